What follows belongs to an exercise in optimizing a design on an open flow for small area, a short achievable clock period and few clock cycles; a production flow would make more cautious choices. Only simulation tests tie the RTL to the original design; equivalence was not proved. Order is by start time. A run may have started before the one above it ended, and the first run may already hold edits. Some runs may be left out. An edit can pass the tests and still lose a function that they never use.

==> design.v <==
module vcu_core (
    input  wire        clk,
    input  wire        rst,
    input  wire        cmd_valid,
    output wire        cmd_ready,
    input  wire [31:0] cmd_data,
    output wire        rsp_valid,
    input  wire        rsp_ready,
    output wire [31:0] rsp_data,
    output reg         evt_valid,
    output reg  [31:0] evt_data
);
    localparam [31:0] BASE_DOC = 32'h94FF0000;
    localparam [31:0] BASE_DOR = 32'h94FF0800;
    localparam [31:0] BASE_DIR = 32'h94FF0A00;
    localparam [31:0] BASE_AIR = 32'h94FF0D00;
    localparam [31:0] SENTINEL = 32'hFFFFFFFF;
    localparam [31:0] PHASE_TICKS = 32'd500;
    localparam [31:0] DEBOUNCE_TICKS = 32'd20;
    localparam [6:0] P_DUTY   = 7'd100;
    localparam [7:0] LAMP_OFF = {P_DUTY, 1'b0};
    localparam [7:0] LAMP_ON  = {P_DUTY, 1'b1};
    localparam integer P_ROWS   = 2;
    localparam integer P_COLS   = 7;
    localparam integer P_STRIDE = 9;
    localparam [7:0] OP_CLR    = 8'h01;
    localparam [7:0] OP_LOAD   = 8'h02;
    localparam [7:0] OP_PUT    = 8'h03;
    localparam [7:0] OP_GET    = 8'h04;
    localparam [7:0] OP_READ   = 8'h05;
    localparam [7:0] OP_ID     = 8'h06;
    localparam [7:0] OP_LOCATE = 8'h07;
    localparam [7:0] OP_WIREID = 8'h08;
    localparam [7:0] OP_ENQ    = 8'h10;
    localparam [7:0] OP_PULL   = 8'h18;
    localparam [7:0] OP_RESULT = 8'h19;
    localparam [7:0] OP_MAPWR  = 8'h20;
    localparam [7:0] OP_COMMIT = 8'h21;
    localparam [7:0] OP_RX     = 8'h22;
    localparam [7:0] OP_TICK   = 8'h30;
    localparam [7:0] OP_EDGE   = 8'h40;
    localparam [7:0] OP_TASK   = 8'h41;
    localparam [7:0] OP_REG    = 8'hF0;
    localparam [7:0] S_OK      = 8'd0;
    localparam [7:0] S_FULL    = 8'd1;
    localparam [7:0] S_EMPTY   = 8'd2;
    localparam [7:0] S_ILLEGAL = 8'd3;
    localparam [7:0] S_LOCKED  = 8'd4;
    localparam [7:0] S_CFG     = 8'd5;
    localparam [7:0] S_NOTRUN  = 8'd6;
    localparam [7:0] S_TXFAIL  = 8'd7;
    localparam [7:0] S_TXIDLE  = 8'd8;
    localparam [2:0] ST_CMD   = 3'd0;
    localparam [2:0] ST_DATA  = 3'd1;
    localparam [2:0] ST_EXEC  = 3'd2;
    localparam [2:0] ST_RXEV  = 3'd3;
    localparam [2:0] ST_BPH   = 3'd4;
    localparam [2:0] ST_BLAMP = 3'd5;
    localparam [2:0] ST_RSP   = 3'd6;
    reg        ctrl_run, ctrl_locked, ctrl_fatal;
    reg [8:0]  errflags;
    reg [4:0]  map_idx [0:11];
    reg [11:0] map_en;
    reg [63:0] cdc;
    reg [3:0]  head, tail;
    reg [31:0] q_id [0:15];
    reg [63:0] q_pl [0:15];
    reg [15:0] drops, txfails;
    reg        hold_valid;
    reg [31:0] hold_id;
    reg [63:0] hold_pl;
    reg [6:0]  isv_dig;
    reg [13:0] isv_speed;
    reg [31:0] tick, last;
    reg [7:0]  shadow [0:31];
    reg [31:0] now_ms, start;
    reg [1:0]  sstate;
    reg [3:0]  row_idx, col_idx, scan_col;
    reg [1:0]  irq_en;
    reg [15:0] toggle;
    reg [2:0]  state;
    reg [31:0] cw;
    reg [31:0] dw0, dw1, dw2;
    reg [1:0]  dcnt;
    reg [31:0] rbuf [0:4];
    reg [2:0]  rcnt, ridx;
    reg [3:0]  ev_sid;
    reg [6:0]  prev_dig;
    reg [13:0] prev_speed;
    reg        rx_restart;
    reg [1:0]  lamp_k;
    reg        blink_on;
    reg [1:0]  blink_st;
    integer i;
    wire [7:0] opc = cw[31:24];
    wire [1:0] f_kind = cw[1:0];
    wire [2:0] f_slot = cw[4:2];
    wire [4:0] f_i    = cw[6:2];
    wire [3:0] f_sid  = cw[3:0];
    wire [4:0] f_idx  = cw[8:4];
    wire       f_en   = cw[9];
    wire [3:0] f_row  = cw[3:0];
    wire [1:0] f_res  = cw[1:0];
    wire [7:0] f_regno = cw[7:0];
    function [1:0] num_dw;
        input [7:0] op;
        begin
            case (op)
                OP_LOAD:   num_dw = 2'd2;
                OP_PUT:    num_dw = 2'd3;
                OP_WIREID: num_dw = 2'd1;
                OP_ENQ:    num_dw = 2'd3;
                OP_RX:     num_dw = 2'd3;
                OP_TASK:   num_dw = 2'd1;
                default:   num_dw = 2'd0;
            endcase
        end
    endfunction
    reg known_op;
    reg rsvd_bad;
    always @(*) begin
        known_op = 1'b1;
        rsvd_bad = 1'b0;
        case (opc)
            OP_CLR, OP_LOAD, OP_READ, OP_WIREID, OP_ENQ, OP_PULL,
            OP_COMMIT, OP_RX, OP_TICK, OP_TASK:
                rsvd_bad = |cw[23:0];
            OP_PUT, OP_GET, OP_ID:
                rsvd_bad = |cw[23:5];
            OP_LOCATE:
                rsvd_bad = |cw[23:7];
            OP_MAPWR:
                rsvd_bad = |cw[23:10];
            OP_EDGE:
                rsvd_bad = |cw[23:4];
            OP_RESULT:
                rsvd_bad = |cw[23:2];
            OP_REG:
                rsvd_bad = |cw[23:8];
            default:
                known_op = 1'b0;
        endcase
    end
    wire       kind_byte = ~f_kind[0];
    function [31:0] kind_base;
        input [1:0] k;
        begin
            case (k)
                2'd0: kind_base = BASE_DOC;
                2'd1: kind_base = BASE_DOR;
                2'd2: kind_base = BASE_DIR;
                default: kind_base = BASE_AIR;
            endcase
        end
    endfunction
    function [31:0] frame_id;
        input [1:0] k;
        input [2:0] n;
        begin
            frame_id = kind_base(k) + {24'd0, n, 5'd0};
        end
    endfunction
    function [7:0] pbyte;
        input [63:0] p;
        input [2:0]  k;
        begin
            pbyte = p[k*8 +: 8];
        end
    endfunction
    function dig_bit;
        input [63:0] p;
        input [2:0]  k;
        begin
            dig_bit = p[k*8];
        end
    endfunction
    function [15:0] rec_word;
        input [63:0] p;
        input [1:0]  k;
        input [2:0]  s;
        begin
            if (~k[0])
                rec_word = {8'd0, pbyte(p, s)};
            else
                rec_word = {pbyte(p, {s[1:0], 1'b1}), pbyte(p, {s[1:0], 1'b0})};
        end
    endfunction
    reg [31:0] get_f0, get_f1, get_f2;
    always @(*) begin : codec_get
        reg [15:0] w;
        w = rec_word(cdc, f_kind, f_slot);
        get_f0 = 32'd0;
        get_f1 = 32'd0;
        get_f2 = 32'd0;
        case (f_kind)
            2'd0: begin
                get_f0 = {31'd0, w[0]};
                get_f1 = {25'd0, w[7:1]};
            end
            2'd1: begin
                get_f0 = {31'd0, w[0]};
                get_f1 = {29'd0, w[3:1]};
                get_f2 = {20'd0, w[15:4]};
            end
            2'd2: begin
                get_f0 = {31'd0, w[0]};
                get_f1 = {27'd0, w[5:1]};
                get_f2 = {30'd0, w[7:6]};
            end
            default: begin
                get_f0 = {18'd0, w[13:0]};
                get_f1 = {30'd0, w[15:14]};
            end
        endcase
    end
    reg [63:0] put_cdc;
    always @(*) begin : codec_put
        reg [15:0] w;
        case (f_kind)
            2'd0: w = {8'd0, dw1[6:0], dw0[0]};
            2'd1: w = {dw2[11:0], dw1[2:0], dw0[0]};
            2'd2: w = {8'd0, dw2[1:0], dw1[4:0], dw0[0]};
            default: w = {dw1[1:0], dw0[13:0]};
        endcase
        put_cdc = cdc;
        if (kind_byte) begin
            put_cdc[f_slot*8 +: 8] = w[7:0];
        end else begin
            put_cdc[f_slot[1:0]*16 +: 16] = w;
        end
    end
    wire slot_bad  = ~kind_byte & f_slot[2];
    wire frame_bad = kind_byte & f_slot[2];
    wire [2:0] loc_n = kind_byte ? {1'b0, f_i[4:3]} : f_i[4:2];
    wire [2:0] loc_s = kind_byte ? f_i[2:0] : {1'b0, f_i[1:0]};
    wire [3:0] head_inc = head + 4'd1;
    wire       fifo_empty = (head == tail);
    wire       fifo_full  = (head_inc == tail);
    wire [3:0] fifo_count = head - tail;
    wire [63:0] rx_pl = {dw2, dw1};
    reg [7:0]  rx_match;
    reg [6:0]  rx_dig;
    reg [13:0] rx_speed;
    reg        rx_ign;
    always @(*) begin : dispatch
        integer s;
        for (s = 0; s < 7; s = s + 1)
            rx_match[s] = map_en[s] &&
                (dw0 == frame_id(2'd2, {1'b0, map_idx[s][4:3]}));
        rx_match[7] = map_en[7] && (dw0 == frame_id(2'd3, map_idx[7][4:2]));
        rx_ign = rx_match[0] ? dig_bit(rx_pl, map_idx[0][2:0]) : isv_dig[0];
        rx_dig = isv_dig;
        rx_dig[0] = rx_ign;
        for (s = 1; s < 7; s = s + 1)
            if (rx_match[s] && rx_ign)
                rx_dig[s] = dig_bit(rx_pl, map_idx[s][2:0]);
        rx_speed = isv_speed;
        if (rx_match[7])
            rx_speed = rec_word(rx_pl, 2'd3, {1'b0, map_idx[7][1:0]});
    end
    wire rx_act_prev = |isv_dig[3:1];
    wire rx_act_next = |rx_dig[3:1];
    wire rx_rise = |(~isv_dig[3:1] & rx_dig[3:1]);
    wire rx_fall = rx_act_prev & ~rx_act_next;
    reg commit_ok;
    always @(*) begin : commit_chk
        integer a, b;
        reg dup_in, dup_out;
        dup_in = 1'b0;
        dup_out = 1'b0;
        for (a = 0; a < 7; a = a + 1)
            for (b = a + 1; b < 7; b = b + 1)
                if (map_en[a] && map_en[b] && map_idx[a] == map_idx[b])
                    dup_in = 1'b1;
        for (a = 8; a < 12; a = a + 1)
            for (b = a + 1; b < 12; b = b + 1)
                if (map_en[a] && map_en[b] && map_idx[a] == map_idx[b])
                    dup_out = 1'b1;
        commit_ok = (|map_en[6:0]) && (|map_en[11:8]) && !dup_in && !dup_out;
    end
    wire [1:0] bstate = isv_dig[3] ? 2'd3 :
                        isv_dig[1] ? 2'd1 :
                        isv_dig[2] ? 2'd2 : 2'd0;
    wire [31:0] phase = tick / PHASE_TICKS;
    wire [3:0] lamp_sid = {2'b10, lamp_k};
    wire [4:0] lamp_x   = map_idx[lamp_sid];
    wire       lamp_act = lamp_k[1] ? (blink_st == 2'd3 || blink_st == 2'd2)
                                    : (blink_st == 2'd3 || blink_st == 2'd1);
    wire [7:0] lamp_v   = (lamp_act && blink_on) ? LAMP_ON : LAMP_OFF;
    wire       lamp_chg = map_en[lamp_sid] && (shadow[lamp_x] != lamp_v);
    reg [63:0] lamp_pl;
    always @(*) begin : lamp_frame
        integer b;
        for (b = 0; b < 8; b = b + 1)
            lamp_pl[b*8 +: 8] = (b[2:0] == lamp_x[2:0]) ? lamp_v
                                : shadow[{lamp_x[4:3], b[2:0]}];
    end
    wire [31:0] elapsed = now_ms - start;
    wire [6:0]  row_keys = row_idx[0] ? dw0[13:7] : dw0[6:0];
    reg        scan_found;
    reg [3:0]  scan_c;
    always @(*) begin : col_scan
        integer c;
        scan_found = 1'b0;
        scan_c = 4'd0;
        for (c = P_COLS - 1; c >= 0; c = c - 1)
            if (row_keys[c]) begin
                scan_found = 1'b1;
                scan_c = c[3:0];
            end
    end
    wire [3:0] scan_cell = (row_idx[0] ? P_STRIDE[3:0] : 4'd0) + scan_c;
    wire       still_pressed = row_keys[col_idx[2:0]];
    reg [31:0] reg_val;
    reg        reg_bad;
    always @(*) begin : regread
        reg_val = 32'd0;
        reg_bad = 1'b0;
        casez (f_regno)
            8'h00: reg_val = {29'd0, ctrl_fatal, ctrl_locked, ctrl_run};
            8'h01: reg_val = {23'd0, errflags};
            8'h02: reg_val = {12'd0, fifo_count, 4'd0, tail, head,
                              2'd0, fifo_full, fifo_empty};
            8'h03: reg_val = {16'd0, drops};
            8'h04: reg_val = {31'd0, hold_valid};
            8'h05: reg_val = {16'd0, txfails};
            8'h06: reg_val = hold_id;
            8'h07: reg_val = hold_pl[31:0];
            8'h08: reg_val = hold_pl[63:32];
            8'h09: reg_val = cdc[31:0];
            8'h0A: reg_val = cdc[63:32];
            8'h0B: reg_val = {25'd0, isv_dig};
            8'h0C: reg_val = {18'd0, isv_speed};
            8'h0D: reg_val = tick;
            8'h0E: reg_val = last;
            8'h0F: begin
                reg_val[1:0] = bstate;
                for (i = 0; i < 4; i = i + 1)
                    reg_val[8 + i] = map_en[8 + i] & shadow[map_idx[8 + i]][0];
            end
            8'h10: reg_val = now_ms;
            8'h11: reg_val = {16'd0, scan_col, col_idx, row_idx, 2'd0, sstate};
            8'h12: reg_val = start;
            8'h13: reg_val = {30'd0, irq_en};
            8'h14: reg_val = {16'd0, toggle};
            8'h2?: begin
                if (f_regno[3:2] == 2'b11)
                    reg_bad = 1'b1;
                else
                    reg_val = {23'd0, map_en[f_regno[3:0]], 3'd0, map_idx[f_regno[3:0]]};
            end
            8'h3?: begin
                if (!f_regno[3])
                    reg_val = {shadow[{f_regno[2:0], 2'd3}], shadow[{f_regno[2:0], 2'd2}],
                               shadow[{f_regno[2:0], 2'd1}], shadow[{f_regno[2:0], 2'd0}]};
                else if (!f_regno[2])
                    reg_val = {7'd0, toggle[{f_regno[1:0], 2'd3}],
                               7'd0, toggle[{f_regno[1:0], 2'd2}],
                               7'd0, toggle[{f_regno[1:0], 2'd1}],
                               7'd0, toggle[{f_regno[1:0], 2'd0}]};
            end
            default: reg_bad = 1'b1;
        endcase
    end
    assign cmd_ready = (state == ST_CMD) || (state == ST_DATA);
    assign rsp_valid = (state == ST_RSP);
    assign rsp_data  = rbuf[ridx];
    always @(posedge clk) begin
        if (rst) begin
            state       <= ST_CMD;
            cw          <= 32'd0;
            dw0         <= 32'd0;
            dw1         <= 32'd0;
            dw2         <= 32'd0;
            dcnt        <= 2'd0;
            rcnt        <= 3'd0;
            ridx        <= 3'd0;
            ev_sid      <= 4'd0;
            prev_dig    <= 7'd0;
            prev_speed  <= 14'd0;
            rx_restart  <= 1'b0;
            lamp_k      <= 2'd0;
            blink_on    <= 1'b0;
            blink_st    <= 2'd0;
            evt_valid   <= 1'b0;
            evt_data    <= 32'd0;
            for (i = 0; i < 5; i = i + 1)
                rbuf[i] <= 32'd0;
            ctrl_run    <= 1'b0;
            ctrl_locked <= 1'b0;
            ctrl_fatal  <= 1'b0;
            errflags    <= 9'd0;
            map_en      <= 12'd0;
            for (i = 0; i < 12; i = i + 1)
                map_idx[i] <= 5'd0;
            cdc         <= 64'd0;
            head        <= 4'd0;
            tail        <= 4'd0;
            drops       <= 16'd0;
            txfails     <= 16'd0;
            hold_valid  <= 1'b0;
            hold_id     <= 32'd0;
            hold_pl     <= 64'd0;
            isv_dig     <= 7'd0;
            isv_speed   <= 14'd0;
            tick        <= 32'd0;
            last        <= SENTINEL;
            for (i = 0; i < 32; i = i + 1)
                shadow[i] <= 8'd0;
            now_ms      <= 32'd0;
            start       <= 32'd0;
            sstate      <= 2'd0;
            row_idx     <= 4'd0;
            col_idx     <= 4'd0;
            scan_col    <= 4'd0;
            irq_en      <= 2'b11;
            toggle      <= 16'd0;
        end else begin
            evt_valid <= 1'b0;
            case (state)
                ST_CMD: begin
                    if (cmd_valid) begin
                        cw   <= cmd_data;
                        dcnt <= 2'd0;
                        if (num_dw(cmd_data[31:24]) == 2'd0)
                            state <= ST_EXEC;
                        else
                            state <= ST_DATA;
                    end
                end
                ST_DATA: begin
                    if (cmd_valid) begin
                        case (dcnt)
                            2'd0: dw0 <= cmd_data;
                            2'd1: dw1 <= cmd_data;
                            default: dw2 <= cmd_data;
                        endcase
                        dcnt <= dcnt + 2'd1;
                        if (dcnt + 2'd1 == num_dw(opc))
                            state <= ST_EXEC;
                    end
                end
                ST_EXEC: begin
                    ridx  <= 3'd0;
                    rcnt  <= 3'd1;
                    rbuf[0] <= {24'd0, S_OK};
                    state <= ST_RSP;
                    if (!known_op || rsvd_bad) begin
                        rbuf[0] <= {24'd0, S_ILLEGAL};
                        errflags[S_ILLEGAL] <= 1'b1;
                    end else begin
                        case (opc)
                            OP_CLR: cdc <= 64'd0;
                            OP_LOAD: cdc <= {dw1, dw0};
                            OP_PUT: begin
                                if (slot_bad) begin
                                    rbuf[0] <= {24'd0, S_ILLEGAL};
                                    errflags[S_ILLEGAL] <= 1'b1;
                                end else begin
                                    cdc <= put_cdc;
                                end
                            end
                            OP_GET: begin
                                if (slot_bad) begin
                                    rbuf[0] <= {24'd0, S_ILLEGAL};
                                    errflags[S_ILLEGAL] <= 1'b1;
                                end else begin
                                    rbuf[1] <= get_f0;
                                    rbuf[2] <= get_f1;
                                    rbuf[3] <= get_f2;
                                    rcnt    <= 3'd4;
                                end
                            end
                            OP_READ: begin
                                rbuf[1] <= cdc[31:0];
                                rbuf[2] <= cdc[63:32];
                                rcnt    <= 3'd3;
                            end
                            OP_ID: begin
                                if (frame_bad) begin
                                    rbuf[0] <= {24'd0, S_ILLEGAL};
                                    errflags[S_ILLEGAL] <= 1'b1;
                                end else begin
                                    rbuf[1] <= frame_id(f_kind, f_slot);
                                    rcnt    <= 3'd2;
                                end
                            end
                            OP_LOCATE: begin
                                rbuf[1] <= {29'd0, loc_n};
                                rbuf[2] <= {29'd0, loc_s};
                                rbuf[3] <= frame_id(f_kind, loc_n);
                                rcnt    <= 3'd4;
                            end
                            OP_WIREID: begin
                                rbuf[1] <= dw0[31] ? {3'd0, dw0[28:0]} : {21'd0, dw0[10:0]};
                                rbuf[2] <= {31'd0, dw0[31]};
                                rcnt    <= 3'd3;
                            end
                            OP_ENQ: begin
                                if (fifo_full) begin
                                    rbuf[0] <= {24'd0, S_FULL};
                                    errflags[S_FULL] <= 1'b1;
                                    if (drops != 16'hFFFF)
                                        drops <= drops + 16'd1;
                                end else begin
                                    q_id[head] <= dw0;
                                    q_pl[head] <= {dw2, dw1};
                                    head <= head_inc;
                                end
                            end
                            OP_PULL: begin
                                if (hold_valid) begin
                                    rbuf[1] <= hold_id[31] ? {3'd0, hold_id[28:0]}
                                                           : {21'd0, hold_id[10:0]};
                                    rbuf[2] <= {31'd0, hold_id[31]};
                                    rbuf[3] <= hold_pl[31:0];
                                    rbuf[4] <= hold_pl[63:32];
                                    rcnt    <= 3'd5;
                                end else if (fifo_empty) begin
                                    rbuf[0] <= {24'd0, S_EMPTY};
                                end else begin
                                    hold_valid <= 1'b1;
                                    hold_id    <= q_id[tail];
                                    hold_pl    <= q_pl[tail];
                                    tail       <= tail + 4'd1;
                                    rbuf[1] <= q_id[tail][31] ? {3'd0, q_id[tail][28:0]}
                                                              : {21'd0, q_id[tail][10:0]};
                                    rbuf[2] <= {31'd0, q_id[tail][31]};
                                    rbuf[3] <= q_pl[tail][31:0];
                                    rbuf[4] <= q_pl[tail][63:32];
                                    rcnt    <= 3'd5;
                                end
                            end
                            OP_RESULT: begin
                                if (f_res == 2'd3) begin
                                    rbuf[0] <= {24'd0, S_ILLEGAL};
                                    errflags[S_ILLEGAL] <= 1'b1;
                                end else if (!hold_valid) begin
                                    rbuf[0] <= {24'd0, S_TXIDLE};
                                    errflags[S_TXIDLE] <= 1'b1;
                                end else if (f_res == 2'd0) begin
                                    hold_valid <= 1'b0;
                                end else if (f_res == 2'd2) begin
                                    hold_valid <= 1'b0;
                                    if (txfails != 16'hFFFF)
                                        txfails <= txfails + 16'd1;
                                    rbuf[0] <= {24'd0, S_TXFAIL};
                                    errflags[S_TXFAIL] <= 1'b1;
                                end
                            end
                            OP_MAPWR: begin
                                if (ctrl_locked) begin
                                    rbuf[0] <= {24'd0, S_LOCKED};
                                    errflags[S_LOCKED] <= 1'b1;
                                end else if (f_sid >= 4'd12) begin
                                    rbuf[0] <= {24'd0, S_ILLEGAL};
                                    errflags[S_ILLEGAL] <= 1'b1;
                                end else begin
                                    map_idx[f_sid] <= f_idx;
                                    map_en[f_sid]  <= f_en;
                                end
                            end
                            OP_COMMIT: begin
                                if (ctrl_locked) begin
                                    rbuf[0] <= {24'd0, S_LOCKED};
                                    errflags[S_LOCKED] <= 1'b1;
                                end else begin
                                    ctrl_locked <= 1'b1;
                                    if (commit_ok) begin
                                        ctrl_run <= 1'b1;
                                    end else begin
                                        ctrl_fatal <= 1'b1;
                                        rbuf[0] <= {24'd0, S_CFG};
                                        errflags[S_CFG] <= 1'b1;
                                    end
                                end
                            end
                            OP_RX: begin
                                if (!ctrl_run) begin
                                    rbuf[0] <= {24'd0, S_NOTRUN};
                                    errflags[S_NOTRUN] <= 1'b1;
                                end else begin
                                    prev_dig   <= isv_dig;
                                    prev_speed <= isv_speed;
                                    isv_dig    <= rx_dig;
                                    isv_speed  <= rx_speed;
                                    rx_restart <= rx_rise | rx_fall;
                                    if (rx_rise | rx_fall) begin
                                        tick <= 32'd0;
                                        last <= SENTINEL;
                                    end
                                    ev_sid <= 4'd0;
                                    state  <= ST_RXEV;
                                end
                            end
                            OP_TICK: begin
                                tick   <= tick + 32'd1;
                                now_ms <= now_ms + 32'd1;
                                if (ctrl_run)
                                    state <= ST_BPH;
                            end
                            OP_EDGE: begin
                                if (!ctrl_run) begin
                                    rbuf[0] <= {24'd0, S_NOTRUN};
                                    errflags[S_NOTRUN] <= 1'b1;
                                end else if (f_row >= P_ROWS) begin
                                    rbuf[0] <= {24'd0, S_ILLEGAL};
                                    errflags[S_ILLEGAL] <= 1'b1;
                                end else if (irq_en[f_row[0]] && sstate == 2'd0) begin
                                    row_idx <= f_row;
                                    start   <= now_ms;
                                    irq_en[f_row[0]] <= 1'b0;
                                    sstate  <= 2'd1;
                                end
                            end
                            OP_TASK: begin
                                if (!ctrl_run) begin
                                    rbuf[0] <= {24'd0, S_NOTRUN};
                                    errflags[S_NOTRUN] <= 1'b1;
                                end else begin
                                    if (sstate == 2'd1) begin
                                        if (elapsed >= DEBOUNCE_TICKS) begin
                                            if (scan_found) begin
                                                col_idx <= scan_c;
                                                toggle[scan_cell] <= ~toggle[scan_cell];
                                                sstate  <= 2'd2;
                                            end else begin
                                                irq_en[row_idx[0]] <= 1'b1;
                                                sstate <= 2'd0;
                                            end
                                        end
                                    end else if (sstate == 2'd2) begin
                                        if (!still_pressed) begin
                                            irq_en[row_idx[0]] <= 1'b1;
                                            sstate <= 2'd0;
                                        end
                                    end
                                    scan_col <= (scan_col == P_COLS - 1) ? 4'd0
                                                                         : scan_col + 4'd1;
                                end
                            end
                            OP_REG: begin
                                if (reg_bad) begin
                                    rbuf[0] <= {24'd0, S_ILLEGAL};
                                    errflags[S_ILLEGAL] <= 1'b1;
                                end else begin
                                    rbuf[1] <= reg_val;
                                    rcnt    <= 3'd2;
                                end
                            end
                            default: ;
                        endcase
                    end
                end
                ST_RXEV: begin
                    if (ev_sid == 4'd7) begin
                        if (prev_speed != isv_speed) begin
                            evt_valid <= 1'b1;
                            evt_data  <= {2'd0, isv_speed, 12'd0, 4'd7};
                        end
                        state <= rx_restart ? ST_BPH : ST_RSP;
                    end else begin
                        if (prev_dig[ev_sid[2:0]] != isv_dig[ev_sid[2:0]]) begin
                            evt_valid <= 1'b1;
                            evt_data  <= {15'd0, isv_dig[ev_sid[2:0]], 12'd0, ev_sid};
                        end
                    end
                    ev_sid <= ev_sid + 4'd1;
                end
                ST_BPH: begin
                    if (phase == last) begin
                        state <= ST_RSP;
                    end else begin
                        last     <= phase;
                        blink_on <= ~phase[0];
                        blink_st <= bstate;
                        lamp_k   <= 2'd0;
                        state    <= ST_BLAMP;
                    end
                end
                ST_BLAMP: begin
                    if (lamp_chg) begin
                        shadow[lamp_x] <= lamp_v;
                        evt_valid <= 1'b1;
                        evt_data  <= {8'd0, lamp_v, 12'd0, lamp_sid};
                        if (fifo_full) begin
                            errflags[S_FULL] <= 1'b1;
                            if (drops != 16'hFFFF)
                                drops <= drops + 16'd1;
                        end else begin
                            q_id[head] <= frame_id(2'd0, {1'b0, lamp_x[4:3]});
                            q_pl[head] <= lamp_pl;
                            head <= head_inc;
                        end
                    end
                    lamp_k <= lamp_k + 2'd1;
                    if (lamp_k == 2'd3)
                        state <= ST_RSP;
                end
                ST_RSP: begin
                    if (rsp_ready) begin
                        ridx <= ridx + 3'd1;
                        if (ridx + 3'd1 == rcnt)
                            state <= ST_CMD;
                    end
                end
                default: state <= ST_CMD;
            endcase
        end
    end
endmodule
==> run.sh <==
#!/bin/bash
# synth_recipe.tcl (not shown) runs the flow's synth.tcl, then flattens the netlist and writes it again
# the make line also repeats each setting of config.mk as NAME=value (left out here)
make -C /OpenROAD-flow-scripts/flow DESIGN_CONFIG=/design/flow/config.mk WORK_HOME=/design/flow/orfs CLKGATE_MAP_FILE= SYNTH_SCRIPT=/design/flow/synth_recipe.tcl finish
==> config.mk <==
export PLATFORM = sky130hd
export DESIGN_NAME = vcu_core
export DESIGN_NICKNAME = vcu_core
export VERILOG_FILES = /design/flow/design.v
export SDC_FILE = /design/flow/constraint.sdc
export NUM_CORES = 4
export LEC_CHECK = 0
export CAP_MARGIN = 20
export CORE_MARGIN = 2
export CORE_UTILIZATION = 40
export SLEW_MARGIN = 20
==> constraint.sdc <==
create_clock -name core_clock -period 25.0 [get_ports {clk}]
set_input_delay 5.0000 -clock core_clock [delete_from_list [all_inputs] [get_ports {clk}]]
set_output_delay 5.0000 -clock core_clock [all_outputs]
set_load 0.01 [all_outputs]
==> impl_metrics.prom, run 1 <==
# TYPE chip_impl_metric gauge
chip_impl_metric{name="ctsHoldBuffers",unit=""} 0
chip_impl_info{name="hp-start",value="rbuf[2][8]"} 1
chip_impl_metric{name="fill_cells",unit=""} 25800
chip_impl_metric{name="post_drt_wl_per_cell",unit="um"} 32.7
chip_impl_metric{name="yosys.cell_types.count",unit=""} 135
chip_impl_metric{name="maxClockFrequency",unit="MHz"} 45.3
chip_impl_metric{name="initial_utilization",unit=""} 0.403
chip_impl_metric{name="rrSetupSlack",unit="ns"} 2.94
chip_impl_metric{name="clk_latency",unit="ns"} 0.92
chip_impl_metric{name="synth.cell_area",unit="sq um"} 116000
chip_impl_metric{name="final.setup_skew",unit="ns"} 0.0538
chip_impl_metric{name="critical_path.max_fanout",unit=""} 51
chip_impl_info{name="timing.critical_path.from",value="tick[27]"} 1
chip_impl_metric{name="worst-slew-pin-transition",unit="ns"} 1.28
chip_impl_metric{name="maxSlewViolCount",unit=""} 0
chip_impl_metric{name="post_synth.cell_area_avg",unit="sq um"} 12.3
chip_impl_info{name="grt_setup_unrepaired",value="false"} 1
chip_impl_metric{name="grt_antenna_before_repair",unit=""} 42
chip_impl_metric{name="area_growth",unit="%"} 11.7
chip_impl_metric{name="layout_min_cycle_time",unit="ns"} 22.06
chip_impl_info{name="postSynth.topFlopCell",value="sky130_fd_sc_hd__edfxtp_1"} 1
chip_impl_metric{name="grt_use_total",unit=""} 0.291
chip_impl_metric{name="worst_path_largest_cell_delay",unit="ns"} 0.86
chip_impl_info{name="tritoncts",value="built"} 1
chip_impl_metric{name="port_buffers",unit=""} 88
chip_impl_metric{name="max_cap_violations",unit=""} 0
chip_impl_metric{name="vias",unit=""} 86400
chip_impl_metric{name="die_h",unit="um"} 543
chip_impl_info{name="r2r_start",value="tick[27]"} 1
chip_impl_metric{name="maxSlewHeadroom",unit=""} 0.146
chip_impl_metric{name="cts_max_path_buffers",unit=""} 4
chip_impl_metric{name="critPathRequiredTime",unit="ns"} 25.72
chip_impl_metric{name="final_util",unit=""} 0.450
chip_impl_metric{name="fp.dieArea",unit="sq um"} 295000
chip_impl_metric{name="cts_repair_resize_count",unit=""} 0
chip_impl_info{name="setup.worst_path.start_class",value="flip-flop"} 1
chip_impl_metric{name="drive_gt1_frac",unit=""} 0.153
chip_impl_metric{name="fin_tns_setup",unit="ns"} 0
chip_impl_metric{name="synthArstFlopShare",unit=""} 0
chip_impl_info{name="synth.top_cells.by_area",value="sky130_fd_sc_hd__edfxtp_1, sky130_fd_sc_hd__dfxtp_1, sky130_fd_sc_hd__mux4_2, sky130_fd_sc_hd__nand2_1, sky130_fd_sc_hd__a21oi_1"} 1
chip_impl_info{name="netlist.top_cell.by_area",value="sky130_fd_sc_hd__edfxtp_1"} 1
chip_impl_metric{name="ys_ff_latch",unit=""} 2406
chip_impl_metric{name="post-route-drc-count",unit=""} 0
chip_impl_metric{name="route.detailed.vias_per_inst",unit=""} 6.43
chip_impl_metric{name="clock_sink_count",unit=""} 2406
chip_impl_metric{name="overflow",unit=""} 0
chip_impl_metric{name="timing.reg2reg.worst_path_depth",unit=""} 61
chip_impl_metric{name="post-synth-top-area-fraction",unit=""} 0.426
chip_impl_metric{name="drt_first_iter_violations",unit=""} 12300
chip_impl_info{name="timing.rr.end",value="blink_st[0]"} 1
chip_impl_info{name="timing.hold.worst_endpoint",value="rbuf[2][8]"} 1
chip_impl_info{name="crit_path_top_delay_cell",value="sky130_fd_sc_hd__a31oi_2"} 1
chip_impl_metric{name="drtPass1Iterations",unit=""} 9
chip_impl_info{name="hold_path_class",value="reg -> reg"} 1
chip_impl_metric{name="clkTransAtPathRegs",unit="ns"} 0.07
chip_impl_metric{name="grt_pass1_wl",unit="um"} 619000
chip_impl_metric{name="routed_wire_length",unit="um"} 440000
chip_impl_metric{name="remaining_number_of_nets_flagged_by_the_antenna_check_after_routing",unit=""} 0
chip_impl_metric{name="hold_path_depth",unit=""} 2
chip_impl_metric{name="synth_edf_count",unit=""} 1648
chip_impl_metric{name="finalNetCount",unit=""} 9454
chip_impl_metric{name="core-area",unit="sq um"} 289000
chip_impl_metric{name="ctsHtreeMaxLevel",unit=""} 5
chip_impl_info{name="cts_root_buffer",value="sky130_fd_sc_hd__clkbuf_16"} 1
chip_impl_metric{name="grt_max_degree",unit=""} 208
chip_impl_metric{name="setup_viol",unit=""} 0
chip_impl_info{name="critPathCaptureType",value="flip-flop"} 1
chip_impl_info{name="category_of_the_most_critical_setup_path",value="reg -> reg"} 1
chip_impl_metric{name="post-cts-setup-buffers",unit=""} 0
chip_impl_metric{name="synth_warnings",unit=""} 2
chip_impl_metric{name="worst-endpoint-arrival",unit="ns"} 22.78
chip_impl_metric{name="timing_hold_violations_final",unit=""} 0
chip_impl_metric{name="synthesis.instances",unit=""} 9488
chip_impl_metric{name="number_of_rows_created_at_floorplan",unit=""} 197
chip_impl_metric{name="dieWidth",unit="um"} 543
chip_impl_metric{name="dpl.hpwl",unit="um"} 291000
chip_impl_metric{name="number_of_global_route_vias_before_repair",unit=""} 81700
chip_impl_info{name="layout_common_cells",value="sky130_fd_sc_hd__edfxtp_1, sky130_fd_sc_hd__nand2_1, sky130_fd_sc_hd__dfxtp_1"} 1
chip_impl_metric{name="ys_seq_area_frac",unit=""} 0.556
chip_impl_info{name="most_frequent_standard_cell_in_the_layout_excluding_fill_and_tap_cells",value="sky130_fd_sc_hd__edfxtp_1"} 1
chip_impl_metric{name="cts_inserted_buffers",unit=""} 263
chip_impl_metric{name="pin_count",unit=""} 103
chip_impl_info{name="status",value="finished clean"} 1
chip_impl_metric{name="min_period_over_period",unit=""} 0.882
chip_impl_metric{name="place.gp.congestion",unit=""} 1.01
-- flip-flops by register name, summed over array words and instances, names as in the netlist, 16 cells and up, named ones only --
| name | flops |
|---|---|
| cdc | 64 |
| cw | 32 |
| drops | 16 |
| dw0 | 32 |
| dw1 | 32 |
| dw2 | 32 |
| evt_data | 18 |
| hold_id | 32 |
| hold_pl | 64 |
| last | 25 |
| map_idx | 80 |
| now_ms | 32 |
| q_id | 512 |
| q_pl | 1024 |
| rbuf | 132 |
| shadow | 64 |
| start | 32 |
| tick | 32 |
| toggle | 16 |
| txfails | 16 |
-- area by class of cell --
class / instances / area (sq um) / area share
Inverter: 171 / 642 / 0.00494
Timing Repair Buffer: 309 / 2770 / 0.0214
Antenna cell: 16 / 40.0 / 0.000308
Clock buffer: 347 / 7130 / 0.0549
Tap cell: 3880 / 4850 / 0.0374
Clock inverter: 131 / 1310 / 0.0101
Sequential cell: 2406 / 64700 / 0.498
Multi-Input combinational cell: 6189 / 48400 / 0.373
-- through the flow --
stage / area [sq um] / hold WS [ns] / setup WS, ns / instances
after global routing: 130000 / 0.468 / 0.988 / 13400
final: 130000 / 0.451 / 2.94 / 13400
after floorplan: 116000 / 0.432 / 8.36 / 9521
after global placement: 121000 / 0.439 / 3.72 / 13000
after detailed placement: 121000 / 0.444 / 3.21 / 13000
after CTS: 130000 / 0.452 / 3.17 / 13400
-- logic make-up (layout without fill, tap and decap cells) --
logic type	count (synthesis)	in the layout	share of synthesized area
other cells	1	50	0.0000323
xor+xnor	352	352	0.0270
buf+inv	926	958	0.0310
simple gates	2817	2817	0.111
fa+ha+maj	88	88	0.00940
compound gates	2042	2042	0.122
flops	2406	2406	0.556
mux	856	856	0.143
-- synth_stat cells, types with 17 or more instances --
master	count
sky130_fd_sc_hd__nor3_1	225
sky130_fd_sc_hd__nand3_1	223
sky130_fd_sc_hd__nor2_1	725
sky130_fd_sc_hd__nor4_1	77
sky130_fd_sc_hd__ha_1	76
sky130_fd_sc_hd__a21o_1	85
sky130_fd_sc_hd__a22oi_1	176
sky130_fd_sc_hd__and3_1	81
sky130_fd_sc_hd__nand4_1	103
sky130_fd_sc_hd__mux2i_1	164
sky130_fd_sc_hd__clkbuf_1	598
sky130_fd_sc_hd__nand2_1	1018
sky130_fd_sc_hd__a221o_1	26
sky130_fd_sc_hd__xnor2_1	166
sky130_fd_sc_hd__xor2_1	180
sky130_fd_sc_hd__mux2_2	43
sky130_fd_sc_hd__o31ai_1	25
sky130_fd_sc_hd__or2_2	21
sky130_fd_sc_hd__buf_4	21
sky130_fd_sc_hd__a222oi_1	67
sky130_fd_sc_hd__and2_1	107
sky130_fd_sc_hd__buf_2	30
sky130_fd_sc_hd__dfxtp_1	758
sky130_fd_sc_hd__o22ai_1	57
sky130_fd_sc_hd__o21ai_0	216
sky130_fd_sc_hd__buf_1	105
sky130_fd_sc_hd__a31oi_1	58
sky130_fd_sc_hd__nor2b_1	30
sky130_fd_sc_hd__a211oi_1	158
sky130_fd_sc_hd__o21a_1	18
sky130_fd_sc_hd__a211o_1	18
sky130_fd_sc_hd__o221ai_1	27
sky130_fd_sc_hd__edfxtp_1	1648
sky130_fd_sc_hd__or3_1	55
sky130_fd_sc_hd__inv_1	162
sky130_fd_sc_hd__nand2b_1	73
sky130_fd_sc_hd__a22o_1	36
sky130_fd_sc_hd__a32oi_1	22
sky130_fd_sc_hd__a21oi_1	618
sky130_fd_sc_hd__mux4_2	641
sky130_fd_sc_hd__a221oi_1	135
sky130_fd_sc_hd__a311oi_1	17
sky130_fd_sc_hd__o21bai_1	24
sky130_fd_sc_hd__o211ai_1	58
-- critical path, delay by kind of cell, from the launching register on --
kind	cells	cell delay [ns]
multiplexers	9	3.86
flip-flops	1	0.71
adder cells (fa/ha/maj)	1	0.28
AND/OR/NAND/NOR	16	4.14
buffers and inverters	1	0.47
AO/OA/AOI/OAI	29	10.89
XOR/XNOR	5	1.47
-- routing by layer --
metal,wire (um),GRT usage,vias to the layer above,share of wire
met5,96,0,-,0.00022
met4,31800,0.178,14,0.072
met3,44200,0.0650,1132,0.10
met2,192000,0.436,5118,0.44
met1,172000,0.385,43900,0.39
li1,-,-,36200,-
-- worst max-delay path by stage --
stage                       end  slack [ns]  cells past startpoint
global placement    blink_st[0]        3.72                     61
global route        blink_st[0]        0.99                     61
floorplan               last[0]        8.36                     67
CTS                 blink_st[0]        3.17                     61
detailed placement  blink_st[0]        3.21                     61
finish              blink_st[0]        2.94                     61
Testbench counts, summed over its fixed seeds: cycles 436,799.
Power of run 1 is not shown: the default activity estimate is doubtful for this run.
==> run 2, diff against run 1 <==
==> design.v (replaced) <==
module vcu_core (
    input  wire        clk,
    input  wire        rst,
    input  wire        cmd_valid,
    output wire        cmd_ready,
    input  wire [31:0] cmd_data,
    output wire        rsp_valid,
    input  wire        rsp_ready,
    output wire [31:0] rsp_data,
    output reg         evt_valid,
    output reg  [31:0] evt_data
);
    localparam [7:0] OP_CLR    = 8'h01;
    localparam [7:0] OP_LOAD   = 8'h02;
    localparam [7:0] OP_PUT    = 8'h03;
    localparam [7:0] OP_GET    = 8'h04;
    localparam [7:0] OP_READ   = 8'h05;
    localparam [7:0] OP_ID     = 8'h06;
    localparam [7:0] OP_LOCATE = 8'h07;
    localparam [7:0] OP_WIREID = 8'h08;
    localparam [7:0] OP_ENQ    = 8'h10;
    localparam [7:0] OP_PULL   = 8'h18;
    localparam [7:0] OP_RESULT = 8'h19;
    localparam [7:0] OP_MAPWR  = 8'h20;
    localparam [7:0] OP_COMMIT = 8'h21;
    localparam [7:0] OP_RX     = 8'h22;
    localparam [7:0] OP_TICK   = 8'h30;
    localparam [7:0] OP_EDGE   = 8'h40;
    localparam [7:0] OP_TASK   = 8'h41;
    localparam [7:0] OP_REG    = 8'hF0;
    localparam [3:0] S_OK      = 4'd0;
    localparam [3:0] S_FULL    = 4'd1;
    localparam [3:0] S_EMPTY   = 4'd2;
    localparam [3:0] S_ILLEGAL = 4'd3;
    localparam [3:0] S_LOCKED  = 4'd4;
    localparam [3:0] S_CFG     = 4'd5;
    localparam [3:0] S_NOTRUN  = 4'd6;
    localparam [3:0] S_TXFAIL  = 4'd7;
    localparam [3:0] S_TXIDLE  = 4'd8;
    localparam [2:0] R_GET    = 3'd0;
    localparam [2:0] R_READ   = 3'd1;
    localparam [2:0] R_ID     = 3'd2;
    localparam [2:0] R_LOCATE = 3'd3;
    localparam [2:0] R_WIREID = 3'd4;
    localparam [2:0] R_PULL   = 3'd5;
    localparam [2:0] R_REG    = 3'd6;
    localparam [23:0] PH_WRAP  = 24'd8589934;    
    localparam [8:0]  MOD_WRAP = 9'd295;         
    reg        ctrl_run, ctrl_locked, ctrl_fatal;
    reg [8:0]  errflags;
    reg [4:0]  map_idx [0:11];
    reg [11:0] map_en;
    reg [63:0] cdc;
    reg [3:0]  head, tail, hp;           
    reg [95:0] q [0:15];                 
    reg [15:0] drops, txfails;
    reg        hold_valid, hold_ever;
    reg [6:0]  isv_dig;
    reg [13:0] isv_speed;
    reg [23:0] ph;                       
    reg [8:0]  pmod;                     
    reg        last_s;                   
    reg [23:0] last_p;
    reg [1:0]  sh [0:31];                
    reg [31:0] now_ms, start;
    reg [1:0]  sstate;
    reg        row_idx;
    reg [2:0]  col_idx, scan_col;
    reg [1:0]  irq_en;
    reg [15:0] toggle;
    reg        blink_on;
    reg [1:0]  blink_st;
    reg [31:0] cw, d0, d1, d2;
    reg        ib_v, ib_done, ib_isrx;
    reg [1:0]  ib_n;
    reg        r0v, s1v;                 
    reg [31:0] r0;
    reg [3:0]  s1;
    reg        res_busy;
    reg [2:0]  res_op;
    reg [2:0]  res_k;
    reg [7:0]  rs_f;
    reg        wblk;                     
    reg        bl_busy, bl_first;
    reg [11:0] ev_pm;
    reg        ev_busy;
    reg [3:0]  lev_v;
    integer i;
    reg  cmd_ready_q, exec_ok_q;
    wire exec_ok = exec_ok_q;
    wire exec    = ib_done & exec_ok;
    assign cmd_ready = cmd_ready_q;
    wire take    = cmd_valid & cmd_ready;
    wire take_cw = take & (~ib_v | ib_done);
    wire take_dw = take & ib_v & ~ib_done;
    assign rsp_valid = r0v;
    assign rsp_data  = r0;
    function [1:0] num_dw;
        input [7:0] op;
        begin
            case (op)
                OP_LOAD:   num_dw = 2'd2;
                OP_PUT:    num_dw = 2'd3;
                OP_WIREID: num_dw = 2'd1;
                OP_ENQ:    num_dw = 2'd3;
                OP_RX:     num_dw = 2'd3;
                OP_TASK:   num_dw = 2'd1;
                default:   num_dw = 2'd0;
            endcase
        end
    endfunction
    wire [7:0] opc     = cw[31:24];
    wire [1:0] f_kind  = cw[1:0];
    wire [2:0] f_slot  = cw[4:2];
    wire [3:0] f_sid   = cw[3:0];
    wire [4:0] f_idx   = cw[8:4];
    wire       f_en    = cw[9];
    wire [3:0] f_row   = cw[3:0];
    wire [1:0] f_res   = cw[1:0];
    reg known_op, rsvd_bad;
    always @(*) begin
        known_op = 1'b1;
        rsvd_bad = 1'b0;
        case (opc)
            OP_CLR, OP_LOAD, OP_READ, OP_WIREID, OP_ENQ, OP_PULL,
            OP_COMMIT, OP_RX, OP_TICK, OP_TASK:
                rsvd_bad = |cw[23:0];
            OP_PUT, OP_GET, OP_ID:
                rsvd_bad = |cw[23:5];
            OP_LOCATE:
                rsvd_bad = |cw[23:7];
            OP_MAPWR:
                rsvd_bad = |cw[23:10];
            OP_EDGE:
                rsvd_bad = |cw[23:4];
            OP_RESULT:
                rsvd_bad = |cw[23:2];
            OP_REG:
                rsvd_bad = |cw[23:8];
            default:
                known_op = 1'b0;
        endcase
    end
    wire illegal = ~known_op | rsvd_bad;
    wire kind_byte = ~f_kind[0];
    wire slot_bad  = ~kind_byte & f_slot[2];
    wire frame_bad = kind_byte & f_slot[2];
    function [7:0] base_b1;
        input [1:0] k;
        begin
            case (k)
                2'd0: base_b1 = 8'h00;
                2'd1: base_b1 = 8'h08;
                2'd2: base_b1 = 8'h0A;
                default: base_b1 = 8'h0D;
            endcase
        end
    endfunction
    function [31:0] frame_id;
        input [1:0] k;
        input [2:0] n;
        begin
            frame_id = {16'h94FF, base_b1(k), n, 5'd0};
        end
    endfunction
    wire [3:0] head_inc   = head + 4'd1;
    wire       fifo_empty = (head == tail);
    wire       fifo_full  = (head_inc == tail);
    wire [3:0] fifo_count = head - tail;
    wire [95:0] hold_q  = q[hp];
    wire [31:0] hold_id = hold_ever ? hold_q[95:64] : 32'd0;
    wire [63:0] hold_pl = hold_ever ? hold_q[63:0]  : 64'd0;
    reg [63:0] put_cdc;
    always @(*) begin : codec_put
        reg [15:0] w;
        case (f_kind)
            2'd0: w = {8'd0, d1[6:0], d0[0]};
            2'd1: w = {d2[11:0], d1[2:0], d0[0]};
            2'd2: w = {8'd0, d2[1:0], d1[4:0], d0[0]};
            default: w = {d1[1:0], d0[13:0]};
        endcase
        put_cdc = cdc;
        if (kind_byte)
            put_cdc[f_slot*8 +: 8] = w[7:0];
        else
            put_cdc[f_slot[1:0]*16 +: 16] = w;
    end
    wire [63:0] rx_pl = {d2, d1};
    reg [7:0]  rx_match;
    reg [6:0]  rx_dig;
    reg [13:0] rx_speed;
    reg        rx_ign;
    always @(*) begin : dispatch
        integer s;
        for (s = 0; s < 7; s = s + 1)
            rx_match[s] = map_en[s] &&
                (d0 == frame_id(2'd2, {1'b0, map_idx[s][4:3]}));
        rx_match[7] = map_en[7] && (d0 == frame_id(2'd3, map_idx[7][4:2]));
        rx_ign = rx_match[0] ? rx_pl[{map_idx[0][2:0], 3'd0}] : isv_dig[0];
        rx_dig = isv_dig;
        rx_dig[0] = rx_ign;
        for (s = 1; s < 7; s = s + 1)
            if (rx_match[s] && rx_ign)
                rx_dig[s] = rx_pl[{map_idx[s][2:0], 3'd0}];
        rx_speed = isv_speed;
        if (rx_match[7])
            rx_speed = rx_pl[{map_idx[7][1:0], 4'd0} +: 14];
    end
    wire rx_rise = |(~isv_dig[3:1] & rx_dig[3:1]);
    wire rx_fall = (|isv_dig[3:1]) & ~(|rx_dig[3:1]);
    wire rx_restart = rx_rise | rx_fall;
    function [1:0] bst;
        input [6:0] dg;
        begin
            bst = dg[3] ? 2'd3 : dg[1] ? 2'd1 : dg[2] ? 2'd2 : 2'd0;
        end
    endfunction
    reg commit_ok;
    always @(*) begin : commit_chk
        integer a, b;
        reg dup_in, dup_out;
        dup_in = 1'b0;
        dup_out = 1'b0;
        for (a = 0; a < 7; a = a + 1)
            for (b = a + 1; b < 7; b = b + 1)
                if (map_en[a] && map_en[b] && map_idx[a] == map_idx[b])
                    dup_in = 1'b1;
        for (a = 8; a < 12; a = a + 1)
            for (b = a + 1; b < 12; b = b + 1)
                if (map_en[a] && map_en[b] && map_idx[a] == map_idx[b])
                    dup_out = 1'b1;
        commit_ok = (|map_en[6:0]) && (|map_en[11:8]) && !dup_in && !dup_out;
    end
    wire        tk_wrap = (ph == PH_WRAP) && (pmod == MOD_WRAP);
    wire        tk_pinc = (pmod == 9'd499);
    wire [23:0] ph_nx   = tk_wrap ? 24'd0 : tk_pinc ? ph + 24'd1 : ph;
    wire [8:0]  pmod_nx = (tk_wrap | tk_pinc) ? 9'd0 : pmod + 9'd1;
    wire        tk_eval = ctrl_run && (last_s || ph_nx != last_p);
    wire [31:0] tick_val = {ph[22:0], pmod} - {5'd0, ph, 3'd0} - {6'd0, ph, 2'd0};
    reg [1:0] lamp_sh [0:3];
    reg [3:0] lamp_v;
    reg [3:0] lamp_chg;
    always @(*) begin : lamps
        integer k;
        for (k = 0; k < 4; k = k + 1) begin
            lamp_sh[k]  = sh[map_idx[8 + k]];
            lamp_v[k]   = blink_on & blink_st[k / 2];
            lamp_chg[k] = map_en[8 + k] &&
                          (!lamp_sh[k][1] || (lamp_sh[k][0] != lamp_v[k]));
        end
    end
    wire [3:0] lamp_sel = lamp_chg & ~(lamp_chg - 4'd1);    
    wire       lamp_more = |(lamp_chg & ~lamp_sel);
    reg  [1:0] lamp_k;
    always @(*) begin
        casez (lamp_chg)
            4'b???1: lamp_k = 2'd0;
            4'b??10: lamp_k = 2'd1;
            4'b?100: lamp_k = 2'd2;
            default: lamp_k = 2'd3;
        endcase
    end
    wire [4:0] lamp_x  = map_idx[{2'b10, lamp_k}];
    wire       lamp_nv = lamp_v[lamp_k];
    wire       bl_go   = bl_busy & ~(bl_first & (|ev_pm[11:8]));
    wire       bl_wr   = bl_go & (|lamp_chg);
    function [7:0] sh_byte;
        input [1:0] s;
        begin
            sh_byte = {s[1], s[1], 2'b00, s[1], 2'b00, s[0]};
        end
    endfunction
    reg [63:0] lamp_pl;
    always @(*) begin : lamp_frame
        integer b;
        for (b = 0; b < 8; b = b + 1)
            lamp_pl[b*8 +: 8] = (b[2:0] == lamp_x[2:0]) ? sh_byte({1'b1, lamp_nv})
                                : sh_byte(sh[{lamp_x[4:3], b[2:0]}]);
    end
    wire [31:0] elapsed  = now_ms - start;
    wire [6:0]  row_keys = row_idx ? d0[13:7] : d0[6:0];
    reg        scan_found;
    reg [2:0]  scan_c;
    always @(*) begin : col_scan
        integer c;
        scan_found = 1'b0;
        scan_c = 3'd0;
        for (c = 6; c >= 0; c = c - 1)
            if (row_keys[c]) begin
                scan_found = 1'b1;
                scan_c = c[2:0];
            end
    end
    wire [3:0] scan_cell = {row_idx, 3'd0} + {3'd0, row_idx} + {1'b0, scan_c};
    wire       still_pressed = row_keys[col_idx];
    wire [7:0] rg = rs_f;
    reg [31:0] reg_val;
    always @(*) begin : regread
        reg_val = 32'd0;
        casez (rg)
            8'h00: reg_val = {29'd0, ctrl_fatal, ctrl_locked, ctrl_run};
            8'h01: reg_val = {23'd0, errflags};
            8'h02: reg_val = {12'd0, fifo_count, 4'd0, tail, head,
                              2'd0, fifo_full, fifo_empty};
            8'h03: reg_val = {16'd0, drops};
            8'h04: reg_val = {31'd0, hold_valid};
            8'h05: reg_val = {16'd0, txfails};
            8'h06: reg_val = hold_id;
            8'h07: reg_val = hold_pl[31:0];
            8'h08: reg_val = hold_pl[63:32];
            8'h09: reg_val = cdc[31:0];
            8'h0A: reg_val = cdc[63:32];
            8'h0B: reg_val = {25'd0, isv_dig};
            8'h0C: reg_val = {18'd0, isv_speed};
            8'h0D: reg_val = tick_val;
            8'h0E: reg_val = last_s ? 32'hFFFFFFFF : {8'd0, last_p};
            8'h0F: reg_val = {20'd0, map_en[11] & lamp_sh[3][0], map_en[10] & lamp_sh[2][0],
                              map_en[9] & lamp_sh[1][0], map_en[8] & lamp_sh[0][0],
                              6'd0, bst(isv_dig)};
            8'h10: reg_val = now_ms;
            8'h11: reg_val = {16'd0, 1'b0, scan_col, 1'b0, col_idx, 3'd0, row_idx,
                              2'd0, sstate};
            8'h12: reg_val = start;
            8'h13: reg_val = {30'd0, irq_en};
            8'h14: reg_val = {16'd0, toggle};
            8'h2?: reg_val = {23'd0, map_en[rg[3:0]], 3'd0, map_idx[rg[3:0]]};
            8'h3?: begin
                if (!rg[3])
                    reg_val = {sh_byte(sh[{rg[2:0], 2'd3}]), sh_byte(sh[{rg[2:0], 2'd2}]),
                               sh_byte(sh[{rg[2:0], 2'd1}]), sh_byte(sh[{rg[2:0], 2'd0}])};
                else if (!rg[2])
                    reg_val = {7'd0, toggle[{rg[1:0], 2'd3}],
                               7'd0, toggle[{rg[1:0], 2'd2}],
                               7'd0, toggle[{rg[1:0], 2'd1}],
                               7'd0, toggle[{rg[1:0], 2'd0}]};
            end
            default: ;
        endcase
    end
    reg reg_bad;
    always @(*) begin
        casez (cw[7:0])
            8'h00, 8'h01, 8'h02, 8'h03, 8'h04, 8'h05, 8'h06, 8'h07,
            8'h08, 8'h09, 8'h0A, 8'h0B, 8'h0C, 8'h0D, 8'h0E, 8'h0F,
            8'h10, 8'h11, 8'h12, 8'h13, 8'h14, 8'h3?: reg_bad = 1'b0;
            8'h2?: reg_bad = (cw[3:2] == 2'b11);
            default: reg_bad = 1'b1;
        endcase
    end
    wire [1:0] r_kind = rs_f[1:0];
    wire [2:0] r_slot = rs_f[4:2];
    wire [4:0] r_i    = rs_f[6:2];
    wire       r_byte = ~r_kind[0];
    wire [2:0] loc_n  = r_byte ? {1'b0, r_i[4:3]} : r_i[4:2];
    wire [2:0] loc_s  = r_byte ? r_i[2:0] : {1'b0, r_i[1:0]};
    reg [31:0] res_w;
    always @(*) begin : resgen
        reg [15:0] w;
        reg [31:0] f0, f1, f2;
        if (r_byte)
            w = {8'd0, cdc[{r_slot, 3'd0} +: 8]};
        else
            w = cdc[{r_slot[1:0], 4'd0} +: 16];
        f0 = {31'd0, w[0]};
        f1 = 32'd0;
        f2 = 32'd0;
        case (r_kind)
            2'd0: f1 = {25'd0, w[7:1]};
            2'd1: begin f1 = {29'd0, w[3:1]}; f2 = {20'd0, w[15:4]}; end
            2'd2: begin f1 = {27'd0, w[5:1]}; f2 = {30'd0, w[7:6]}; end
            default: begin f0 = {18'd0, w[13:0]}; f1 = {30'd0, w[15:14]}; end
        endcase
        res_w = 32'd0;
        case (res_op)
            R_GET:    res_w = (res_k == 3'd1) ? f0 : (res_k == 3'd2) ? f1 : f2;
            R_READ:   res_w = (res_k == 3'd1) ? cdc[31:0] : cdc[63:32];
            R_ID:     res_w = frame_id(r_kind, r_slot);
            R_LOCATE: res_w = (res_k == 3'd1) ? {29'd0, loc_n} :
                              (res_k == 3'd2) ? {29'd0, loc_s} : frame_id(r_kind, loc_n);
            R_WIREID: res_w = (res_k == 3'd1) ? (d0[31] ? {3'd0, d0[28:0]} : {21'd0, d0[10:0]})
                                              : {31'd0, d0[31]};
            R_PULL:   res_w = (res_k == 3'd1) ? (hold_id[31] ? {3'd0, hold_id[28:0]}
                                                             : {21'd0, hold_id[10:0]}) :
                              (res_k == 3'd2) ? {31'd0, hold_id[31]} :
                              (res_k == 3'd3) ? hold_pl[31:0] : hold_pl[63:32];
            default:  res_w = reg_val;
        endcase
    end
    reg [2:0] res_last;
    always @(*) begin
        case (res_op)
            R_GET:    res_last = 3'd3;
            R_READ:   res_last = 3'd2;
            R_ID:     res_last = 3'd1;
            R_LOCATE: res_last = 3'd3;
            R_WIREID: res_last = 3'd2;
            R_PULL:   res_last = 3'd4;
            default:  res_last = 3'd1;
        endcase
    end
    reg [3:0] ex_st;
    reg       ex_res;
    reg [2:0] ex_rop;
    always @(*) begin
        ex_st  = S_OK;
        ex_res = 1'b0;
        ex_rop = R_REG;
        if (illegal) begin
            ex_st = S_ILLEGAL;
        end else begin
            case (opc)
                OP_PUT:    if (slot_bad) ex_st = S_ILLEGAL;
                OP_GET:    if (slot_bad) ex_st = S_ILLEGAL;
                           else begin ex_res = 1'b1; ex_rop = R_GET; end
                OP_READ:   begin ex_res = 1'b1; ex_rop = R_READ; end
                OP_ID:     if (frame_bad) ex_st = S_ILLEGAL;
                           else begin ex_res = 1'b1; ex_rop = R_ID; end
                OP_LOCATE: begin ex_res = 1'b1; ex_rop = R_LOCATE; end
                OP_WIREID: begin ex_res = 1'b1; ex_rop = R_WIREID; end
                OP_ENQ:    if (fifo_full) ex_st = S_FULL;
                OP_PULL:   if (hold_valid) begin ex_res = 1'b1; ex_rop = R_PULL; end
                           else if (fifo_empty) ex_st = S_EMPTY;
                           else begin ex_res = 1'b1; ex_rop = R_PULL; end
                OP_RESULT: if (f_res == 2'd3) ex_st = S_ILLEGAL;
                           else if (!hold_valid) ex_st = S_TXIDLE;
                           else if (f_res == 2'd2) ex_st = S_TXFAIL;
                OP_MAPWR:  if (ctrl_locked) ex_st = S_LOCKED;
                           else if (f_sid >= 4'd12) ex_st = S_ILLEGAL;
                OP_COMMIT: if (ctrl_locked) ex_st = S_LOCKED;
                           else if (!commit_ok) ex_st = S_CFG;
                OP_RX:     if (!ctrl_run) ex_st = S_NOTRUN;
                OP_EDGE:   if (!ctrl_run) ex_st = S_NOTRUN;
                           else if (f_row >= 4'd2) ex_st = S_ILLEGAL;
                OP_TASK:   if (!ctrl_run) ex_st = S_NOTRUN;
                OP_REG:    if (reg_bad) ex_st = S_ILLEGAL;
                           else begin ex_res = 1'b1; ex_rop = R_REG; end
                default: ;
            endcase
        end
    end
    wire ex_ok = (ex_st == S_OK);
    wire        pop      = r0v & rsp_ready;
    wire        r0_free  = ~r0v | pop;
    wire        res_push = res_busy & ~s1v & r0_free;
    wire ib_v_n     = take_cw | (ib_v & ~(exec & ~take_dw));
    wire ib_done_n  = take_cw ? (num_dw(cmd_data[31:24]) == 2'd0) :
                      take_dw ? (ib_n + 2'd1 == num_dw(opc)) :
                      (ib_done & ~exec);
    wire ib_isrx_n  = take_cw ? (cmd_data[31:24] == OP_RX) : ib_isrx;
    wire s1v_n      = ~r0_free & (s1v | exec);
    wire res_end    = res_push & (res_k == res_last);
    wire res_busy_n = exec ? (ex_ok & ex_res) : (res_busy & ~res_end);
    wire wblk_n     = exec ? (ex_ok & ex_res & (ex_rop == R_WIREID)) : (wblk & ~res_end);
    wire bl_trig    = exec & ~illegal & ctrl_run &
                      (((opc == OP_RX) & rx_restart) | ((opc == OP_TICK) & tk_eval));
    wire bl_busy_n  = bl_trig | (bl_busy & ~(bl_go & ~lamp_more));
    wire ev_rx      = exec & ~illegal & ctrl_run & (opc == OP_RX);
    wire [11:0] ev_set_w = {(bl_wr ? lamp_sel : 4'd0),
                            (ev_rx ? {rx_speed != isv_speed, rx_dig ^ isv_dig} : 8'd0)};
    wire [11:0] ev_nx_w;
    wire ev_busy_n  = |ev_nx_w;
    wire exec_ok_n  = ~s1v_n & ~res_busy_n & ~bl_busy_n & ~(ib_isrx_n & ev_busy_n);
    wire cmd_ready_n = ~ib_v_n | (~ib_done_n & ~wblk_n) | (ib_done_n & exec_ok_n);
    wire [11:0] ev_sel = ev_pm & ~(ev_pm - 12'd1);
    reg  [31:0] ev_w;
    always @(*) begin : evsel
        reg [3:0] s;
        integer e;
        s = 4'd0;
        for (e = 11; e >= 0; e = e - 1)
            if (ev_pm[e]) s = e[3:0];
        if (s[3])
            ev_w = {8'd0, sh_byte({1'b1, lev_v[s[1:0]]}), 12'd0, s};
        else if (s == 4'd7)
            ev_w = {2'd0, isv_speed, 12'd0, 4'd7};
        else
            ev_w = {15'd0, isv_dig[s[2:0]], 12'd0, s};
    end
    wire        do_enq  = exec & ~illegal & (opc == OP_ENQ) & ~fifo_full;
    wire        do_lenq = bl_wr & ~fifo_full;
    wire [95:0] q_wd    = do_lenq ? {frame_id(2'd0, {1'b0, lamp_x[4:3]}), lamp_pl}
                                  : {d0, d2, d1};
    always @(posedge clk) begin
        if (do_enq | do_lenq)
            q[head] <= q_wd;
    end
    assign ev_nx_w = (ev_pm & ~ev_sel) | ev_set_w;
    always @(posedge clk) begin
        if (take_cw) cw <= cmd_data;
        if (take_dw) begin
            case (ib_n)
                2'd0: d0 <= cmd_data;
                2'd1: d1 <= cmd_data;
                default: d2 <= cmd_data;
            endcase
        end
        if (exec) rs_f <= cw[7:0];
        if (r0_free)
            r0 <= s1v ? {28'd0, s1} : exec ? {28'd0, ex_st} : res_w;
        if (exec)
            s1 <= ex_st;
        evt_data <= ev_w;
        if (rst) begin
            ib_v <= 1'b0; ib_done <= 1'b0; ib_isrx <= 1'b0; ib_n <= 2'd0;
            r0v <= 1'b0; s1v <= 1'b0;
            res_busy <= 1'b0; res_op <= 3'd0; res_k <= 3'd0; wblk <= 1'b0;
            bl_busy <= 1'b0; bl_first <= 1'b0;
            ev_pm <= 12'd0; ev_busy <= 1'b0; lev_v <= 4'd0;
            cmd_ready_q <= 1'b1; exec_ok_q <= 1'b1;
            evt_valid <= 1'b0;
            blink_on <= 1'b0; blink_st <= 2'd0;
            ctrl_run <= 1'b0; ctrl_locked <= 1'b0; ctrl_fatal <= 1'b0;
            errflags <= 9'd0;
            map_en <= 12'd0;
            for (i = 0; i < 12; i = i + 1) map_idx[i] <= 5'd0;
            cdc <= 64'd0;
            head <= 4'd0; tail <= 4'd0; hp <= 4'd15;
            drops <= 16'd0; txfails <= 16'd0;
            hold_valid <= 1'b0; hold_ever <= 1'b0;
            isv_dig <= 7'd0; isv_speed <= 14'd0;
            ph <= 24'd0; pmod <= 9'd0;
            last_s <= 1'b1; last_p <= 24'd0;
            for (i = 0; i < 32; i = i + 1) sh[i] <= 2'd0;
            now_ms <= 32'd0; start <= 32'd0;
            sstate <= 2'd0; row_idx <= 1'b0; col_idx <= 3'd0; scan_col <= 3'd0;
            irq_en <= 2'b11; toggle <= 16'd0;
        end else begin
            if (take_cw) begin
                ib_v    <= 1'b1;
                ib_n    <= 2'd0;
                ib_done <= (num_dw(cmd_data[31:24]) == 2'd0);
                ib_isrx <= (cmd_data[31:24] == OP_RX);
            end else if (take_dw) begin
                ib_n    <= ib_n + 2'd1;
                ib_done <= (ib_n + 2'd1 == num_dw(opc));
            end else if (exec) begin
                ib_v    <= 1'b0;
                ib_done <= 1'b0;
            end
            if (~r0v | pop) begin
                r0v <= s1v | exec | res_push;
                s1v <= 1'b0;
            end else if (exec) begin
                s1v <= 1'b1;
            end
            if (exec) begin
                res_busy <= ex_ok & ex_res;
                res_op   <= ex_rop;
                res_k    <= 3'd1;
                wblk     <= ex_ok & ex_res & (ex_rop == R_WIREID);
            end else if (res_push) begin
                res_k <= res_k + 3'd1;
                if (res_k == res_last) begin
                    res_busy <= 1'b0;
                    wblk     <= 1'b0;
                end
            end
            if (exec) begin
                if (ex_st != S_OK && ex_st != S_EMPTY)
                    errflags[ex_st] <= 1'b1;
                if (!illegal) begin
                    case (opc)
                        OP_CLR: cdc <= 64'd0;
                        OP_LOAD: cdc <= {d1, d0};
                        OP_PUT: if (!slot_bad) cdc <= put_cdc;
                        OP_ENQ: begin
                            if (fifo_full) begin
                                if (drops != 16'hFFFF) drops <= drops + 16'd1;
                            end else begin
                                head <= head_inc;
                            end
                        end
                        OP_PULL: begin
                            if (!hold_valid && !fifo_empty) begin
                                hold_valid <= 1'b1;
                                hold_ever  <= 1'b1;
                                hp         <= tail;
                                tail       <= tail + 4'd1;
                            end
                        end
                        OP_RESULT: begin
                            if (f_res != 2'd3 && hold_valid) begin
                                if (f_res == 2'd0) hold_valid <= 1'b0;
                                else if (f_res == 2'd2) begin
                                    hold_valid <= 1'b0;
                                    if (txfails != 16'hFFFF) txfails <= txfails + 16'd1;
                                end
                            end
                        end
                        OP_MAPWR: begin
                            if (!ctrl_locked && f_sid < 4'd12) begin
                                map_idx[f_sid] <= f_idx;
                                map_en[f_sid]  <= f_en;
                            end
                        end
                        OP_COMMIT: begin
                            if (!ctrl_locked) begin
                                ctrl_locked <= 1'b1;
                                if (commit_ok) ctrl_run <= 1'b1;
                                else ctrl_fatal <= 1'b1;
                            end
                        end
                        OP_RX: begin
                            if (ctrl_run) begin
                                isv_dig   <= rx_dig;
                                isv_speed <= rx_speed;
                                if (rx_restart) begin
                                    ph       <= 24'd0;
                                    pmod     <= 9'd0;
                                    last_s   <= 1'b0;
                                    last_p   <= 24'd0;
                                    blink_on <= 1'b1;
                                    blink_st <= bst(rx_dig);
                                    bl_busy  <= 1'b1;
                                    bl_first <= 1'b1;
                                end
                            end
                        end
                        OP_TICK: begin
                            ph     <= ph_nx;
                            pmod   <= pmod_nx;
                            now_ms <= now_ms + 32'd1;
                            if (tk_eval) begin
                                last_s   <= 1'b0;
                                last_p   <= ph_nx;
                                blink_on <= ~ph_nx[0];
                                blink_st <= bst(isv_dig);
                                bl_busy  <= 1'b1;
                                bl_first <= 1'b1;
                            end
                        end
                        OP_EDGE: begin
                            if (ctrl_run && f_row < 4'd2 && irq_en[f_row[0]] && sstate == 2'd0) begin
                                row_idx <= f_row[0];
                                start   <= now_ms;
                                irq_en[f_row[0]] <= 1'b0;
                                sstate  <= 2'd1;
                            end
                        end
                        OP_TASK: begin
                            if (ctrl_run) begin
                                if (sstate == 2'd1) begin
                                    if (elapsed >= 32'd20) begin
                                        if (scan_found) begin
                                            col_idx <= scan_c;
                                            toggle[scan_cell] <= ~toggle[scan_cell];
                                            sstate  <= 2'd2;
                                        end else begin
                                            irq_en[row_idx] <= 1'b1;
                                            sstate <= 2'd0;
                                        end
                                    end
                                end else if (sstate == 2'd2) begin
                                    if (!still_pressed) begin
                                        irq_en[row_idx] <= 1'b1;
                                        sstate <= 2'd0;
                                    end
                                end
                                scan_col <= (scan_col == 3'd6) ? 3'd0 : scan_col + 3'd1;
                            end
                        end
                        default: ;
                    endcase
                end
            end
            if (bl_go) begin
                bl_first <= 1'b0;
                if (!lamp_more) bl_busy <= 1'b0;
                if (|lamp_chg) begin
                    sh[lamp_x] <= {1'b1, lamp_nv};
                    lev_v[lamp_k] <= lamp_nv;
                    if (fifo_full) begin
                        errflags[S_FULL] <= 1'b1;
                        if (drops != 16'hFFFF) drops <= drops + 16'd1;
                    end else begin
                        head <= head_inc;
                    end
                end
            end
            ev_pm     <= ev_nx_w;
            ev_busy   <= ev_busy_n;
            cmd_ready_q <= cmd_ready_n;
            exec_ok_q   <= exec_ok_n;
            evt_valid <= |ev_pm;
        end
    end
endmodule
==> flow/run.sh (new file) <==
#!/bin/bash
# Standard ORFS layout (standard.sh, unchanged synthesis), with the
# timing repair after CTS and global routing asked to leave 18 ns of setup
# slack on the 25 ns clock, so it works the paths down toward a 7 ns period.
# Constraints (SDC) are the standard flow's, unchanged.
set -euo pipefail
bash standard.sh SETUP_SLACK_MARGIN=18 finish > standard_flow.log 2>&1
==> standard.sh (new file) <==
#!/bin/bash
# synth_recipe.tcl (not shown) runs the flow's synth.tcl, then flattens the netlist and writes it again
# the make line also repeats each setting of config.mk as NAME=value (left out here)
make -C /OpenROAD-flow-scripts/flow DESIGN_CONFIG=/design/flow/config.mk WORK_HOME=/design/flow/orfs CLKGATE_MAP_FILE= SYNTH_SCRIPT=/design/flow/synth_recipe.tcl "${@:-finish}"
removed: run.sh
==> run 2 against run 1 <==
Net effect:
- clock skew fell by 0.0025 ns
- global-route usage fell by 1.3 points
- critical endpoint is now rsp_data[1]
- synthesized area fell by 7.1%
- register-to-register slack improved by 15 ns
==> impl_metrics.prom, run 2 <==
# TYPE chip_impl_metric gauge
chip_impl_info{name="tritoncts",value="built"} 1
chip_impl_info{name="synth.top_cells.by_area",value="sky130_fd_sc_hd__edfxtp_1, sky130_fd_sc_hd__mux4_2, sky130_fd_sc_hd__dfxtp_1, sky130_fd_sc_hd__nor2_1, sky130_fd_sc_hd__nand2_1"} 1
chip_impl_metric{name="dpl.hpwl",unit="um"} 265000
chip_impl_info{name="hold_path_class",value="reg -> reg"} 1
chip_impl_metric{name="maxSlewHeadroom",unit=""} 0.160
chip_impl_metric{name="ys_ff_latch",unit=""} 2221
chip_impl_metric{name="drive_gt1_frac",unit=""} 0.169
chip_impl_metric{name="cts_inserted_buffers",unit=""} 236
chip_impl_metric{name="critPathRequiredTime",unit="ns"} 20.00
chip_impl_metric{name="overflow",unit=""} 0
chip_impl_info{name="cts_root_buffer",value="sky130_fd_sc_hd__clkbuf_16"} 1
chip_impl_info{name="post-synth-top-count-cell",value="sky130_fd_sc_hd__edfxtp_1"} 1
chip_impl_info{name="most_frequent_standard_cell_in_the_layout_excluding_fill_and_tap_cells",value="sky130_fd_sc_hd__edfxtp_1"} 1
chip_impl_metric{name="core-area",unit="sq um"} 268000
chip_impl_info{name="grt_setup_unrepaired",value="true"} 1
chip_impl_metric{name="post-synth-top-area-fraction",unit=""} 0.506
chip_impl_info{name="critPathTopFamily",value="buffers and inverters"} 1
chip_impl_metric{name="final.setup_skew",unit="ns"} 0.0514
chip_impl_metric{name="worst-slew-pin-transition",unit="ns"} 1.26
chip_impl_metric{name="die_h",unit="um"} 524
chip_impl_info{name="critPathCaptureType",value="output port"} 1
chip_impl_info{name="largest-register",value="q"} 1
chip_impl_metric{name="maxClockFrequency",unit="MHz"} 142
chip_impl_info{name="category_of_the_most_critical_setup_path",value="reg -> out"} 1
chip_impl_metric{name="grt_use_total",unit=""} 0.278
chip_impl_metric{name="timing_hold_violations_final",unit=""} 0
chip_impl_metric{name="synth_warnings",unit=""} 2
chip_impl_metric{name="clkTransAtPathRegs",unit="ns"} 0.07
chip_impl_metric{name="number_of_global_route_vias_before_repair",unit=""} 70400
chip_impl_metric{name="rrSetupSlack",unit="ns"} 18.12
chip_impl_metric{name="place.gp.congestion",unit=""} 1.01
chip_impl_metric{name="post_synth.cell_area_avg",unit="sq um"} 13.6
chip_impl_metric{name="critical_path.n_buffers_inverters",unit=""} 1
chip_impl_metric{name="synthesis.instances",unit=""} 7941
chip_impl_metric{name="post_drt_wl_per_cell",unit="um"} 33.3
chip_impl_metric{name="cts_max_path_buffers",unit=""} 4
chip_impl_metric{name="grt_pass1_wl",unit="um"} 546000
chip_impl_metric{name="worst_path_largest_cell_delay",unit="ns"} 0.60
chip_impl_info{name="status",value="finished clean"} 1
chip_impl_metric{name="pin_count",unit=""} 103
chip_impl_metric{name="grt_max_degree",unit=""} 163
chip_impl_metric{name="drtPass1Iterations",unit=""} 10
chip_impl_metric{name="yosys.cell_types.count",unit=""} 109
chip_impl_metric{name="min_period_over_period",unit=""} 0.281
chip_impl_metric{name="synth_edf_count",unit=""} 1820
chip_impl_metric{name="vias",unit=""} 74500
chip_impl_metric{name="maxSlewViolCount",unit=""} 0
chip_impl_metric{name="fin_tns_setup",unit="ns"} 0
chip_impl_metric{name="clk_latency",unit="ns"} 0.95
chip_impl_info{name="critical_path.cell_chain",value="clkdlybuf4s50_1"} 1
chip_impl_metric{name="dieWidth",unit="um"} 524
chip_impl_info{name="ys_top_cells_by_count",value="sky130_fd_sc_hd__edfxtp_1, sky130_fd_sc_hd__mux4_2, sky130_fd_sc_hd__nor2_1"} 1
chip_impl_metric{name="clock_sink_count",unit=""} 2221
chip_impl_info{name="setup.worst_path.start_class",value="flip-flop"} 1
chip_impl_info{name="postSynth.topFlopCell",value="sky130_fd_sc_hd__edfxtp_1"} 1
chip_impl_metric{name="max_reg_flops",unit=""} 1536
chip_impl_metric{name="grt_antenna_before_repair",unit=""} 37
chip_impl_metric{name="setup_viol",unit=""} 0
chip_impl_metric{name="remaining_number_of_nets_flagged_by_the_antenna_check_after_routing",unit=""} 0
chip_impl_metric{name="port_buffers",unit=""} 88
chip_impl_metric{name="ys_seq_area_frac",unit=""} 0.580
chip_impl_metric{name="worst-endpoint-arrival",unit="ns"} 2.03
chip_impl_metric{name="area_growth",unit="%"} 11.7
chip_impl_metric{name="layout_min_cycle_time",unit="ns"} 7.03
chip_impl_metric{name="synthArstFlopShare",unit=""} 0
chip_impl_metric{name="synth.cell_area",unit="sq um"} 108000
chip_impl_metric{name="critical_path.max_fanout",unit=""} 1
chip_impl_metric{name="ctsHtreeMaxLevel",unit=""} 4
chip_impl_metric{name="routed_wire_length",unit="um"} 389000
chip_impl_metric{name="number_of_rows_created_at_floorplan",unit=""} 190
chip_impl_metric{name="finalNetCount",unit=""} 8130
chip_impl_metric{name="fp.dieArea",unit="sq um"} 274000
chip_impl_metric{name="drt_first_iter_violations",unit=""} 11100
chip_impl_info{name="regs_by_ff_count",value="q (1536), map_idx (80)"} 1
chip_impl_info{name="crit_path_top_delay_cell",value="sky130_fd_sc_hd__clkdlybuf4s50_1"} 1
chip_impl_metric{name="post-route-drc-count",unit=""} 0
chip_impl_info{name="netlist.top_cell.by_area",value="sky130_fd_sc_hd__edfxtp_1"} 1
chip_impl_metric{name="route.detailed.vias_per_inst",unit=""} 6.38
chip_impl_metric{name="max_cap_violations",unit=""} 0
chip_impl_metric{name="initial_utilization",unit=""} 0.403
chip_impl_info{name="layout_common_cells",value="sky130_fd_sc_hd__edfxtp_1, sky130_fd_sc_hd__mux4_2, sky130_fd_sc_hd__nor2_1"} 1
[run 2: cell types whose count changed after synthesis, moves of 44 or more]
cell                       change
sky130_fd_sc_hd__a22oi_1      -93
sky130_fd_sc_hd__nand2_1     -493
sky130_fd_sc_hd__ha_1         +74
sky130_fd_sc_hd__clkbuf_1    -186
sky130_fd_sc_hd__a21o_1       -56
sky130_fd_sc_hd__a221oi_1     -91
sky130_fd_sc_hd__nor2b_1      +74
sky130_fd_sc_hd__buf_1        -44
sky130_fd_sc_hd__edfxtp_1    +172
sky130_fd_sc_hd__nor3_1      -104
sky130_fd_sc_hd__a21oi_1     -256
sky130_fd_sc_hd__o21ai_0      +71
sky130_fd_sc_hd__nor2_1      -135
sky130_fd_sc_hd__dfxtp_1     -357
[run 2: per-stage QoR]
stage                     hold slack [ns]  instances  setup slack (ns)  utilization  instance area [sq um]
after floorplan                     0.426       7974             17.54            -                 108000
after global placement              0.440      11200             17.08        0.420                 113000
after detailed placement            0.445      11200             17.16        0.421                 113000
after CTS                           0.454      11600             17.99        0.449                 120000
after global routing                0.480      11700             17.94        0.450                 121000
final                               0.456      11700             17.97        0.450                 121000
[run 2: kinds of logic after synthesis]
group	after synthesis	synth area share
AO/OA/AOI/OAI	1450	0.0916
XOR/XNOR	305	0.0249
adder cells (fa/ha/maj)	176	0.0221
buffers and inverters	779	0.0292
flip-flops	2221	0.580
multiplexers	836	0.153
other	1	0.0000347
AND/OR/NAND/NOR	2173	0.0993
[run 2: final cells by class]
cell class | instances | area (sq um)
Timing Repair Buffer | 280 | 2460
Clock buffer | 292 | 6250
Antenna cell | 23 | 57.6
Multi-Input combinational cell | 4975 | 42700
Clock inverter | 131 | 1320
Tap cell | 3552 | 4440
Inverter | 205 | 769
Fill cell | 23600 | 148000
Sequential cell | 2221 | 62700
[run 2: worst paths after layout]
kind / startpoint / end / cells after the start
hold / removal: errflags[8] / errflags[8] / 2
hold reg to reg: errflags[8] / errflags[8] / 2
setup reg to reg: cw[2] / q[8][0] / 13
setup / recovery: r0[1] / rsp_data[1] / 1
[run 2: per-layer routing]
| layer | GRT usage | share of wire | vias to the layer above |
|---|---|---|---|
| li1 | - | - | 31000 |
| met1 | 0.379 | 0.40 | 38200 |
| met2 | 0.411 | 0.44 | 4441 |
| met3 | 0.0730 | 0.11 | 879 |
| met4 | 0.140 | 0.057 | 26 |
| met5 | 0 | 0.00046 | - |
[run 2: tightest hold or removal path, stage by stage (launching register included)]
cell and delay [ns]:
sky130_fd_sc_hd__dfxtp_1 0.31, sky130_fd_sc_hd__inv_1 0.05, sky130_fd_sc_hd__a21oi_1 0.05
[run 2: timing repair]
action,in CTS,in global routing
resized for setup,9,3
hold buffers,0,0
setup buffers,0,6
cloned,0,1
pin swaps,0,4
setup endpoints to repair,9,125
Testbench counts for the RTL of run 2, summed over its fixed seeds: cycles 114,674.
Power of run 2 is not shown: the default activity estimate is doubtful for this run.
==> run 3, diff against run 2 <==
--- a/design.v
+++ b/design.v
@@ -39,9 +39,2 @@
     localparam [3:0] S_TXIDLE  = 4'd8;
-    localparam [2:0] R_GET    = 3'd0;
-    localparam [2:0] R_READ   = 3'd1;
-    localparam [2:0] R_ID     = 3'd2;
-    localparam [2:0] R_LOCATE = 3'd3;
-    localparam [2:0] R_WIREID = 3'd4;
-    localparam [2:0] R_PULL   = 3'd5;
-    localparam [2:0] R_REG    = 3'd6;
     localparam [23:0] PH_WRAP  = 24'd8589934;    
@@ -79,4 +72,4 @@
     reg        res_busy;
-    reg [2:0]  res_op;
-    reg [2:0]  res_k;
+    reg [5:0]  rsrc;                     
+    reg [2:0]  res_n;                    
     reg [7:0]  rs_f;
@@ -169,3 +162,9 @@
     wire [3:0] fifo_count = head - tail;
-    wire [95:0] hold_q  = q[hp];
+    reg [95:0] hold_q;
+    always @(*) begin : hold_rd
+        integer j;
+        hold_q = 96'd0;
+        for (j = 0; j < 16; j = j + 1)
+            hold_q = hold_q | (q[j] & {96{hp == j[3:0]}});
+    end
     wire [31:0] hold_id = hold_ever ? hold_q[95:64] : 32'd0;
@@ -295,42 +294,81 @@
     wire       still_pressed = row_keys[col_idx];
-    wire [7:0] rg = rs_f;
-    reg [31:0] reg_val;
-    always @(*) begin : regread
-        reg_val = 32'd0;
+    localparam [5:0] X_GET0 = 6'h15;
+    localparam [5:0] X_GET1 = 6'h16;
+    localparam [5:0] X_GET2 = 6'h17;
+    localparam [5:0] X_ID   = 6'h18;
+    localparam [5:0] X_LOCN = 6'h19;
+    localparam [5:0] X_LOCS = 6'h1A;
+    localparam [5:0] X_LOCI = 6'h1B;
+    localparam [5:0] X_WIR1 = 6'h1C;
+    localparam [5:0] X_WIR2 = 6'h1D;
+    localparam [5:0] X_PUL1 = 6'h1E;
+    localparam [5:0] X_PUL2 = 6'h1F;
+    wire [5:0] rg     = rsrc;
+    wire [1:0] r_kind = rs_f[1:0];
+    wire [2:0] r_slot = rs_f[4:2];
+    wire [4:0] r_i    = rs_f[6:2];
+    wire       r_byte = ~r_kind[0];
+    wire [2:0] loc_n  = r_byte ? {1'b0, r_i[4:3]} : r_i[4:2];
+    wire [2:0] loc_s  = r_byte ? r_i[2:0] : {1'b0, r_i[1:0]};
+    wire [15:0] get_w = r_byte ? {8'd0, cdc[{r_slot, 3'd0} +: 8]}
+                               : cdc[{r_slot[1:0], 4'd0} +: 16];
+    reg [31:0] res_w;
+    always @(*) begin : resgen
+        res_w = 32'd0;
         casez (rg)
-            8'h00: reg_val = {29'd0, ctrl_fatal, ctrl_locked, ctrl_run};
-            8'h01: reg_val = {23'd0, errflags};
-            8'h02: reg_val = {12'd0, fifo_count, 4'd0, tail, head,
-                              2'd0, fifo_full, fifo_empty};
-            8'h03: reg_val = {16'd0, drops};
-            8'h04: reg_val = {31'd0, hold_valid};
-            8'h05: reg_val = {16'd0, txfails};
-            8'h06: reg_val = hold_id;
-            8'h07: reg_val = hold_pl[31:0];
-            8'h08: reg_val = hold_pl[63:32];
-            8'h09: reg_val = cdc[31:0];
-            8'h0A: reg_val = cdc[63:32];
-            8'h0B: reg_val = {25'd0, isv_dig};
-            8'h0C: reg_val = {18'd0, isv_speed};
-            8'h0D: reg_val = tick_val;
-            8'h0E: reg_val = last_s ? 32'hFFFFFFFF : {8'd0, last_p};
-            8'h0F: reg_val = {20'd0, map_en[11] & lamp_sh[3][0], map_en[10] & lamp_sh[2][0],
-                              map_en[9] & lamp_sh[1][0], map_en[8] & lamp_sh[0][0],
-                              6'd0, bst(isv_dig)};
-            8'h10: reg_val = now_ms;
-            8'h11: reg_val = {16'd0, 1'b0, scan_col, 1'b0, col_idx, 3'd0, row_idx,
-                              2'd0, sstate};
-            8'h12: reg_val = start;
-            8'h13: reg_val = {30'd0, irq_en};
-            8'h14: reg_val = {16'd0, toggle};
-            8'h2?: reg_val = {23'd0, map_en[rg[3:0]], 3'd0, map_idx[rg[3:0]]};
-            8'h3?: begin
+            6'h00: res_w = {29'd0, ctrl_fatal, ctrl_locked, ctrl_run};
+            6'h01: res_w = {23'd0, errflags};
+            6'h02: res_w = {12'd0, fifo_count, 4'd0, tail, head,
+                            2'd0, fifo_full, fifo_empty};
+            6'h03: res_w = {16'd0, drops};
+            6'h04: res_w = {31'd0, hold_valid};
+            6'h05: res_w = {16'd0, txfails};
+            6'h06: res_w = hold_id;
+            6'h07: res_w = hold_pl[31:0];
+            6'h08: res_w = hold_pl[63:32];
+            6'h09: res_w = cdc[31:0];
+            6'h0A: res_w = cdc[63:32];
+            6'h0B: res_w = {25'd0, isv_dig};
+            6'h0C: res_w = {18'd0, isv_speed};
+            6'h0D: res_w = tick_val;
+            6'h0E: res_w = last_s ? 32'hFFFFFFFF : {8'd0, last_p};
+            6'h0F: res_w = {20'd0, map_en[11] & lamp_sh[3][0], map_en[10] & lamp_sh[2][0],
+                            map_en[9] & lamp_sh[1][0], map_en[8] & lamp_sh[0][0],
+                            6'd0, bst(isv_dig)};
+            6'h10: res_w = now_ms;
+            6'h11: res_w = {16'd0, 1'b0, scan_col, 1'b0, col_idx, 3'd0, row_idx,
+                            2'd0, sstate};
+            6'h12: res_w = start;
+            6'h13: res_w = {30'd0, irq_en};
+            6'h14: res_w = {16'd0, toggle};
+            X_GET0: res_w = (r_kind == 2'd3) ? {18'd0, get_w[13:0]} : {31'd0, get_w[0]};
+            X_GET1: case (r_kind)
+                        2'd0: res_w = {25'd0, get_w[7:1]};
+                        2'd1: res_w = {29'd0, get_w[3:1]};
+                        2'd2: res_w = {27'd0, get_w[5:1]};
+                        default: res_w = {30'd0, get_w[15:14]};
+                    endcase
+            X_GET2: case (r_kind)
+                        2'd1: res_w = {20'd0, get_w[15:4]};
+                        2'd2: res_w = {30'd0, get_w[7:6]};
+                        default: res_w = 32'd0;
+                    endcase
+            X_ID:   res_w = frame_id(r_kind, r_slot);
+            X_LOCN: res_w = {29'd0, loc_n};
+            X_LOCS: res_w = {29'd0, loc_s};
+            X_LOCI: res_w = frame_id(r_kind, loc_n);
+            X_WIR1: res_w = d0[31] ? {3'd0, d0[28:0]} : {21'd0, d0[10:0]};
+            X_WIR2: res_w = {31'd0, d0[31]};
+            X_PUL1: res_w = hold_id[31] ? {3'd0, hold_id[28:0]} : {21'd0, hold_id[10:0]};
+            X_PUL2: res_w = {31'd0, hold_id[31]};
+            6'h2?: res_w = {23'd0, map_en[rg[3:0]], 3'd0, map_idx[rg[3:0]]};
+            6'h3?: begin
                 if (!rg[3])
-                    reg_val = {sh_byte(sh[{rg[2:0], 2'd3}]), sh_byte(sh[{rg[2:0], 2'd2}]),
-                               sh_byte(sh[{rg[2:0], 2'd1}]), sh_byte(sh[{rg[2:0], 2'd0}])};
+                    res_w = {sh_byte(sh[{rg[2:0], 2'd3}]), sh_byte(sh[{rg[2:0], 2'd2}]),
+                             sh_byte(sh[{rg[2:0], 2'd1}]), sh_byte(sh[{rg[2:0], 2'd0}])};
                 else if (!rg[2])
-                    reg_val = {7'd0, toggle[{rg[1:0], 2'd3}],
-                               7'd0, toggle[{rg[1:0], 2'd2}],
-                               7'd0, toggle[{rg[1:0], 2'd1}],
-                               7'd0, toggle[{rg[1:0], 2'd0}]};
+                    res_w = {7'd0, toggle[{rg[1:0], 2'd3}],
+                             7'd0, toggle[{rg[1:0], 2'd2}],
+                             7'd0, toggle[{rg[1:0], 2'd1}],
+                             7'd0, toggle[{rg[1:0], 2'd0}]};
             end
@@ -349,56 +387,6 @@
     end
-    wire [1:0] r_kind = rs_f[1:0];
-    wire [2:0] r_slot = rs_f[4:2];
-    wire [4:0] r_i    = rs_f[6:2];
-    wire       r_byte = ~r_kind[0];
-    wire [2:0] loc_n  = r_byte ? {1'b0, r_i[4:3]} : r_i[4:2];
-    wire [2:0] loc_s  = r_byte ? r_i[2:0] : {1'b0, r_i[1:0]};
-    reg [31:0] res_w;
-    always @(*) begin : resgen
-        reg [15:0] w;
-        reg [31:0] f0, f1, f2;
-        if (r_byte)
-            w = {8'd0, cdc[{r_slot, 3'd0} +: 8]};
-        else
-            w = cdc[{r_slot[1:0], 4'd0} +: 16];
-        f0 = {31'd0, w[0]};
-        f1 = 32'd0;
-        f2 = 32'd0;
-        case (r_kind)
-            2'd0: f1 = {25'd0, w[7:1]};
-            2'd1: begin f1 = {29'd0, w[3:1]}; f2 = {20'd0, w[15:4]}; end
-            2'd2: begin f1 = {27'd0, w[5:1]}; f2 = {30'd0, w[7:6]}; end
-            default: begin f0 = {18'd0, w[13:0]}; f1 = {30'd0, w[15:14]}; end
-        endcase
-        res_w = 32'd0;
-        case (res_op)
-            R_GET:    res_w = (res_k == 3'd1) ? f0 : (res_k == 3'd2) ? f1 : f2;
-            R_READ:   res_w = (res_k == 3'd1) ? cdc[31:0] : cdc[63:32];
-            R_ID:     res_w = frame_id(r_kind, r_slot);
-            R_LOCATE: res_w = (res_k == 3'd1) ? {29'd0, loc_n} :
-                              (res_k == 3'd2) ? {29'd0, loc_s} : frame_id(r_kind, loc_n);
-            R_WIREID: res_w = (res_k == 3'd1) ? (d0[31] ? {3'd0, d0[28:0]} : {21'd0, d0[10:0]})
-                                              : {31'd0, d0[31]};
-            R_PULL:   res_w = (res_k == 3'd1) ? (hold_id[31] ? {3'd0, hold_id[28:0]}
-                                                             : {21'd0, hold_id[10:0]}) :
-                              (res_k == 3'd2) ? {31'd0, hold_id[31]} :
-                              (res_k == 3'd3) ? hold_pl[31:0] : hold_pl[63:32];
-            default:  res_w = reg_val;
-        endcase
-    end
-    reg [2:0] res_last;
-    always @(*) begin
-        case (res_op)
-            R_GET:    res_last = 3'd3;
-            R_READ:   res_last = 3'd2;
-            R_ID:     res_last = 3'd1;
-            R_LOCATE: res_last = 3'd3;
-            R_WIREID: res_last = 3'd2;
-            R_PULL:   res_last = 3'd4;
-            default:  res_last = 3'd1;
-        endcase
-    end
     reg [3:0] ex_st;
     reg       ex_res;
-    reg [2:0] ex_rop;
+    reg [5:0] ex_src;
+    reg [2:0] ex_cnt;
     always @(*) begin
@@ -406,3 +394,4 @@
         ex_res = 1'b0;
-        ex_rop = R_REG;
+        ex_src = cw[5:0];
+        ex_cnt = 3'd1;
         if (illegal) begin
@@ -413,12 +402,12 @@
                 OP_GET:    if (slot_bad) ex_st = S_ILLEGAL;
-                           else begin ex_res = 1'b1; ex_rop = R_GET; end
-                OP_READ:   begin ex_res = 1'b1; ex_rop = R_READ; end
+                           else begin ex_res = 1'b1; ex_src = X_GET0; ex_cnt = 3'd3; end
+                OP_READ:   begin ex_res = 1'b1; ex_src = 6'h09; ex_cnt = 3'd2; end
                 OP_ID:     if (frame_bad) ex_st = S_ILLEGAL;
-                           else begin ex_res = 1'b1; ex_rop = R_ID; end
-                OP_LOCATE: begin ex_res = 1'b1; ex_rop = R_LOCATE; end
-                OP_WIREID: begin ex_res = 1'b1; ex_rop = R_WIREID; end
+                           else begin ex_res = 1'b1; ex_src = X_ID; end
+                OP_LOCATE: begin ex_res = 1'b1; ex_src = X_LOCN; ex_cnt = 3'd3; end
+                OP_WIREID: begin ex_res = 1'b1; ex_src = X_WIR1; ex_cnt = 3'd2; end
                 OP_ENQ:    if (fifo_full) ex_st = S_FULL;
-                OP_PULL:   if (hold_valid) begin ex_res = 1'b1; ex_rop = R_PULL; end
+                OP_PULL:   if (hold_valid) begin ex_res = 1'b1; ex_src = X_PUL1; ex_cnt = 3'd4; end
                            else if (fifo_empty) ex_st = S_EMPTY;
-                           else begin ex_res = 1'b1; ex_rop = R_PULL; end
+                           else begin ex_res = 1'b1; ex_src = X_PUL1; ex_cnt = 3'd4; end
                 OP_RESULT: if (f_res == 2'd3) ex_st = S_ILLEGAL;
@@ -435,3 +424,3 @@
                 OP_REG:    if (reg_bad) ex_st = S_ILLEGAL;
-                           else begin ex_res = 1'b1; ex_rop = R_REG; end
+                           else ex_res = 1'b1;
                 default: ;
@@ -450,5 +439,5 @@
     wire s1v_n      = ~r0_free & (s1v | exec);
-    wire res_end    = res_push & (res_k == res_last);
+    wire res_end    = res_push & (res_n == 3'd1);
     wire res_busy_n = exec ? (ex_ok & ex_res) : (res_busy & ~res_end);
-    wire wblk_n     = exec ? (ex_ok & ex_res & (ex_rop == R_WIREID)) : (wblk & ~res_end);
+    wire wblk_n     = exec ? (ex_ok & ex_res & (ex_src == X_WIR1)) : (wblk & ~res_end);
     wire bl_trig    = exec & ~illegal & ctrl_run &
@@ -505,3 +494,3 @@
             r0v <= 1'b0; s1v <= 1'b0;
-            res_busy <= 1'b0; res_op <= 3'd0; res_k <= 3'd0; wblk <= 1'b0;
+            res_busy <= 1'b0; rsrc <= 6'd0; res_n <= 3'd0; wblk <= 1'b0;
             bl_busy <= 1'b0; bl_first <= 1'b0;
@@ -547,8 +536,9 @@
                 res_busy <= ex_ok & ex_res;
-                res_op   <= ex_rop;
-                res_k    <= 3'd1;
-                wblk     <= ex_ok & ex_res & (ex_rop == R_WIREID);
+                rsrc     <= ex_src;
+                res_n    <= ex_cnt;
+                wblk     <= ex_ok & ex_res & (ex_src == X_WIR1);
             end else if (res_push) begin
-                res_k <= res_k + 3'd1;
-                if (res_k == res_last) begin
+                rsrc  <= (rsrc == X_PUL2) ? 6'h07 : rsrc + 6'd1;
+                res_n <= res_n - 3'd1;
+                if (res_n == 3'd1) begin
                     res_busy <= 1'b0;
==> flow/run.sh (replaced) <==
#!/bin/bash
# Standard ORFS layout (standard.sh, unchanged synthesis and SDC),
# with the timing repair after CTS and global routing asked to leave
# 18.7 ns of setup slack on the 25 ns clock, so it works the paths down
# toward a 6.3 ns period.
set -euo pipefail
bash standard.sh SETUP_SLACK_MARGIN=18.7 finish > standard_flow.log 2>&1
--- a/config.mk
+++ b/config.mk
@@ -9,3 +9,3 @@
 export CORE_MARGIN = 2
-export CORE_UTILIZATION = 40
+export CORE_UTILIZATION = 60
 export SLEW_MARGIN = 20
==> run 3 against run 2 <==
Net effect:
- register-to-register slack improved by 0.60 ns
- sequential share of layout area rose by 2.8 points
- design area fell by 5.3%
- critical path depth did not move
- final cell count fell by 9.4%
- synthesized cell count rose by 2.1%
- utilization rose by 22 points
- die area fell by 36%
- clock-buffer cell count fell by 12
- critical endpoint is now rsp_data[21]
==> impl_metrics.prom, run 3 <==
# TYPE chip_impl_metric gauge
chip_impl_info{name="status",value="finished clean"} 1
chip_impl_metric{name="synth_warnings",unit=""} 2
chip_impl_metric{name="die_h",unit="um"} 419
chip_impl_metric{name="fin_tns_setup",unit="ns"} 0
chip_impl_metric{name="number_of_rows_created_at_floorplan",unit=""} 152
chip_impl_metric{name="port_buffers",unit=""} 88
chip_impl_metric{name="grt_use_total",unit=""} 0.437
chip_impl_metric{name="synth_edf_count",unit=""} 1819
chip_impl_metric{name="finalNetCount",unit=""} 8270
chip_impl_metric{name="route.detailed.vias_per_inst",unit=""} 7.45
chip_impl_metric{name="clkTransAtPathRegs",unit="ns"} 0.07
chip_impl_info{name="most_frequent_standard_cell_in_the_layout_excluding_fill_and_tap_cells",value="sky130_fd_sc_hd__edfxtp_1"} 1
chip_impl_metric{name="min_period_over_period",unit=""} 0.264
chip_impl_metric{name="worst_path_largest_cell_delay",unit="ns"} 0.54
chip_impl_metric{name="ys_ff_latch",unit=""} 2219
chip_impl_info{name="grt_setup_unrepaired",value="true"} 1
chip_impl_info{name="largest-register",value="q"} 1
chip_impl_metric{name="synthArstFlopShare",unit=""} 0
chip_impl_metric{name="clock_sink_count",unit=""} 2219
chip_impl_info{name="critPathTopFamily",value="flip-flops"} 1
chip_impl_metric{name="max_cap_violations",unit=""} 0
chip_impl_info{name="cts_root_buffer",value="sky130_fd_sc_hd__clkbuf_16"} 1
chip_impl_metric{name="final_util",unit=""} 0.668
chip_impl_info{name="r2r_start",value="map_idx[9][4]"} 1
chip_impl_info{name="hold_path_class",value="reg -> reg"} 1
chip_impl_info{name="post-synth-top-count-cell",value="sky130_fd_sc_hd__edfxtp_1"} 1
chip_impl_metric{name="vias",unit=""} 78800
chip_impl_info{name="critPathCaptureType",value="output port"} 1
chip_impl_metric{name="worst-endpoint-arrival",unit="ns"} 1.61
chip_impl_metric{name="final.setup_skew",unit="ns"} 0.0854
chip_impl_metric{name="cts_max_path_buffers",unit=""} 3
chip_impl_metric{name="clk_latency",unit="ns"} 0.92
chip_impl_info{name="setup.worst_path.start_class",value="flip-flop"} 1
chip_impl_info{name="layout_common_cells",value="sky130_fd_sc_hd__edfxtp_1, sky130_fd_sc_hd__nor2_1, sky130_fd_sc_hd__nand2_1"} 1
chip_impl_metric{name="setup_slack",unit="ns"} 18.39
chip_impl_metric{name="ctsHtreeMaxLevel",unit=""} 4
chip_impl_metric{name="maxSlewViolCount",unit=""} 0
chip_impl_metric{name="layout_min_cycle_time",unit="ns"} 6.61
chip_impl_metric{name="place.gp.congestion",unit=""} 1.04
chip_impl_metric{name="fp.dieArea",unit="sq um"} 175000
chip_impl_metric{name="dpl.hpwl",unit="um"} 250000
chip_impl_metric{name="critical_path.max_fanout",unit=""} 1
chip_impl_info{name="postSynth.topFlopCell",value="sky130_fd_sc_hd__edfxtp_1"} 1
chip_impl_info{name="netlist.top_cell.by_area",value="sky130_fd_sc_hd__edfxtp_1"} 1
chip_impl_metric{name="number_of_global_route_vias_before_repair",unit=""} 73100
chip_impl_metric{name="post-synth-top-area-fraction",unit=""} 0.529
chip_impl_metric{name="drt_first_iter_violations",unit=""} 14200
chip_impl_metric{name="ys_seq_area_frac",unit=""} 0.607
chip_impl_metric{name="remaining_number_of_nets_flagged_by_the_antenna_check_after_routing",unit=""} 0
chip_impl_metric{name="post-route-drc-count",unit=""} 0
chip_impl_metric{name="dp_worst_setup_slack",unit="ns"} 16.91
chip_impl_metric{name="maxClockFrequency",unit="MHz"} 151
chip_impl_info{name="crit_path_top_delay_cell",value="sky130_fd_sc_hd__edfxtp_1"} 1
chip_impl_metric{name="post_drt_wl_per_cell",unit="um"} 36.7
chip_impl_metric{name="grt_antenna_before_repair",unit=""} 30
chip_impl_info{name="tritoncts",value="built"} 1
chip_impl_metric{name="drtPass1Iterations",unit=""} 12
chip_impl_metric{name="core-area",unit="sq um"} 171000
chip_impl_metric{name="routed_wire_length",unit="um"} 389000
chip_impl_metric{name="critPathRequiredTime",unit="ns"} 20.00
chip_impl_info{name="regs_by_ff_count",value="q (1536), map_idx (80)"} 1
chip_impl_info{name="synth.top_cells.by_area",value="sky130_fd_sc_hd__edfxtp_1, sky130_fd_sc_hd__dfxtp_1, sky130_fd_sc_hd__mux4_2, sky130_fd_sc_hd__a221oi_1, sky130_fd_sc_hd__a22o_1"} 1
chip_impl_info{name="timing.critical_path.from",value="r0[21]"} 1
chip_impl_metric{name="setup_viol",unit=""} 0
chip_impl_metric{name="timing_hold_violations_final",unit=""} 0
chip_impl_info{name="critical_path.cell_chain",value="buf_2"} 1
chip_impl_info{name="ys_top_cells_by_count",value="sky130_fd_sc_hd__edfxtp_1, sky130_fd_sc_hd__nor2_1, sky130_fd_sc_hd__nand2_1"} 1
chip_impl_metric{name="synthesis.instances",unit=""} 8105
chip_impl_metric{name="area_growth",unit="%"} 10.8
chip_impl_metric{name="max_reg_flops",unit=""} 1536
chip_impl_metric{name="drive_gt1_frac",unit=""} 0.122
chip_impl_info{name="category_of_the_most_critical_setup_path",value="reg -> out"} 1
chip_impl_metric{name="grt_pass1_wl",unit="um"} 544000
chip_impl_metric{name="pin_count",unit=""} 103
chip_impl_metric{name="cts_inserted_buffers",unit=""} 216
chip_impl_info{name="hp-start",value="lev_v[3]"} 1
chip_impl_metric{name="critical_path.n_buffers_inverters",unit=""} 1
chip_impl_metric{name="grt_max_degree",unit=""} 149
chip_impl_metric{name="initial_utilization",unit=""} 0.602
chip_impl_metric{name="yosys.cell_types.count",unit=""} 105
chip_impl_metric{name="maxSlewHeadroom",unit=""} 0.158
chip_impl_metric{name="dieWidth",unit="um"} 419
chip_impl_metric{name="synth.cell_area",unit="sq um"} 103000
chip_impl_metric{name="worst-slew-pin-transition",unit="ns"} 1.23
chip_impl_metric{name="post_synth.cell_area_avg",unit="sq um"} 12.7
chip_impl_metric{name="overflow",unit=""} 0
==> run 3: final timing paths <==
kind | endpoint | slack, ns | cells after the start
max | rsp_data[21] | 18.39 | 1
min | lev_v[3] | 0.45 | 2
max reg2reg | q[12][43] | 18.72 | 12
min reg2reg | lev_v[3] | 0.45 | 2
==> run 3: layer usage <==
metal,share of wire,track usage,wire length [um],up-vias
li1,-,-,-,31900
met1,0.36,0.599,142000,39100
met2,0.42,0.625,165000,6607
met3,0.14,0.129,55900,1181
met4,0.067,0.244,25900,18
met5,0.00070,0.00194,273,-
==> run 3: area by class of cell <==
class	instances	area, sq um
sequential	2219	62700
fill	12200	57000
multi-input combinational	5139	38200
clock buffer	280	5900
tap	2310	2890
timing repair buffer	304	2650
clock inverter	122	1300
inverter	180	683
antenna	27	67.6
timing repair inverter	1	5.00
==> run 3: logic make-up (layout without fill, tap and decap cells) <==
group	after synthesis	in the layout	synth area share
AOI/OAI and AO/OA	2186	2186	0.158
xor gates and xnor gates	292	292	0.0248
adders and majority gates	175	175	0.0230
buffers and inverters	781	887	0.0297
DFF	2219	2219	0.607
muxes	336	336	0.0545
other	1	61	0.0000363
and+or+nand+nor	2115	2116	0.103
==> run 3: stage by stage <==
stage                     instances  area, sq um  hold WS, ns
after floorplan                8138       104000        0.432
after global placement        10100       107000        0.443
after detailed placement      10100       107000        0.454
after CTS                     10600       114000        0.461
after global routing          10600       114000        0.477
final                         10600       114000        0.454
==> run 3: what timing repair did <==
action	CTS	global route
gates resized for setup	274	53
cloned	2	0
setup buffers	12	1
hold buffers	0	0
pin swaps	4	1
endpoints found under the setup margin	925	978
Testbench counts for the RTL of run 3, summed over its fixed seeds: cycles 114,674.
Power of run 3 is not shown: the default activity estimate is doubtful for this run.
==> run 4, diff against run 3 <==
--- a/design.v
+++ b/design.v
@@ -46,3 +46,3 @@
     reg [63:0] cdc;
-    reg [3:0]  head, tail, hp;           
+    reg [3:0]  head, tail;               
     reg [95:0] q [0:15];                 
@@ -55,4 +55,2 @@
     reg        last_s;                   
-    reg [23:0] last_p;
-    reg [1:0]  sh [0:31];                
     reg [31:0] now_ms, start;
@@ -63,4 +61,4 @@
     reg [15:0] toggle;
-    reg        blink_on;
-    reg [1:0]  blink_st;
+    wire       blink_on = ~ph[0];
+    wire [1:0] blink_st;
     reg [31:0] cw, d0, d1, d2;
@@ -77,2 +75,3 @@
     reg        bl_busy, bl_first;
+    reg [3:0]  bl_todo;                  
     reg [11:0] ev_pm;
@@ -167,6 +166,6 @@
         for (j = 0; j < 16; j = j + 1)
-            hold_q = hold_q | (q[j] & {96{hp == j[3:0]}});
+            hold_q = hold_q | (q[j] & {96{hold_ever && tail == j[3:0] + 4'd1}});
     end
-    wire [31:0] hold_id = hold_ever ? hold_q[95:64] : 32'd0;
-    wire [63:0] hold_pl = hold_ever ? hold_q[63:0]  : 64'd0;
+    wire [31:0] hold_id = hold_q[95:64];
+    wire [63:0] hold_pl = hold_q[63:0];
     reg [63:0] put_cdc;
@@ -174,2 +173,3 @@
         reg [15:0] w;
+        integer b;
         case (f_kind)
@@ -180,7 +180,6 @@
         endcase
-        put_cdc = cdc;
-        if (kind_byte)
-            put_cdc[f_slot*8 +: 8] = w[7:0];
-        else
-            put_cdc[f_slot[1:0]*16 +: 16] = w;
+        for (b = 0; b < 8; b = b + 1)
+            put_cdc[b*8 +: 8] = (kind_byte ? (f_slot == b[2:0]) : (f_slot[1:0] == b[2:1]))
+                                ? ((!kind_byte && b[0]) ? w[15:8] : w[7:0])
+                                : cdc[b*8 +: 8];
     end
@@ -216,2 +215,3 @@
     endfunction
+    assign blink_st = bst(isv_dig);
     reg commit_ok;
@@ -236,3 +236,3 @@
     wire [8:0]  pmod_nx = (tk_wrap | tk_pinc) ? 9'd0 : pmod + 9'd1;
-    wire        tk_eval = ctrl_run && (last_s || ph_nx != last_p);
+    wire        tk_eval = ctrl_run && (last_s || tk_pinc || tk_wrap);
     wire [31:0] tick_val = {ph[22:0], pmod} - {5'd0, ph, 3'd0} - {6'd0, ph, 2'd0};
@@ -244,3 +244,2 @@
         for (k = 0; k < 4; k = k + 1) begin
-            lamp_sh[k]  = sh[map_idx[8 + k]];
             lamp_v[k]   = blink_on & blink_st[k / 2];
@@ -250,7 +249,9 @@
     end
-    wire [3:0] lamp_sel = lamp_chg & ~(lamp_chg - 4'd1);    
-    wire       lamp_more = |(lamp_chg & ~lamp_sel);
+    wire       bl_init  = bl_busy & bl_first & ~(|ev_pm[11:8]);
+    wire       bl_wr    = bl_busy & ~bl_first;
+    wire [3:0] lamp_sel = bl_todo & ~(bl_todo - 4'd1);      
+    wire       lamp_more = |(bl_todo & ~lamp_sel);
     reg  [1:0] lamp_k;
     always @(*) begin
-        casez (lamp_chg)
+        casez (bl_todo)
             4'b???1: lamp_k = 2'd0;
@@ -263,4 +264,2 @@
     wire       lamp_nv = lamp_v[lamp_k];
-    wire       bl_go   = bl_busy & ~(bl_first & (|ev_pm[11:8]));
-    wire       bl_wr   = bl_go & (|lamp_chg);
     function [7:0] sh_byte;
@@ -271,2 +270,17 @@
     endfunction
+    reg [15:0] sh_lrow;      
+    reg [7:0]  sh_rrow;      
+    always @(*) begin : shadow_rd
+        integer b, k;
+        sh_lrow = 16'd0;
+        sh_rrow = 8'd0;
+        for (b = 0; b < 8; b = b + 1)
+            for (k = 0; k < 4; k = k + 1)
+                if (map_en[8 + k] && map_idx[8 + k] == {lamp_x[4:3], b[2:0]})
+                    sh_lrow[b*2 +: 2] = sh_lrow[b*2 +: 2] | lamp_sh[k];
+        for (b = 0; b < 4; b = b + 1)
+            for (k = 0; k < 4; k = k + 1)
+                if (map_en[8 + k] && map_idx[8 + k] == {rsrc[2:0], b[1:0]})
+                    sh_rrow[b*2 +: 2] = sh_rrow[b*2 +: 2] | lamp_sh[k];
+    end
     reg [63:0] lamp_pl;
@@ -276,3 +290,3 @@
             lamp_pl[b*8 +: 8] = (b[2:0] == lamp_x[2:0]) ? sh_byte({1'b1, lamp_nv})
-                                : sh_byte(sh[{lamp_x[4:3], b[2:0]}]);
+                                : sh_byte(sh_lrow[b*2 +: 2]);
     end
@@ -333,3 +347,3 @@
             6'h0D: res_w = tick_val;
-            6'h0E: res_w = last_s ? 32'hFFFFFFFF : {8'd0, last_p};
+            6'h0E: res_w = last_s ? 32'hFFFFFFFF : {8'd0, ph};
             6'h0F: res_w = {20'd0, map_en[11] & lamp_sh[3][0], map_en[10] & lamp_sh[2][0],
@@ -366,4 +380,4 @@
                 if (!rg[3])
-                    res_w = {sh_byte(sh[{rg[2:0], 2'd3}]), sh_byte(sh[{rg[2:0], 2'd2}]),
-                             sh_byte(sh[{rg[2:0], 2'd1}]), sh_byte(sh[{rg[2:0], 2'd0}])};
+                    res_w = {sh_byte(sh_rrow[7:6]), sh_byte(sh_rrow[5:4]),
+                             sh_byte(sh_rrow[3:2]), sh_byte(sh_rrow[1:0])};
                 else if (!rg[2])
@@ -444,3 +458,3 @@
                       (((opc == OP_RX) & rx_restart) | ((opc == OP_TICK) & tk_eval));
-    wire bl_busy_n  = bl_trig | (bl_busy & ~(bl_go & ~lamp_more));
+    wire bl_busy_n  = bl_trig | (bl_busy & ~(bl_init & ~(|lamp_chg)) & ~(bl_wr & ~lamp_more));
     wire ev_rx      = exec & ~illegal & ctrl_run & (opc == OP_RX);
@@ -450,4 +464,25 @@
     wire ev_busy_n  = |ev_nx_w;
-    wire exec_ok_n  = ~s1v_n & ~res_busy_n & ~bl_busy_n & ~(ib_isrx_n & ev_busy_n);
-    wire cmd_ready_n = ~ib_v_n | (~ib_done_n & ~wblk_n) | (ib_done_n & exec_ok_n);
+    wire hasres     = ex_ok & ex_res;
+    wire rlast      = res_busy & ~s1v & (res_n == 3'd1);
+    wire rb_n0      = exec ? hasres : (res_busy & ~(rlast & ~r0v));   
+    wire rb_n1      = exec ? hasres : (res_busy & ~rlast);            
+    wire wbx        = hasres & (ex_src == X_WIR1);
+    wire wb_n0      = exec ? wbx : (wblk & ~(rlast & ~r0v));
+    wire wb_n1      = exec ? wbx : (wblk & ~rlast);
+    wire base0      = ~(r0v & (s1v | exec)) & ~rb_n0 & ~bl_busy_n;
+    wire base1      = ~rb_n1 & ~bl_busy_n;
+    wire base       = rsp_ready ? base1 : base0;
+    wire wbn        = rsp_ready ? wb_n1 : wb_n0;
+    wire cwslot     = ~ib_v | ib_done;
+    wire lastdw     = (ib_n + 2'd1 == num_dw(opc));
+    wire nd0_cd     = (num_dw(cmd_data[31:24]) == 2'd0);
+    wire isrx_cd    = (cmd_data[31:24] == OP_RX);
+    wire eo_keep    = base & ~(ib_isrx & ev_busy_n);
+    wire eo_cw      = base & ~(isrx_cd & ev_busy_n);
+    wire cr_none    = ~(ib_v & ~exec) | (~(ib_done & ~exec) & ~wbn) |
+                      ((ib_done & ~exec) & eo_keep);
+    wire cr_dw      = lastdw ? eo_keep : ~wbn;
+    wire cr_cw      = nd0_cd ? eo_cw : ~wbn;
+    wire exec_ok_n  = (take & cwslot) ? eo_cw : eo_keep;
+    wire cmd_ready_n = ~take ? cr_none : cwslot ? cr_cw : cr_dw;
     wire [11:0] ev_sel = ev_pm & ~(ev_pm - 12'd1);
@@ -495,3 +530,3 @@
             res_busy <= 1'b0; rsrc <= 6'd0; res_n <= 3'd0; wblk <= 1'b0;
-            bl_busy <= 1'b0; bl_first <= 1'b0;
+            bl_busy <= 1'b0; bl_first <= 1'b0; bl_todo <= 4'd0;
             ev_pm <= 12'd0; ev_busy <= 1'b0; lev_v <= 4'd0;
@@ -499,3 +534,2 @@
             evt_valid <= 1'b0;
-            blink_on <= 1'b0; blink_st <= 2'd0;
             ctrl_run <= 1'b0; ctrl_locked <= 1'b0; ctrl_fatal <= 1'b0;
@@ -505,3 +539,3 @@
             cdc <= 64'd0;
-            head <= 4'd0; tail <= 4'd0; hp <= 4'd15;
+            head <= 4'd0; tail <= 4'd0; 
             drops <= 16'd0; txfails <= 16'd0;
@@ -510,4 +544,4 @@
             ph <= 24'd0; pmod <= 9'd0;
-            last_s <= 1'b1; last_p <= 24'd0;
-            for (i = 0; i < 32; i = i + 1) sh[i] <= 2'd0;
+            last_s <= 1'b1;
+            for (i = 0; i < 4; i = i + 1) lamp_sh[i] <= 2'd0;
             now_ms <= 32'd0; start <= 32'd0;
@@ -566,3 +600,2 @@
                                 hold_ever  <= 1'b1;
-                                hp         <= tail;
                                 tail       <= tail + 4'd1;
@@ -600,5 +633,2 @@
                                     last_s   <= 1'b0;
-                                    last_p   <= 24'd0;
-                                    blink_on <= 1'b1;
-                                    blink_st <= bst(rx_dig);
                                     bl_busy  <= 1'b1;
@@ -614,5 +644,2 @@
                                 last_s   <= 1'b0;
-                                last_p   <= ph_nx;
-                                blink_on <= ~ph_nx[0];
-                                blink_st <= bst(isv_dig);
                                 bl_busy  <= 1'b1;
@@ -655,7 +682,12 @@
             end
-            if (bl_go) begin
+            if (bl_init) begin
                 bl_first <= 1'b0;
+                bl_todo  <= lamp_chg;
+                if (!(|lamp_chg)) bl_busy <= 1'b0;
+            end
+            if (bl_wr) begin
+                bl_todo <= bl_todo & ~lamp_sel;
                 if (!lamp_more) bl_busy <= 1'b0;
-                if (|lamp_chg) begin
-                    sh[lamp_x] <= {1'b1, lamp_nv};
+                begin
+                    lamp_sh[lamp_k] <= {1'b1, lamp_nv};
                     lev_v[lamp_k] <= lamp_nv;
==> flow/run.sh (replaced) <==
#!/bin/bash
# Standard ORFS layout (standard.sh, unchanged synthesis and SDC),
# with the timing repair after CTS and global routing asked to leave
# 18.8 ns of setup slack on the 25 ns clock, so it works the paths down
# toward a 6.2 ns period.
set -euo pipefail
bash standard.sh SETUP_SLACK_MARGIN=18.8 finish > standard_flow.log 2>&1
--- a/config.mk
+++ b/config.mk
@@ -9,3 +9,3 @@
 export CORE_MARGIN = 2
-export CORE_UTILIZATION = 60
+export CORE_UTILIZATION = 65
 export SLEW_MARGIN = 20
==> run 4 against run 3 <==
Net effect:
- maximum frequency increased by 2.3%
- sequential cell count decreased by 83
- global-route usage increased by 2.4 points
- synthesized cell count decreased by 10%
- via count decreased by 10%
==> impl_metrics.prom, run 4 <==
# TYPE chip_impl_metric gauge
chip_impl_metric{name="fp.dieArea",unit="sq um"} 149000
chip_impl_info{name="category_of_the_most_critical_setup_path",value="reg -> out"} 1
chip_impl_metric{name="synth_warnings",unit=""} 1
chip_impl_metric{name="drive_gt1_frac",unit=""} 0.108
chip_impl_metric{name="number_of_rows_created_at_floorplan",unit=""} 140
chip_impl_metric{name="dieWidth",unit="um"} 386
chip_impl_metric{name="worst-endpoint-arrival",unit="ns"} 1.46
chip_impl_info{name="post-synth-top-count-cell",value="sky130_fd_sc_hd__edfxtp_1"} 1
chip_impl_metric{name="route.detailed.vias_per_inst",unit=""} 7.54
chip_impl_metric{name="clkTransAtPathRegs",unit="ns"} 0.06
chip_impl_metric{name="synthesis.instances",unit=""} 7262
chip_impl_info{name="layout_common_cells",value="sky130_fd_sc_hd__edfxtp_1, sky130_fd_sc_hd__nor2_1, sky130_fd_sc_hd__nand2_1"} 1
chip_impl_info{name="dominant_combinational_cell_family_by_area_after_synthesis",value="compound AO/OA/AOI/OAI gates"} 1
chip_impl_info{name="critPathCaptureType",value="output port"} 1
chip_impl_metric{name="maxClockFrequency",unit="MHz"} 155
chip_impl_info{name="status",value="finished clean"} 1
chip_impl_metric{name="yosys.cell_types.count",unit=""} 98
chip_impl_metric{name="maxSlewViolCount",unit=""} 0
chip_impl_info{name="synth.top_cells.by_area",value="sky130_fd_sc_hd__edfxtp_1, sky130_fd_sc_hd__dfxtp_1, sky130_fd_sc_hd__a221oi_1, sky130_fd_sc_hd__a22oi_1, sky130_fd_sc_hd__a22o_1"} 1
chip_impl_metric{name="core-area",unit="sq um"} 145000
chip_impl_metric{name="hold_path_depth",unit=""} 2
chip_impl_metric{name="max_reg_flops",unit=""} 1536
chip_impl_metric{name="synth_fa_ha_area_frac",unit=""} 0.0244
chip_impl_metric{name="synthArstFlopShare",unit=""} 0
chip_impl_metric{name="remaining_number_of_nets_flagged_by_the_antenna_check_after_routing",unit=""} 0
chip_impl_metric{name="ctsHoldBuffers",unit=""} 0
chip_impl_metric{name="fill_cells",unit=""} 9476
chip_impl_info{name="timing.rr.end",value="cmd_ready_q"} 1
chip_impl_metric{name="cts_inserted_buffers",unit=""} 203
chip_impl_metric{name="routed_wire_length",unit="um"} 347000
chip_impl_metric{name="grt_antenna_before_repair",unit=""} 25
chip_impl_info{name="critPathTopFamily",value="flip-flops"} 1
chip_impl_metric{name="ys_seq_area_frac",unit=""} 0.640
chip_impl_metric{name="setup_viol",unit=""} 0
chip_impl_metric{name="pin_count",unit=""} 103
chip_impl_metric{name="min_period_over_period",unit=""} 0.258
chip_impl_metric{name="fraction_of_synthesized_cell_area_in_xor_and_xnor_cells",unit=""} 0.0306
chip_impl_metric{name="layout_min_cycle_time",unit="ns"} 6.46
chip_impl_info{name="netlist.top_cell.by_area",value="sky130_fd_sc_hd__edfxtp_1"} 1
chip_impl_metric{name="grt_max_degree",unit=""} 110
chip_impl_metric{name="final_util",unit=""} 0.723
chip_impl_metric{name="post_synth.cell_area_avg",unit="sq um"} 13.1
chip_impl_metric{name="fin_tns_setup",unit="ns"} 0
chip_impl_metric{name="post-route-cell-area",unit="sq um"} 105000
chip_impl_metric{name="grt_use_total",unit=""} 0.460
chip_impl_metric{name="post_drt_wl_per_cell",unit="um"} 37.0
chip_impl_metric{name="drtPass1Iterations",unit=""} 10
chip_impl_info{name="ys_top_cells_by_count",value="sky130_fd_sc_hd__edfxtp_1, sky130_fd_sc_hd__nor2_1, sky130_fd_sc_hd__nand2_1"} 1
chip_impl_metric{name="critical_path.n_buffers_inverters",unit=""} 1
chip_impl_info{name="largest-register",value="q"} 1
chip_impl_info{name="most_frequent_standard_cell_in_the_layout_excluding_fill_and_tap_cells",value="sky130_fd_sc_hd__edfxtp_1"} 1
chip_impl_info{name="cts_root_buffer",value="sky130_fd_sc_hd__clkbuf_16"} 1
chip_impl_metric{name="hold-worst-slack",unit="ns"} 0.453
chip_impl_info{name="hp-start",value="lev_v[1]"} 1
chip_impl_info{name="crit_path_top_delay_cell",value="sky130_fd_sc_hd__edfxtp_1"} 1
chip_impl_metric{name="clock_sink_count",unit=""} 2136
chip_impl_metric{name="vias",unit=""} 70800
chip_impl_metric{name="portion_of_netlist_area_occupied_by_mux_cells",unit=""} 0.0327
chip_impl_metric{name="clk_latency",unit="ns"} 0.89
chip_impl_metric{name="post-route-drc-count",unit=""} 0
chip_impl_info{name="tritoncts",value="built"} 1
chip_impl_metric{name="ctsHtreeMaxLevel",unit=""} 4
chip_impl_metric{name="die_h",unit="um"} 386
chip_impl_metric{name="dpl.hpwl",unit="um"} 221000
chip_impl_metric{name="initial_utilization",unit=""} 0.653
chip_impl_metric{name="synth-compound-area-share",unit=""} 0.144
chip_impl_info{name="setup.worst_path.start_class",value="flip-flop"} 1
chip_impl_metric{name="rrSetupSlack",unit="ns"} 19.08
chip_impl_metric{name="max_cap_violations",unit=""} 0
chip_impl_metric{name="worst_path_largest_cell_delay",unit="ns"} 0.46
chip_impl_info{name="r2r_start",value="d0[31]"} 1
chip_impl_metric{name="drt_first_iter_violations",unit=""} 12900
chip_impl_info{name="grt_setup_unrepaired",value="true"} 1
chip_impl_metric{name="worst-slew-pin-transition",unit="ns"} 1.35
chip_impl_metric{name="path_depth",unit=""} 1
chip_impl_info{name="regs_by_ff_count",value="q (1536), map_idx (80), cdc (64)"} 1
chip_impl_metric{name="final.setup_skew",unit="ns"} 0.0882
chip_impl_metric{name="ys_ff_latch",unit=""} 2136
chip_impl_info{name="timing.hold.worst_endpoint",value="lev_v[1]"} 1
chip_impl_info{name="postSynth.topFlopCell",value="sky130_fd_sc_hd__edfxtp_1"} 1
chip_impl_metric{name="placement.cell_area",unit="sq um"} 97900
chip_impl_metric{name="cts_max_path_buffers",unit=""} 3
chip_impl_metric{name="place.gp.congestion",unit=""} 1.13
chip_impl_metric{name="maxSlewHeadroom",unit=""} 0.0865
chip_impl_metric{name="timing_hold_violations_final",unit=""} 0
chip_impl_info{name="hold_path_class",value="reg -> reg"} 1
chip_impl_info{name="timing.critical_path.from",value="r0[5]"} 1
chip_impl_metric{name="post-synth-top-area-fraction",unit=""} 0.568
chip_impl_metric{name="critPathRequiredTime",unit="ns"} 20.00
chip_impl_metric{name="grt_pass1_wl",unit="um"} 481000
chip_impl_metric{name="finalNetCount",unit=""} 7466
chip_impl_info{name="critical_path.cell_chain",value="buf_2"} 1
chip_impl_metric{name="number_of_global_route_vias_before_repair",unit=""} 64400
chip_impl_metric{name="area_growth",unit="%"} 10.8
chip_impl_metric{name="port_buffers",unit=""} 88
chip_impl_metric{name="critical_path.max_fanout",unit=""} 1
chip_impl_metric{name="synth_simple_gate_area_share",unit=""} 0.100
chip_impl_metric{name="synth.cell_area",unit="sq um"} 94800
chip_impl_metric{name="synth_edf_count",unit=""} 1795
chip_impl_metric{name="timing.reg2reg.worst_path_depth",unit=""} 13
chip_impl_metric{name="overflow",unit=""} 0
==> run 4: cell count changes after synthesis, sizes merged, moves of 64 or more <==
| cell | before | now |
|---|---|---|
| a221oi | 393 | 302 |
| a22o | 348 | 275 |
| buf | 157 | 88 |
| mux4 | 178 | 100 |
| a22oi | 250 | 321 |
| o21ai | 256 | 180 |
| nor2 | 569 | 484 |
| mux2i | 129 | 65 |
==> run 4: cell type report <==
cell class                      count  area [sq um]  area share
Sequential cell                  2136         60800       0.578
Multi-Input combinational cell   4491         32200       0.306
Inverter                          156           598     0.00569
Tap cell                         1917          2400      0.0228
Timing Repair inverter              1          7.51   0.0000715
Clock buffer                      257          5440      0.0518
Timing Repair Buffer              274          2380      0.0226
Antenna cell                       34          85.1    0.000810
Clock inverter                    123          1240      0.0118
==> run 4: repair_timing <==
item | 4_1_cts | 5_1_grt
gates cloned | 6 | 3
setup buffers | 8 | 6
pin swaps | 8 | 8
resized for setup | 273 | 46
endpoints found under the hold margin | 0 | 0
setup endpoints to repair | 996 | 832
==> run 4: logic make-up (layout without fill, tap and decap cells) <==
kind of cell / Yosys count / in the layout
AOI/OAI and AO/OA: 1863 / 1863
xor gates and xnor gates: 331 / 331
adders and majority gates: 171 / 171
buffers and inverters: 675 / 811
DFF: 2136 / 2136
muxes: 182 / 182
other: 1 / 68
and+or+nand+nor: 1903 / 1910
==> run 4: per-stage QoR <==
step / cells / setup slack (ns)
6_report: 9389 / 18.54
3_5_place_dp: 8950 / 17.17
2_1_floorplan: 7295 / 18.48
3_3_place_gp: 8949 / 17.17
4_1_cts: 9344 / 18.53
5_1_grt: 9357 / 18.52
==> run 4: how the worst max path moves through the flow <==
stage,end,slack (ns)
finish,rsp_data[5],18.54
detailed placement,ph[23],17.17
global route,rsp_data[8],18.52
global placement,ph[23],17.17
floorplan,cmd_ready_q,18.48
CTS,rsp_data[8],18.53
==> run 4: metal layers <==
metal  up-vias  part of all wire  GRT usage
met2      6478              0.41      0.628
met5         -           0.00097    0.00520
li1      28500                 -          -
met4        26             0.074      0.279
met3      1221              0.16      0.170
met1     34500              0.35      0.628
Testbench counts for the RTL of run 4, summed over its fixed seeds: cycles 114,871.
Power of run 4 is not shown: the default activity estimate is doubtful for this run.
==> run 5, diff against run 4 <==
--- a/design.v
+++ b/design.v
@@ -64,3 +64,3 @@
     reg [31:0] cw, d0, d1, d2;
-    reg        ib_v, ib_done, ib_isrx;
+    reg        ib_v, ib_done, ib_isrx, ib_istick;
     reg [1:0]  ib_n;
@@ -471,4 +471,4 @@
     wire wb_n1      = exec ? wbx : (wblk & ~rlast);
-    wire base0      = ~(r0v & (s1v | exec)) & ~rb_n0 & ~bl_busy_n;
-    wire base1      = ~rb_n1 & ~bl_busy_n;
+    wire base0      = ~(r0v & (s1v | exec)) & ~rb_n0;
+    wire base1      = ~rb_n1;
     wire base       = rsp_ready ? base1 : base0;
@@ -479,4 +479,6 @@
     wire isrx_cd    = (cmd_data[31:24] == OP_RX);
-    wire eo_keep    = base & ~(ib_isrx & ev_busy_n);
-    wire eo_cw      = base & ~(isrx_cd & ev_busy_n);
+    wire tick_safe  = ~last_s & (pmod < 9'd490) & (ph != PH_WRAP);
+    wire istick_cd  = (cmd_data[31:24] == OP_TICK);
+    wire eo_keep    = base & ~(bl_busy_n & ~(ib_istick & tick_safe)) & ~(ib_isrx & ev_busy_n);
+    wire eo_cw      = base & ~(bl_busy_n & ~(istick_cd & tick_safe)) & ~(isrx_cd & ev_busy_n);
     wire cr_none    = ~(ib_v & ~exec) | (~(ib_done & ~exec) & ~wbn) |
@@ -527,3 +529,3 @@
         if (rst) begin
-            ib_v <= 1'b0; ib_done <= 1'b0; ib_isrx <= 1'b0; ib_n <= 2'd0;
+            ib_v <= 1'b0; ib_done <= 1'b0; ib_isrx <= 1'b0; ib_istick <= 1'b0; ib_n <= 2'd0;
             r0v <= 1'b0; s1v <= 1'b0;
@@ -555,2 +557,3 @@
                 ib_isrx <= (cmd_data[31:24] == OP_RX);
+                ib_istick <= (cmd_data[31:24] == OP_TICK);
             end else if (take_dw) begin
--- a/config.mk
+++ b/config.mk
@@ -10,2 +10,4 @@
 export CORE_UTILIZATION = 65
+export CTS_CLUSTER_DIAMETER = 80
+export CTS_CLUSTER_SIZE = 20
 export SLEW_MARGIN = 20
==> run 5 against run 4 <==
Net effect:
- still clean
- register-to-register slack worse by 0.20 ns
- clock-buffer cell count down 104
- die area about the same
- via count down 1.6%
- synthesized area about the same
- maximum frequency up 1.2%
- clock skew down 0.041 ns
- sequential cell count up 1
- critical path depth unchanged
- worst setup slack better by 0.080 ns
- sequential share of layout area up 1.6 points
- critical path type unchanged
==> impl_metrics.prom, run 5 <==
# TYPE chip_impl_metric gauge
chip_impl_info{name="status",value="finished clean"} 1
chip_impl_metric{name="maxSlewViolCount",unit=""} 0
chip_impl_metric{name="max_reg_flops",unit=""} 1536
chip_impl_info{name="cts_root_buffer",value="sky130_fd_sc_hd__clkbuf_16"} 1
chip_impl_metric{name="placement.cell_area",unit="sq um"} 98100
chip_impl_metric{name="layout_min_cycle_time",unit="ns"} 6.38
chip_impl_metric{name="grt_antenna_before_repair",unit=""} 35
chip_impl_metric{name="post_synth.cell_area_avg",unit="sq um"} 13.0
chip_impl_metric{name="ys_ff_latch",unit=""} 2137
chip_impl_metric{name="drtPass1Iterations",unit=""} 10
chip_impl_info{name="grt_setup_unrepaired",value="true"} 1
chip_impl_metric{name="cts_max_path_buffers",unit=""} 3
chip_impl_metric{name="number_of_global_route_vias_before_repair",unit=""} 63400
chip_impl_info{name="setup.worst_path.start_class",value="flip-flop"} 1
chip_impl_metric{name="post-route-cell-area",unit="sq um"} 102000
chip_impl_info{name="critPathTopFamily",value="flip-flops"} 1
chip_impl_info{name="routed.top_layer",value="met5"} 1
chip_impl_metric{name="route.detailed.vias_per_inst",unit=""} 7.55
chip_impl_metric{name="final_cells",unit=""} 9217
chip_impl_info{name="largest-register",value="q"} 1
chip_impl_metric{name="synthesis.instances",unit=""} 7294
chip_impl_metric{name="dpl.hpwl",unit="um"} 220000
chip_impl_info{name="hold_path_class",value="reg -> reg"} 1
chip_impl_metric{name="synthArstFlopShare",unit=""} 0
chip_impl_metric{name="ys_seq_area_frac",unit=""} 0.640
chip_impl_info{name="crit_path_top_delay_cell",value="sky130_fd_sc_hd__edfxtp_1"} 1
chip_impl_metric{name="maxClockFrequency",unit="MHz"} 157
chip_impl_info{name="post-synth-top-count-cell",value="sky130_fd_sc_hd__edfxtp_1"} 1
chip_impl_info{name="tritoncts",value="built"} 1
chip_impl_metric{name="post-route-drc-count",unit=""} 0
chip_impl_info{name="postSynth.topFlopCell",value="sky130_fd_sc_hd__edfxtp_1"} 1
chip_impl_metric{name="drive_gt1_frac",unit=""} 0.0892
chip_impl_info{name="ys_top_cells_by_count",value="sky130_fd_sc_hd__edfxtp_1, sky130_fd_sc_hd__nor2_1, sky130_fd_sc_hd__nand2_1"} 1
chip_impl_metric{name="max_cap_violations",unit=""} 0
chip_impl_info{name="synth.top_cells.by_area",value="sky130_fd_sc_hd__edfxtp_1, sky130_fd_sc_hd__dfxtp_1, sky130_fd_sc_hd__a22oi_1, sky130_fd_sc_hd__a221oi_1, sky130_fd_sc_hd__a22o_1"} 1
chip_impl_metric{name="post-synth-top-area-fraction",unit=""} 0.568
chip_impl_metric{name="core-area",unit="sq um"} 145000
chip_impl_metric{name="fin_tns_setup",unit="ns"} 0
chip_impl_metric{name="final.setup_skew",unit="ns"} 0.0476
chip_impl_info{name="r2r_start",value="cw[25]"} 1
chip_impl_metric{name="dp_cells",unit=""} 8989
chip_impl_info{name="layout_common_cells",value="sky130_fd_sc_hd__edfxtp_1, sky130_fd_sc_hd__nor2_1, sky130_fd_sc_hd__nand2_1"} 1
chip_impl_metric{name="post_drt_wl_per_cell",unit="um"} 36.8
chip_impl_metric{name="die_h",unit="um"} 386
chip_impl_info{name="netlist.top_cell.by_area",value="sky130_fd_sc_hd__edfxtp_1"} 1
chip_impl_metric{name="maxSlewHeadroom",unit=""} 0.112
chip_impl_info{name="regs_by_ff_count",value="q (1536), map_idx (80), cdc (64)"} 1
chip_impl_metric{name="worst-slew-pin-transition",unit="ns"} 1.32
chip_impl_metric{name="port_buffers",unit=""} 88
chip_impl_metric{name="cts_inserted_buffers",unit=""} 131
chip_impl_info{name="critical_path.cell_chain",value="buf_2"} 1
chip_impl_metric{name="met2_length",unit="um"} 144000
chip_impl_metric{name="vias",unit=""} 69600
chip_impl_metric{name="dieWidth",unit="um"} 386
chip_impl_metric{name="grt_use_total",unit=""} 0.450
chip_impl_metric{name="place.gp.congestion",unit=""} 1.11
chip_impl_info{name="category_of_the_most_critical_setup_path",value="reg -> out"} 1
chip_impl_metric{name="remaining_number_of_nets_flagged_by_the_antenna_check_after_routing",unit=""} 0
chip_impl_metric{name="timing_hold_violations_final",unit=""} 0
chip_impl_metric{name="synth_warnings",unit=""} 1
chip_impl_metric{name="routed_wire_length",unit="um"} 340000
chip_impl_metric{name="yosys.cell_types.count",unit=""} 97
chip_impl_info{name="most_frequent_standard_cell_in_the_layout_excluding_fill_and_tap_cells",value="sky130_fd_sc_hd__edfxtp_1"} 1
chip_impl_metric{name="synth.cell_area",unit="sq um"} 94900
chip_impl_metric{name="setup_viol",unit=""} 0
chip_impl_metric{name="critical_path.n_buffers_inverters",unit=""} 1
chip_impl_metric{name="grt_max_degree",unit=""} 97
chip_impl_metric{name="worst-endpoint-arrival",unit="ns"} 1.38
chip_impl_metric{name="fp.dieArea",unit="sq um"} 149000
chip_impl_metric{name="drt_first_iter_violations",unit=""} 12600
chip_impl_metric{name="pin_count",unit=""} 103
chip_impl_metric{name="routed_length_on_met1",unit="um"} 119000
chip_impl_metric{name="min_period_over_period",unit=""} 0.255
chip_impl_metric{name="ctsHtreeMaxLevel",unit=""} 4
chip_impl_metric{name="grt_pass1_wl",unit="um"} 472000
chip_impl_metric{name="clkTransAtPathRegs",unit="ns"} 0.08
chip_impl_metric{name="critPathRequiredTime",unit="ns"} 20.00
chip_impl_info{name="hp-start",value="lev_v[0]"} 1
chip_impl_metric{name="clock_sink_count",unit=""} 2137
chip_impl_metric{name="met3RoutedLength",unit="um"} 53100
chip_impl_metric{name="overflow",unit=""} 0
chip_impl_metric{name="clk_latency",unit="ns"} 0.83
chip_impl_metric{name="finalNetCount",unit=""} 7428
chip_impl_info{name="critPathCaptureType",value="output port"} 1
chip_impl_info{name="timing.critical_path.from",value="r0[15]"} 1
chip_impl_metric{name="worst_path_largest_cell_delay",unit="ns"} 0.43
chip_impl_metric{name="number_of_rows_created_at_floorplan",unit=""} 140
chip_impl_metric{name="initial_utilization",unit=""} 0.653
chip_impl_metric{name="area_growth",unit="%"} 7.67
chip_impl_metric{name="critical_path.max_fanout",unit=""} 1
chip_impl_metric{name="synth_edf_count",unit=""} 1795
chip_impl_metric{name="hold-worst-slack",unit="ns"} 0.456
[run 5: changes by cell type after synthesis, sizes merged, moves of 21 or more]
| cell | change |
|---|---|
| buf | +37 |
| a211oi | -31 |
| and2 | -21 |
| a21oi | +30 |
| nor2 | +32 |
| a22oi | +29 |
| clkbuf | -38 |
[run 5: final timing paths]
path,end,slack (ns),cells after the start
worst min-delay path,lev_v[0],0.46,2
worst max-delay path,rsp_data[15],18.62,1
worst min register to register,lev_v[0],0.46,2
worst max register to register,q[1][49],18.88,12
[run 5: routing by layer]
layer	global-route usage	vias up
li1	-	28300
met1	0.610	34300
met2	0.638	5973
met3	0.156	1067
met4	0.253	36
met5	0	-
[run 5: cell families after synthesis]
| kind of cell | Yosys count | share of synthesized area |
|---|---|---|
| buffers and inverters | 673 | 0.0275 |
| xor gates and xnor gates | 317 | 0.0293 |
| muxes | 193 | 0.0337 |
| AOI/OAI and AO/OA | 1833 | 0.141 |
| DFF | 2137 | 0.640 |
| and+or+nand+nor | 1969 | 0.104 |
| other | 1 | 0.0000395 |
| adders and majority gates | 171 | 0.0244 |
[run 5: final cells by class]
type                            instances  area [sq um]
Timing Repair Buffer                  279          2330
Inverter                              155           589
Multi-Input combinational cell       4519         32100
Clock inverter                         27           455
Antenna cell                           28          70.1
Fill cell                            9955         43200
Sequential cell                      2137         60800
Tap cell                             1917          2400
Clock buffer                          153          3420
Timing Repair inverter                  2          15.0
[run 5: per-stage QoR]
stage | setup slack (ns) | util
final | 18.62 | 0.703
after global routing | 18.60 | 0.703
after CTS | 18.59 | 0.701
after detailed placement | 17.03 | 0.675
after global placement | 17.05 | 0.675
after floorplan | 17.21 | -
[run 5: repair_timing]
item,4_1_cts,5_1_grt
setup endpoints to repair,984,350
gates cloned,4,1
resized for setup,245,25
setup buffers,5,8
hold buffers,0,0
pin swaps,3,1
Testbench counts for the RTL of run 5, summed over its fixed seeds: cycles 114,514.
Power of run 5 is not shown: the default activity estimate is doubtful for this run.
==> run 6, diff against run 5 <==
==> flow/run.sh (replaced) <==
#!/bin/bash
# Standard ORFS layout (standard.sh, unchanged synthesis and SDC),
# with the timing repair after CTS and global routing asked to leave
# 18.9 ns of setup slack on the 25 ns clock, so it works the paths down
# toward a 6.1 ns period.
set -euo pipefail
bash standard.sh SETUP_SLACK_MARGIN=18.9 finish > standard_flow.log 2>&1
--- a/config.mk
+++ b/config.mk
@@ -9,5 +9,5 @@
 export CORE_MARGIN = 2
-export CORE_UTILIZATION = 65
-export CTS_CLUSTER_DIAMETER = 80
-export CTS_CLUSTER_SIZE = 20
+export CORE_UTILIZATION = 70
+export CTS_CLUSTER_DIAMETER = 90
+export CTS_CLUSTER_SIZE = 25
 export SLEW_MARGIN = 20
==> run 6 against run 5 <==
Net effect:
- still clean on timing, DRC and antenna
- global-route usage increased by 5.0 points
- synthesized cell count is the same
- design area fell by 0.92%
- maximum frequency rose by 0.65%
- hold slack gained 0.0052 ns
- first-iteration DRC count rose by 20%
- clock skew rose by 0.018 ns
- worst setup slack gained 0.041 ns
- register-to-register slack worse by 0.04 ns
- clock-buffer cell count decreased by 23
- wire length rose by 3.3%
- sequential cell count stayed put
- critical path type unchanged
- largest cell class unchanged
==> impl_metrics.prom, run 6 <==
# TYPE chip_impl_metric gauge
chip_impl_metric{name="finalNetCount",unit=""} 7409
chip_impl_metric{name="cts_inserted_buffers",unit=""} 100
chip_impl_info{name="largest-register",value="q"} 1
chip_impl_info{name="most_frequent_standard_cell_in_the_layout_excluding_fill_and_tap_cells",value="sky130_fd_sc_hd__edfxtp_1"} 1
chip_impl_metric{name="number_of_global_route_vias_before_repair",unit=""} 66000
chip_impl_metric{name="yosys.cell_types.count",unit=""} 97
chip_impl_metric{name="drive_gt1_frac",unit=""} 0.0874
chip_impl_info{name="post-synth-top-count-cell",value="sky130_fd_sc_hd__edfxtp_1"} 1
chip_impl_metric{name="critPathRequiredTime",unit="ns"} 20.00
chip_impl_metric{name="worst-endpoint-arrival",unit="ns"} 1.34
chip_impl_metric{name="synth.cell_area",unit="sq um"} 94900
chip_impl_metric{name="clk_latency",unit="ns"} 0.85
chip_impl_metric{name="worst_path_largest_cell_delay",unit="ns"} 0.37
chip_impl_metric{name="grt_antenna_before_repair",unit=""} 42
chip_impl_info{name="layout_common_cells",value="sky130_fd_sc_hd__edfxtp_1, sky130_fd_sc_hd__nor2_1, sky130_fd_sc_hd__nand2_1"} 1
chip_impl_info{name="critical_path.cell_chain",value="buf_2"} 1
chip_impl_metric{name="post-route-drc-count",unit=""} 0
chip_impl_metric{name="port_buffers",unit=""} 88
chip_impl_metric{name="ctsHtreeMaxLevel",unit=""} 3
chip_impl_metric{name="critical_path.n_buffers_inverters",unit=""} 1
chip_impl_info{name="hold_path_class",value="reg -> reg"} 1
chip_impl_info{name="grt_setup_unrepaired",value="true"} 1
chip_impl_metric{name="worst-slew-pin-transition",unit="ns"} 1.41
chip_impl_metric{name="synth_edf_count",unit=""} 1795
chip_impl_metric{name="ys_seq_area_frac",unit=""} 0.640
chip_impl_metric{name="ys_ff_latch",unit=""} 2137
chip_impl_metric{name="routed_wire_length",unit="um"} 351000
chip_impl_metric{name="post-synth-top-area-fraction",unit=""} 0.568
chip_impl_info{name="setup.worst_path.start_class",value="flip-flop"} 1
chip_impl_metric{name="critical_path.max_fanout",unit=""} 1
chip_impl_metric{name="overflow",unit=""} 0
chip_impl_metric{name="clock_sink_count",unit=""} 2137
chip_impl_info{name="netlist.top_cell.by_area",value="sky130_fd_sc_hd__edfxtp_1"} 1
chip_impl_metric{name="maxClockFrequency",unit="MHz"} 158
chip_impl_metric{name="min_period_over_period",unit=""} 0.253
chip_impl_info{name="tritoncts",value="built"} 1
chip_impl_metric{name="final.setup_skew",unit="ns"} 0.0654
chip_impl_metric{name="fin_tns_setup",unit="ns"} 0
chip_impl_metric{name="grt_max_degree",unit=""} 97
chip_impl_metric{name="remaining_number_of_nets_flagged_by_the_antenna_check_after_routing",unit=""} 0
chip_impl_info{name="status",value="finished clean"} 1
chip_impl_metric{name="place.gp.congestion",unit=""} 1.08
chip_impl_info{name="synth.top_cells.by_area",value="sky130_fd_sc_hd__edfxtp_1, sky130_fd_sc_hd__dfxtp_1, sky130_fd_sc_hd__a22oi_1, sky130_fd_sc_hd__a221oi_1, sky130_fd_sc_hd__a22o_1"} 1
chip_impl_metric{name="maxSlewViolCount",unit=""} 0
chip_impl_info{name="ys_top_cells_by_count",value="sky130_fd_sc_hd__edfxtp_1, sky130_fd_sc_hd__nor2_1, sky130_fd_sc_hd__nand2_1"} 1
chip_impl_metric{name="setup_viol",unit=""} 0
chip_impl_metric{name="vias",unit=""} 72000
chip_impl_metric{name="initial_utilization",unit=""} 0.703
chip_impl_metric{name="dpl.hpwl",unit="um"} 223000
chip_impl_metric{name="drt_first_iter_violations",unit=""} 15000
chip_impl_metric{name="maxSlewHeadroom",unit=""} 0.0575
chip_impl_metric{name="max_reg_flops",unit=""} 1536
chip_impl_info{name="crit_path_top_delay_cell",value="sky130_fd_sc_hd__edfxtp_1"} 1
chip_impl_metric{name="die_h",unit="um"} 372
chip_impl_metric{name="drtPass1Iterations",unit=""} 12
chip_impl_metric{name="grt_pass1_wl",unit="um"} 485000
chip_impl_metric{name="grt_use_total",unit=""} 0.500
chip_impl_info{name="postSynth.topFlopCell",value="sky130_fd_sc_hd__edfxtp_1"} 1
chip_impl_metric{name="synthesis.instances",unit=""} 7294
chip_impl_metric{name="synthArstFlopShare",unit=""} 0
chip_impl_metric{name="core-area",unit="sq um"} 135000
chip_impl_metric{name="post_drt_wl_per_cell",unit="um"} 38.7
chip_impl_info{name="category_of_the_most_critical_setup_path",value="reg -> out"} 1
chip_impl_metric{name="fp.dieArea",unit="sq um"} 139000
chip_impl_info{name="critPathCaptureType",value="output port"} 1
chip_impl_metric{name="route.detailed.vias_per_inst",unit=""} 7.94
chip_impl_info{name="critPathTopFamily",value="flip-flops"} 1
chip_impl_metric{name="post_synth.cell_area_avg",unit="sq um"} 13.0
chip_impl_metric{name="pin_count",unit=""} 103
chip_impl_info{name="cts_root_buffer",value="sky130_fd_sc_hd__clkbuf_16"} 1
chip_impl_info{name="regs_by_ff_count",value="q (1536), map_idx (80), cdc (64)"} 1
chip_impl_metric{name="max_cap_violations",unit=""} 0
chip_impl_metric{name="number_of_rows_created_at_floorplan",unit=""} 135
chip_impl_metric{name="ctsHoldBuffers",unit=""} 0
chip_impl_metric{name="layout_min_cycle_time",unit="ns"} 6.34
chip_impl_metric{name="timing_hold_violations_final",unit=""} 0
chip_impl_metric{name="dieWidth",unit="um"} 372
chip_impl_metric{name="area_growth",unit="%"} 6.67
chip_impl_metric{name="cts_max_path_buffers",unit=""} 3
chip_impl_metric{name="synth_warnings",unit=""} 1
chip_impl_metric{name="clkTransAtPathRegs",unit="ns"} 0.10
==> run 6: cell counts after synthesis <==
Identical to the previous run, type by type.
==> run 6: cell families (layout without fill, tap and decap cells) <==
kind of cell	after synthesis	after routing	synth area share
flops	2137	2137	0.640
simple gates	1969	1973	0.104
compound gates	1833	1833	0.141
buf+inv	673	594	0.0275
xor+xnor	317	317	0.0293
mux	193	193	0.0337
fa+ha+maj	171	171	0.0244
other cells	1	66	0.0000395
==> run 6: layer usage <==
metal	up-vias	track usage	wire length (um)
met5	-	0.0136	361
met4	32	0.340	30400
met3	1587	0.182	59900
li1	28200	-	-
met1	34500	0.644	113000
met2	7655	0.710	148000
==> run 6: worst paths after layout <==
path | endpoint | slack, ns | startpoint | cells past startpoint
worst min register to register | lev_v[0] | 0.46 | lev_v[0] | 2
worst max register to register | q[12][25] | 18.84 | cw[7] | 12
worst max-delay path | rsp_data[11] | 18.66 | r0[11] | 1
worst min-delay path | lev_v[0] | 0.46 | lev_v[0] | 2
==> run 6: final cells by class <==
class | instances | area, sq um
fillers | 7920 | 33700
repair inverters | 2 | 15.0
flip-flops and latches | 2137 | 60800
inverters | 155 | 593
diodes | 32 | 80.1
well taps | 1781 | 2230
multi-input cells | 4521 | 32200
repair buffers | 289 | 2360
clock inverters | 18 | 388
clock buffers | 130 | 2620
==> run 6: through the flow <==
step	instances	utilization	hold slack (ns)	instance area, sq um	worst slack, ns
4_1_cts	9011	0.747	0.465	101000	18.63
2_1_floorplan	7327	-	0.431	95200	17.52
5_1_grt	9039	0.750	0.480	101000	18.63
3_5_place_dp	8852	0.726	0.451	97900	17.36
6_report	9065	0.750	0.461	101000	18.66
3_3_place_gp	8852	0.726	0.442	97900	17.44
==> run 6: what timing repair did <==
item                       4_1_cts  5_1_grt
setup endpoints to repair      914      605
resized for setup              248       35
pin swaps                        7        9
setup buffers                    6       20
cloned                           5        1
Power of run 6 is not shown: the default activity estimate is doubtful for this run.
==> run 7, diff against run 6 <==
--- a/design.v
+++ b/design.v
@@ -60,3 +60,4 @@
     reg [1:0]  irq_en;
-    reg [15:0] toggle;
+    reg [15:0] toggle_r;                 
+    wire [15:0] toggle = {toggle_r[15:9], 2'b00, toggle_r[6:0]};
     wire       blink_on = ~ph[0];
@@ -514,4 +515,4 @@
     always @(posedge clk) begin
-        if (take_cw) cw <= cmd_data;
-        if (take_dw) begin
+        if (~ib_v | exec) cw <= cmd_data;
+        if (ib_v & ~ib_done & ~wblk) begin
             case (ib_n)
@@ -550,3 +551,3 @@
             sstate <= 2'd0; row_idx <= 1'b0; col_idx <= 3'd0; scan_col <= 3'd0;
-            irq_en <= 2'b11; toggle <= 16'd0;
+            irq_en <= 2'b11; toggle_r <= 16'd0;
         end else begin
@@ -665,3 +666,3 @@
                                             col_idx <= scan_c;
-                                            toggle[scan_cell] <= ~toggle[scan_cell];
+                                            toggle_r[scan_cell] <= ~toggle[scan_cell];
                                             sstate  <= 2'd2;
==> flow/run.sh (replaced) <==
#!/bin/bash
# Standard ORFS layout (standard.sh, unchanged synthesis and SDC),
# with the timing repair after CTS and global routing asked to leave
# 18.8 ns of setup slack on the 25 ns clock, so it works the paths down
# toward a 6.2 ns period.
set -euo pipefail
bash standard.sh SETUP_SLACK_MARGIN=18.8 finish > standard_flow.log 2>&1
--- a/config.mk
+++ b/config.mk
@@ -9,5 +9,5 @@
 export CORE_MARGIN = 2
-export CORE_UTILIZATION = 70
-export CTS_CLUSTER_DIAMETER = 90
-export CTS_CLUSTER_SIZE = 25
+export CORE_UTILIZATION = 65
+export CTS_CLUSTER_DIAMETER = 80
+export CTS_CLUSTER_SIZE = 20
 export SLEW_MARGIN = 20
==> run 7 against run 6 <==
Net effect:
- largest cell class unchanged
- critical path depth did not move
- die area up 7.7%
- critical path type unchanged
- non-clock buffer count fell by 15
- still clean on timing, DRC and antenna
- maximum frequency fell by 1.0%
- sequential cell count fell by 2
- register-to-register slack better by 0.13 ns
- utilization down 4.8 points
==> impl_metrics.prom, run 7 <==
# TYPE chip_impl_metric gauge
chip_impl_info{name="timing.hold.worst_endpoint",value="lev_v[3]"} 1
chip_impl_info{name="layout_common_cells",value="sky130_fd_sc_hd__edfxtp_1, sky130_fd_sc_hd__nand2_1, sky130_fd_sc_hd__nor2_1"} 1
chip_impl_metric{name="grt_antenna_before_repair",unit=""} 29
chip_impl_metric{name="route.detailed.vias_per_inst",unit=""} 7.55
chip_impl_info{name="setup.worst_path.start_class",value="flip-flop"} 1
chip_impl_metric{name="max_cap_violations",unit=""} 0
chip_impl_metric{name="fin_tns_setup",unit="ns"} 0
chip_impl_metric{name="initial_utilization",unit=""} 0.653
chip_impl_metric{name="critical_path.max_fanout",unit=""} 1
chip_impl_metric{name="routed_wire_length",unit="um"} 341000
chip_impl_info{name="hold_path_class",value="reg -> reg"} 1
chip_impl_metric{name="drtPass1Iterations",unit=""} 12
chip_impl_metric{name="number_of_rows_created_at_floorplan",unit=""} 140
chip_impl_metric{name="final.setup_skew",unit="ns"} 0.0530
chip_impl_info{name="cts_root_buffer",value="sky130_fd_sc_hd__clkbuf_16"} 1
chip_impl_metric{name="die_h",unit="um"} 386
chip_impl_metric{name="drive_gt1_frac",unit=""} 0.0873
chip_impl_metric{name="synthArstFlopShare",unit=""} 0
chip_impl_metric{name="layout_min_cycle_time",unit="ns"} 6.40
chip_impl_info{name="tritoncts",value="built"} 1
chip_impl_metric{name="timing_hold_violations_final",unit=""} 0
chip_impl_metric{name="post_synth.cell_area_avg",unit="sq um"} 13.0
chip_impl_metric{name="clock_sink_count",unit=""} 2135
chip_impl_metric{name="worst_path_largest_cell_delay",unit="ns"} 0.43
chip_impl_metric{name="vias",unit=""} 69500
chip_impl_metric{name="synthesis.instances",unit=""} 7306
chip_impl_metric{name="grt_use_total",unit=""} 0.452
chip_impl_metric{name="worst-endpoint-arrival",unit="ns"} 1.40
chip_impl_metric{name="maxSlewViolCount",unit=""} 0
chip_impl_metric{name="ctsHtreeMaxLevel",unit=""} 4
chip_impl_metric{name="ctsHoldBuffers",unit=""} 0
chip_impl_metric{name="synth.cell_area",unit="sq um"} 95000
chip_impl_metric{name="rrSetupSlack",unit="ns"} 18.97
chip_impl_info{name="ys_top_cells_by_count",value="sky130_fd_sc_hd__edfxtp_1, sky130_fd_sc_hd__nand2_1, sky130_fd_sc_hd__nor2_1"} 1
chip_impl_info{name="most_frequent_standard_cell_in_the_layout_excluding_fill_and_tap_cells",value="sky130_fd_sc_hd__edfxtp_1"} 1
chip_impl_metric{name="ys_ff_latch",unit=""} 2135
chip_impl_metric{name="pin_count",unit=""} 103
chip_impl_metric{name="remaining_number_of_nets_flagged_by_the_antenna_check_after_routing",unit=""} 0
chip_impl_metric{name="worst-slew-pin-transition",unit="ns"} 1.29
chip_impl_metric{name="setup_viol",unit=""} 0
chip_impl_metric{name="grt_pass1_wl",unit="um"} 474000
chip_impl_metric{name="synth_edf_count",unit=""} 1795
chip_impl_metric{name="hold_path_depth",unit=""} 2
chip_impl_info{name="critPathTopFamily",value="flip-flops"} 1
chip_impl_metric{name="core-area",unit="sq um"} 145000
chip_impl_info{name="postSynth.topFlopCell",value="sky130_fd_sc_hd__edfxtp_1"} 1
chip_impl_metric{name="yosys.cell_types.count",unit=""} 104
chip_impl_metric{name="post-synth-top-area-fraction",unit=""} 0.567
chip_impl_metric{name="ys_seq_area_frac",unit=""} 0.639
chip_impl_info{name="timing.critical_path.from",value="r0[18]"} 1
chip_impl_info{name="category_of_the_most_critical_setup_path",value="reg -> out"} 1
chip_impl_metric{name="min_period_over_period",unit=""} 0.256
chip_impl_metric{name="port_buffers",unit=""} 88
chip_impl_metric{name="timing.reg2reg.worst_path_depth",unit=""} 15
chip_impl_metric{name="area_growth",unit="%"} 7.43
chip_impl_metric{name="maxClockFrequency",unit="MHz"} 156
chip_impl_info{name="status",value="finished clean"} 1
chip_impl_info{name="largest-register",value="q"} 1
chip_impl_metric{name="critical_path.n_buffers_inverters",unit=""} 1
chip_impl_metric{name="final-seq-area",unit="sq um"} 60700
chip_impl_info{name="critPathCaptureType",value="output port"} 1
chip_impl_metric{name="maxSlewHeadroom",unit=""} 0.138
chip_impl_metric{name="synth_warnings",unit=""} 1
chip_impl_metric{name="fill_cells",unit=""} 9896
chip_impl_metric{name="critPathRequiredTime",unit="ns"} 20.00
chip_impl_metric{name="overflow",unit=""} 0
chip_impl_metric{name="finalNetCount",unit=""} 7426
chip_impl_metric{name="place.gp.congestion",unit=""} 1.11
chip_impl_info{name="synth.top_cells.by_area",value="sky130_fd_sc_hd__edfxtp_1, sky130_fd_sc_hd__dfxtp_1, sky130_fd_sc_hd__a221oi_1, sky130_fd_sc_hd__a22o_1, sky130_fd_sc_hd__a22oi_1"} 1
chip_impl_info{name="grt_setup_unrepaired",value="true"} 1
chip_impl_metric{name="multi_input_comb_area",unit="sq um"} 32100
chip_impl_metric{name="post_drt_wl_per_cell",unit="um"} 37.1
chip_impl_info{name="regs_by_ff_count",value="q (1536), map_idx (80), cdc (64)"} 1
chip_impl_metric{name="post-route-drc-count",unit=""} 0
chip_impl_info{name="critical_path.cell_chain",value="buf_6"} 1
chip_impl_metric{name="max_reg_flops",unit=""} 1536
chip_impl_metric{name="number_of_global_route_vias_before_repair",unit=""} 63700
chip_impl_info{name="timing.rr.end",value="ph[23]"} 1
chip_impl_metric{name="cts_max_path_buffers",unit=""} 3
chip_impl_metric{name="cts_inserted_buffers",unit=""} 132
chip_impl_metric{name="grt_max_degree",unit=""} 97
chip_impl_metric{name="dpl.hpwl",unit="um"} 222000
chip_impl_metric{name="fp.dieArea",unit="sq um"} 149000
chip_impl_info{name="hp-start",value="lev_v[3]"} 1
chip_impl_info{name="r2r_start",value="d0[23]"} 1
chip_impl_info{name="netlist.top_cell.by_area",value="sky130_fd_sc_hd__edfxtp_1"} 1
chip_impl_info{name="crit_path_top_delay_cell",value="sky130_fd_sc_hd__edfxtp_1"} 1
chip_impl_metric{name="clkTransAtPathRegs",unit="ns"} 0.08
chip_impl_info{name="post-synth-top-count-cell",value="sky130_fd_sc_hd__edfxtp_1"} 1
chip_impl_metric{name="drt_first_iter_violations",unit=""} 12100
chip_impl_metric{name="clk_latency",unit="ns"} 0.84
chip_impl_metric{name="dieWidth",unit="um"} 386
==> run 7: cell types whose count changed in the layout (fill, tap and decap cells not counted), sizes merged, moves of 23 or more <==
cell	before	now
nor2	517	439
a211oi	61	93
nand2	436	459
nand4	186	160
a22oi	350	308
a21oi	333	280
nor3	97	122
==> run 7: metrics by stage <==
step           setup slack, ns  instances  hold WS, ns  cell area (sq um)   util
2_1_floorplan            17.81       7339        0.424              95200      -
3_3_place_gp             17.24       8993        0.441              98000  0.674
3_5_place_dp             17.21       8993        0.451              98000  0.674
4_1_cts                  18.56       9183        0.459             102000  0.700
5_1_grt                  18.57       9192        0.478             102000  0.702
6_report                 18.60       9210        0.460             102000  0.702
==> run 7: worst max-delay path by stage <==
stage,slack [ns],depth (start not counted),to
2_1_floorplan,17.81,9,q[11][0]
3_3_place_gp,17.24,9,cmd_ready_q
6_report,18.60,1,rsp_data[18]
5_1_grt,18.57,1,rsp_data[18]
4_1_cts,18.56,1,rsp_data[18]
3_5_place_dp,17.21,9,cmd_ready_q
==> run 7: cells by family after synthesis <==
group / after synthesis / share of synthesized area
compound gates: 1857 / 0.145
xor+xnor: 318 / 0.0293
fa+ha+maj: 171 / 0.0244
buf+inv: 688 / 0.0281
flops: 2135 / 0.639
mux: 189 / 0.0308
other cells: 1 / 0.0000395
simple gates: 1947 / 0.103
==> run 7: per-layer routing <==
layer  track usage  wire length [um]  vias to the layer above
li1              -                 -                    28300
met1         0.617            121000                    34100
met2         0.635            142000                     5947
met3         0.140             52200                     1168
met4         0.282             25900                       32
met5             0               201                        -
==> run 7: area by class of cell <==
type                       instances  area share
antenna                           19    0.000466
multi-input combinational       4516       0.315
timing repair inverter             1   0.0000736
clock buffer                     154      0.0336
timing repair buffer             274      0.0214
sequential                      2135       0.595
clock inverter                    31     0.00531
tap                             1917      0.0235
inverter                         163     0.00603
==> run 7: timing repair <==
item,4_1_cts,5_1_grt
endpoints found under the setup margin,335,297
setup buffers,4,6
pin swaps,1,1
gates resized for setup,238,25
hold endpoints to repair,0,0
cloned,1,0
Testbench counts for the RTL of run 7, summed over its fixed seeds: cycles 114,514.
Power of run 7 is not shown: the default activity estimate is doubtful for this run.

-- what the ideal ports hide --
In the flow no input, the clock included, has a driving cell. The finished layouts below were timed again as built, in two steps.
Step 1, drivers: a clkbuf_16 drives clk and a buf_2 each remaining input, both assumed.
Step 2 moves the port delays by t, midway between the first and last clock arrival at a register: inputs arrive t later, outputs are due t later. That takes back most of the time a late clock gives input paths.
Three values: ideal, step 1, step 2; two values: the first two.
run	shift t [ns]	setup WS [ns]	worst slew at a driven data input, ns
run 1	0.999	2.938 / 2.938 / 2.938	0.13
run 2	1.014	17.968 / 17.879 / 17.089	0.20
run 3	0.966	18.394 / 18.305 / 17.777	0.16
run 4	0.931	18.542 / 18.462 / 17.953	0.21
run 5	0.903	18.622 / 18.525 / 17.928	0.19
run 6	0.887	18.663 / 18.577 / 18.090	0.05
run 7	0.903	18.598 / 18.509 / 17.861	0.05
After both steps setup and hold are still met in every run listed. For run 2, which loses most, drivers alone change the setup slack by -0.089 ns; drivers and shift together by -0.879 ns.
